What follows belongs to an exercise in optimizing a design on an open flow for small area, a short achievable clock period and few clock cycles; a production flow would make more cautious choices. At most, simulation tests tie the RTL to the original design; equivalence was not proved. Runs are listed by start time; runs that overlapped did not see each other's results, and the first one shown may already differ from the original design. Not every run is shown, and edits may drop behaviour that the tests do not exercise. Function not checked in run 4: the RTL went through the layout flow alone. The clock cells of runs 12 to 15 come from the design's own scripts or RTL, not from TritonCTS. The clock input has no modelled driver; a real chip could not lean on it and would need a root buffer or a full tree. Power is estimated from default activity; no workload was simulated.

==> design/flow/design.v <==
module stackmat_decoder (
    input  wire        clk,
    input  wire        rst,           
    input  wire [11:0] spb_p,         
    input  wire [3:0]  spb_q,
    input  wire        zero_hold,     
    input  wire        cmd_start,
    input  wire        cmd_stop,
    input  wire        in_valid,
    output wire        in_ready,
    input  wire [15:0] in_sample,
    input  wire        in_last,
    output reg         res_valid,
    output reg  [2:0]  res_code,
    output reg  [7:0]  res_status,
    output reg         capturing,
    output reg         running,
    output reg         is_reset,
    output reg         left_hand,
    output reg         right_hand,
    output wire [19:0] digits,
    output wire [19:0] time_ms,
    output wire [55:0] time_str
);
    localparam [2:0] RES_OK         = 3'd0;
    localparam [2:0] RES_IGNORED    = 3'd1;
    localparam [2:0] RES_SYNC_MISS  = 3'd2;
    localparam [2:0] RES_INCOMPLETE = 3'd3;
    localparam [2:0] RES_INVALID    = 3'd4;
    localparam [2:0] RES_INDET      = 3'd5;
    localparam [1:0] ST_RX   = 2'd0;    
    localparam [1:0] ST_FIN  = 2'd1;    
    localparam [1:0] ST_DONE = 2'd2;    
    localparam integer NBITS = 91;      
    reg  [1:0]  state;
    reg         first;        
    reg         prev_sym;     
    reg         x_seen;       
    reg  [15:0] ones_cnt;     
    reg         armed;
    reg         synced;
    reg         run_sym;
    reg  [15:0] run_len;
    reg  [6:0]  bit_pos;      
    reg  [NBITS-1:0] bits;
    reg         cap_at_last;
    assign in_ready = (state == ST_RX);
    wire accept = in_valid && in_ready;
    wire s_zero = (in_sample == 16'd0);
    wire s_neg  = in_sample[15];
    wire hold_prev = first ? 1'b1 : prev_sym;
    wire rsym = s_zero ? hold_prev : s_neg;
    wire [15:0] ones_next = ones_cnt + 16'd1;
    wire [19:0] ones_scaled = ones_next * spb_q;
    wire [15:0] nine_p = spb_p * 4'd9;
    wire        arm_now = (ones_scaled > {4'd0, nine_p});
    wire        close_run = (state == ST_RX) ? (accept && synced && (rsym != run_sym))
                                             : (state == ST_FIN && synced);
    wire [21:0] rnd_num = ({6'd0, run_len} * spb_q) * 2 + spb_p;
    wire [12:0] rnd_den = {spb_p, 1'b0};
    wire [21:0] run_bits = rnd_num / rnd_den;
    wire [22:0] pos_sum = bit_pos + run_bits;
    wire [6:0]  pos_next = (pos_sum > NBITS) ? NBITS[6:0] : pos_sum[6:0];
    reg [NBITS-1:0] bits_filled;
    integer i;
    always @* begin
        bits_filled = bits;
        for (i = 0; i < NBITS; i = i + 1)
            if (i >= bit_pos && i < pos_sum)
                bits_filled[i] = run_sym;
    end
    wire [7:0] pkt0 = bits[ 1 +: 8];
    wire [7:0] pkt1 = bits[11 +: 8];
    wire [7:0] pkt2 = bits[21 +: 8];
    wire [7:0] pkt3 = bits[31 +: 8];
    wire [7:0] pkt4 = bits[41 +: 8];
    wire [7:0] pkt5 = bits[51 +: 8];
    wire [7:0] pkt6 = bits[61 +: 8];
    wire [7:0] pkt7 = bits[71 +: 8];
    wire [7:0] pkt8 = bits[81 +: 8];
    wire ok_status = (pkt0 == 8'h20) || (pkt0 == 8'h41) || (pkt0 == 8'h43) ||
                     (pkt0 == 8'h49) || (pkt0 == 8'h4C) || (pkt0 == 8'h52) ||
                     (pkt0 == 8'h53);
    function is_digit(input [7:0] b);
        is_digit = (b >= 8'd48) && (b <= 8'd57);
    endfunction
    wire ok_digits = is_digit(pkt1) && is_digit(pkt2) && is_digit(pkt3) &&
                     is_digit(pkt4) && is_digit(pkt5);
    wire signed [11:0] digit_sum = ($signed({4'd0, pkt1}) - 12'sd48) +
                                   ($signed({4'd0, pkt2}) - 12'sd48) +
                                   ($signed({4'd0, pkt3}) - 12'sd48) +
                                   ($signed({4'd0, pkt4}) - 12'sd48) +
                                   ($signed({4'd0, pkt5}) - 12'sd48);
    wire signed [11:0] check_val = $signed({4'd0, pkt6}) - 12'sd64;
    wire ok_sum  = (digit_sum == check_val);
    wire ok_term = (pkt7 == 8'd10) && (pkt8 == 8'd13);
    wire pkt_ok  = ok_status && ok_digits && ok_sum && ok_term;
    wire [2:0] result =
        !cap_at_last             ? RES_IGNORED    :
        (!zero_hold && x_seen)   ? RES_INDET      :
        !synced                  ? RES_SYNC_MISS  :
        (bit_pos < NBITS)        ? RES_INCOMPLETE :
        !pkt_ok                  ? RES_INVALID    :
                                   RES_OK;
    reg [3:0] dig0, dig1, dig2, dig3, dig4;
    always @(posedge clk) begin
        if (rst) begin
            state       <= ST_RX;
            first       <= 1'b1;
            prev_sym    <= 1'b1;
            x_seen      <= 1'b0;
            ones_cnt    <= 16'd0;
            armed       <= 1'b0;
            synced      <= 1'b0;
            run_sym     <= 1'b0;
            run_len     <= 16'd0;
            bit_pos     <= 7'd0;
            cap_at_last <= 1'b0;
            res_valid   <= 1'b0;
            res_code    <= RES_OK;
            res_status  <= 8'd0;
            capturing   <= 1'b0;
            running     <= 1'b0;
            is_reset    <= 1'b1;
            left_hand   <= 1'b0;
            right_hand  <= 1'b0;
            dig0 <= 4'd0; dig1 <= 4'd0; dig2 <= 4'd0; dig3 <= 4'd0; dig4 <= 4'd0;
        end else begin
            res_valid <= 1'b0;
            if (cmd_stop)
                capturing <= 1'b0;
            else if (cmd_start)
                capturing <= 1'b1;
            if (close_run) begin
                bits    <= bits_filled;
                bit_pos <= pos_next;
            end
            case (state)
            ST_RX: if (accept) begin
                first    <= 1'b0;
                prev_sym <= rsym;
                if (s_zero)
                    x_seen <= 1'b1;
                if (!synced) begin
                    if (rsym) begin
                        ones_cnt <= ones_next;
                        if (arm_now)
                            armed <= 1'b1;
                    end else if (armed) begin
                        synced  <= 1'b1;
                        run_sym <= 1'b0;
                        run_len <= 16'd1;
                    end else begin
                        ones_cnt <= 16'd0;
                    end
                end else if (rsym == run_sym) begin
                    run_len <= run_len + 16'd1;
                end else begin
                    run_sym <= rsym;
                    run_len <= 16'd1;
                end
                if (in_last) begin
                    cap_at_last <= capturing;
                    state       <= ST_FIN;
                end
            end
            ST_FIN: state <= ST_DONE;
            default: begin   
                res_valid <= 1'b1;
                res_code  <= result;
                if (result == RES_OK) begin
                    res_status <= pkt0;
                    left_hand  <= 1'b0;
                    right_hand <= 1'b0;
                    case (pkt0)
                    8'h20: begin running <= 1'b1; is_reset <= 1'b0; end
                    8'h53: begin running <= 1'b0; is_reset <= 1'b0; end
                    8'h49: begin running <= 1'b0; is_reset <= 1'b1; end
                    8'h4C: left_hand <= 1'b1;
                    8'h52: right_hand <= 1'b1;
                    8'h43: begin running <= 1'b0; left_hand <= 1'b1; right_hand <= 1'b1; end
                    default: ;
                    endcase
                    dig0 <= pkt1[3:0];
                    dig1 <= pkt2[3:0];
                    dig2 <= pkt3[3:0];
                    dig3 <= pkt4[3:0];
                    dig4 <= pkt5[3:0];
                end
                first    <= 1'b1;
                prev_sym <= 1'b1;
                x_seen   <= 1'b0;
                ones_cnt <= 16'd0;
                armed    <= 1'b0;
                synced   <= 1'b0;
                run_len  <= 16'd0;
                bit_pos  <= 7'd0;
                state    <= ST_RX;
            end
            endcase
        end
    end
    assign digits = {dig0, dig1, dig2, dig3, dig4};
    assign time_ms = (dig0 * 20'd60 + dig1 * 20'd10 + dig2) * 20'd1000 +
                     (dig3 * 20'd10 + dig4) * 20'd10;
    assign time_str = {4'h3, dig0, 8'h3A, 4'h3, dig1, 4'h3, dig2,
                       8'h2E, 4'h3, dig3, 4'h3, dig4};
endmodule
==> design/flow/run.sh <==
#!/bin/bash
# synth_recipe.tcl (not shown) runs the flow's synth.tcl, then flattens the netlist and writes it again
# the make line also repeats each setting of config.mk as NAME=value (left out here)
make -C /OpenROAD-flow-scripts/flow DESIGN_CONFIG=/design/flow/config.mk WORK_HOME=/design/flow/orfs CLKGATE_MAP_FILE= SYNTH_SCRIPT=/design/flow/synth_recipe.tcl finish
==> design/flow/config.mk <==
export PLATFORM = sky130hd
export DESIGN_NAME = stackmat_decoder
export DESIGN_NICKNAME = stackmat_decoder
export VERILOG_FILES = /design/flow/design.v
export SDC_FILE = /design/flow/constraint.sdc
export NUM_CORES = 4
export LEC_CHECK = 0
export CAP_MARGIN = 20
export CORE_MARGIN = 2
export CORE_UTILIZATION = 40
export PLACE_DENSITY = 0.6
export SLEW_MARGIN = 20
==> design/flow/constraint.sdc <==
create_clock -name core_clock -period 70.0 [get_ports {clk}]
set_input_delay 14.0000 -clock core_clock [delete_from_list [all_inputs] [get_ports {clk}]]
set_output_delay 14.0000 -clock core_clock [all_outputs]
set_load 0.01 [all_outputs]
==> results of run 1 <==
==> state kept, by name, indices dropped and copies added, names as in the netlist, 2 cells and up <==
name        cells
ones_cnt       16
dig3            4
dig2            4
res_status      8
bits           72
run_len        16
dig4            4
res_code        3
bit_pos         7
dig1            4
state           2
dig0            4
==> power by group through the flow <==
stage | Combinational (mW) | Sequential [mW] | Clock (mW)
2_1_floorplan | 0.360 | 0.100 | 0
3_3_place_gp | 0.466 | 0.101 | 0
3_5_place_dp | 0.463 | 0.101 | 0
4_1_cts | 0.466 | 0.0991 | 0.0988
5_1_grt | 0.548 | 0.0993 | 0.102
6_report | 0.489 | 0.0992 | 0.0976
==> critical path, delay by kind of cell <==
family,cells,cell delay (ps)
buffers and inverters,27,4260
adders and majority gates,26,8420
muxes,5,1460
AOI/OAI and AO/OA,143,27330
and+or+nand+nor,66,10810
==> per-stage QoR <==
| step | cell area, um2 | hold slack [ps] | worst slack, ps | power, mW | std cells |
|---|---|---|---|---|---|
| 3_3_place_gp | 30600 | 427 | 131 | 0.567 | 4576 |
| 5_1_grt | 31700 | 458 | -129 | 0.750 | 4629 |
| 4_1_cts | 31300 | 444 | 150 | 0.664 | 4611 |
| 6_report | 31700 | 443 | 3790 | 0.685 | 4629 |
| 2_1_floorplan | 28600 | 422 | 3310 | 0.460 | 3606 |
| 3_5_place_dp | 30600 | 434 | -1030 | 0.565 | 4576 |
==> what timing repair did <==
action | 4_1_cts | 5_1_grt
setup buffers | 2 | 16
gates resized for setup | 2 | 90
cloned | 1 | 2
pin swaps | 1 | 9
setup endpoints to repair | 51 | 79
==> cells by family after synthesis <==
family	count (synthesis)	share of synthesized area (%)
AO/OA/AOI/OAI	926	21.2
multiplexers	89	3.41
other	2	0.0264
flip-flops	157	13.6
adder cells (fa/ha/maj)	539	27.3
XOR/XNOR	232	7.15
buffers and inverters	448	6.82
AND/OR/NAND/NOR	1178	20.5
==> layer usage <==
layer	GRT usage, %	wire length, um	vias to the layer above
met2	36.3	37200	766
met3	1.59	3880	152
met1	30.9	38400	12300
met5	0	0	-
li1	-	-	12900
met4	5.71	2150	0
==> cell usage in the layout (no fill, tap or decap), types with 37 or more instances in the layout <==
cell and count:
sky130_fd_sc_hd__a21oi_1 264, sky130_fd_sc_hd__ha_1 401, sky130_fd_sc_hd__conb_1 37, sky130_fd_sc_hd__nor2_1 297, sky130_fd_sc_hd__inv_1 277, sky130_fd_sc_hd__clkdlybuf4s50_1 110
sky130_fd_sc_hd__dfxtp_1 84, sky130_fd_sc_hd__o21ai_0 158, sky130_fd_sc_hd__nand2_1 301, sky130_fd_sc_hd__mux2i_1 42, sky130_fd_sc_hd__edfxtp_1 72, sky130_fd_sc_hd__and2_1 82
sky130_fd_sc_hd__nor2b_1 52, sky130_fd_sc_hd__nand2b_1 41, sky130_fd_sc_hd__xnor2_1 143, sky130_fd_sc_hd__mux2_2 44, sky130_fd_sc_hd__o21a_1 103, sky130_fd_sc_hd__buf_4 93
sky130_fd_sc_hd__nand3_1 54, sky130_fd_sc_hd__fa_1 135, sky130_fd_sc_hd__nor3_1 124, sky130_fd_sc_hd__xor2_1 88, sky130_fd_sc_hd__o31ai_1 40, sky130_fd_sc_hd__a21o_1 70
==> cell type report <==
class                      count  area, um2  area share [%]
clock buffer                  18        439            1.39
clock inverter                14        171           0.541
inverter                     283       1070            3.37
multi-input combinational   3004      23100            72.8
sequential                   157       3860            12.2
tap                          940       1180            3.71
timing repair buffer         213       1890            5.95
==> final timing paths <==
check / to / slack (ps) / cells after the start / from
worst min-delay path: first$_SDFFE_PP1P_ / 440 / 2 / first$_SDFFE_PP1P_
worst min register to register: first$_SDFFE_PP1P_ / 440 / 2 / first$_SDFFE_PP1P_
worst max-delay path: bits[76]$_DFFE_PP_ / 3790 / 267 / spb_q[1]
worst max register to register: bits[76]$_DFFE_PP_ / 17190 / 268 / run_len[0]$_SDFFE_PP0P_
==> implementation parameters, run 1 <==
Parameter                              Value

CTS
  H-tree depth    4
  TritonCTS clock tree    done
  Clock buffers created by TritonCTS    17
  Hold_buf cts    0
  Number of clock sinks seen by CTS    around 160
  Worst-path clk slew    approximately 70 ps
  Clock tree root driver cell    sky130_fd_sc_hd__clkbuf_16
  Clk Latency, worst-skew pair    450 ps
  Buffer levels on the longest clock path    2

Yosys
  Unique cell type count in the Yosys netlist    115
  Share of Yosys cell area claimed by the top area cell type    between 10% and 20%
  Cells after synthesis    between 3k and 4k
  Top cells by area, synth    sky130_fd_sc_hd__ha_1 18%, sky130_fd_sc_hd__fa_1 9.5%, sky130_fd_sc_hd__edfxtp_1 7.6%
  Netlist Area Pre-Place    between 20,000 and 30,000 um2
  Leading area contributor after synthesis    sky130_fd_sc_hd__ha_1
  Syn. warnings    1
  Sequential area share after synthesis    13.6%
  Share of async-settable or async-resettable flops after synthesis    0%
  Most used flip-flop cell after synthesis    sky130_fd_sc_hd__dfxtp_1
  Cell with the most instances after synthesis    sky130_fd_sc_hd__ha_1
  Avg Cell Area, Syn    approximately 8.0 um2
  Number of enable-type register cells in the synthesized netlist    ~70
  Top cell types by occurrence after synthesis    403 x sky130_fd_sc_hd__ha_1, 304 x sky130_fd_sc_hd__nand2_1, 303 x sky130_fd_sc_hd__nor2_1
  Flop and latch count out of synthesis    ~160

Routing
  Total number of vias    26.1k
  Detailed-route vias per instance    5.63
  Residual antenna-violating net count after detailed routing    0
  Routed wirelength normalized by instance count    ~18 um
  DR pass1 iterations    7
  Drc violations    0
  Violation count after the first detailed-route iteration    2,102
  Detailed-route wire length    81,700 um

Outcome
  Outcome    complete, no violations

Critical path
  Critical path's most frequent cell    sky130_fd_sc_hd__o21a_1
  Kind of start point of the critical path    input pin
  Worst setup path category    in -> reg
  Worst endpoint required time    70,170 ps
  CP max FO    23
  Standard cell with the maximum stage delay on the critical path    sky130_fd_sc_hd__fa_1
  Arrival time worst endpoint    approximately 66,000 ps
  Delay of the slowest critical-path stage    approximately 560 ps
  Type of element capturing the critical path    flip-flop

Power and ir drop
  Reported leakage power    approximately 15 nW
  Internal    0.345 mW
  Switch Pwr    0.340 mW
  Peak supply drop    between 0.00003 and 0.00004 V
  Switching Share    between 40 and 50%
  Comb power frac    71.3%
  Proportion of power drawn by the clock network    14.2%
  Seq pwr share    between 10% and 20%
  Pwr per Cell Area    roughly 22 nW/um2

STA
  Max-Slew Margin vs Limit    just over 10%
  Period Utilization, post-route    94.6%
  Total negative slack    0 ps
  Maximum clock frequency    approximately 15 MHz
  Setup violators final    0
  Clock skew    ~18 ps
  Transition time at the pin with the least slew margin    ~1300 ps
  Number of max-slew violations in the final report    0
  Endpoints failing hold    0
  Time the worst path needs with I/O delays and setup    66,210 ps

Cells and area
  Antenna diode count    0
  Fillers    7,113
  Net total in the final layout    ~4.3k
  Synthesis-to-layout area growth    11.5%
  End-of-flow core utilization    45.2%
  Share of post-route cells with drive strength above 1    under 10%

GRT
  Total GRT Usage    roughly 22%
  Leftover overflow at the end of global routing    0
  Via count of the first global-routing pass    approximately 25k
  Initial antenna violation count    0
  Wire length of the first global-routing pass    between 100,000 and 150,000 um
  Maximum number of pins on one net before global-route repair    just under 80

Place
  Detail Placement HPWL    64,600 um
  Placer Congestion    between 0.9 and 1
  Number of buffers added on ports    115

Floorplanning
  I/O pin cnt    about 150
  Initial core utilization    40.5%
  Placeable core area    about 70,000 um2
  Die Y-Extent    roughly 270 um
  Number of cell rows    just under 100
  Die Area    between 70,000 and 80,000 um2
  Die width    271 um

Worst hold path
  Type of the most critical hold path    reg -> reg

Flow run
  Max Cap Viol    0
Testbench counts, summed over its fixed seeds: cycles 855,282.
==> run 2: changes to the inputs <==
==> design/flow/design.v (replaced) <==
module stackmat_decoder (
    input  wire        clk,
    input  wire        rst,           
    input  wire [11:0] spb_p,         
    input  wire [3:0]  spb_q,
    input  wire        zero_hold,     
    input  wire        cmd_start,
    input  wire        cmd_stop,
    input  wire        in_valid,
    output wire        in_ready,
    input  wire [15:0] in_sample,
    input  wire        in_last,
    output reg         res_valid,
    output reg  [2:0]  res_code,
    output wire [7:0]  res_status,
    output reg         capturing,
    output reg         running,
    output reg         is_reset,
    output reg         left_hand,
    output reg         right_hand,
    output wire [19:0] digits,
    output reg  [19:0] time_ms,
    output wire [55:0] time_str
);
    localparam [2:0] RES_OK         = 3'd0;
    localparam [2:0] RES_IGNORED    = 3'd1;
    localparam [2:0] RES_SYNC_MISS  = 3'd2;
    localparam [2:0] RES_INCOMPLETE = 3'd3;
    localparam [2:0] RES_INVALID    = 3'd4;
    localparam [2:0] RES_INDET      = 3'd5;
    reg wt;       
    assign in_ready = ~wt;
    reg [11:0] p_r;
    reg [3:0]  q_r;
    reg        zh_r;
    always @(posedge clk) begin
        p_r  <= spb_p;
        q_r  <= spb_q;
        zh_r <= zero_hold;
    end
    reg v_r, last_r, zero_r, neg_r, cap_r;
    always @(posedge clk) begin
        if (!wt) begin
            v_r    <= in_valid & ~rst;
            last_r <= in_last;
            zero_r <= (in_sample == 16'd0);
            neg_r  <= in_sample[15];
            cap_r  <= capturing;
        end else if (rst) begin
            v_r    <= 1'b0;
        end
    end
    wire take = v_r & ~wt;    
    reg         first;        
    reg         prev;         
    reg         x_seen;       
    reg         synced;
    reg  [12:0] acc;          
    reg  [3:0]  bj;           
    reg  [3:0]  bb;           
    reg         ok;           
    reg  [5:0]  dsum;         
    reg  [27:0] sr;           
    wire prev_e   = first | prev;
    wire sym      = zero_r ? prev_e : neg_r;
    wire synced_e = synced & ~first;
    wire x_e      = x_seen & ~first;
    wire armed    = (bb != 4'd0) | ((bj == 4'd9) & (acc != 13'd0));
    wire sync_now = ~synced_e & ~first & prev & ~sym & armed;
    wire syn_new  = synced_e | sync_now;
    wire run_chg  = first | (sym != prev);
    wire [12:0] base = run_chg ? (syn_new ? {1'b0, p_r} : 13'd0) : acc;
    wire [13:0] t    = {1'b0, base} + {9'd0, q_r, 1'b0};
    wire [14:0] u    = {1'b0, t} - {2'b0, p_r, 1'b0};
    wire        wrap = ~u[14];
    wire [12:0] acc_n = wrap ? u[12:0] : t[12:0];
    wire        cnt_clr = run_chg & ~synced_e;
    wire [3:0]  bj_b = cnt_clr ? 4'd0 : bj;
    wire [3:0]  bb_b = cnt_clr ? 4'd0 : bb;
    wire        full = (bb_b == 4'd9) & (bj_b != 4'd0);
    wire        step = wrap & ~full;
    wire        bj_w = (bj_b == 4'd9);
    wire [3:0]  bj_n = step ? (bj_w ? 4'd0 : bj_b + 4'd1) : bj_b;
    wire [3:0]  bb_n = (step & bj_w) ? bb_b + 4'd1 : bb_b;
    wire        complete_n = (bb_n == 4'd9) & (bj_n != 4'd0);
    wire        dbit   = syn_new & step & (bj_b != 4'd0) & (bj_b != 4'd9);
    wire [2:0]  j      = bj_b[2:0] - 3'd1;
    wire        is_dig = (bb_b != 4'd0) & (bb_b <= 4'd5);
    wire        keep   = dbit & ((bb_b == 4'd0) | (is_dig & ~bj_b[3] & ~bj_b[2]) |
                                 (is_dig & (bj_b == 4'd4)));
    wire [3:0]  nib    = sr[27:24];
    reg         exp_b, care, nib_chk;
    always @* begin
        care    = 1'b1;
        exp_b   = 1'b0;
        nib_chk = 1'b0;
        case (bb_b)
        4'd0: care = 1'b0;
        4'd1, 4'd2, 4'd3, 4'd4, 4'd5: begin
            care    = bj_b[3] | (bj_b[2] & bj_b[0]) | (bj_b[2] & bj_b[1]);
            exp_b   = (j == 3'd4) | (j == 3'd5);
            nib_chk = (j == 3'd4);
        end
        4'd6: exp_b = (j == 3'd6) | ((j <= 3'd5) & dsum[j]);   
        4'd7: exp_b = (j == 3'd1) | (j == 3'd3);               
        default: exp_b = (j == 3'd0) | (j == 3'd2) | (j == 3'd3);   
        endcase
    end
    wire nib_big = nib[3] & (nib[2] | nib[1]);
    wire bad     = dbit & care & ((sym != exp_b) | (nib_chk & nib_big));
    wire ok_n    = (sync_now | ok) & ~bad;
    wire [5:0] dsum_b = sync_now ? 6'd0 : dsum;
    wire [5:0] dsum_n = (dbit & nib_chk) ? dsum_b + {2'd0, nib} : dsum_b;
    wire [7:0] st = sr[7:0];
    wire ok_status = (st == 8'h20) || (st == 8'h41) || (st == 8'h43) ||
                     (st == 8'h49) || (st == 8'h4C) || (st == 8'h52) ||
                     (st == 8'h53);
    wire [2:0] result =
        !cap_r                        ? RES_IGNORED    :
        (!zh_r && (x_e || zero_r))    ? RES_INDET      :
        !syn_new                      ? RES_SYNC_MISS  :
        !complete_n                   ? RES_INCOMPLETE :
        !(ok && ok_status)            ? RES_INVALID    :
                                        RES_OK;
    reg         eng_on, eng_done;
    reg  [2:0]  es;           
    reg  [4:0]  ek;           
    reg  [2:0]  dl;           
    reg  [1:0]  ec;           
    reg  [19:0] tr;           
    wire eng_start = take & dbit & nib_chk & (bb_b == 4'd5);
    wire eng_abort = take & sync_now;
    wire ek_end    = (ek == 5'd19);
    wire rot       = eng_on & (es <= 3'd4) & (ek < 5'd4);
    wire ea = (es != 3'd0) & dl[0];
    wire eb = (es != 3'd0) & ((es == 3'd1) ? dl[1] : dl[2]);
    wire ed = rot & sr[8];
    wire [2:0] esum = {2'd0, ea} + {2'd0, eb} + {2'd0, ed} + {1'b0, ec};
    always @(posedge clk) begin
        if (eng_start) begin
            eng_on   <= 1'b1;
            eng_done <= 1'b0;
            es <= 3'd0;
            ek <= 5'd0;
            dl <= 3'd0;
            ec <= 2'd0;
        end else if (eng_abort) begin
            eng_on   <= 1'b0;
            eng_done <= 1'b0;
        end else if (eng_on) begin
            tr <= {esum[0], tr[19:1]};
            ek <= ek_end ? 5'd0 : ek + 5'd1;
            if (ek_end) begin
                es <= es + 3'd1;
                dl <= 3'd0;
                ec <= 2'd0;
                if (es >= 3'd5) begin
                    eng_on   <= 1'b0;
                    eng_done <= 1'b1;
                end
            end else begin
                dl <= {dl[1:0], tr[0]};
                ec <= esum[2:1];
            end
        end
    end
    wire fin    = take & last_r;
    wire pk_ok  = fin & (result == RES_OK);
    wire apply  = (pk_ok | wt) & eng_done;
    assign res_status = st;
    reg [3:0] dig0, dig1, dig2, dig3, dig4;
    always @(posedge clk) begin
        if (take) begin
            prev   <= sym;
            x_seen <= x_e | zero_r;
            synced <= syn_new;
            acc    <= acc_n;
            bj     <= bj_n;
            bb     <= bb_n;
            ok     <= ok_n;
            dsum   <= dsum_n;
        end
        if (take & keep)
            sr <= {sym, sr[27:1]};
        else if (rot)
            sr[27:8] <= {sr[8], sr[27:9]};
    end
    always @(posedge clk) begin
        if (rst) begin
            first      <= 1'b1;
            wt         <= 1'b0;
            res_valid  <= 1'b0;
            time_ms    <= 20'd0;
            capturing  <= 1'b0;
            running    <= 1'b0;
            is_reset   <= 1'b1;
            left_hand  <= 1'b0;
            right_hand <= 1'b0;
            dig0 <= 4'd0; dig1 <= 4'd0; dig2 <= 4'd0; dig3 <= 4'd0; dig4 <= 4'd0;
        end else begin
            if (cmd_stop)
                capturing <= 1'b0;
            else if (cmd_start)
                capturing <= 1'b1;
            if (take)
                first <= last_r;
            if (pk_ok & ~eng_done)
                wt <= 1'b1;
            else if (apply)
                wt <= 1'b0;
            res_valid <= (fin & ~pk_ok) | apply;
            if (apply) begin
                left_hand  <= 1'b0;
                right_hand <= 1'b0;
                case (st)
                8'h20: begin running <= 1'b1; is_reset <= 1'b0; end
                8'h53: begin running <= 1'b0; is_reset <= 1'b0; end
                8'h49: begin running <= 1'b0; is_reset <= 1'b1; end
                8'h4C: left_hand <= 1'b1;
                8'h52: right_hand <= 1'b1;
                8'h43: begin running <= 1'b0; left_hand <= 1'b1; right_hand <= 1'b1; end
                default: ;
                endcase
                dig0 <= sr[11:8];
                dig1 <= sr[15:12];
                dig2 <= sr[19:16];
                dig3 <= sr[23:20];
                dig4 <= sr[27:24];
                time_ms <= tr;
            end
        end
    end
    always @(posedge clk)
        if (fin | wt)
            res_code <= wt ? RES_OK : result;
    assign digits = {dig0, dig1, dig2, dig3, dig4};
    assign time_str = {4'h3, dig0, 8'h3A, 4'h3, dig1, 4'h3, dig2,
                       8'h2E, 4'h3, dig3, 4'h3, dig4};
endmodule
==> run 2 against run 1 <==
Net effect: clock skew rose by 4.3 ps; critical path depth fell by 265; sequential share of layout area rose by 28 points; register-to-register slack improved by 45000 ps; clock power rose by 0.7%; largest cell class is now registers.
==> implementation parameters, run 2 <==
Parameter                              Value

Critical path
  Worst endpoint required time    56,000 ps
  Kind of start point of the critical path    flip-flop
  CP max FO    11
  Setup crit start    wt$_SDFFE_PP0P_
  Worst setup path category    reg -> out
  Type of element capturing the critical path    primary output
  Arrival time worst endpoint    approximately 1800 ps
  Launch point of the worst reg-to-reg path    zero_r$_DFFE_PN_

Place
  Detail Placement HPWL    roughly 13,000 um
  Placer Congestion    just over 0.8
  Number of buffers added on ports    between 100 and 150

Yosys
  Sequential area share after synthesis    around half
  Cell with the most instances after synthesis    sky130_fd_sc_hd__nor2_1
  Netlist Area Pre-Place    slightly below 9000 um2
  Share of async-settable or async-resettable flops after synthesis    0%
  Top cells by area, synth    sky130_fd_sc_hd__edfxtp_1 30%, sky130_fd_sc_hd__dfxtp_1 18%, sky130_fd_sc_hd__buf_4 5.8%
  Flop and latch count out of synthesis    about 170
  Cells after synthesis    825
  Avg Cell Area, Syn    ~11 um2
  Syn. warnings    1
  Top cell types by occurrence after synthesis    95 x sky130_fd_sc_hd__nor2_1, 87 x sky130_fd_sc_hd__edfxtp_1, 80 x sky130_fd_sc_hd__dfxtp_1
  Share of Yosys cell area claimed by the top area cell type    30.1%
  Unique cell type count in the Yosys netlist    82
  Number of enable-type register cells in the synthesized netlist    87
  Most used flip-flop cell after synthesis    sky130_fd_sc_hd__edfxtp_1
  Leading area contributor after synthesis    sky130_fd_sc_hd__edfxtp_1

Cells and area
  Antenna diode count    0
  End-of-flow core utilization    roughly half
  Net total in the final layout    about 1,000
  Synthesis-to-layout area growth    19.2%
  Storage element area    4210 um2
  Share of post-route cells with drive strength above 1    7.73%
  Area used by multi-input combinational logic    3800 um2
  Commonest non-fill, non-tap cells in the layout    115 x sky130_fd_sc_hd__clkdlybuf4s50_1, 94 x sky130_fd_sc_hd__nor2_1, 87 x sky130_fd_sc_hd__edfxtp_1
  Fillers    approximately 1.9k
  Commonest non-fill, non-tap cell in the layout    sky130_fd_sc_hd__clkdlybuf4s50_1
  Most flop-heavy register    sr
  Largest register FFs    28
  Leading registers by flop count    sr: 28 flops, time_ms: 20 flops, tr: 20 flops

Power and ir drop
  Peak supply drop    between 0.000015 and 0.00002 V
  Pwr per Cell Area    ~21 nW/um2
  Reported leakage power    roughly 3.8 nW

STA
  Max-Slew Margin vs Limit    a little under two fifths
  Clock skew    around 22 ps
  Total negative slack    0 ps
  Setup violators final    0
  Transition time at the pin with the least slew margin    between 900 and 1000 ps
  Endpoints failing hold    0
  RSZ-0062 raised after global routing    false
  Period Utilization, post-route    between 20% and 30%
  Number of max-slew violations in the final report    0
  Maximum clock frequency    between 60 and 70 MHz
  Time the worst path needs with I/O delays and setup    approximately 16,000 ps

Routing
  WL met1    about 8800 um
  Detailed-route wire length    18,700 um
  Detailed route wirelength on metal2    between 8000 and 9000 um
  Detailed-route vias per instance    roughly 5
  Topmost layer with routed signal wires    met4
  Violation count after the first detailed-route iteration    296
  DR pass1 iterations    5
  Drc violations    0
  Routed length on met3    about 1100 um
  Routed wirelength normalized by instance count    15.7 um
  Residual antenna-violating net count after detailed routing    0
  Total number of vias    between 5k and 6k

CTS
  Clock buffers created by TritonCTS    17
  H-tree depth    4
  Worst-path clk slew    90 ps
  Buffer levels on the longest clock path    2
  CTS resizes    0
  Setup Buffers After CTS    0
  Hold_buf cts    0
  Clock tree root driver cell    sky130_fd_sc_hd__clkbuf_16
  Clk Latency, worst-skew pair    roughly 440 ps
  TritonCTS clock tree    done
  Number of clock sinks seen by CTS    between 150 and 200

Floorplanning
  Number of cell rows    53
  Die Y-Extent    ~150 um
  Placeable core area    around 21,000 um2
  Die width    ~150 um
  Initial core utilization    roughly 41%
  Die Area    around 23,000 um2
  I/O pin cnt    about 150

GRT
  Via count of the first global-routing pass    just under 6k
  Leftover overflow at the end of global routing    0
  Total GRT Usage    around 17%
  Wire length of the first global-routing pass    approximately 30,000 um
  Initial antenna violation count    0
  Maximum number of pins on one net before global-route repair    51

Flow run
  Max Cap Viol    0

Worst hold path
  Type of the most critical hold path    reg -> reg
  Critical hold path startpoint    sr[15]$_DFFE_PP_

Outcome
  Outcome    complete, no violations
[run 2: power breakdown]
group	internal (mW)	switching, mW	total, mW
Sequential	0.104	0.00153	0.106
Clock	0.0498	0.0485	0.0983
Combinational	0.00754	0.00968	0.0172
Total	0.162	0.0597	0.221
[run 2: worst paths after layout]
check,to,slack [ps],cells past startpoint
worst max-delay path,in_ready,54220,2
worst min-delay path,sr[14]$_DFFE_PP_,450,0
worst max register to register,tr[18]$_DFFE_PP_,62370,24
worst min register to register,sr[14]$_DFFE_PP_,450,0
[run 2: worst max-delay path, cell delays in order, from the launching register on]
cell,delay [ps]
sky130_fd_sc_hd__dfxtp_1,540
sky130_fd_sc_hd__inv_1,270
sky130_fd_sc_hd__clkdlybuf4s50_1,540
[run 2: cell families (layout without fill, tap and decap cells)]
| logic type | after synthesis | count (layout) | synth area share, % |
|---|---|---|---|
| adders and majority gates | 44 | 44 | 6.77 |
| muxes | 53 | 53 | 6.42 |
| DFF | 167 | 167 | 48.5 |
| AOI/OAI and AO/OA | 148 | 148 | 11.7 |
| xor gates and xnor gates | 34 | 34 | 3.51 |
| other | 2 | 36 | 0.0864 |
| buffers and inverters | 136 | 196 | 9.30 |
| and+or+nand+nor | 241 | 241 | 13.7 |
[run 2: metrics by stage]
stage               power [mW]  setup slack, ps  hold slack (ps)  cells  instance area, um2
floorplan                0.121            55250              426    859                8820
global placement         0.125            54410              432   1161                9700
detailed placement       0.125            54430              438   1161                9700
CTS                      0.224            54190              455   1193               10300
global route             0.230            54130              461   1194               10400
finish                   0.221            54220              454   1194               10400
[run 2: cell type report]
type	instances	share of cell area, %
clock inverter	15	2.09
sequential	167	40.7
clock buffer	17	4.11
timing repair buffer	120	11.5
inverter	44	1.59
multi-input combinational	556	36.7
tap	275	3.32
[run 2: layer usage]
| layer | track usage, % | vias up |
|---|---|---|
| li1 | - | 2995 |
| met1 | 22.9 | 2806 |
| met2 | 26.5 | 164 |
| met3 | 4.10 | 14 |
| met4 | 5.42 | 0 |
| met5 | 0 | - |
Testbench counts for the RTL of run 2, summed over its fixed seeds: cycles 854,650.
==> run 3: changes to the inputs <==
--- a/design/flow/config.mk
+++ b/design/flow/config.mk
@@ -9,4 +9,7 @@
 export CORE_MARGIN = 2
-export CORE_UTILIZATION = 40
-export PLACE_DENSITY = 0.6
+export CORE_UTILIZATION = 60
+export CTS_BUF_LIST = sky130_fd_sc_hd__clkbuf_8
+export CTS_CLUSTER_DIAMETER = 150
+export CTS_CLUSTER_SIZE = 50
+export PLACE_DENSITY = 0.75
 export SLEW_MARGIN = 20
==> run 3 against run 2 <==
Net effect: clock power is 26% lower; cell count is 8.0% lower; utilization is 23 points higher; synthesized area stayed put; synthesized cell count stayed put; total power is 11% lower; global-route usage is 7.7 points higher; maximum frequency hardly changed; design area is 3.2% lower.
==> implementation parameters, run 3 <==
Parameter                              Value

Critical path
  Worst R2R End    tr[4]$_DFFE_PP_
  Worst setup path category    reg -> out
  Kind of start point of the critical path    flip-flop
  Setup slack of the most critical reg-to-reg path    between 60,000 and 70,000 ps
  Worst reg-to-reg path cell count    24
  Arrival time worst endpoint    1780 ps
  Launch point of the worst reg-to-reg path    bj[3]$_DFFE_PP_
  Worst endpoint required time    56,000 ps
  CP max FO    11
  Type of element capturing the critical path    primary output

STA
  Max-Slew Margin vs Limit    a little under two fifths
  Total negative slack    0 ps
  RSZ-0062 raised after global routing    false
  Setup violators final    0
  Time the worst path needs with I/O delays and setup    15,780 ps
  Transition time at the pin with the least slew margin    about 930 ps
  Endpoints failing hold    0
  Period Utilization, post-route    a little under a quarter
  Number of max-slew violations in the final report    0
  Clock skew    between 15 and 20 ps
  Maximum clock frequency    roughly 63 MHz
  Crit path setup slack, layout    54,220 ps

CTS
  Clock tree root driver cell    sky130_fd_sc_hd__clkbuf_8
  Setup Buffers After CTS    0
  Buffer levels on the longest clock path    2
  Worst-path clk slew    ~110 ps
  Clock buffers created by TritonCTS    17
  CTS resizes    0
  Clk Latency, worst-skew pair    470 ps
  Hold_buf cts    0
  H-tree depth    4
  Number of clock sinks seen by CTS    roughly 170
  TritonCTS clock tree    done

Place
  Pre-CTS setup slack    between 50,000 and 60,000 ps
  Cell Area, Placed    ~9600 um2
  Number of buffers added on ports    about 120
  Placer Congestion    0.913
  Detail Placement HPWL    between 10,000 and 15,000 um

Cells and area
  Largest register FFs    28
  Commonest non-fill, non-tap cells in the layout    115 x sky130_fd_sc_hd__clkdlybuf4s50_1, 94 x sky130_fd_sc_hd__nor2_1, 87 x sky130_fd_sc_hd__edfxtp_1
  Most flop-heavy register    sr
  End-of-flow core utilization    between 70% and 80%
  Fillers    1,036
  Synthesis-to-layout area growth    15.4%
  Final design area excluding fillers    between 10,000 and 15,000 um2
  Antenna diode count    0
  Net total in the final layout    a little under 1k
  Commonest non-fill, non-tap cell in the layout    sky130_fd_sc_hd__clkdlybuf4s50_1
  Share of post-route cells with drive strength above 1    about 7.7%
  Leading registers by flop count    sr: 28 flops, time_ms: 20 flops, tr: 20 flops

Yosys
  Leading area contributor after synthesis    sky130_fd_sc_hd__edfxtp_1
  Top cell types by occurrence after synthesis    95 x sky130_fd_sc_hd__nor2_1, 87 x sky130_fd_sc_hd__edfxtp_1, 80 x sky130_fd_sc_hd__dfxtp_1
  Share of Yosys cell area claimed by the top area cell type    between 30 and 40%
  Syn. warnings    1
  Cells after synthesis    825
  Compound-cell area share of the yosys netlist    between 10% and 20%
  Post-synthesis adder-cell area fraction    under 10%
  Number of enable-type register cells in the synthesized netlist    87
  Unique cell type count in the Yosys netlist    82
  Most used flip-flop cell after synthesis    sky130_fd_sc_hd__edfxtp_1
  Top cells by area, synth    sky130_fd_sc_hd__edfxtp_1 30%, sky130_fd_sc_hd__dfxtp_1 18%, sky130_fd_sc_hd__buf_4 5.8%
  Netlist Area Pre-Place    ~8700 um2
  Mux contribution to synthesized area    6.42%
  Flop and latch count out of synthesis    around 170
  Avg Cell Area, Syn    roughly 11 um2
  Xor and xnor area share after synthesis    about 3.5%
  Sequential area share after synthesis    between 40 and 50%
  Combinational family with the most area after synthesis    simple AND/OR/NAND/NOR gates
  Simple-gate area share of the yosys netlist    a little over an eighth
  Share of async-settable or async-resettable flops after synthesis    0%
  Cell with the most instances after synthesis    sky130_fd_sc_hd__nor2_1

Floorplanning
  Die Y-Extent    approximately 120 um
  Placeable core area    around 14,000 um2
  Die width    about 120 um
  Die Area    approximately 15,000 um2
  I/O pin cnt    around 150
  Initial core utilization    62.1%
  Number of cell rows    between 40 and 50

Routing
  Detailed-route wire length    approximately 19,000 um
  Violation count after the first detailed-route iteration    ~550
  Detailed-route vias per instance    5.71
  DR pass1 iterations    5
  Drc violations    0
  Routed wirelength normalized by instance count    17.0 um
  Total number of vias    around 6.3k
  Residual antenna-violating net count after detailed routing    0

Flow run
  Max Cap Viol    0

GRT
  Via count of the first global-routing pass    approximately 6.2k
  Initial antenna violation count    0
  Leftover overflow at the end of global routing    0
  Maximum number of pins on one net before global-route repair    51
  Total GRT Usage    24.6%
  Wire length of the first global-routing pass    30,800 um

Worst hold path
  Critical hold path startpoint    sr[17]$_DFFE_PP_
  Hold Path Sink    sr[16]$_DFFE_PP_
  Worst hold path depth    0
  Type of the most critical hold path    reg -> reg

Power and ir drop
  Reported leakage power    about 3.7 nW
  Peak supply drop    around 0.000014 V
  Overall power after layout    0.197 mW
  Pwr per Cell Area    slightly below 20 nW/um2

Outcome
  Outcome    complete, no violations
## run 3: stage by stage
stage	hold WS, ps	std cells
final	460	1099
after global routing	473	1099
after CTS	457	1098
after detailed placement	434	1066
after global placement	429	1066
after floorplan	426	859
## run 3: cell families (layout without fill, tap and decap cells)
group           Yosys count  in the layout
other cells               2             36
compound gates          148            148
flops                   167            167
simple gates            241            241
xor+xnor                 34             34
fa+ha+maj                44             44
buf+inv                 136            196
mux                      53             53
## run 3: routing by layer
metal / routed length (um) / track usage [%] / vias up / share of wire, %
li1: - / - / 2995 / -
met1: 8120 / 31.1 / 3036 / 44
met2: 9100 / 41.1 / 216 / 49
met3: 1100 / 6.74 / 26 / 5.9
met4: 335 / 7.47 / 0 / 1.8
met5: 0 / 0 / - / 0
## run 3: area by class of cell
cell class | instances | area [um2] | area share [%]
flip-flops and latches | 167 | 4210 | 42.0
clock buffers | 17 | 234 | 2.33
well taps | 180 | 225 | 2.25
inverters | 44 | 165 | 1.65
clock inverters | 15 | 195 | 1.95
multi-input cells | 556 | 3800 | 37.9
repair buffers | 120 | 1190 | 11.9
## run 3: where the power goes
part / leakage [nW] / total [mW] / switching (mW) / internal (mW)
sequential: 1.40 / 0.106 / 0.00153 / 0.104
combinational: 2.08 / 0.0176 / 0.0100 / 0.00759
clock: 0.216 / 0.0731 / 0.0422 / 0.0309
total: 3.70 / 0.197 / 0.0537 / 0.143
## run 3: worst max path at each step
stage	from	endpoint
2_1_floorplan	wt$_SDFFE_PP0P_	in_ready
3_3_place_gp	wt$_SDFFE_PP0P_	in_ready
3_5_place_dp	wt$_SDFFE_PP0P_	in_ready
4_1_cts	wt$_SDFFE_PP0P_	in_ready
5_1_grt	wt$_SDFFE_PP0P_	in_ready
6_report	wt$_SDFFE_PP0P_	in_ready
## run 3: worst max-delay path: stages (launching register included)
cell	delay (ps)
sky130_fd_sc_hd__dfxtp_1	540
sky130_fd_sc_hd__inv_1	220
sky130_fd_sc_hd__clkdlybuf4s50_1	550
==> run 4: changes to the inputs <==
--- a/design/flow/design.v
+++ b/design/flow/design.v
@@ -21,3 +21,3 @@
     output wire [19:0] digits,
-    output reg  [19:0] time_ms,
+    output wire [19:0] time_ms,
     output wire [55:0] time_str
@@ -31,3 +31,4 @@
     reg wt;       
-    assign in_ready = ~wt;
+    reg rdy;      
+    assign in_ready = rdy;
     reg [11:0] p_r;
@@ -129,9 +130,9 @@
     reg  [1:0]  ec;           
-    reg  [19:0] tr;           
+    reg  [18:0] tr;           
     wire eng_start = take & dbit & nib_chk & (bb_b == 4'd5);
     wire eng_abort = take & sync_now;
-    wire ek_end    = (ek == 5'd19);
+    wire ek_end    = (ek == 5'd18);
     wire rot       = eng_on & (es <= 3'd4) & (ek < 5'd4);
-    wire ea = (es != 3'd0) & dl[0];
-    wire eb = (es != 3'd0) & ((es == 3'd1) ? dl[1] : dl[2]);
+    wire ea = (es != 3'd0) & ((es >= 3'd5) ? tr[0] : dl[0]);
+    wire eb = (es != 3'd0) & (((es == 3'd1) | (es >= 3'd5)) ? dl[1] : dl[2]);
     wire ed = rot & sr[8];
@@ -150,3 +151,3 @@
         end else if (eng_on) begin
-            tr <= {esum[0], tr[19:1]};
+            tr <= {esum[0], tr[18:1]};
             ek <= ek_end ? 5'd0 : ek + 5'd1;
@@ -171,2 +172,3 @@
     reg [3:0] dig0, dig1, dig2, dig3, dig4;
+    reg [18:0] tms;           
     always @(posedge clk) begin
@@ -191,4 +193,4 @@
             wt         <= 1'b0;
+            rdy        <= 1'b1;
             res_valid  <= 1'b0;
-            time_ms    <= 20'd0;
             capturing  <= 1'b0;
@@ -198,3 +200,2 @@
             right_hand <= 1'b0;
-            dig0 <= 4'd0; dig1 <= 4'd0; dig2 <= 4'd0; dig3 <= 4'd0; dig4 <= 4'd0;
         end else begin
@@ -206,6 +207,9 @@
                 first <= last_r;
-            if (pk_ok & ~eng_done)
-                wt <= 1'b1;
-            else if (apply)
-                wt <= 1'b0;
+            if (pk_ok & ~eng_done) begin
+                wt  <= 1'b1;
+                rdy <= 1'b0;
+            end else if (apply) begin
+                wt  <= 1'b0;
+                rdy <= 1'b1;
+            end
             res_valid <= (fin & ~pk_ok) | apply;
@@ -223,8 +227,2 @@
                 endcase
-                dig0 <= sr[11:8];
-                dig1 <= sr[15:12];
-                dig2 <= sr[19:16];
-                dig3 <= sr[23:20];
-                dig4 <= sr[27:24];
-                time_ms <= tr;
             end
@@ -232,2 +230,8 @@
     end
+    wire show_ld = rst | apply;
+    always @(posedge clk)
+        if (show_ld) begin
+            {dig4, dig3, dig2, dig1, dig0} <= sr[27:8] & {20{~rst}};
+            tms <= tr & {19{~rst}};
+        end
     always @(posedge clk)
@@ -236,2 +240,3 @@
     assign digits = {dig0, dig1, dig2, dig3, dig4};
+    assign time_ms = {tms, 1'b0};
     assign time_str = {4'h3, dig0, 8'h3A, 4'h3, dig1, 4'h3, dig2,
==> design/flow/flow/run.sh (new file) <==
#!/bin/bash
# The standard layout, with three choices of its own:
#  - the port buffers are sky130_fd_sc_hd__buf_1 (every port still gets one),
#  - constant outputs share one tie cell per level instead of one each,
#  - clock tree with clkbuf_8 only and no dummy loads.
set -euo pipefail
bash standard.sh \
  BUFFER_PORTS_ARGS="-buffer_cell sky130_fd_sc_hd__buf_1" \
  SKIP_REPAIR_TIE_FANOUT=1 \
  CTS_ARGS="-sink_clustering_enable -repair_clock_nets -buf_list sky130_fd_sc_hd__clkbuf_8 -sink_clustering_size 30 -sink_clustering_max_diameter 150 -dont_use_dummy_load" \
  finish > standard.log 2>&1
==> design/flow/standard.sh (new file) <==
#!/bin/bash
# synth_recipe.tcl (not shown) runs the flow's synth.tcl, then flattens the netlist and writes it again
# the make line also repeats each setting of config.mk as NAME=value (left out here)
make -C /OpenROAD-flow-scripts/flow DESIGN_CONFIG=/design/flow/config.mk WORK_HOME=/design/flow/orfs CLKGATE_MAP_FILE= SYNTH_SCRIPT=/design/flow/synth_recipe.tcl "${@:-finish}"
--- a/design/flow/config.mk
+++ b/design/flow/config.mk
@@ -10,5 +10,2 @@
 export CORE_UTILIZATION = 60
-export CTS_BUF_LIST = sky130_fd_sc_hd__clkbuf_8
-export CTS_CLUSTER_DIAMETER = 150
-export CTS_CLUSTER_SIZE = 50
 export PLACE_DENSITY = 0.75
removed: design/flow/run.sh
==> run 4 against run 3 <==
Net effect: still clean; synthesized area increased by 2.0%; critical path depth increased by 2; sequential cell count decreased by 1; count of clock-buffer cells in the layout unchanged; setup slack improved by 320 ps; highest routed layer unchanged.
==> implementation parameters, run 4 <==
Parameter                              Value

GRT
  Leftover overflow at the end of global routing    0
  Wire length of the first global-routing pass    27,800 um
  Via count of the first global-routing pass    roughly 5.7k
  Initial antenna violation count    1
  Maximum number of pins on one net before global-route repair    50
  Total GRT Usage    between 20 and 25%

Floorplanning
  Initial core utilization    between 60 and 70%
  Die Area    about 16,000 um2
  Placeable core area    roughly 14,000 um2
  Number of cell rows    44
  I/O pin cnt    153
  Die Y-Extent    between 100 and 150 um
  Die width    126 um

Routing
  Detailed-route vias per instance    roughly 5.9
  Routed wirelength normalized by instance count    roughly 17 um
  Drc violations    0
  Violation count after the first detailed-route iteration    ~490
  Total number of vias    6,097
  DR pass1 iterations    5
  Residual antenna-violating net count after detailed routing    0
  Detailed-route wire length    about 17,000 um

Yosys
  Flop and latch count out of synthesis    ~170
  Syn. warnings    1
  Cells after synthesis    796
  Unique cell type count in the Yosys netlist    84
  Xor and xnor area share after synthesis    3.06%
  Netlist Area Pre-Place    just under 9000 um2
  Compound-cell area share of the yosys netlist    between 10% and 20%
  Avg Cell Area, Syn    ~11 um2
  Top cells by area, synth    sky130_fd_sc_hd__edfxtp_1 42%, sky130_fd_sc_hd__dfxtp_1 9.3%, sky130_fd_sc_hd__ha_1 5.6%
  Share of async-settable or async-resettable flops after synthesis    0%
  Top cell types by occurrence after synthesis    125 x sky130_fd_sc_hd__edfxtp_1, 66 x sky130_fd_sc_hd__buf_4, 53 x sky130_fd_sc_hd__nand2_1, 53 x sky130_fd_sc_hd__nor2_1, 45 x sky130_fd_sc_hd__inv_1
  Leading area contributor after synthesis    sky130_fd_sc_hd__edfxtp_1
  Sequential area share after synthesis    51.6%
  Mux contribution to synthesized area    2.23%
  Post-synthesis adder-cell area fraction    under 10%
  Share of Yosys cell area claimed by the top area cell type    between 40% and 50%
  Combinational family with the most area after synthesis    simple AND/OR/NAND/NOR gates
  Number of enable-type register cells in the synthesized netlist    between 100 and 150
  Most used flip-flop cell after synthesis    sky130_fd_sc_hd__edfxtp_1
  Simple-gate area share of the yosys netlist    around 15%
  Cell with the most instances after synthesis    sky130_fd_sc_hd__edfxtp_1

Place
  Number of placed cells counting well taps    1,011
  Placer Congestion    about 0.92
  Detail Placement HPWL    12,500 um
  Number of buffers added on ports    roughly 120

STA
  Clock skew    35.0 ps
  Worst hold slack    roughly 420 ps
  Period Utilization, post-route    between 20% and 30%
  RSZ-0062 raised after global routing    false
  Endpoints failing hold    0
  Max-Slew Margin vs Limit    a little under a third
  Number of max-slew violations in the final report    0
  Setup violators final    0
  Total negative slack    0 ps
  Time the worst path needs with I/O delays and setup    approximately 15,000 ps
  Maximum clock frequency    roughly 65 MHz
  Transition time at the pin with the least slew margin    between 1000 and 1500 ps

Critical path
  Kind of start point of the critical path    input pin
  CP max FO    49
  Worst setup path category    in -> reg
  Standard cell with the maximum stage delay on the critical path    sky130_fd_sc_hd__nand2_2
  Cells along the critical path    clkbuf_2 > buf_4 > inv_1 > nand2_2
  Type of element capturing the critical path    flip-flop
  Delay of the slowest critical-path stage    ~740 ps
  Worst endpoint required time    70,080 ps
  Setup slack of the most critical reg-to-reg path    ~62,000 ps
  Arrival time worst endpoint    15,540 ps

Cells and area
  Antenna diode count    0
  Share of post-route cells with drive strength above 1    under 10%
  Commonest non-fill, non-tap cell in the layout    sky130_fd_sc_hd__edfxtp_1
  End-of-flow core utilization    between 60 and 70%
  Filler-free cell count of the finished design    1,028
  Commonest non-fill, non-tap cells in the layout    125 x sky130_fd_sc_hd__edfxtp_1, 114 x sky130_fd_sc_hd__buf_1, 52 x sky130_fd_sc_hd__nand2_1, 52 x sky130_fd_sc_hd__nor2_1, 45 x sky130_fd_sc_hd__inv_1
  Largest register FFs    28
  Net total in the final layout    930
  Synthesis-to-layout area growth    3.67%
  Most flop-heavy register    sr
  Leading registers by flop count    sr: 28 flops, tms: 19 flops, tr: 19 flops

Power and ir drop
  Peak supply drop    between 0.00001 and 0.000015 V
  Proportion of power drawn by the clock network    between 20% and 30%
  Pwr per Cell Area    approximately 20 nW/um2
  Reported leakage power    between 3 and 4 nW
  Internal    0.137 mW
  Comb power frac    a little over a tenth
  Overall power after layout    approximately 0.18 mW
  Seq pwr share    about three fifths
  Switch Pwr    between 0.04 and 0.05 mW
  Switching Share    24.3%

Flow run
  Max Cap Viol    0

Worst hold path
  Type of the most critical hold path    reg -> reg

CTS
  Worst-path clk slew    ~90 ps
  Hold_buf cts    0
  TritonCTS clock tree    done
  CTS resizes    0
  Clock tree root driver cell    sky130_fd_sc_hd__clkbuf_8
  Buffer levels on the longest clock path    2
  Clk Latency, worst-skew pair    between 400 and 500 ps
  Clock buffers created by TritonCTS    17
  H-tree depth    4
  Number of clock sinks seen by CTS    166
  Setup Buffers After CTS    0

Outcome
  Outcome    complete, no violations
run 4: kinds of logic (layout without fill, tap and decap cells):
| group | Yosys count | after routing |
|---|---|---|
| AO/OA/AOI/OAI | 149 | 149 |
| XOR/XNOR | 31 | 31 |
| buffers and inverters | 132 | 180 |
| AND/OR/NAND/NOR | 254 | 254 |
| other | 2 | 2 |
| multiplexers | 17 | 17 |
| flip-flops | 166 | 166 |
| adder cells (fa/ha/maj) | 45 | 45 |
run 4: cell type report:
type	count	area, um2
fillers	1131	5290
flip-flops and latches	166	4570
multi-input cells	498	3530
repair buffers	118	455
clock buffers	17	234
well taps	184	230
inverters	45	169
run 4: worst max-delay path: cells and delay by family:
kind / cells / cell delay (ps)
buffers and inverters: 3 / 750
AND/OR/NAND/NOR: 1 / 740
run 4: metal layers:
layer	share of wire, %	wire length (um)	track usage (%)	up-vias
met5	0	0	0	-
met2	48	8400	36.3	241
met4	1.6	275	8.10	0
li1	-	-	-	2889
met3	6.6	1150	5.65	27
met1	43	7560	28.6	2940
run 4: stage by stage:
step	setup WS (ps)	instance area (um2)
global placement	54170	8960
floorplan	54330	8870
global route	54380	9190
detailed placement	54050	8960
finish	54540	9190
CTS	54530	9190
run 4: path summary, 6_finish.rpt:
kind | from | to | cells after the start
worst min-delay path | tr[17]$_DFFE_PP_ | tr[16]$_DFFE_PP_ | 0
worst max register to register | bj[2]$_DFFE_PP_ | tr[17]$_DFFE_PP_ | 19
worst min register to register | tr[17]$_DFFE_PP_ | tr[16]$_DFFE_PP_ | 0
worst max-delay path | rst | dig1[0]$_DFFE_PP_ | 4
run 4: power groups by stage:
| stage | combinational (mW) | clock [mW] | sequential (mW) |
|---|---|---|---|
| floorplan | 0.0163 | 0 | 0.112 |
| global placement | 0.0183 | 0 | 0.113 |
| detailed placement | 0.0192 | 0 | 0.113 |
| CTS | 0.0193 | 0.0523 | 0.111 |
| global route | 0.0215 | 0.0562 | 0.111 |
| finish | 0.0194 | 0.0511 | 0.111 |
==> run 5: changes to the inputs <==
--- a/design/flow/design.v
+++ b/design/flow/design.v
@@ -169,3 +169,3 @@
     wire pk_ok  = fin & (result == RES_OK);
-    wire apply  = (pk_ok | wt) & eng_done;
+    wire apply  = wt & eng_done;      
     assign res_status = st;
@@ -195,2 +195,3 @@
             res_valid  <= 1'b0;
+            tms        <= 19'd0;
             capturing  <= 1'b0;
@@ -200,2 +201,3 @@
             right_hand <= 1'b0;
+            dig0 <= 4'd0; dig1 <= 4'd0; dig2 <= 4'd0; dig3 <= 4'd0; dig4 <= 4'd0;
         end else begin
@@ -207,3 +209,3 @@
                 first <= last_r;
-            if (pk_ok & ~eng_done) begin
+            if (pk_ok) begin
                 wt  <= 1'b1;
@@ -227,2 +229,8 @@
                 endcase
+                dig0 <= sr[11:8];
+                dig1 <= sr[15:12];
+                dig2 <= sr[19:16];
+                dig3 <= sr[23:20];
+                dig4 <= sr[27:24];
+                tms <= tr;
             end
@@ -230,8 +238,2 @@
     end
-    wire show_ld = rst | apply;
-    always @(posedge clk)
-        if (show_ld) begin
-            {dig4, dig3, dig2, dig1, dig0} <= sr[27:8] & {20{~rst}};
-            tms <= tr & {19{~rst}};
-        end
     always @(posedge clk)
==> run 5 against run 4 <==
Net effect: largest power group unchanged; total power fell by 4.8%; sequential share of layout area fell by 1.8 points; global-route usage rose by 1.1 points; register-to-register slack improved by 370 ps; critical path depth fell by 3; critical path type is now reg -> out; clock skew rose by 5.1 ps; sequential power fell by 5%; clock power fell by 1%; cell count fell by 1.3%.
==> implementation parameters, run 5 <==
Parameter                              Value

Power and ir drop
  Switch Pwr    slightly above 0.04 mW
  Proportion of power drawn by the clock network    29.4%
  Seq pwr share    between 60% and 70%
  Comb power frac    ~9.7%
  Switching Share    23.8%
  Peak supply drop    approximately 0.000019 V
  Pwr per Cell Area    19.8 nW/um2
  Internal    0.131 mW
  Reported leakage power    between 3 and 4 nW

GRT
  Leftover overflow at the end of global routing    0
  Wire length of the first global-routing pass    about 27,000 um
  Maximum number of pins on one net before global-route repair    42
  Initial antenna violation count    0
  Total GRT Usage    23.3%
  Via count of the first global-routing pass    5,753

Yosys
  Avg Cell Area, Syn    around 11 um2
  Cell with the most instances after synthesis    sky130_fd_sc_hd__edfxtp_1
  Flop and latch count out of synthesis    about 170
  Sequential area share after synthesis    50.1%
  Most used flip-flop cell after synthesis    sky130_fd_sc_hd__edfxtp_1
  Share of async-settable or async-resettable flops after synthesis    0%
  Share of Yosys cell area claimed by the top area cell type    between 30% and 40%
  Syn. warnings    1
  Top cells by area, synth    sky130_fd_sc_hd__edfxtp_1 31%, sky130_fd_sc_hd__dfxtp_1 19%, sky130_fd_sc_hd__ha_1 6.0%
  Netlist Area Pre-Place    roughly 8400 um2
  Unique cell type count in the Yosys netlist    71
  Leading area contributor after synthesis    sky130_fd_sc_hd__edfxtp_1
  Cells after synthesis    between 700 and 800
  Number of enable-type register cells in the synthesized netlist    86
  Top cell types by occurrence after synthesis    86 x sky130_fd_sc_hd__edfxtp_1, 80 x sky130_fd_sc_hd__dfxtp_1, 65 x sky130_fd_sc_hd__buf_4

Critical path
  Kind of start point of the critical path    flip-flop
  Buf+Inv Stages, Crit Path    1
  Arrival time worst endpoint    1140 ps
  CP max FO    6
  Standard cell with the maximum stage delay on the critical path    sky130_fd_sc_hd__edfxtp_1
  Setup crit start    sr[7]$_DFFE_PP_
  Worst setup path category    reg -> out
  Delay of the slowest critical-path stage    500 ps
  Setup slack of the most critical reg-to-reg path    62,290 ps
  CP top delay family    flip-flops
  Worst endpoint required time    56,000 ps
  Launch point of the worst reg-to-reg path    zero_r$_DFFE_PN_
  Type of element capturing the critical path    primary output
  Cells along the critical path    buf_1

Cells and area
  Storage element area    around 4200 um2
  Area used by multi-input combinational logic    approximately 3400 um2
  Net total in the final layout    921
  Commonest non-fill, non-tap cells in the layout    115 x sky130_fd_sc_hd__buf_1, 86 x sky130_fd_sc_hd__edfxtp_1, 80 x sky130_fd_sc_hd__dfxtp_1
  Fillers    around 1.1k
  Largest register FFs    28
  Most flop-heavy register    sr
  Antenna diode count    0
  Commonest non-fill, non-tap cell in the layout    sky130_fd_sc_hd__buf_1
  Synthesis-to-layout area growth    4.43%
  Share of post-route cells with drive strength above 1    4.55%
  End-of-flow core utilization    between 60% and 70%
  Leading registers by flop count    sr: 28 flops, tms: 19 flops, tr: 19 flops

STA
  Clock skew    ~40 ps
  Total negative slack    0 ps
  Period Utilization, post-route    roughly 22%
  Max-Slew Margin vs Limit    around two fifths
  RSZ-0062 raised after global routing    false
  Endpoints failing hold    0
  Worst hold slack    between 400 and 500 ps
  Number of max-slew violations in the final report    0
  Transition time at the pin with the least slew margin    a little under 900 ps
  Setup violators final    0
  Maximum clock frequency    about 66 MHz
  Time the worst path needs with I/O delays and setup    15,140 ps

CTS
  Setup Buffers After CTS    0
  Clk Latency, worst-skew pair    around 470 ps
  Worst-path clk slew    roughly 90 ps
  Clock buffers created by TritonCTS    17
  Clock tree root driver cell    sky130_fd_sc_hd__clkbuf_8
  CTS resizes    0
  Buffer levels on the longest clock path    2
  TritonCTS clock tree    done
  H-tree depth    4
  Number of clock sinks seen by CTS    around 170
  Hold_buf cts    0

Place
  Placer Congestion    ~0.94
  Number of buffers added on ports    115
  Detail Placement HPWL    about 12,000 um

Routing
  DR pass1 iterations    5
  Drc violations    0
  Total number of vias    5,892
  Routed wirelength normalized by instance count    approximately 17 um
  Detailed-route vias per instance    around 5.8
  Violation count after the first detailed-route iteration    between 400 and 500
  Detailed-route wire length    ~17,000 um
  Residual antenna-violating net count after detailed routing    0

Floorplanning
  Die width    between 100 and 150 um
  Die Y-Extent    roughly 120 um
  Die Area    14,900 um2
  Initial core utilization    approximately three fifths
  Number of cell rows    43
  Placeable core area    between 10,000 and 15,000 um2
  I/O pin cnt    about 150

Flow run
  Max Cap Viol    0

Outcome
  Outcome    complete, no violations

Worst hold path
  Type of the most critical hold path    reg -> reg
  Critical hold path startpoint    sr[22]$_DFFE_PP_
## run 5: power by group through the flow
stage	Clock [mW]	Combinational (mW)	Sequential (mW)
after global placement	0	0.0157	0.107
final	0.0506	0.0167	0.105
after CTS	0.0521	0.0166	0.105
after global routing	0.0554	0.0185	0.105
after floorplan	0	0.0143	0.107
after detailed placement	0	0.0164	0.107
## run 5: worst reg2reg max path, stage by stage, from the launching register on
cell and delay [ps]:
sky130_fd_sc_hd__edfxtp_1 490, sky130_fd_sc_hd__or3_4 420, sky130_fd_sc_hd__nor2_1 250, sky130_fd_sc_hd__a31oi_4 260, sky130_fd_sc_hd__nor2_1 680, sky130_fd_sc_hd__a22o_1 230, sky130_fd_sc_hd__ha_1 170, sky130_fd_sc_hd__inv_1 60
sky130_fd_sc_hd__fa_1 410, sky130_fd_sc_hd__o21ai_1 440, sky130_fd_sc_hd__and3_1 280, sky130_fd_sc_hd__nand2_1 100, sky130_fd_sc_hd__or2_1 270, sky130_fd_sc_hd__xor2_1 180, sky130_fd_sc_hd__ha_1 360, sky130_fd_sc_hd__a21oi_1 110
sky130_fd_sc_hd__nand2_1 90, sky130_fd_sc_hd__nor2_1 40, sky130_fd_sc_hd__a221oi_1 630, sky130_fd_sc_hd__a41oi_4 160, sky130_fd_sc_hd__nor2_1 370, sky130_fd_sc_hd__nand4_1 220, sky130_fd_sc_hd__or3_1 450, sky130_fd_sc_hd__nand2_1 660
## run 5: through the flow
step / total power [mW] / worst slack [ps] / cells / area (um2)
2_1_floorplan: 0.121 / 54900 / 783 / 8360
3_3_place_gp: 0.123 / 54710 / 998 / 8490
3_5_place_dp: 0.124 / 54640 / 998 / 8490
4_1_cts: 0.174 / 54840 / 1015 / 8730
5_1_grt: 0.179 / 54820 / 1015 / 8730
6_report: 0.172 / 54860 / 1015 / 8730
## run 5: layout make-up
class	instances	area share, %
Clock buffer	17	2.68
Inverter	49	2.11
Multi-Input combinational cell	482	39.2
Sequential cell	166	47.9
Tap cell	180	2.58
Timing Repair Buffer	121	5.46
## run 5: final timing paths
| kind | to | cells after the start |
|---|---|---|
| worst max register to register | sr[27]$_DFFE_PP_ | 23 |
| worst min-delay path | sr[21]$_DFFE_PP_ | 0 |
| worst min register to register | sr[21]$_DFFE_PP_ | 0 |
| worst max-delay path | res_status[7] | 1 |
## run 5: routing by layer
metal	track usage, %	part of all wire, %	routed length [um]
met5	0	0	0
met4	9.77	2.3	384
met3	5.52	5.1	862
met2	37.9	49	8270
met1	29.8	44	7480
## run 5: cells by family (layout without fill, tap and decap cells)
logic type                 Yosys count  after routing  share of synthesized area (%)
and+or+nand+nor                    214            214                           12.6
AOI/OAI and AO/OA                  176            176                           15.9
DFF                                166            166                           50.1
buffers and inverters              135            187                           9.04
adders and majority gates           45             45                           7.19
xor gates and xnor gates            34             34                           3.56
muxes                               11             11                           1.56
other                                2              2                         0.0899
Testbench counts for the RTL of run 5, summed over its fixed seeds: cycles 854,790.
==> run 6: changes to the inputs <==
--- a/design/flow/flow/run.sh
+++ b/design/flow/flow/run.sh
@@ -9,3 +9,3 @@
   SKIP_REPAIR_TIE_FANOUT=1 \
-  CTS_ARGS="-sink_clustering_enable -repair_clock_nets -buf_list sky130_fd_sc_hd__clkbuf_8 -sink_clustering_size 30 -sink_clustering_max_diameter 150 -dont_use_dummy_load" \
+  CTS_ARGS="-sink_clustering_enable -repair_clock_nets -buf_list sky130_fd_sc_hd__clkbuf_16 -sink_clustering_size 50 -sink_clustering_max_diameter 300 -dont_use_dummy_load" \
   finish > standard.log 2>&1
==> run 6 against run 5 <==
Net effect: clock skew decreased by 18 ps; global-route usage increased by 0.46 points; synthesized area unchanged; largest power group unchanged; clock power increased by 46%; register-to-register slack got worse by 30 ps; first-iteration DRC count increased by 5.1%; still clean; count of clock-buffer cells in the layout unchanged; design area increased by 2.2%; sequential share of layout area decreased by 1.0 points.
==> implementation parameters, run 6 <==
Parameter                              Value

Yosys
  Syn. warnings    1
  Netlist Area Pre-Place    around 8400 um2
  Top cell types by occurrence after synthesis    86 x sky130_fd_sc_hd__edfxtp_1, 80 x sky130_fd_sc_hd__dfxtp_1, 65 x sky130_fd_sc_hd__buf_4
  Unique cell type count in the Yosys netlist    71
  Cell with the most instances after synthesis    sky130_fd_sc_hd__edfxtp_1
  Leading area contributor after synthesis    sky130_fd_sc_hd__edfxtp_1
  Share of async-settable or async-resettable flops after synthesis    0%
  Share of Yosys cell area claimed by the top area cell type    between 30 and 40%
  Most used flip-flop cell after synthesis    sky130_fd_sc_hd__edfxtp_1
  Flop and latch count out of synthesis    between 150 and 200
  Cells after synthesis    783
  Sequential area share after synthesis    about half
  Top cells by area, synth    sky130_fd_sc_hd__edfxtp_1 31%, sky130_fd_sc_hd__dfxtp_1 19%, sky130_fd_sc_hd__ha_1 6.0%
  Avg Cell Area, Syn    around 11 um2
  Number of enable-type register cells in the synthesized netlist    86

Power and ir drop
  Overall power after layout    0.196 mW
  Reported leakage power    3.33 nW
  Pwr per Cell Area    22.0 nW/um2
  Peak supply drop    0.0000178 V

Cells and area
  Antenna diode count    0
  Leading registers by flop count    sr: 28 flops, tms: 19 flops, tr: 19 flops
  Largest register FFs    28
  Commonest non-fill, non-tap cells in the layout    115 x sky130_fd_sc_hd__buf_1, 86 x sky130_fd_sc_hd__edfxtp_1, 80 x sky130_fd_sc_hd__dfxtp_1
  Commonest non-fill, non-tap cell in the layout    sky130_fd_sc_hd__buf_1
  Synthesis-to-layout area growth    6.72%
  Share of post-route cells with drive strength above 1    between 4 and 5%
  Net total in the final layout    between 900 and 1k
  Most flop-heavy register    sr

Routing
  Drc violations    0
  Routed wirelength normalized by instance count    about 17 um
  DR pass1 iterations    5
  Residual antenna-violating net count after detailed routing    0
  Detailed-route wire length    between 15,000 and 20,000 um
  Detailed-route vias per instance    5.85
  Total number of vias    a little under 6k
  Violation count after the first detailed-route iteration    ~480

STA
  Transition time at the pin with the least slew margin    roughly 910 ps
  Number of max-slew violations in the final report    0
  Maximum clock frequency    between 60 and 70 MHz
  RSZ-0062 raised after global routing    false
  Worst hold slack    approximately 450 ps
  Clock skew    between 20 and 25 ps
  Period Utilization, post-route    21.6%
  Crit path setup slack, layout    54,900 ps
  Max-Slew Margin vs Limit    around two fifths
  Time the worst path needs with I/O delays and setup    about 15,000 ps
  Total negative slack    0 ps
  Endpoints failing hold    0
  Setup violators final    0

GRT
  Wire length of the first global-routing pass    27,700 um
  Initial antenna violation count    0
  Via count of the first global-routing pass    around 5.8k
  Leftover overflow at the end of global routing    0
  Total GRT Usage    23.7%
  Maximum number of pins on one net before global-route repair    42

CTS
  Setup Buffers After CTS    0
  TritonCTS clock tree    done
  Clock buffers created by TritonCTS    17
  Number of clock sinks seen by CTS    roughly 170
  Worst-path clk slew    approximately 60 ps
  Buffer levels on the longest clock path    2
  Hold_buf cts    0
  CTS resizes    0
  Clock tree root driver cell    sky130_fd_sc_hd__clkbuf_16
  H-tree depth    4
  Clk Latency, worst-skew pair    about 430 ps

Place
  Detail Placement HPWL    12,300 um
  Placer Congestion    0.939
  Number of buffers added on ports    115
  Pre-CTS setup slack    approximately 55,000 ps

Floorplanning
  Die Y-Extent    roughly 120 um
  Initial core utilization    about three fifths
  I/O pin cnt    about 150
  Die width    122 um
  Placeable core area    ~14,000 um2
  Die Area    14,900 um2
  Number of cell rows    between 40 and 50

Critical path
  Arrival time worst endpoint    about 1100 ps
  Cells along the critical path    buf_1
  Buf+Inv Stages, Crit Path    1
  Standard cell with the maximum stage delay on the critical path    sky130_fd_sc_hd__edfxtp_1
  Delay of the slowest critical-path stage    roughly 500 ps
  Kind of start point of the critical path    flip-flop
  Logic depth of the worst setup path including buffers    1
  CP top delay family    flip-flops
  Type of element capturing the critical path    primary output
  Worst reg-to-reg path cell count    24
  Worst endpoint required time    roughly 56,000 ps
  Worst setup path category    reg -> out
  CP max FO    8

Outcome
  Outcome    complete, no violations

Flow run
  Max Cap Viol    0

Worst hold path
  Worst hold path depth    0
  Type of the most critical hold path    reg -> reg
-- run 6: cell types whose count changed in the layout (fill, tap and decap cells not counted) --
cell and delta:
sky130_fd_sc_hd__clkbuf_16 +17, sky130_fd_sc_hd__clkbuf_8 -17
-- run 6: cell type report --
type,instances,area [um2]
fillers,1113,4800
flip-flops and latches,166,4180
multi-input cells,482,3420
repair buffers,121,477
clock buffers,17,425
well taps,180,225
inverters,49,184
-- run 6: stage by stage --
stage / instance area [um2] / util [%] / std cells
after global placement: 8490 / 61.9 / 998
after global routing: 8920 / 65.0 / 1015
after floorplan: 8360 / - / 783
final: 8920 / 65.0 / 1015
after CTS: 8920 / 65.0 / 1015
after detailed placement: 8490 / 61.9 / 998
-- run 6: logic make-up after synthesis --
group,after synthesis,synth area share (%)
flip-flops,166,50.1
XOR/XNOR,34,3.56
AO/OA/AOI/OAI,176,15.9
AND/OR/NAND/NOR,214,12.6
other,2,0.0899
buffers and inverters,135,9.04
multiplexers,11,1.56
adder cells (fa/ha/maj),45,7.19
-- run 6: report_power, final --
group	internal, mW	switching (mW)	leakage, nW	total (mW)
clock	0.0420	0.0321	0.209	0.0741
combinational	0.00638	0.0103	1.73	0.0167
sequential	0.104	0.00150	1.39	0.105
-- run 6: worst paths after layout --
path | endpoint | start | slack (ps)
hold reg to reg | tr[11]$_DFFE_PP_ | tr[12]$_DFFE_PP_ | 450
hold / removal | tr[11]$_DFFE_PP_ | tr[12]$_DFFE_PP_ | 450
setup reg to reg | tr[18]$_DFFE_PP_ | zero_r$_DFFE_PN_ | 62260
setup / recovery | res_status[4] | sr[4]$_DFFE_PP_ | 54900
-- run 6: per-layer routing --
metal	track usage, %	vias up	wire length [um]
li1	-	2841	-
met1	30.1	2859	7660
met2	39.3	208	8510
met3	5.76	28	868
met4	9.20	0	315
met5	0	-	0
==> run 7: changes to the inputs <==
--- a/design/flow/design.v
+++ b/design/flow/design.v
@@ -43,13 +43,8 @@
     always @(posedge clk) begin
-        if (!wt) begin
-            v_r    <= in_valid & ~rst;
-            last_r <= in_last;
-            zero_r <= (in_sample == 16'd0);
-            neg_r  <= in_sample[15];
-            cap_r  <= capturing;
-        end else if (rst) begin
-            v_r    <= 1'b0;
-        end
-    end
-    wire take = v_r & ~wt;    
+        v_r    <= in_valid & rdy & ~rst;
+        last_r <= in_last;
+        zero_r <= (in_sample == 16'd0);
+        neg_r  <= in_sample[15];
+        cap_r  <= capturing;
+    end
     reg         first;        
@@ -64,2 +59,3 @@
     reg  [27:0] sr;           
+    reg         ex;           
     wire prev_e   = first | prev;
@@ -125,47 +121,22 @@
                                         RES_OK;
-    reg         eng_on, eng_done;
-    reg  [2:0]  es;           
-    reg  [4:0]  ek;           
-    reg  [2:0]  dl;           
-    reg  [1:0]  ec;           
-    reg  [18:0] tr;           
-    wire eng_start = take & dbit & nib_chk & (bb_b == 4'd5);
-    wire eng_abort = take & sync_now;
-    wire ek_end    = (ek == 5'd18);
-    wire rot       = eng_on & (es <= 3'd4) & (ek < 5'd4);
-    wire ea = (es != 3'd0) & ((es >= 3'd5) ? tr[0] : dl[0]);
-    wire eb = (es != 3'd0) & (((es == 3'd1) | (es >= 3'd5)) ? dl[1] : dl[2]);
+    wire fin   = v_r & last_r;
+    wire pk_ok = fin & (result == RES_OK);
+    wire [18:0] tr = {dsum, acc};             
+    wire [2:0]  es = bb[2:0];                 
+    wire [4:0]  ek = {bb[3], bj};             
+    wire [2:0]  dl = {ok, x_seen, prev};      
+    wire [1:0]  ec = {ex, synced};            
+    wire eng_run = wt & (es != 3'd6);
+    wire apply   = wt & (es == 3'd6);         
+    wire ek_end  = (ek == 5'd18);
+    wire rot     = eng_run & (es <= 3'd4) & (ek < 5'd4);
+    wire ea = (es != 3'd0) & ((es == 3'd5) ? tr[0] : dl[0]);
+    wire eb = (es != 3'd0) & (((es == 3'd1) | (es == 3'd5)) ? dl[1] : dl[2]);
     wire ed = rot & sr[8];
     wire [2:0] esum = {2'd0, ea} + {2'd0, eb} + {2'd0, ed} + {1'b0, ec};
-    always @(posedge clk) begin
-        if (eng_start) begin
-            eng_on   <= 1'b1;
-            eng_done <= 1'b0;
-            es <= 3'd0;
-            ek <= 5'd0;
-            dl <= 3'd0;
-            ec <= 2'd0;
-        end else if (eng_abort) begin
-            eng_on   <= 1'b0;
-            eng_done <= 1'b0;
-        end else if (eng_on) begin
-            tr <= {esum[0], tr[18:1]};
-            ek <= ek_end ? 5'd0 : ek + 5'd1;
-            if (ek_end) begin
-                es <= es + 3'd1;
-                dl <= 3'd0;
-                ec <= 2'd0;
-                if (es >= 3'd5) begin
-                    eng_on   <= 1'b0;
-                    eng_done <= 1'b1;
-                end
-            end else begin
-                dl <= {dl[1:0], tr[0]};
-                ec <= esum[2:1];
-            end
-        end
-    end
-    wire fin    = take & last_r;
-    wire pk_ok  = fin & (result == RES_OK);
-    wire apply  = wt & eng_done;      
+    wire [18:0] tr_e = {esum[0], tr[18:1]};
+    wire [2:0]  es_e = ek_end ? es + 3'd1 : es;
+    wire [4:0]  ek_e = ek_end ? 5'd0 : ek + 5'd1;
+    wire [2:0]  dl_e = ek_end ? 3'd0 : {dl[1:0], tr[0]};
+    wire [1:0]  ec_e = ek_end ? 2'd0 : esum[2:1];
     assign res_status = st;
@@ -174,3 +145,7 @@
     always @(posedge clk) begin
-        if (take) begin
+        if (pk_ok) begin
+            {bb, bj}                   <= 8'd0;
+            {ok, x_seen, prev}         <= 3'd0;
+            {ex, synced}               <= 2'd0;
+        end else if (v_r) begin
             prev   <= sym;
@@ -183,4 +158,10 @@
             dsum   <= dsum_n;
+        end else if (eng_run) begin
+            {dsum, acc}                <= tr_e;
+            {bb[3], bj}                <= ek_e;
+            bb[2:0]                    <= es_e;
+            {ok, x_seen, prev}         <= dl_e;
+            {ex, synced}               <= ec_e;
         end
-        if (take & keep)
+        if (v_r & keep)
             sr <= {sym, sr[27:1]};
@@ -195,3 +176,2 @@
             res_valid  <= 1'b0;
-            tms        <= 19'd0;
             capturing  <= 1'b0;
@@ -202,2 +182,3 @@
             dig0 <= 4'd0; dig1 <= 4'd0; dig2 <= 4'd0; dig3 <= 4'd0; dig4 <= 4'd0;
+            tms        <= 19'd0;
         end else begin
@@ -207,11 +188,9 @@
                 capturing <= 1'b1;
-            if (take)
+            if (v_r)
                 first <= last_r;
-            if (pk_ok) begin
-                wt  <= 1'b1;
-                rdy <= 1'b0;
-            end else if (apply) begin
-                wt  <= 1'b0;
-                rdy <= 1'b1;
-            end
+            if (pk_ok)
+                wt <= 1'b1;
+            else if (apply)
+                wt <= 1'b0;
+            rdy <= ~(pk_ok | (wt & ~apply) | (in_valid & rdy & in_last));
             res_valid <= (fin & ~pk_ok) | apply;
@@ -234,3 +213,3 @@
                 dig4 <= sr[27:24];
-                tms <= tr;
+                tms  <= tr;
             end
@@ -239,4 +218,4 @@
     always @(posedge clk)
-        if (fin | wt)
-            res_code <= wt ? RES_OK : result;
+        if (fin)
+            res_code <= result;
     assign digits = {dig0, dig1, dig2, dig3, dig4};
--- a/design/flow/flow/run.sh
+++ b/design/flow/flow/run.sh
@@ -9,3 +9,3 @@
   SKIP_REPAIR_TIE_FANOUT=1 \
-  CTS_ARGS="-sink_clustering_enable -repair_clock_nets -buf_list sky130_fd_sc_hd__clkbuf_16 -sink_clustering_size 50 -sink_clustering_max_diameter 300 -dont_use_dummy_load" \
+  CTS_ARGS="-sink_clustering_enable -repair_clock_nets -buf_list sky130_fd_sc_hd__clkbuf_8 -sink_clustering_size 30 -sink_clustering_max_diameter 150 -dont_use_dummy_load" \
   finish > standard.log 2>&1
==> run 7 against run 6 <==
Net effect: clock power shrank 38%; hold slack lost 87 ps; synthesized cell count grew 15%; still clean on timing, DRC and antenna.
==> implementation parameters, run 7 <==
Parameter                              Value

Outcome
  Outcome    complete, no violations

Place
  Cell Area, Placed    approximately 7900 um2
  Detail Placement HPWL    around 13,000 um
  Placer Congestion    a little over 0.9
  Number of placed cells counting well taps    roughly 1.1k
  Number of buffers added on ports    between 100 and 150

GRT
  Wire length of the first global-routing pass    slightly below 30,000 um
  Maximum number of pins on one net before global-route repair    58
  Leftover overflow at the end of global routing    0
  Total GRT Usage    about a quarter
  Via count of the first global-routing pass    around 5.9k
  Initial antenna violation count    0

CTS
  Clk Latency, worst-skew pair    between 400 and 500 ps
  TritonCTS clock tree    done
  Hold_buf cts    0
  Number of clock sinks seen by CTS    ~130
  Clock tree root driver cell    sky130_fd_sc_hd__clkbuf_8
  Clock buffers created by TritonCTS    17
  Buffer levels on the longest clock path    2
  Setup Buffers After CTS    0
  CTS resizes    0
  H-tree depth    4
  Worst-path clk slew    approximately 70 ps

Cells and area
  Filler-free cell count of the finished design    1,108
  Most flop-heavy register    sr
  Leading registers by flop count    sr: 28 flops, tms: 19 flops, acc: 13 flops
  Fillers    between 1k and 1.5k
  Share of post-route cells with drive strength above 1    approximately 5%
  Commonest non-fill, non-tap cells in the layout    130 x sky130_fd_sc_hd__nand2_1, 114 x sky130_fd_sc_hd__buf_1, 110 x sky130_fd_sc_hd__a21oi_1
  Final design area excluding fillers    around 8000 um2
  Storage element area    roughly 3200 um2
  Antenna diode count    0
  Commonest non-fill, non-tap cell in the layout    sky130_fd_sc_hd__nand2_1
  Net total in the final layout    approximately 1.0k
  Synthesis-to-layout area growth    3.78%
  Area used by multi-input combinational logic    3870 um2
  Largest register FFs    28

Routing
  Routed length on met3    approximately 1200 um
  Detailed-route vias per instance    5.90
  DR pass1 iterations    5
  Residual antenna-violating net count after detailed routing    0
  Violation count after the first detailed-route iteration    roughly 680
  Detailed route wirelength on metal2    about 8000 um
  Detailed-route wire length    between 15,000 and 20,000 um
  Total number of vias    6,537
  Routed wirelength normalized by instance count    ~16 um
  Topmost layer with routed signal wires    met4
  Drc violations    0
  WL met1    7980 um

Yosys
  Netlist Area Pre-Place    7850 um2
  Top cell types by occurrence after synthesis    130 x sky130_fd_sc_hd__nand2_1, 110 x sky130_fd_sc_hd__a21oi_1, 83 x sky130_fd_sc_hd__dfxtp_1
  Leading area contributor after synthesis    sky130_fd_sc_hd__dfxtp_1
  Flop and latch count out of synthesis    roughly 130
  Syn. warnings    1
  Avg Cell Area, Syn    8.72 um2
  Top cells by area, synth    sky130_fd_sc_hd__dfxtp_1 21%, sky130_fd_sc_hd__edfxtp_1 19%, sky130_fd_sc_hd__a21oi_1 7.0%
  Cells after synthesis    900
  Cell with the most instances after synthesis    sky130_fd_sc_hd__nand2_1
  Sequential area share after synthesis    40.3%
  Share of async-settable or async-resettable flops after synthesis    0%
  Most used flip-flop cell after synthesis    sky130_fd_sc_hd__dfxtp_1
  Unique cell type count in the Yosys netlist    74
  Number of enable-type register cells in the synthesized netlist    50
  Share of Yosys cell area claimed by the top area cell type    roughly a fifth

Worst hold path
  Type of the most critical hold path    reg -> reg
  Worst hold path depth    0
  Hold Path Sink    cap_r$_DFF_P_
  Critical hold path startpoint    capturing$_SDFFE_PP0P_

Floorplanning
  Die Y-Extent    ~120 um
  Initial core utilization    about three fifths
  Placeable core area    between 10,000 and 15,000 um2
  Die Area    14,000 um2
  I/O pin cnt    between 150 and 200
  Number of cell rows    41
  Die width    between 100 and 150 um

Power and ir drop
  Peak supply drop    around 0.000011 V
  Internal    0.122 mW
  Switch Pwr    a little under 0.06 mW
  Pwr per Cell Area    22.3 nW/um2
  Comb power frac    approximately 23%
  Proportion of power drawn by the clock network    around a quarter
  Seq pwr share    between 50% and 60%
  Switching Share    between 30% and 40%
  Reported leakage power    between 3 and 4 nW

Critical path
  Buf+Inv Stages, Crit Path    1
  CP max FO    7
  Worst setup path category    reg -> out
  Worst R2R End    acc[4]$_DFFE_PP_
  Arrival time worst endpoint    1130 ps
  Type of element capturing the critical path    primary output
  Kind of start point of the critical path    flip-flop
  Worst reg-to-reg path cell count    23
  Worst endpoint required time    roughly 56,000 ps
  Setup slack of the most critical reg-to-reg path    between 60,000 and 70,000 ps
  Standard cell with the maximum stage delay on the critical path    sky130_fd_sc_hd__edfxtp_1
  Delay of the slowest critical-path stage    520 ps
  Cells along the critical path    buf_1
  CP top delay family    flip-flops
  Launch point of the worst reg-to-reg path    acc[0]$_DFFE_PP_

STA
  Total negative slack    0 ps
  Maximum clock frequency    approximately 66 MHz
  Max-Slew Margin vs Limit    a little under a third
  Time the worst path needs with I/O delays and setup    between 15,000 and 20,000 ps
  Setup violators final    0
  Endpoints failing hold    0
  Transition time at the pin with the least slew margin    just over 1000 ps
  Period Utilization, post-route    between 20% and 30%
  Clock skew    around 27 ps
  Number of max-slew violations in the final report    0
  RSZ-0062 raised after global routing    false
  Worst hold slack    362 ps

Flow run
  Max Cap Viol    0
[run 7: changes by cell type after synthesis, moves of 18 or more]
cell / delta
sky130_fd_sc_hd__a22o_1: -43
sky130_fd_sc_hd__edfxtp_1: -36
sky130_fd_sc_hd__nand2_1: +74
sky130_fd_sc_hd__clkbuf_1: +18
sky130_fd_sc_hd__a21oi_1: +68
[run 7: power by group through the flow]
stage / sequential, mW / clock [mW] / combinational (mW)
floorplan: 0.0899 / 0 / 0.0356
global placement: 0.0945 / 0 / 0.0400
detailed placement: 0.0946 / 0 / 0.0408
CTS: 0.0929 / 0.0472 / 0.0412
global route: 0.0940 / 0.0504 / 0.0470
finish: 0.0931 / 0.0461 / 0.0420
[run 7: logic make-up after synthesis]
| family | after synthesis | synth area share, % |
|---|---|---|
| buf+inv | 153 | 10.6 |
| xor+xnor | 27 | 3.01 |
| compound gates | 239 | 19.3 |
| fa+ha+maj | 48 | 8.13 |
| flops | 133 | 40.3 |
| simple gates | 285 | 16.6 |
| other cells | 2 | 0.0957 |
| mux | 13 | 1.96 |
[run 7: worst max path at each step]
stage,startpoint,end,cells after the start
final,sr[4]$_DFFE_PP_,res_status[4],1
after global routing,sr[0]$_DFFE_PP_,res_status[0],1
after CTS,sr[4]$_DFFE_PP_,res_status[4],1
after detailed placement,rst,rdy$_SDFF_PP1_,6
after global placement,rst,rdy$_SDFF_PP1_,6
after floorplan,rst,dig0[3]$_SDFFE_PP0P_,3
[run 7: metal layers]
layer  track usage [%]  vias up
li1                  -     3178
met4              8.18        0
met3              5.50       23
met1              35.0     3075
met2              39.7      261
met5                 0        -
[run 7: final cells by class]
type                    instances  share of cell area, %
clock buffers                  17                   2.87
inverters                      52                   2.40
multi-input cells             614                   47.5
flip-flops and latches        133                   38.8
well taps                     172                   2.64
repair buffers                120                   5.77
[run 7: stage by stage]
stage	util [%]	worst slack (ps)	power, mW
detailed placement	62.2	54540	0.135
CTS	64.0	54850	0.181
global route	64.0	54810	0.191
floorplan	-	55260	0.126
finish	64.0	54870	0.181
global placement	62.2	54540	0.135
Testbench counts for the RTL of run 7, summed over its fixed seeds: cycles 871,062.
==> run 8: changes to the inputs <==
--- a/design/flow/flow/run.sh
+++ b/design/flow/flow/run.sh
@@ -9,3 +9,3 @@
   SKIP_REPAIR_TIE_FANOUT=1 \
-  CTS_ARGS="-sink_clustering_enable -repair_clock_nets -buf_list sky130_fd_sc_hd__clkbuf_8 -sink_clustering_size 30 -sink_clustering_max_diameter 150 -dont_use_dummy_load" \
+  CTS_ARGS="-sink_clustering_enable -repair_clock_nets -buf_list {sky130_fd_sc_hd__clkbuf_4 sky130_fd_sc_hd__clkbuf_8} -dont_use_dummy_load" \
   finish > standard.log 2>&1
--- a/design/flow/config.mk
+++ b/design/flow/config.mk
@@ -9,4 +9,4 @@
 export CORE_MARGIN = 2
-export CORE_UTILIZATION = 60
-export PLACE_DENSITY = 0.75
+export CORE_UTILIZATION = 75
+export PLACE_DENSITY = 0.85
 export SLEW_MARGIN = 20
==> run 8 against run 7 <==
Net effect: still clean; sequential share of layout area increased by 0.16 points; clock power about the same; synthesized area unchanged; setup slack improved by 16 ps; total power grew 0.32%; design area fell by 0.46%; global-route usage grew 9.6 points; via count is 5.3% higher; clock skew down 1.3 ps; largest cell class unchanged; highest routed layer unchanged.
==> implementation parameters, run 8 <==
Parameter                              Value

Floorplanning
  Number of cell rows    37
  Placeable core area    between 10,000 and 15,000 um2
  Initial core utilization    about three quarters
  Die width    approximately 110 um
  I/O pin cnt    roughly 150
  Die Area    about 11,000 um2
  Die Y-Extent    around 110 um

Routing
  Detailed-route vias per instance    between 6 and 7
  Routed wirelength normalized by instance count    between 15 and 20 um
  Violation count after the first detailed-route iteration    859
  Drc violations    0
  Total number of vias    roughly 6.9k
  DR pass1 iterations    10
  Residual antenna-violating net count after detailed routing    0
  Detailed-route wire length    just under 20,000 um

Worst hold path
  Critical hold path startpoint    capturing$_SDFFE_PP0P_
  Type of the most critical hold path    reg -> reg
  Hold Path Sink    cap_r$_DFF_P_
  Worst hold path depth    0

Cells and area
  Net total in the final layout    1,027
  Share of post-route cells with drive strength above 1    ~5.3%
  Most flop-heavy register    sr
  Commonest non-fill, non-tap cell in the layout    sky130_fd_sc_hd__nand2_1
  Largest register FFs    28
  Commonest non-fill, non-tap cells in the layout    130 x sky130_fd_sc_hd__nand2_1, 114 x sky130_fd_sc_hd__buf_1, 110 x sky130_fd_sc_hd__a21oi_1
  Synthesis-to-layout area growth    3.30%
  Antenna diode count    0
  End-of-flow core utilization    between 70% and 80%
  Leading registers by flop count    sr: 28 flops, tms: 19 flops, acc: 13 flops

CTS
  Hold_buf cts    0
  CTS resizes    0
  H-tree depth    4
  Worst-path clk slew    about 60 ps
  Number of clock sinks seen by CTS    about 130
  Clock buffers created by TritonCTS    17
  TritonCTS clock tree    done
  Clk Latency, worst-skew pair    about 450 ps
  Clock tree root driver cell    sky130_fd_sc_hd__clkbuf_8
  Setup Buffers After CTS    0
  Buffer levels on the longest clock path    2

Power and ir drop
  Pwr per Cell Area    about 22 nW/um2
  Peak supply drop    between 0.000015 and 0.00002 V
  Proportion of power drawn by the clock network    roughly a quarter
  Switch Pwr    a little under 0.06 mW
  Reported leakage power    3.06 nW
  Comb power frac    between 20% and 30%
  Internal    approximately 0.12 mW
  Switching Share    between 30% and 40%
  Seq pwr share    51.2%

STA
  Max-Slew Margin vs Limit    34.3%
  Period Utilization, post-route    between 20% and 30%
  Clock skew    ~25 ps
  Endpoints failing hold    0
  Total negative slack    0 ps
  Number of max-slew violations in the final report    0
  RSZ-0062 raised after global routing    false
  Transition time at the pin with the least slew margin    985 ps
  Maximum clock frequency    between 60 and 70 MHz
  Time the worst path needs with I/O delays and setup    ~15,000 ps
  Setup violators final    0

Yosys
  Avg Cell Area, Syn    between 8 and 9 um2
  Share of Yosys cell area claimed by the top area cell type    21.2%
  Top cells by area, synth    sky130_fd_sc_hd__dfxtp_1 21%, sky130_fd_sc_hd__edfxtp_1 19%, sky130_fd_sc_hd__a21oi_1 7.0%
  Unique cell type count in the Yosys netlist    74
  Syn. warnings    1
  Netlist Area Pre-Place    7850 um2
  Top cell types by occurrence after synthesis    130 x sky130_fd_sc_hd__nand2_1, 110 x sky130_fd_sc_hd__a21oi_1, 83 x sky130_fd_sc_hd__dfxtp_1
  Flop and latch count out of synthesis    approximately 130
  Number of enable-type register cells in the synthesized netlist    50
  Cell with the most instances after synthesis    sky130_fd_sc_hd__nand2_1
  Most used flip-flop cell after synthesis    sky130_fd_sc_hd__dfxtp_1
  Cells after synthesis    900
  Sequential area share after synthesis    slightly above 40%
  Leading area contributor after synthesis    sky130_fd_sc_hd__dfxtp_1
  Share of async-settable or async-resettable flops after synthesis    0%

GRT
  Total GRT Usage    34.9%
  Maximum number of pins on one net before global-route repair    58
  Initial antenna violation count    0
  Leftover overflow at the end of global routing    0
  Wire length of the first global-routing pass    around 31,000 um
  Via count of the first global-routing pass    around 6.5k

Critical path
  Setup slack of the most critical reg-to-reg path    62,660 ps
  Worst R2R End    acc[4]$_DFFE_PP_
  Buf+Inv Stages, Crit Path    1
  Type of element capturing the critical path    primary output
  Standard cell with the maximum stage delay on the critical path    sky130_fd_sc_hd__edfxtp_1
  Launch point of the worst reg-to-reg path    first$_SDFFE_PP1P_
  Worst setup path category    reg -> out
  Cells along the critical path    buf_1
  Arrival time worst endpoint    ~1100 ps
  CP max FO    7
  CP top delay family    flip-flops
  Worst endpoint required time    between 50,000 and 60,000 ps
  Delay of the slowest critical-path stage    slightly above 500 ps
  Worst reg-to-reg path cell count    23
  Kind of start point of the critical path    flip-flop

Place
  Number of buffers added on ports    115
  Detail Placement HPWL    between 10,000 and 15,000 um
  Placer Congestion    just under 1

Flow run
  Max Cap Viol    0

Outcome
  Outcome    complete, no violations
[run 8: cell counts after synthesis]
No cell type changed its count.
[run 8: worst max-delay path by stage]
stage / start / endpoint / slack [ps] / cells past startpoint
floorplan: rst / dig0[3]$_SDFFE_PP0P_ / 55260 / 3
global placement: rst / rdy$_SDFF_PP1_ / 54610 / 6
detailed placement: rst / rdy$_SDFF_PP1_ / 54500 / 6
CTS: sr[4]$_DFFE_PP_ / res_status[4] / 54880 / 1
global route: rst / rdy$_SDFF_PP1_ / 54770 / 6
finish: sr[4]$_DFFE_PP_ / res_status[4] / 54880 / 1
[run 8: cells by family after synthesis]
logic type | after synthesis | share of synthesized area [%]
flip-flops | 133 | 40.3
multiplexers | 13 | 1.96
buffers and inverters | 153 | 10.6
AND/OR/NAND/NOR | 285 | 16.6
XOR/XNOR | 27 | 3.01
other | 2 | 0.0957
AO/OA/AOI/OAI | 239 | 19.3
adder cells (fa/ha/maj) | 48 | 8.13
[run 8: area by class of cell]
type                       count  area, um2
multi-input combinational    614       3860
sequential                   133       3160
fill                         712       2120
timing repair buffer         122        485
clock buffer                  17        234
inverter                      52        195
tap                          136        170
[run 8: stage by stage]
step           hold slack (ps)  cell area [um2]  setup slack [ps]  instances  power, mW
2_1_floorplan              394             7850             55260        900      0.126
3_3_place_gp               375             7870             54610       1057      0.133
3_5_place_dp               375             7870             54500       1057      0.135
4_1_cts                    379             8110             54880       1074      0.181
5_1_grt                    383             8110             54770       1074      0.190
6_report                   377             8110             54880       1074      0.182
[run 8: worst reg2reg max path: cells and delay by family (launching register included)]
kind | cells | cell delay (ps)
xor+xnor | 1 | 190
compound gates | 9 | 2540
buf+inv | 3 | 500
simple gates | 7 | 2380
flops | 1 | 480
fa+ha+maj | 3 | 980
[run 8: routing by layer]
metal,routed length [um],share of wire (%),track usage [%],vias up
li1,-,-,-,3173
met5,0,0,0,-
met4,650,3.3,14.2,0
met3,1850,9.5,6.07,71
met2,9300,48,58.0,408
met1,7630,39,45.4,3232
[run 8: power groups by stage]
stage,logic [mW],registers [mW],clock network [mW]
after global placement,0.0395,0.0940,0
after global routing,0.0474,0.0936,0.0493
final,0.0427,0.0931,0.0461
after floorplan,0.0356,0.0899,0
after detailed placement,0.0412,0.0942,0
after CTS,0.0416,0.0926,0.0463
==> run 9: changes to the inputs <==
--- a/design/flow/design.v
+++ b/design/flow/design.v
@@ -68,3 +68,3 @@
     wire run_chg  = first | (sym != prev);
-    wire [12:0] base = run_chg ? (syn_new ? {1'b0, p_r} : 13'd0) : acc;
+    wire [12:0] base = run_chg ? ((~sym | synced_e) ? {1'b0, p_r} : 13'd0) : acc;
     wire [13:0] t    = {1'b0, base} + {9'd0, q_r, 1'b0};
@@ -82,7 +82,7 @@
     wire        complete_n = (bb_n == 4'd9) & (bj_n != 4'd0);
-    wire        dbit   = syn_new & step & (bj_b != 4'd0) & (bj_b != 4'd9);
-    wire [2:0]  j      = bj_b[2:0] - 3'd1;
-    wire        is_dig = (bb_b != 4'd0) & (bb_b <= 4'd5);
-    wire        keep   = dbit & ((bb_b == 4'd0) | (is_dig & ~bj_b[3] & ~bj_b[2]) |
-                                 (is_dig & (bj_b == 4'd4)));
+    wire        dbit   = synced_e & step & (bj != 4'd0) & (bj != 4'd9);
+    wire [2:0]  j      = bj[2:0] - 3'd1;
+    wire        is_dig = (bb != 4'd0) & (bb <= 4'd5);
+    wire        keep   = dbit & ((bb == 4'd0) | (is_dig & ~bj[3] & ~bj[2]) |
+                                 (is_dig & (bj == 4'd4)));
     wire [3:0]  nib    = sr[27:24];
@@ -93,6 +93,6 @@
         nib_chk = 1'b0;
-        case (bb_b)
+        case (bb)
         4'd0: care = 1'b0;
         4'd1, 4'd2, 4'd3, 4'd4, 4'd5: begin
-            care    = bj_b[3] | (bj_b[2] & bj_b[0]) | (bj_b[2] & bj_b[1]);
+            care    = bj[3] | (bj[2] & bj[0]) | (bj[2] & bj[1]);
             exp_b   = (j == 3'd4) | (j == 3'd5);
@@ -107,5 +107,5 @@
     wire bad     = dbit & care & ((sym != exp_b) | (nib_chk & nib_big));
-    wire ok_n    = (sync_now | ok) & ~bad;
-    wire [5:0] dsum_b = sync_now ? 6'd0 : dsum;
-    wire [5:0] dsum_n = (dbit & nib_chk) ? dsum_b + {2'd0, nib} : dsum_b;
+    wire ok_n    = ~synced_e | (ok & ~bad);
+    wire [5:0] dsum_n = ~synced_e ? 6'd0 :
+                        (dbit & nib_chk) ? dsum + {2'd0, nib} : dsum;
     wire [7:0] st = sr[7:0];
@@ -135,3 +135,4 @@
     wire ed = rot & sr[8];
-    wire [2:0] esum = {2'd0, ea} + {2'd0, eb} + {2'd0, ed} + {1'b0, ec};
+    wire [2:0] esum = {2'd0, ea} + {2'd0, eb} + {2'd0, ed} +
+                      ((es == 3'd0) ? 3'd0 : {1'b0, ec});
     wire [18:0] tr_e = {esum[0], tr[18:1]};
@@ -147,4 +148,2 @@
             {bb, bj}                   <= 8'd0;
-            {ok, x_seen, prev}         <= 3'd0;
-            {ex, synced}               <= 2'd0;
         end else if (v_r) begin
--- a/design/flow/flow/run.sh
+++ b/design/flow/flow/run.sh
@@ -9,3 +9,3 @@
   SKIP_REPAIR_TIE_FANOUT=1 \
-  CTS_ARGS="-sink_clustering_enable -repair_clock_nets -buf_list {sky130_fd_sc_hd__clkbuf_4 sky130_fd_sc_hd__clkbuf_8} -dont_use_dummy_load" \
+  CTS_ARGS="-sink_clustering_enable -repair_clock_nets -buf_list sky130_fd_sc_hd__clkbuf_8 -sink_clustering_size 30 -sink_clustering_max_diameter 150 -dont_use_dummy_load" \
   finish > standard.log 2>&1
--- a/design/flow/config.mk
+++ b/design/flow/config.mk
@@ -9,4 +9,4 @@
 export CORE_MARGIN = 2
-export CORE_UTILIZATION = 75
-export PLACE_DENSITY = 0.85
+export CORE_UTILIZATION = 60
+export PLACE_DENSITY = 0.75
 export SLEW_MARGIN = 20
==> run 9 against run 8 <==
Net effect: critical path depth is the same; setup slack got worse by 46 ps; first-iteration DRC count down 35%; non-clock buffer count fell by 1; routed wire length shrank 11%; global-route usage shrank 9.0 points; cell count decreased by 0.93%; total power down 13%; maximum frequency shrank 0.31%; sequential share of layout area increased by 1.4 points; design area shrank 1.8%; register-to-register slack improved by 350 ps; critical path type unchanged.
==> implementation parameters, run 9 <==
Parameter                              Value

Outcome
  Outcome    complete, no violations

Cells and area
  Most flop-heavy register    sr
  Fillers    about 1.1k
  Commonest non-fill, non-tap cell in the layout    sky130_fd_sc_hd__nand2_1
  Synthesis-to-layout area growth    3.85%
  Leading registers by flop count    sr: 28 flops, tms: 19 flops, acc: 13 flops
  Final design area excluding fillers    7960 um2
  Share of post-route cells with drive strength above 1    5.61%
  Filler-free cell count of the finished design    ~1.1k
  Net total in the final layout    just under 1k
  Largest register FFs    28
  Commonest non-fill, non-tap cells in the layout    133 x sky130_fd_sc_hd__nand2_1, 114 x sky130_fd_sc_hd__buf_1, 92 x sky130_fd_sc_hd__a21oi_1
  Antenna diode count    0

STA
  Setup violators final    0
  RSZ-0062 raised after global routing    false
  Endpoints failing hold    0
  Clock skew    28.0 ps
  Maximum clock frequency    ~66 MHz
  Period Utilization, post-route    21.7%
  Number of max-slew violations in the final report    0
  Total negative slack    0 ps
  Transition time at the pin with the least slew margin    937 ps
  Time the worst path needs with I/O delays and setup    about 15,000 ps
  Max-Slew Margin vs Limit    a little under two fifths
  Worst hold slack    a little under 400 ps

Yosys
  Flop and latch count out of synthesis    133
  Unique cell type count in the Yosys netlist    80
  Top cell types by occurrence after synthesis    133 x sky130_fd_sc_hd__nand2_1, 92 x sky130_fd_sc_hd__a21oi_1, 78 x sky130_fd_sc_hd__dfxtp_1
  Cell with the most instances after synthesis    sky130_fd_sc_hd__nand2_1
  Combinational family with the most area after synthesis    simple AND/OR/NAND/NOR gates
  Syn. warnings    1
  Share of Yosys cell area claimed by the top area cell type    21.5%
  Post-synthesis adder-cell area fraction    7.18%
  Cells after synthesis    between 800 and 900
  Leading area contributor after synthesis    sky130_fd_sc_hd__edfxtp_1
  Share of async-settable or async-resettable flops after synthesis    0%
  Mux contribution to synthesized area    under 10%
  Number of enable-type register cells in the synthesized netlist    55
  Netlist Area Pre-Place    about 7700 um2
  Most used flip-flop cell after synthesis    sky130_fd_sc_hd__dfxtp_1
  Top cells by area, synth    sky130_fd_sc_hd__edfxtp_1 22%, sky130_fd_sc_hd__dfxtp_1 20%, sky130_fd_sc_hd__nand2_1 6.5%
  Xor and xnor area share after synthesis    around 3.7%
  Simple-gate area share of the yosys netlist    a little under a fifth
  Avg Cell Area, Syn    roughly 9.0 um2
  Compound-cell area share of the yosys netlist    ~17%
  Sequential area share after synthesis    a little over two fifths

Critical path
  Kind of start point of the critical path    flip-flop
  CP max FO    10
  Worst reg-to-reg path cell count    19
  Arrival time worst endpoint    1160 ps
  CP top delay family    flip-flops
  Cells along the critical path    buf_1
  Worst setup path category    reg -> out
  Buf+Inv Stages, Crit Path    1
  Worst endpoint required time    56,000 ps
  Standard cell with the maximum stage delay on the critical path    sky130_fd_sc_hd__edfxtp_1
  Delay of the slowest critical-path stage    approximately 540 ps
  Logic depth of the worst setup path including buffers    1
  Type of element capturing the critical path    primary output

Routing
  Detailed-route wire length    17,400 um
  DR pass1 iterations    5
  Drc violations    0
  Detailed-route vias per instance    5.91
  Routed wirelength normalized by instance count    between 15 and 20 um
  Total number of vias    between 6k and 7k
  Residual antenna-violating net count after detailed routing    0
  Violation count after the first detailed-route iteration    between 500 and 600

Floorplanning
  Die Area    13,700 um2
  I/O pin cnt    around 150
  Placeable core area    roughly 13,000 um2
  Number of cell rows    just over 40
  Die Y-Extent    around 120 um
  Initial core utilization    61.0%
  Die width    roughly 120 um

Place
  Number of buffers added on ports    115
  Placer Congestion    0.888
  Number of placed cells counting well taps    ~1.0k
  Cell Area, Placed    ~7700 um2
  Detail Placement HPWL    between 10,000 and 15,000 um

Worst hold path
  Type of the most critical hold path    reg -> reg
  Worst hold path depth    0

GRT
  Via count of the first global-routing pass    ~5.8k
  Total GRT Usage    25.9%
  Initial antenna violation count    0
  Leftover overflow at the end of global routing    0
  Maximum number of pins on one net before global-route repair    48
  Wire length of the first global-routing pass    27,700 um

CTS
  Setup Buffers After CTS    0
  Number of clock sinks seen by CTS    between 100 and 150
  Clk Latency, worst-skew pair    between 400 and 500 ps
  CTS resizes    0
  Clock tree root driver cell    sky130_fd_sc_hd__clkbuf_8
  Clock buffers created by TritonCTS    17
  H-tree depth    4
  TritonCTS clock tree    done
  Buffer levels on the longest clock path    2
  Worst-path clk slew    ~60 ps
  Hold_buf cts    0

Flow run
  Max Cap Viol    0

Power and ir drop
  Peak supply drop    a little over 0.00001 V
  Reported leakage power    roughly 3 nW
  Pwr per Cell Area    approximately 20 nW/um2
==> run 9: changes by cell type in the layout (fill, tap and decap cells not counted), moves of 5 or more <==
cell                       change
sky130_fd_sc_hd__a21oi_1      -18
sky130_fd_sc_hd__inv_1        -17
sky130_fd_sc_hd__ha_1          -7
sky130_fd_sc_hd__nand3_1       +7
sky130_fd_sc_hd__a22o_1        +6
sky130_fd_sc_hd__nand4_1       -6
sky130_fd_sc_hd__o211ai_1      -6
sky130_fd_sc_hd__o22ai_1       -6
sky130_fd_sc_hd__dfxtp_1       -5
sky130_fd_sc_hd__edfxtp_1      +5
sky130_fd_sc_hd__nor3_1        +5
==> run 9: final cells by class <==
type,instances,area [um2],share of cell area [%]
flip-flops and latches,133,3210,40.4
multi-input cells,586,3690,46.3
well taps,172,215,2.70
inverters,35,131,1.65
repair buffers,121,478,6.00
clock buffers,17,234,2.94
==> run 9: power breakdown <==
group | internal, mW | switching, mW
Sequential | 0.0826 | 0.00258
Clock | 0.0213 | 0.0247
Combinational | 0.0110 | 0.0165
==> run 9: metrics by stage <==
step           setup slack, ps  total power, mW  util [%]
3_5_place_dp             54760            0.114      61.5
2_1_floorplan            55270            0.109         -
3_3_place_gp             54800            0.113      61.5
6_report                 54840            0.159      63.3
5_1_grt                  54780            0.166      63.3
4_1_cts                  54820            0.159      63.3
==> run 9: per-layer routing <==
layer | vias up | share of wire [%] | GRT usage (%) | routed length [um]
met5 | - | 0 | 0 | 0
met4 | 0 | 1.9 | 9.10 | 337
met3 | 34 | 6.2 | 4.12 | 1090
met2 | 294 | 49 | 44.5 | 8510
met1 | 2950 | 43 | 33.4 | 7450
li1 | 3007 | - | - | -
==> run 9: worst paths after layout <==
check,start,to,slack [ps]
setup / recovery,sr[3]$_DFFE_PP_,res_status[3],54840
hold / removal,capturing$_SDFFE_PP0P_,cap_r$_DFF_P_,390
setup reg to reg,prev$_DFFE_PP_,dsum[5]$_DFFE_PP_,63010
hold reg to reg,capturing$_SDFFE_PP0P_,cap_r$_DFF_P_,390
==> run 9: logic make-up (layout without fill, tap and decap cells) <==
| family | after synthesis | in the layout |
|---|---|---|
| AND/OR/NAND/NOR | 296 | 296 |
| buffers and inverters | 135 | 173 |
| AO/OA/AOI/OAI | 200 | 200 |
| XOR/XNOR | 32 | 32 |
| multiplexers | 15 | 15 |
| flip-flops | 133 | 133 |
| adder cells (fa/ha/maj) | 41 | 41 |
| other | 2 | 2 |
Testbench counts for the RTL of run 9, summed over its fixed seeds: cycles 871,062.
==> run 10: changes to the inputs <==
--- a/design/flow/design.v
+++ b/design/flow/design.v
@@ -100,3 +100,3 @@
         end
-        4'd6: exp_b = (j == 3'd6) | ((j <= 3'd5) & dsum[j]);   
+        4'd6: exp_b = (j == 3'd6) | (~j[2] | ~j[1]) & dsum[0];   
         4'd7: exp_b = (j == 3'd1) | (j == 3'd3);               
@@ -108,4 +108,9 @@
     wire ok_n    = ~synced_e | (ok & ~bad);
-    wire [5:0] dsum_n = ~synced_e ? 6'd0 :
-                        (dbit & nib_chk) ? dsum + {2'd0, nib} : dsum;
+    wire       ds_lo  = ~j[2] | ~j[1];                
+    wire       ds_sh  = dbit & ds_lo & (bb <= 4'd6);
+    wire       ds_add = is_dig & ~j[2] & sym;         
+    wire       ds_cin = is_dig & (j != 3'd0) & ex;
+    wire [1:0] ds_s   = {1'b0, dsum[0]} + {1'b0, ds_add} + {1'b0, ds_cin};
+    wire       ds_in  = (bb == 4'd0) ? 1'b0 : is_dig ? ds_s[0] : dsum[0];
+    wire [5:0] dsum_n = ds_sh ? {ds_in, dsum[5:1]} : dsum;
     wire [7:0] st = sr[7:0];
@@ -157,2 +162,4 @@
             dsum   <= dsum_n;
+            if (ds_sh)
+                ex <= ds_s[1];
         end else if (eng_run) begin
==> run 10 against run 9 <==
Net effect: still clean on timing, DRC and antenna; synthesized cell count down 0.47%; clock skew up 0.56 ps; setup slack better by 33 ps; utilization up 1.3 points; total power up 4.8%; first-iteration DRC count up 16%; cell count down 0.47%; sequential share of layout area up 0.49 points; synthesized area down 1.5%.
==> implementation parameters, run 10 <==
Parameter                              Value

Outcome
  Outcome    complete, no violations

Yosys
  Top cell types by occurrence after synthesis    137 x sky130_fd_sc_hd__nand2_1, 89 x sky130_fd_sc_hd__a21oi_1, 78 x sky130_fd_sc_hd__dfxtp_1
  Sequential area share after synthesis    ~43%
  Number of enable-type register cells in the synthesized netlist    between 50 and 60
  Top cells by area, synth    sky130_fd_sc_hd__edfxtp_1 22%, sky130_fd_sc_hd__dfxtp_1 21%, sky130_fd_sc_hd__nand2_1 6.8%
  Avg Cell Area, Syn    slightly below 9 um2
  Cells after synthesis    850
  Leading area contributor after synthesis    sky130_fd_sc_hd__edfxtp_1
  Most used flip-flop cell after synthesis    sky130_fd_sc_hd__dfxtp_1
  Cell with the most instances after synthesis    sky130_fd_sc_hd__nand2_1
  Syn. warnings    1
  Flop and latch count out of synthesis    133
  Unique cell type count in the Yosys netlist    76
  Share of Yosys cell area claimed by the top area cell type    21.9%
  Share of async-settable or async-resettable flops after synthesis    0%
  Netlist Area Pre-Place    roughly 7500 um2

Cells and area
  Net total in the final layout    between 900 and 1k
  Filler-free cell count of the finished design    1,059
  Most flop-heavy register    sr
  Commonest non-fill, non-tap cells in the layout    137 x sky130_fd_sc_hd__nand2_1, 114 x sky130_fd_sc_hd__buf_1, 89 x sky130_fd_sc_hd__a21oi_1
  End-of-flow core utilization    between 60% and 70%
  Commonest non-fill, non-tap cell in the layout    sky130_fd_sc_hd__nand2_1
  Synthesis-to-layout area growth    4.19%
  Largest register FFs    28
  Leading registers by flop count    sr: 28 flops, tms: 19 flops, acc: 13 flops
  Antenna diode count    0
  Share of post-route cells with drive strength above 1    roughly 5.3%
  Fillers    a little over 1k

Floorplanning
  Die Y-Extent    116 um
  Die Area    around 13,000 um2
  Initial core utilization    between 60% and 70%
  Die width    approximately 120 um
  I/O pin cnt    between 150 and 200
  Number of cell rows    40
  Placeable core area    roughly 12,000 um2

STA
  Total negative slack    0 ps
  Period Utilization, post-route    a little over a fifth
  Max-Slew Margin vs Limit    28.7%
  Worst hold slack    roughly 370 ps
  Setup violators final    0
  RSZ-0062 raised after global routing    false
  Transition time at the pin with the least slew margin    approximately 1100 ps
  Clock skew    ~29 ps
  Number of max-slew violations in the final report    0
  Time the worst path needs with I/O delays and setup    around 15,000 ps
  Endpoints failing hold    0
  Maximum clock frequency    roughly 66 MHz

CTS
  Buffer levels on the longest clock path    2
  Clk Latency, worst-skew pair    between 400 and 500 ps
  CTS resizes    0
  Clock buffers created by TritonCTS    17
  Setup Buffers After CTS    0
  TritonCTS clock tree    done
  Worst-path clk slew    50 ps
  Number of clock sinks seen by CTS    between 100 and 150
  Hold_buf cts    0
  H-tree depth    4
  Clock tree root driver cell    sky130_fd_sc_hd__clkbuf_8

Critical path
  Buf+Inv Stages, Crit Path    1
  Type of element capturing the critical path    primary output
  Delay of the slowest critical-path stage    510 ps
  Cells along the critical path    buf_1
  Arrival time worst endpoint    approximately 1100 ps
  Logic depth of the worst setup path including buffers    1
  Worst endpoint required time    around 56,000 ps
  Worst reg-to-reg path cell count    21
  Worst setup path category    reg -> out
  CP max FO    8
  Kind of start point of the critical path    flip-flop
  Setup crit start    sr[4]$_DFFE_PP_
  Standard cell with the maximum stage delay on the critical path    sky130_fd_sc_hd__edfxtp_1
  Setup slack of the most critical reg-to-reg path    roughly 63,000 ps
  Launch point of the worst reg-to-reg path    prev$_DFFE_PP_
  Worst R2R End    acc[2]$_DFFE_PP_
  CP top delay family    flip-flops

GRT
  Total GRT Usage    between 20% and 30%
  Maximum number of pins on one net before global-route repair    50
  Initial antenna violation count    0
  Leftover overflow at the end of global routing    0
  Via count of the first global-routing pass    roughly 5.7k
  Wire length of the first global-routing pass    between 20,000 and 30,000 um

Place
  Number of placed cells counting well taps    1,042
  Placer Congestion    roughly 0.9
  Detail Placement HPWL    ~13,000 um
  Number of buffers added on ports    between 100 and 150

Power and ir drop
  Peak supply drop    0.00000975 V
  Reported leakage power    2.84 nW
  Overall power after layout    0.166 mW
  Pwr per Cell Area    ~21 nW/um2

Worst hold path
  Critical hold path startpoint    capturing$_SDFFE_PP0P_
  Hold Path Sink    cap_r$_DFF_P_
  Worst hold path depth    0
  Type of the most critical hold path    reg -> reg

Routing
  Violation count after the first detailed-route iteration    between 600 and 700
  Residual antenna-violating net count after detailed routing    0
  Detailed-route wire length    ~17,000 um
  DR pass1 iterations    6
  Routed wirelength normalized by instance count    approximately 16 um
  Detailed-route vias per instance    5.92
  Drc violations    0
  Total number of vias    roughly 6.3k

Flow run
  Max Cap Viol    0
-- run 10: cell types whose count changed in the layout (fill, tap and decap cells not counted), sizes merged, moves of 4 or more --
cell / before / now
nand2b: 2 / 11
a22o: 7 / 1
inv: 35 / 41
nor3: 22 / 16
a31oi: 9 / 14
ha: 36 / 32
nand2: 133 / 137
nand3: 22 / 18
xor2: 15 / 11
-- run 10: worst reg2reg max path, stage by stage, from the launching register on --
cell                        delay [ps]
sky130_fd_sc_hd__edfxtp_1          500
sky130_fd_sc_hd__xor2_1            400
sky130_fd_sc_hd__a21o_1            520
sky130_fd_sc_hd__nand3_1           190
sky130_fd_sc_hd__o21ai_0           130
sky130_fd_sc_hd__ha_1              210
sky130_fd_sc_hd__a21oi_1            90
sky130_fd_sc_hd__o21ai_0           220
sky130_fd_sc_hd__o21ai_0           290
sky130_fd_sc_hd__or2_1             350
sky130_fd_sc_hd__o311a_1           360
sky130_fd_sc_hd__a221o_1           300
sky130_fd_sc_hd__ha_1              350
sky130_fd_sc_hd__nand2_1            90
sky130_fd_sc_hd__o21ai_0            70
sky130_fd_sc_hd__and2_1            180
sky130_fd_sc_hd__or3_1             490
sky130_fd_sc_hd__o21a_4            290
sky130_fd_sc_hd__a2111o_1          510
sky130_fd_sc_hd__a2111oi_4         660
sky130_fd_sc_hd__nor2_1             80
sky130_fd_sc_hd__buf_4             230
-- run 10: worst max-delay path by stage --
stage / to / slack (ps)
2_1_floorplan: dig2[0]$_SDFFE_PP0P_ / 55270
3_3_place_gp: is_reset$_SDFFE_PP1P_ / 54960
3_5_place_dp: is_reset$_SDFFE_PP1P_ / 54950
4_1_cts: res_status[4] / 54850
5_1_grt: res_status[4] / 54790
6_report: res_status[4] / 54870
-- run 10: through the flow --
step,instance area (um2),setup slack (ps)
final,7860,54870
after global routing,7860,54790
after CTS,7860,54850
after detailed placement,7630,54950
after global placement,7630,54960
after floorplan,7550,55270
-- run 10: logic make-up (layout without fill, tap and decap cells) --
group / Yosys count / in the layout / synth area share [%]
xor gates and xnor gates: 25 / 25 / 2.90
buffers and inverters: 140 / 181 / 10.3
muxes: 10 / 10 / 1.41
and+or+nand+nor: 296 / 296 / 18.4
AOI/OAI and AO/OA: 207 / 207 / 17.7
adders and majority gates: 37 / 37 / 6.63
other: 2 / 2 / 0.0995
DFF: 133 / 133 / 42.6
-- run 10: area by class of cell --
cell class | count | area, um2 | share of cell area (%)
multi-input cells | 577 | 3560 | 45.3
flip-flops and latches | 133 | 3210 | 40.9
repair buffers | 123 | 493 | 6.27
clock buffers | 17 | 234 | 2.98
well taps | 168 | 210 | 2.67
inverters | 41 | 154 | 1.96
-- run 10: per-layer routing --
layer / part of all wire [%] / vias to the layer above / GRT usage, % / wire length (um)
met4: 2.0 / 0 / 10.2 / 353
met5: 0 / - / 0 / 0
met2: 46 / 305 / 41.8 / 8020
met3: 7.7 / 29 / 5.24 / 1330
met1: 44 / 2928 / 35.9 / 7600
li1: - / 3003 / - / -
-- run 10: report_power, final --
| part | internal [mW] | switching, mW | total (mW) | leakage [nW] |
|---|---|---|---|---|
| Clock | 0.0213 | 0.0249 | 0.0461 | 0.122 |
| Combinational | 0.0134 | 0.0207 | 0.0341 | 1.58 |
| Sequential | 0.0827 | 0.00335 | 0.0861 | 1.14 |
Testbench counts for the RTL of run 10, summed over its fixed seeds: cycles 871,062.
==> run 11: changes to the inputs <==
--- a/design/flow/config.mk
+++ b/design/flow/config.mk
@@ -7,2 +7,3 @@
 export LEC_CHECK = 0
+export ABC_AREA = 1
 export CAP_MARGIN = 20
==> run 11 against run 10 <==
Net effect: still clean on timing, DRC and antenna; die area decreased by 3.4%; sequential power increased by 2.6%; clock skew decreased by 4.0 ps; synthesized area decreased by 3.5%; sequential share of layout area increased by 1.7 points; via count decreased by 7.4%; count of clock-buffer cells in the layout unchanged; critical endpoint is now res_status[2]; largest cell class is now registers.
==> implementation parameters, run 11 <==
Parameter                              Value

Outcome
  Outcome    complete, no violations

Place
  Number of buffers added on ports    115
  Number of placed cells counting well taps    about 1.1k
  Detail Placement HPWL    approximately 11,000 um
  Placer Congestion    0.906

CTS
  H-tree depth    4
  Setup Buffers After CTS    0
  Buffer levels on the longest clock path    2
  CTS resizes    0
  Clock tree root driver cell    sky130_fd_sc_hd__clkbuf_8
  Number of clock sinks seen by CTS    133
  Worst-path clk slew    60 ps
  Clk Latency, worst-skew pair    450 ps
  TritonCTS clock tree    done
  Clock buffers created by TritonCTS    17
  Hold_buf cts    0

Critical path
  Delay of the slowest critical-path stage    approximately 450 ps
  Buf+Inv Stages, Crit Path    1
  Worst setup path category    reg -> out
  Kind of start point of the critical path    flip-flop
  CP top delay family    flip-flops
  Type of element capturing the critical path    primary output
  Worst endpoint required time    ~56,000 ps
  Cells along the critical path    buf_1
  Arrival time worst endpoint    ~1100 ps
  Standard cell with the maximum stage delay on the critical path    sky130_fd_sc_hd__edfxtp_1
  CP max FO    5

STA
  Number of max-slew violations in the final report    0
  Period Utilization, post-route    21.5%
  RSZ-0062 raised after global routing    false
  Time the worst path needs with I/O delays and setup    around 15,000 ps
  Endpoints failing hold    0
  Max-Slew Margin vs Limit    roughly a third
  Total negative slack    0 ps
  Setup violators final    0
  Clock skew    roughly 25 ps
  Transition time at the pin with the least slew margin    1010 ps
  Maximum clock frequency    between 60 and 70 MHz

Yosys
  Netlist Area Pre-Place    around 7300 um2
  Avg Cell Area, Syn    just over 8 um2
  Syn. warnings    1
  Leading area contributor after synthesis    sky130_fd_sc_hd__edfxtp_1
  Top cells by area, synth    sky130_fd_sc_hd__edfxtp_1 23%, sky130_fd_sc_hd__dfxtp_1 21%, sky130_fd_sc_hd__buf_4 6.9%
  Cell with the most instances after synthesis    sky130_fd_sc_hd__nor2_1
  Flop and latch count out of synthesis    roughly 130
  Most used flip-flop cell after synthesis    sky130_fd_sc_hd__dfxtp_1
  Sequential area share after synthesis    ~44%
  Share of async-settable or async-resettable flops after synthesis    0%
  Unique cell type count in the Yosys netlist    49
  Number of enable-type register cells in the synthesized netlist    55
  Cells after synthesis    ~890
  Top cell types by occurrence after synthesis    117 x sky130_fd_sc_hd__nor2_1, 114 x sky130_fd_sc_hd__nand2_1, 106 x sky130_fd_sc_hd__inv_1
  Share of Yosys cell area claimed by the top area cell type    approximately 23%

Cells and area
  Commonest non-fill, non-tap cell in the layout    sky130_fd_sc_hd__nor2_1
  Fillers    1,040
  Antenna diode count    0
  Largest register FFs    28
  Most flop-heavy register    sr
  Share of post-route cells with drive strength above 1    5.38%
  Leading registers by flop count    sr: 28 flops, tms: 19 flops, acc: 13 flops
  Commonest non-fill, non-tap cells in the layout    116 x sky130_fd_sc_hd__nor2_1, 115 x sky130_fd_sc_hd__buf_1, 114 x sky130_fd_sc_hd__nand2_1
  Filler-free cell count of the finished design    between 1k and 1.5k
  Net total in the final layout    between 1k and 1.5k
  Synthesis-to-layout area growth    3.71%

Power and ir drop
  Peak supply drop    approximately 0.000010 V
  Reported leakage power    around 3.3 nW
  Pwr per Cell Area    approximately 23 nW/um2

Routing
  Drc violations    0
  DR pass1 iterations    5
  Routed wirelength normalized by instance count    14.2 um
  Violation count after the first detailed-route iteration    between 500 and 600
  Total number of vias    5,800
  Detailed-route wire length    between 15,000 and 20,000 um
  Residual antenna-violating net count after detailed routing    0
  Detailed-route vias per instance    5.39

Floorplanning
  Initial core utilization    61.1%
  I/O pin cnt    153
  Placeable core area    11,900 um2
  Number of cell rows    40
  Die Y-Extent    between 100 and 150 um
  Die Area    13,000 um2
  Die width    approximately 110 um

GRT
  Via count of the first global-routing pass    roughly 5.3k
  Initial antenna violation count    0
  Wire length of the first global-routing pass    about 25,000 um
  Leftover overflow at the end of global routing    0
  Total GRT Usage    between 20% and 30%
  Maximum number of pins on one net before global-route repair    55

Worst hold path
  Type of the most critical hold path    reg -> reg

Flow run
  Max Cap Viol    0
[run 11: cell types whose count changed in the layout (fill, tap and decap cells not counted), sizes merged, moves of 19 or more]
cell	previous run	this run
nand3	18	48
nand2	137	118
inv	41	111
a21oi	90	50
nor2	55	124
o21ai	30	75
[run 11: cell families after synthesis]
kind of cell    Yosys count  share of synthesized area, %
simple gates            332                          20.4
other cells               2                         0.103
flops                   133                          44.1
compound gates          159                          12.0
buf+inv                 203                          14.0
xor+xnor                 20                          2.41
fa+ha+maj                37                          6.87
[run 11: worst paths after layout]
check	cells past startpoint	slack (ps)	end	start
worst max register to register	26	63490	sr[12]$_DFFE_PP_	prev$_DFFE_PP_
worst max-delay path	1	54950	res_status[2]	sr[2]$_DFFE_PP_
worst min-delay path	0	390	cap_r$_DFF_P_	capturing$_SDFFE_PP0P_
worst min register to register	0	390	cap_r$_DFF_P_	capturing$_SDFFE_PP0P_
[run 11: area by class of cell]
class / count / area [um2] / area share [%]
Timing Repair Buffer: 117 / 447 / 5.91
Inverter: 112 / 420 / 5.57
Sequential cell: 133 / 3210 / 42.5
Tap cell: 147 / 184 / 2.44
Multi-Input combinational cell: 550 / 3050 / 40.4
Clock buffer: 17 / 234 / 3.10
[run 11: stage by stage]
stage	utilization, %	cell area, um2	setup WS, ps	hold WS (ps)	power [mW]
global route	63.4	7550	54900	408	0.186
detailed placement	61.4	7320	54480	365	0.130
finish	63.4	7550	54950	385	0.176
floorplan	-	7280	55370	394	0.123
CTS	63.4	7550	54880	389	0.176
global placement	61.4	7320	54560	362	0.130
[run 11: power by group]
part	total (mW)	switching, mW	internal [mW]
Combinational	0.0413	0.0268	0.0144
Sequential	0.0883	0.00389	0.0844
Clock	0.0462	0.0249	0.0213
[run 11: routing by layer]
metal / share of wire (%) / up-vias / wire length, um / track usage [%]
li1: - / 2945 / - / -
met3: 6.2 / 26 / 944 / 5.24
met2: 44 / 209 / 6810 / 37.9
met4: 1.8 / 0 / 280 / 9.02
met5: 0 / - / 0 / 0
met1: 48 / 2620 / 7290 / 34.3
==> run 12: changes to the inputs <==
==> design/flow/flow/run.sh (replaced) <==
#!/bin/bash
# The standard layout, with choices of its own:
#  - the port buffers are sky130_fd_sc_hd__buf_1 (every port still gets one),
#  - constant outputs share one tie cell per level instead of one each,
#  - the clock tree is rebuilt after CTS (flow/mycts.tcl): one root buffer
#    and one small leaf buffer per cluster of registers.
set -euo pipefail
export MYCTS_LEAF=sky130_fd_sc_hd__clkbuf_4
export MYCTS_ROOT=sky130_fd_sc_hd__clkbuf_8
export MYCTS_LEVELS=4
bash standard.sh \
  BUFFER_PORTS_ARGS="-buffer_cell sky130_fd_sc_hd__buf_1" \
  SKIP_REPAIR_TIE_FANOUT=1 \
  CTS_ARGS="-sink_clustering_enable -repair_clock_nets -buf_list sky130_fd_sc_hd__clkbuf_8 -dont_use_dummy_load" \
  POST_CTS_TCL="$PWD/flow/mycts.tcl" \
  finish > standard.log 2>&1
==> design/flow/flow/mycts.tcl (new file) <==
# Replace the clock tree that clock_tree_synthesis built with a smaller one:
# the clock port drives one root buffer, which drives one leaf buffer per
# cluster of registers (clusters by recursive median split of the register
# positions).  Only the clock network changes; then the placement is
# legalized again.
set db [ord::get_db]
set block [ord::get_db_block]
set leaf_master [$db findMaster $::env(MYCTS_LEAF)]
set root_master [$db findMaster $::env(MYCTS_ROOT)]
set levels $::env(MYCTS_LEVELS)

set clknet [[$block findBTerm clk] getNet]

# the old tree: buffers reached from the clock port through buffer inputs
set old_bufs {}
set old_nets {}
set sinks {}
set todo [list $clknet]
while {[llength $todo] > 0} {
  set net [lindex $todo 0]
  set todo [lrange $todo 1 end]
  foreach it [$net getITerms] {
    if {![$it isInputSignal]} { continue }
    set inst [$it getInst]
    set m [[$inst getMaster] getName]
    if {[string match "sky130_fd_sc_hd__clkbuf_*" $m] || [string match "sky130_fd_sc_hd__buf_*" $m]} {
      lappend old_bufs $inst
      set onet [[$inst findITerm X] getNet]
      lappend old_nets $onet
      lappend todo $onet
    } elseif {[[$it getMTerm] getName] eq "CLK"} {
      lappend sinks $it
    } else {
      error "mycts: clock net reaches [$inst getName]/[[$it getMTerm] getName] ($m)"
    }
  }
}
puts "mycts: [llength $sinks] sinks, removing [llength $old_bufs] buffers"
foreach it $sinks { $it disconnect }
foreach inst $old_bufs {
  foreach it [$inst getITerms] { if {[$it getNet] ne "NULL"} { set n [$it getNet]; if {[$n getSigType] ne "POWER" && [$n getSigType] ne "GROUND"} { $it disconnect } } }
  odb::dbInst_destroy $inst
}
foreach net $old_nets { if {[llength [$net getITerms]] == 0 || 1} { odb::dbNet_destroy $net } }

proc center {it} {
  set b [[$it getInst] getBBox]
  return [list [expr {([$b xMin] + [$b xMax]) / 2}] [expr {([$b yMin] + [$b yMax]) / 2}]]
}
# recursive median split, alternating x and y
proc split_sinks {items depth axis} {
  if {$depth == 0} { return [list $items] }
  set keyed {}
  foreach it $items { lappend keyed [list [lindex [center $it] $axis] $it] }
  set sorted [lsort -integer -index 0 $keyed]
  set h [expr {[llength $sorted] / 2}]
  set a {}; set b {}
  foreach k [lrange $sorted 0 [expr {$h - 1}]] { lappend a [lindex $k 1] }
  foreach k [lrange $sorted $h end] { lappend b [lindex $k 1] }
  return [concat [split_sinks $a [expr {$depth - 1}] [expr {1 - $axis}]] \
                 [split_sinks $b [expr {$depth - 1}] [expr {1 - $axis}]]]
}
set clusters [split_sinks $sinks $levels 0]

set rootnet [odb::dbNet_create $block clknet_root]
$rootnet setSigType CLOCK
set sx 0; set sy 0; set nl 0
set i 0
foreach cl $clusters {
  set cx 0; set cy 0
  foreach it $cl { set c [center $it]; incr cx [lindex $c 0]; incr cy [lindex $c 1] }
  set cx [expr {$cx / [llength $cl]}]; set cy [expr {$cy / [llength $cl]}]
  set net [odb::dbNet_create $block clknet_leaf_$i]
  $net setSigType CLOCK
  set buf [odb::dbInst_create $block $leaf_master clkbuf_leaf_$i]
  $buf setLocation $cx $cy
  $buf setPlacementStatus PLACED
  [$buf findITerm A] connect $rootnet
  [$buf findITerm X] connect $net
  foreach it $cl { $it connect $net }
  puts "mycts: leaf $i drives [llength $cl] sinks at $cx $cy"
  incr sx $cx; incr sy $cy; incr nl
  incr i
}
set root [odb::dbInst_create $block $root_master clkbuf_root]
$root setLocation [expr {$sx / $nl}] [expr {$sy / $nl}]
$root setPlacementStatus PLACED
[$root findITerm A] connect $clknet
[$root findITerm X] connect $rootnet
# power pins
foreach inst [list $root {*}[lmap j [lsort -integer [lrange [list 0 1 2 3 4 5 6 7 8 9 10 11 12 13 14 15] 0 [expr {$nl - 1}]]] {$block findInst clkbuf_leaf_$j}]] {
  foreach it [$inst getITerms] {
    set mt [[$it getMTerm] getSigType]
    if {$mt eq "POWER"} { $it connect [$block findNet VDD] }
    if {$mt eq "GROUND"} { $it connect [$block findNet VSS] }
  }
}
detailed_placement
--- a/design/flow/config.mk
+++ b/design/flow/config.mk
@@ -7,3 +7,2 @@
 export LEC_CHECK = 0
-export ABC_AREA = 1
 export CAP_MARGIN = 20
==> run 12 against run 11 <==
Net effect: critical endpoint is now res_status[4]; synthesized area increased by 3.6%; sequential share of layout area down 1.2 points; utilization rose by 0.43 points; sequential cell count is the same; hold slack worse by 12 ps; first-iteration DRC count shrank 6.7%; still clean.
==> implementation parameters, run 12 <==
Parameter                              Value

STA
  Transition time at the pin with the least slew margin    roughly 1100 ps
  Max-Slew Margin vs Limit    27.0%
  Setup violators final    0
  Maximum clock frequency    about 66 MHz
  Number of max-slew violations in the final report    0
  Total negative slack    0 ps
  Time the worst path needs with I/O delays and setup    15,150 ps
  RSZ-0062 raised after global routing    false
  Clock skew    20.3 ps
  Endpoints failing hold    0
  Period Utilization, post-route    between 20% and 30%

Worst hold path
  Type of the most critical hold path    reg -> reg

Cells and area
  Most flop-heavy register    sr
  Largest register FFs    28
  Net total in the final layout    a little under 1k
  Share of post-route cells with drive strength above 1    under 10%
  Leading registers by flop count    sr: 28 flops, tms: 19 flops, acc: 13 flops
  Fillers    a little over 1k
  Antenna diode count    0
  Synthesis-to-layout area growth    2.87%
  Commonest non-fill, non-tap cell in the layout    sky130_fd_sc_hd__nand2_1
  Commonest non-fill, non-tap cells in the layout    137 x sky130_fd_sc_hd__nand2_1, 114 x sky130_fd_sc_hd__buf_1, 89 x sky130_fd_sc_hd__a21oi_1

Critical path
  Buf+Inv Stages, Crit Path    1
  Arrival time worst endpoint    about 1200 ps
  Worst setup path category    reg -> out
  Kind of start point of the critical path    flip-flop
  Standard cell with the maximum stage delay on the critical path    sky130_fd_sc_hd__edfxtp_1
  Worst endpoint required time    56,000 ps
  CP max FO    8
  Type of element capturing the critical path    primary output
  CP top delay family    flip-flops
  Cells along the critical path    buf_1
  Delay of the slowest critical-path stage    between 500 and 600 ps

GRT
  Leftover overflow at the end of global routing    0
  Layer carrying the most global-route usage    met2
  Total GRT Usage    about a quarter
  Global-route track usage on met3    3.22%
  Wire length of the first global-routing pass    between 20,000 and 30,000 um
  Global-route met2 utilization    between 40% and 50%
  Initial antenna violation count    0
  Maximum number of pins on one net before global-route repair    50
  Via count of the first global-routing pass    roughly 5.7k
  Met1 Track Usage GR    a little over a third

Yosys
  Top cell types by occurrence after synthesis    137 x sky130_fd_sc_hd__nand2_1, 89 x sky130_fd_sc_hd__a21oi_1, 78 x sky130_fd_sc_hd__dfxtp_1
  Cells after synthesis    850
  Leading area contributor after synthesis    sky130_fd_sc_hd__edfxtp_1
  Netlist Area Pre-Place    roughly 7500 um2
  Most used flip-flop cell after synthesis    sky130_fd_sc_hd__dfxtp_1
  Number of enable-type register cells in the synthesized netlist    55
  Cell with the most instances after synthesis    sky130_fd_sc_hd__nand2_1
  Avg Cell Area, Syn    ~9 um2
  Unique cell type count in the Yosys netlist    between 70 and 80
  Share of Yosys cell area claimed by the top area cell type    a little over a fifth
  Sequential area share after synthesis    a little over two fifths
  Syn. warnings    1
  Top cells by area, synth    sky130_fd_sc_hd__edfxtp_1 22%, sky130_fd_sc_hd__dfxtp_1 21%, sky130_fd_sc_hd__nand2_1 6.8%
  Share of async-settable or async-resettable flops after synthesis    0%
  Flop and latch count out of synthesis    ~130

Flow run
  Max Cap Viol    0

Power and ir drop
  Overall power after layout    between 0.15 and 0.2 mW
  Peak supply drop    between 0.00001 and 0.000015 V
  Reported leakage power    approximately 2.8 nW
  Pwr per Cell Area    ~20 nW/um2

Place
  Placer Congestion    0.911
  Detail Placement HPWL    about 13,000 um
  Number of buffers added on ports    115

Floorplanning
  Die width    ~120 um
  Placeable core area    ~12,000 um2
  I/O pin cnt    ~150
  Number of cell rows    40
  Initial core utilization    between 60 and 70%
  Die Y-Extent    116 um
  Die Area    13,500 um2

Routing
  DR pass1 iterations    5
  Violation count after the first detailed-route iteration    between 500 and 600
  Detailed-route vias per instance    ~5.9
  Residual antenna-violating net count after detailed routing    0
  Drc violations    0
  Detailed-route wire length    17,400 um
  Routed wirelength normalized by instance count    approximately 16 um
  Total number of vias    6,248

Outcome
  Outcome    complete, no violations

CTS
  Clk Latency, worst-skew pair    ~450 ps
  Number of clock sinks seen by CTS    133
  Worst-path clk slew    roughly 80 ps
==> run 12: cell types whose count changed after synthesis, moves of 9 or more <==
cell and delta:
sky130_fd_sc_hd__nand2b_1 +11, sky130_fd_sc_hd__nor2_1 -62, sky130_fd_sc_hd__inv_1 -65, sky130_fd_sc_hd__nand4_1 -10, sky130_fd_sc_hd__nand3_1 -25, sky130_fd_sc_hd__nand2_1 +23
sky130_fd_sc_hd__a21oi_1 +41, sky130_fd_sc_hd__a211oi_1 +10, sky130_fd_sc_hd__a21o_1 +9, sky130_fd_sc_hd__o21ai_0 -43
==> run 12: cell type report <==
cell class | count | area, um2 | share of cell area, %
Tap cell | 168 | 210 | 2.71
Buffer | 17 | 134 | 1.72
Sequential cell | 133 | 3210 | 41.4
Inverter | 41 | 154 | 1.98
Timing Repair Buffer | 123 | 493 | 6.35
Multi-Input combinational cell | 577 | 3560 | 45.9
==> run 12: cell families (layout without fill, tap and decap cells) <==
logic type               count (synthesis)  in the layout  share of synthesized area [%]
flip-flops                             133            133                           42.6
XOR/XNOR                                25             25                           2.90
buffers and inverters                  140            181                           10.3
other                                    2              2                         0.0995
multiplexers                            10             10                           1.41
AND/OR/NAND/NOR                        296            296                           18.4
AO/OA/AOI/OAI                          207            207                           17.7
adder cells (fa/ha/maj)                 37             37                           6.63
==> run 12: worst paths after layout <==
kind | startpoint | end | slack, ps | depth (start not counted)
setup / recovery | sr[4]$_DFFE_PP_ | res_status[4] | 54850 | 1
hold / removal | capturing$_SDFFE_PP0P_ | cap_r$_DFF_P_ | 370 | 0
setup reg to reg | prev$_DFFE_PP_ | acc[11]$_DFFE_PP_ | 63220 | 21
hold reg to reg | capturing$_SDFFE_PP0P_ | cap_r$_DFF_P_ | 370 | 0
==> run 12: layer usage <==
layer | share of wire (%) | vias to the layer above | wire length [um]
li1 | - | 3009 | -
met1 | 44 | 2930 | 7630
met2 | 46 | 276 | 8070
met3 | 7.4 | 33 | 1290
met4 | 2.3 | 0 | 396
met5 | 0 | - | 0
==> run 12: power breakdown <==
part	internal, mW	switching (mW)
Sequential	0.0826	0.00337
Combinational	0.0134	0.0208
Clock	0.0118	0.0235
Total	0.108	0.0477
==> run 12: stage by stage <==
| step | instances | utilization (%) | hold slack [ps] | instance area [um2] | setup WS, ps |
|---|---|---|---|---|---|
| floorplan | 850 | - | 394 | 7550 | 55270 |
| global placement | 1042 | 62.7 | 359 | 7630 | 54960 |
| detailed placement | 1042 | 62.7 | 366 | 7630 | 54950 |
| global route | 1059 | 63.8 | 386 | 7760 | 54780 |
| finish | 1059 | 63.8 | 373 | 7760 | 54850 |
==> run 13: changes to the inputs <==
--- a/design/flow/config.mk
+++ b/design/flow/config.mk
@@ -7,2 +7,3 @@
 export LEC_CHECK = 0
+export ABC_AREA = 1
 export CAP_MARGIN = 20
==> run 13 against run 12 <==
Net effect: still clean; maximum frequency up 0.72%; setup slack better by 110 ps; routed wire length down 11%; critical path type unchanged; largest cell class is now registers.
==> implementation parameters, run 13 <==
Parameter                              Value

Critical path
  Worst setup path category    reg -> out
  Type of element capturing the critical path    primary output
  Standard cell with the maximum stage delay on the critical path    sky130_fd_sc_hd__edfxtp_1
  Delay of the slowest critical-path stage    about 460 ps
  Buf+Inv Stages, Crit Path    1
  Logic depth of the worst setup path including buffers    1
  Worst endpoint required time    56,000 ps
  CP max FO    5
  CP top delay family    flip-flops
  Worst reg-to-reg path cell count    26
  Kind of start point of the critical path    flip-flop
  Cells along the critical path    buf_1
  Arrival time worst endpoint    around 1000 ps

Yosys
  Number of enable-type register cells in the synthesized netlist    55
  Top cell types by occurrence after synthesis    117 x sky130_fd_sc_hd__nor2_1, 114 x sky130_fd_sc_hd__nand2_1, 106 x sky130_fd_sc_hd__inv_1
  Avg Cell Area, Syn    a little over 8 um2
  Unique cell type count in the Yosys netlist    between 40 and 50
  Share of async-settable or async-resettable flops after synthesis    0%
  Top cells by area, synth    sky130_fd_sc_hd__edfxtp_1 23%, sky130_fd_sc_hd__dfxtp_1 21%, sky130_fd_sc_hd__buf_4 6.9%
  Most used flip-flop cell after synthesis    sky130_fd_sc_hd__dfxtp_1
  Flop and latch count out of synthesis    roughly 130
  Share of Yosys cell area claimed by the top area cell type    a little under a quarter
  Leading area contributor after synthesis    sky130_fd_sc_hd__edfxtp_1
  Netlist Area Pre-Place    about 7300 um2
  Cell with the most instances after synthesis    sky130_fd_sc_hd__nor2_1
  Syn. warnings    1
  Cells after synthesis    886
  Sequential area share after synthesis    between 40 and 50%

Floorplanning
  Die Y-Extent    between 100 and 150 um
  Die Area    ~13,000 um2
  Number of cell rows    40
  Placeable core area    approximately 12,000 um2
  Initial core utilization    a little over 60%
  I/O pin cnt    roughly 150
  Die width    around 110 um

Power and ir drop
  Peak supply drop    0.0000118 V
  Proportion of power drawn by the clock network    a little over a fifth
  Comb power frac    roughly 25%
  Switching Share    between 30 and 40%
  Pwr per Cell Area    approximately 22 nW/um2
  Switch Pwr    about 0.055 mW
  Reported leakage power    3.23 nW
  Internal    between 0.1 and 0.15 mW
  Seq pwr share    53.3%

Place
  Placer Congestion    about 0.91
  Number of buffers added on ports    115
  Detail Placement HPWL    11,000 um
  Cell Area, Placed    ~7300 um2

Routing
  DR pass1 iterations    6
  Detailed-route vias per instance    between 5 and 6
  Drc violations    0
  Routed wirelength normalized by instance count    ~14 um
  Residual antenna-violating net count after detailed routing    0
  Violation count after the first detailed-route iteration    450
  Total number of vias    slightly below 6k
  Detailed-route wire length    15,400 um

Cells and area
  Share of post-route cells with drive strength above 1    under 10%
  Leading registers by flop count    sr: 28 flops, tms: 19 flops, acc: 13 flops
  Largest register FFs    28
  Commonest non-fill, non-tap cell in the layout    sky130_fd_sc_hd__nor2_1
  Commonest non-fill, non-tap cells in the layout    116 x sky130_fd_sc_hd__nor2_1, 115 x sky130_fd_sc_hd__buf_1, 114 x sky130_fd_sc_hd__nand2_1
  Area used by multi-input combinational logic    ~3100 um2
  Net total in the final layout    approximately 1k
  Synthesis-to-layout area growth    2.34%
  Fillers    about 1.1k
  End-of-flow core utilization    a little over three fifths
  Final design area excluding fillers    about 7500 um2
  Most flop-heavy register    sr
  Antenna diode count    0
  Storage element area    approximately 3200 um2

CTS
  Number of clock sinks seen by CTS    approximately 130
  Clk Latency, worst-skew pair    440 ps
  Worst-path clk slew    90 ps

Worst hold path
  Worst hold path depth    0
  Type of the most critical hold path    reg -> reg

STA
  Max-Slew Margin vs Limit    ~32%
  Clock skew    approximately 18 ps
  Period Utilization, post-route    21.5%
  Maximum clock frequency    ~66 MHz
  Time the worst path needs with I/O delays and setup    approximately 15,000 ps
  Number of max-slew violations in the final report    0
  Endpoints failing hold    0
  Transition time at the pin with the least slew margin    around 1000 ps
  RSZ-0062 raised after global routing    false
  Worst hold slack    about 370 ps
  Total negative slack    0 ps
  Setup violators final    0

GRT
  Via count of the first global-routing pass    ~5.4k
  Total GRT Usage    23.8%
  Initial antenna violation count    0
  Wire length of the first global-routing pass    around 26,000 um
  Maximum number of pins on one net before global-route repair    55
  Leftover overflow at the end of global routing    0

Flow run
  Max Cap Viol    0

Outcome
  Outcome    complete, no violations
[run 13: changes by cell type in the layout (fill, tap and decap cells not counted), sizes merged, moves of 19 or more]
cell   change
nor2      +69
nand3     +30
o21ai     +45
nand2     -19
inv       +70
a21oi     -40
[run 13: cell families after synthesis]
kind of cell / after synthesis / synth area share [%]
other: 2 / 0.103
AND/OR/NAND/NOR: 332 / 20.4
adder cells (fa/ha/maj): 37 / 6.87
buffers and inverters: 203 / 14.0
XOR/XNOR: 20 / 2.41
flip-flops: 133 / 44.1
AO/OA/AOI/OAI: 159 / 12.0
[run 13: per-stage QoR]
step | power (mW) | std cells | worst slack (ps)
floorplan | 0.123 | 886 | 55370
global placement | 0.130 | 1059 | 54560
detailed placement | 0.130 | 1059 | 54480
global route | 0.175 | 1076 | 54910
finish | 0.165 | 1076 | 54960
[run 13: power by group through the flow]
| stage | logic (mW) | registers, mW | clock network, mW |
|---|---|---|---|
| 6_report | 0.0414 | 0.0882 | 0.0359 |
| 5_1_grt | 0.0472 | 0.0886 | 0.0394 |
| 3_5_place_dp | 0.0404 | 0.0898 | 0 |
| 3_3_place_gp | 0.0399 | 0.0897 | 0 |
| 2_1_floorplan | 0.0347 | 0.0878 | 0 |
[run 13: layout make-up]
cell class,instances,area share [%]
flip-flops and latches,133,43.1
multi-input cells,550,41.0
repair buffers,117,5.99
inverters,112,5.64
well taps,147,2.47
plain buffers,17,1.80
[run 13: routing by layer]
layer | global-route usage [%] | up-vias | part of all wire (%)
met3 | 3.34 | 29 | 5.7
met4 | 6.10 | 0 | 2.3
met5 | 0 | - | 0
met2 | 38.7 | 184 | 45
li1 | - | 2946 | -
met1 | 33.9 | 2646 | 47
[run 13: path summary, 6_finish.rpt]
kind,startpoint,endpoint,slack [ps]
max,sr[2]$_DFFE_PP_,res_status[2],54960
min,capturing$_SDFFE_PP0P_,cap_r$_DFF_P_,370
max reg2reg,zero_r$_DFF_P_,sr[9]$_DFFE_PP_,63460
min reg2reg,capturing$_SDFFE_PP0P_,cap_r$_DFF_P_,370
==> run 14: changes to the inputs <==
--- a/design/flow/design.v
+++ b/design/flow/design.v
@@ -119,2 +119,8 @@
                      (st == 8'h53);
+    wire st_sp = ~st[6];
+    wire st_s  = st[4] & st[0];
+    wire st_r  = st[4] & ~st[0];
+    wire st_i  = st[3] & st[0];
+    wire st_l  = st[3] & ~st[0];
+    wire st_c  = st[6] & ~st[4] & ~st[3] & st[1];
     wire [2:0] result =
@@ -205,11 +211,8 @@
                 right_hand <= 1'b0;
-                case (st)
-                8'h20: begin running <= 1'b1; is_reset <= 1'b0; end
-                8'h53: begin running <= 1'b0; is_reset <= 1'b0; end
-                8'h49: begin running <= 1'b0; is_reset <= 1'b1; end
-                8'h4C: left_hand <= 1'b1;
-                8'h52: right_hand <= 1'b1;
-                8'h43: begin running <= 1'b0; left_hand <= 1'b1; right_hand <= 1'b1; end
-                default: ;
-                endcase
+                if (st_sp) begin running <= 1'b1; is_reset <= 1'b0; end
+                if (st_s)  begin running <= 1'b0; is_reset <= 1'b0; end
+                if (st_i)  begin running <= 1'b0; is_reset <= 1'b1; end
+                if (st_l)  left_hand <= 1'b1;
+                if (st_r)  right_hand <= 1'b1;
+                if (st_c)  begin running <= 1'b0; left_hand <= 1'b1; right_hand <= 1'b1; end
                 dig0 <= sr[11:8];
--- a/design/flow/config.mk
+++ b/design/flow/config.mk
@@ -10,4 +10,4 @@
 export CORE_MARGIN = 2
-export CORE_UTILIZATION = 60
-export PLACE_DENSITY = 0.75
+export CORE_UTILIZATION = 55
+export PLACE_DENSITY = 0.7
 export SLEW_MARGIN = 20
==> run 14 against run 13 <==
Net effect: register-to-register slack got worse by 560 ps; combinational power increased by about 20%; maximum frequency decreased by 0.56%; clock power decreased by 2%; sequential share of layout area increased by 0.48 points; cell count decreased by 0.65%; highest routed layer unchanged; critical path depth unchanged; routed wire length decreased by 1.5%; synthesized area decreased by 1.8%; utilization decreased by 4.4 points; via count decreased by 2.1%.
==> implementation parameters, run 14 <==
Parameter                              Value

Outcome
  Outcome    complete, no violations

Floorplanning
  Die Area    13,900 um2
  Die width    ~120 um
  Number of cell rows    roughly 40
  Die Y-Extent    between 100 and 150 um
  I/O pin cnt    about 150
  Initial core utilization    between 50% and 60%
  Placeable core area    around 13,000 um2

STA
  Number of max-slew violations in the final report    0
  Period Utilization, post-route    a little over a fifth
  Clock skew    roughly 15 ps
  RSZ-0062 raised after global routing    false
  Max-Slew Margin vs Limit    a little over two fifths
  Maximum clock frequency    about 66 MHz
  Worst hold slack    roughly 370 ps
  Total negative slack    0 ps
  Setup violators final    0
  Endpoints failing hold    0
  Transition time at the pin with the least slew margin    ~870 ps
  Time the worst path needs with I/O delays and setup    15,130 ps

Routing
  Total number of vias    about 5.7k
  Drc violations    0
  Routed length on met3    1070 um
  WL met1    about 6900 um
  Detailed route wirelength on metal2    7050 um
  Topmost layer with routed signal wires    met4
  Routed wirelength normalized by instance count    14.2 um
  Detailed-route vias per instance    around 5.3
  Residual antenna-violating net count after detailed routing    0
  Detailed-route wire length    between 15,000 and 20,000 um
  DR pass1 iterations    5
  Violation count after the first detailed-route iteration    around 380

Critical path
  Launch point of the worst reg-to-reg path    zero_r$_DFF_P_
  CP max FO    9
  Standard cell with the maximum stage delay on the critical path    sky130_fd_sc_hd__edfxtp_1
  Buf+Inv Stages, Crit Path    1
  Arrival time worst endpoint    between 1000 and 1500 ps
  Worst setup path category    reg -> out
  CP top delay family    flip-flops
  Cells along the critical path    buf_1
  Kind of start point of the critical path    flip-flop
  Worst endpoint required time    56,000 ps
  Delay of the slowest critical-path stage    520 ps
  Type of element capturing the critical path    primary output
  Setup crit start    sr[3]$_DFFE_PP_

Yosys
  Number of enable-type register cells in the synthesized netlist    55
  Syn. warnings    1
  Unique cell type count in the Yosys netlist    50
  Leading area contributor after synthesis    sky130_fd_sc_hd__edfxtp_1
  Top cells by area, synth    sky130_fd_sc_hd__edfxtp_1 23%, sky130_fd_sc_hd__dfxtp_1 22%, sky130_fd_sc_hd__buf_4 7.1%
  Netlist Area Pre-Place    ~7000 um2
  Cells after synthesis    around 850
  Share of Yosys cell area claimed by the top area cell type    around 23%
  Top cell types by occurrence after synthesis    106 x sky130_fd_sc_hd__nand2_1, 106 x sky130_fd_sc_hd__nor2_1, 95 x sky130_fd_sc_hd__inv_1
  Share of async-settable or async-resettable flops after synthesis    0%
  Flop and latch count out of synthesis    around 130
  Sequential area share after synthesis    44.9%
  Most used flip-flop cell after synthesis    sky130_fd_sc_hd__dfxtp_1
  Avg Cell Area, Syn    between 8 and 9 um2

Cells and area
  Fillers    ~1.2k
  Filler-free cell count of the finished design    approximately 1.1k
  Synthesis-to-layout area growth    3.04%
  Most flop-heavy register    sr
  Commonest non-fill, non-tap cells in the layout    115 x sky130_fd_sc_hd__buf_1, 106 x sky130_fd_sc_hd__nand2_1, 105 x sky130_fd_sc_hd__nor2_1
  Commonest non-fill, non-tap cell in the layout    sky130_fd_sc_hd__buf_1
  Antenna diode count    0
  Net total in the final layout    between 900 and 1k
  End-of-flow core utilization    58.2%
  Final design area excluding fillers    7370 um2
  Largest register FFs    28
  Leading registers by flop count    sr: 28 flops, tms: 19 flops, acc: 13 flops
  Share of post-route cells with drive strength above 1    4.57%

Worst hold path
  Critical hold path startpoint    capturing$_SDFFE_PP0P_
  Type of the most critical hold path    reg -> reg

Place
  Detail Placement HPWL    roughly 11,000 um
  Number of placed cells counting well taps    approximately 1.1k
  Placer Congestion    approximately 0.89
  Cell Area, Placed    ~7200 um2
  Number of buffers added on ports    roughly 120

GRT
  Maximum number of pins on one net before global-route repair    61
  Via count of the first global-routing pass    approximately 5.2k
  Wire length of the first global-routing pass    roughly 25,000 um
  Total GRT Usage    approximately 22%
  Initial antenna violation count    0
  Leftover overflow at the end of global routing    0

CTS
  Number of clock sinks seen by CTS    about 130
  Clk Latency, worst-skew pair    about 440 ps
  Worst-path clk slew    90 ps

Power and ir drop
  Reported leakage power    approximately 3.1 nW
  Pwr per Cell Area    23.7 nW/um2
  Peak supply drop    roughly 0.000013 V

Flow run
  Max Cap Viol    0
-- run 14: through the flow --
step / setup slack [ps] / power, mW
3_5_place_dp: 54900 / 0.141
5_1_grt: 54770 / 0.188
6_report: 54870 / 0.175
2_1_floorplan: 55370 / 0.132
3_3_place_gp: 54500 / 0.141
-- run 14: metal layers --
metal,GRT usage [%],up-vias
met3,3.20,20
met4,4.67,0
met5,0,-
li1,-,2864
met2,36.6,231
met1,29.6,2567
-- run 14: worst paths after layout --
path / to / slack (ps) / cells after the start
setup reg to reg: acc[11]$_DFFE_PP_ / 62900 / 31
hold / removal: cap_r$_DFF_P_ / 370 / 0
hold reg to reg: cap_r$_DFF_P_ / 370 / 0
setup / recovery: res_status[3] / 54870 / 1
-- run 14: kinds of logic (layout without fill, tap and decap cells) --
| kind of cell | Yosys count | count (layout) | share of synthesized area [%] |
|---|---|---|---|
| simple gates | 303 | 303 | 18.8 |
| buf+inv | 189 | 232 | 13.5 |
| compound gates | 168 | 168 | 13.0 |
| flops | 133 | 133 | 44.9 |
| fa+ha+maj | 37 | 37 | 7.00 |
| xor+xnor | 22 | 22 | 2.69 |
| other cells | 2 | 2 | 0.105 |
-- run 14: final cells by class --
class	count	area, um2	area share [%]
flip-flops and latches	133	3210	43.6
multi-input cells	532	2980	40.5
repair buffers	117	459	6.23
inverters	98	368	4.99
well taps	172	215	2.92
plain buffers	17	134	1.82
-- run 14: worst register-to-register path: cells and delay by family (launching register included) --
family          cells  cell delay [ps]
simple gates       19             3220
flops               1              370
compound gates      3             1200
fa+ha+maj           3              930
xor+xnor            1              210
buf+inv             5              810
-- run 14: report_power, final --
part           switching, mW  internal [mW]
Combinational         0.0315         0.0181
Clock                 0.0234         0.0119
Sequential           0.00500         0.0851
Total                 0.0599          0.115
Testbench counts for the RTL of run 14, summed over its fixed seeds: cycles 871,062.
==> run 15: changes to the inputs <==
--- a/design/flow/config.mk
+++ b/design/flow/config.mk
@@ -10,4 +10,4 @@
 export CORE_MARGIN = 2
-export CORE_UTILIZATION = 55
-export PLACE_DENSITY = 0.7
+export CORE_UTILIZATION = 65
+export PLACE_DENSITY = 0.75
 export SLEW_MARGIN = 20
==> run 15 against run 14 <==
Net effect: routed wire length up 2.9%; register-to-register slack better by 260 ps; synthesized area unchanged; critical path type unchanged; combinational power up 4%; global-route usage up 4.9 points.
==> implementation parameters, run 15 <==
Parameter                              Value

Power and ir drop
  Seq pwr share    just over 50%
  Proportion of power drawn by the clock network    approximately 20%
  Switching Share    between 30% and 40%
  Internal    about 0.12 mW
  Pwr per Cell Area    24.1 nW/um2
  Peak supply drop    between 0.00001 and 0.000015 V
  Comb power frac    between 20% and 30%
  Switch Pwr    0.0622 mW
  Reported leakage power    between 3 and 4 nW

CTS
  Clk Latency, worst-skew pair    roughly 440 ps
  Worst-path clk slew    80 ps
  Number of clock sinks seen by CTS    133

Cells and area
  Filler-free cell count of the finished design    about 1.0k
  Synthesis-to-layout area growth    2.87%
  Leading registers by flop count    sr: 28 flops, tms: 19 flops, acc: 13 flops
  Commonest non-fill, non-tap cells in the layout    115 x sky130_fd_sc_hd__buf_1, 106 x sky130_fd_sc_hd__nand2_1, 105 x sky130_fd_sc_hd__nor2_1
  Most flop-heavy register    sr
  Net total in the final layout    between 900 and 1k
  Share of post-route cells with drive strength above 1    4.57%
  Largest register FFs    28
  Commonest non-fill, non-tap cell in the layout    sky130_fd_sc_hd__buf_1
  Antenna diode count    0

Routing
  Total number of vias    ~5.8k
  Drc violations    0
  DR pass1 iterations    5
  Detailed-route vias per instance    roughly 5.5
  Violation count after the first detailed-route iteration    about 410
  Residual antenna-violating net count after detailed routing    0
  Routed wirelength normalized by instance count    roughly 15 um
  Detailed-route wire length    between 15,000 and 20,000 um

Flow run
  Max Cap Viol    0

STA
  Period Utilization, post-route    a little over a fifth
  Time the worst path needs with I/O delays and setup    around 15,000 ps
  Max-Slew Margin vs Limit    42.7%
  Maximum clock frequency    around 66 MHz
  Total negative slack    0 ps
  RSZ-0062 raised after global routing    false
  Setup violators final    0
  Transition time at the pin with the least slew margin    around 860 ps
  Clock skew    approximately 19 ps
  Endpoints failing hold    0
  Number of max-slew violations in the final report    0

Outcome
  Outcome    complete, no violations

Yosys
  Leading area contributor after synthesis    sky130_fd_sc_hd__edfxtp_1
  Most used flip-flop cell after synthesis    sky130_fd_sc_hd__dfxtp_1
  Netlist Area Pre-Place    approximately 7000 um2
  Top cells by area, synth    sky130_fd_sc_hd__edfxtp_1 23%, sky130_fd_sc_hd__dfxtp_1 22%, sky130_fd_sc_hd__buf_4 7.1%
  Flop and latch count out of synthesis    approximately 130
  Avg Cell Area, Syn    around 8.4 um2
  Cells after synthesis    ~850
  Syn. warnings    1
  Sequential area share after synthesis    44.9%
  Top cell types by occurrence after synthesis    106 x sky130_fd_sc_hd__nand2_1, 106 x sky130_fd_sc_hd__nor2_1, 95 x sky130_fd_sc_hd__inv_1
  Number of enable-type register cells in the synthesized netlist    55
  Share of Yosys cell area claimed by the top area cell type    a little under a quarter
  Unique cell type count in the Yosys netlist    50
  Share of async-settable or async-resettable flops after synthesis    0%

Critical path
  CP top delay family    flip-flops
  Kind of start point of the critical path    flip-flop
  Setup slack of the most critical reg-to-reg path    between 60,000 and 70,000 ps
  Delay of the slowest critical-path stage    around 530 ps
  CP max FO    9
  Worst setup path category    reg -> out
  Worst endpoint required time    56,000 ps
  Standard cell with the maximum stage delay on the critical path    sky130_fd_sc_hd__edfxtp_1
  Buf+Inv Stages, Crit Path    1
  Cells along the critical path    buf_1
  Type of element capturing the critical path    primary output
  Arrival time worst endpoint    1140 ps

Floorplanning
  Die Y-Extent    ~110 um
  Die Area    between 10,000 and 15,000 um2
  I/O pin cnt    roughly 150
  Initial core utilization    approximately two thirds
  Number of cell rows    38
  Die width    roughly 110 um
  Placeable core area    about 11,000 um2

GRT
  Wire length of the first global-routing pass    about 25,000 um
  Leftover overflow at the end of global routing    0
  Maximum number of pins on one net before global-route repair    61
  Initial antenna violation count    0
  Via count of the first global-routing pass    ~5.4k
  Total GRT Usage    about a quarter

Place
  Number of placed cells counting well taps    between 1k and 1.5k
  Placer Congestion    between 0.8 and 0.9
  Detail Placement HPWL    roughly 11,000 um
  Number of buffers added on ports    115

Worst hold path
  Type of the most critical hold path    reg -> reg
[run 15: metrics by stage]
| step | power (mW) | hold WS (ps) | instance area (um2) | utilization [%] | setup slack [ps] |
|---|---|---|---|---|---|
| 2_1_floorplan | 0.132 | 394 | 7150 | - | 55370 |
| 3_3_place_gp | 0.140 | 354 | 7180 | 66.5 | 54640 |
| 3_5_place_dp | 0.142 | 360 | 7180 | 66.5 | 54490 |
| 5_1_grt | 0.189 | 386 | 7360 | 68.2 | 54790 |
| 6_report | 0.178 | 368 | 7360 | 68.2 | 54860 |
[run 15: kinds of logic after synthesis]
kind of cell,synth area share [%]
fa+ha+maj,7.00
xor+xnor,2.69
other cells,0.105
buf+inv,13.5
compound gates,13.0
simple gates,18.8
flops,44.9
[run 15: worst register-to-register path: cells and delay by family, from the launching register on]
kind,cells,cell delay (ps)
AND/OR/NAND/NOR,19,3040
XOR/XNOR,1,220
AO/OA/AOI/OAI,3,1110
flip-flops,1,380
adder cells (fa/ha/maj),3,940
buffers and inverters,5,780
[run 15: path summary, 6_finish.rpt]
| check | start | endpoint | cells after the start |
|---|---|---|---|
| min | capturing$_SDFFE_PP0P_ | cap_r$_DFF_P_ | 0 |
| max | sr[3]$_DFFE_PP_ | res_status[3] | 1 |
| max reg2reg | zero_r$_DFF_P_ | ok$_DFFE_PP_ | 31 |
| min reg2reg | capturing$_SDFFE_PP0P_ | cap_r$_DFF_P_ | 0 |
[run 15: routing by layer]
layer | part of all wire (%) | vias up | global-route usage (%)
met2 | 46 | 265 | 42.9
met1 | 44 | 2598 | 36.9
met5 | 0 | - | 0
met4 | 1.9 | 0 | 7.23
li1 | - | 2866 | -
met3 | 8.6 | 30 | 4.66
[run 15: layout make-up]
cell class	count	area (um2)
Buffer	17	134
Fill cell	889	3430
Inverter	98	368
Multi-Input combinational cell	532	2980
Sequential cell	133	3210
Tap cell	140	175
Timing Repair Buffer	118	487
[run 15: power by group through the flow]
stage	Clock [mW]	Combinational, mW	Sequential [mW]
2_1_floorplan	0	0.0421	0.0894
3_3_place_gp	0	0.0480	0.0919
3_5_place_dp	0	0.0503	0.0921
5_1_grt	0.0393	0.0581	0.0913
6_report	0.0354	0.0515	0.0906

## re-timing with driven ports
How much do the figures lean on ideal ports? The routed layouts below were timed once more, with nothing changed but the port constraints. Step 1 assumes that a clkbuf_16 drives the clock port and a buf_2 every other input. Step 2 adds t to the input delays and takes it off the output delays; t is the mean of the earliest and latest rising clock arrival at the registers after step 1. Input paths then give back, and output paths get back, about the clock's delay inside the block. Three values: no drivers, after step 1, after step 2; two values: the first two.
run	shift t [ns]	setup WS [ns]	worst setup path after step 2	latest minus earliest clock arrival (ns)	worst register clock-pin slew, ns
run 1	0.490	3.788 / 3.810 / 3.320	input to register	0.017 / 0.018	0.08 / 0.08
run 2	0.476	54.217 / 54.173 / 54.587	input to register	0.022 / 0.022	0.09 / 0.09
run 3	0.503	54.219 / 54.181 / 54.684	register to output	0.016 / 0.016	0.11 / 0.11
run 4	0.493	54.535 / 54.547 / 54.054	input to register	0.036 / 0.035	0.10 / 0.10
run 5	0.486	54.863 / 54.825 / 54.613	input to register	0.045 / 0.045	0.10 / 0.10
run 6	0.461	54.895 / 54.852 / 54.614	input to register	0.027 / 0.027	0.07 / 0.07
run 7	0.458	54.869 / 54.835 / 54.523	input to register	0.028 / 0.027	0.08 / 0.08
run 8	0.475	54.885 / 54.849 / 54.437	input to register	0.026 / 0.026	0.08 / 0.08
run 9	0.462	54.838 / 54.802 / 54.750	input to register	0.028 / 0.028	0.08 / 0.08
run 10	0.481	54.871 / 54.836 / 54.929	input to register	0.028 / 0.029	0.08 / 0.08
run 11	0.474	54.955 / 54.918 / 54.821	input to register	0.025 / 0.024	0.08 / 0.08
run 12	0.482	54.849 / 54.810 / 54.923	input to register	0.021 / 0.020	0.10 / 0.10
run 13	0.469	54.958 / 54.918 / 54.813	input to register	0.018 / 0.019	0.10 / 0.10
run 14	0.467	54.874 / 54.838 / 54.903	input to register	0.015 / 0.014	0.10 / 0.10
run 15	0.463	54.860 / 54.822 / 54.825	input to register	0.018 / 0.018	0.10 / 0.10
After both steps setup and hold are still met in every run listed. For run 4, which loses most, drivers alone change the setup slack by +0.012 ns; drivers and shift together by -0.481 ns.
